From an optimization exercise on the open Yosys and OpenROAD flow, aimed at small area; shortcuts taken in it are not production practice.
Where RTL was checked, it was by simulation tests only, not by an equivalence proof against the original.
Order is by start time. A run may have started before the one above it ended, and the first run may already hold edits.
The series may have gaps, and a smaller design here may also do less where the tests do not look.
Only the layout flow was run in run 1; the RTL was not checked for function there.
Power figures rest on the tool's default switching activity, not on a simulated workload.

[flow/config.mk]
export PLATFORM = sky130hd
export DESIGN_NAME = traccar_fcb
export DESIGN_NICKNAME = traccar_fcb
export VERILOG_FILES = /design/flow/design.v
export SDC_FILE = /design/flow/constraint.sdc
export NUM_CORES = 4
export LEC_CHECK = 0
export CAP_MARGIN = 20
export CORE_MARGIN = 2
export CORE_UTILIZATION = 40
export SLEW_MARGIN = 20
[flow/constraint.sdc]
create_clock -name core_clock -period 15.0 [get_ports {clk}]
set_input_delay 3.0000 -clock core_clock [delete_from_list [all_inputs] [get_ports {clk}]]
set_output_delay 3.0000 -clock core_clock [all_outputs]
set_load 0.01 [all_outputs]
[flow/design.v]
module traccar_fcb #(
    parameter [15:0] CRC_POLY            = 16'h8005,
    parameter [15:0] CRC_INIT            = 16'h0000,
    parameter        CRC_REFIN           = 1,
    parameter        CRC_REFOUT          = 1,
    parameter [15:0] CRC_XOROUT          = 16'h0000,
    parameter integer CRC_REGION_LAST    = 25,    
    parameter integer TCP_DATA_LEN_BYTES = 0,     
    parameter [7:0]  GPS_SLEEP_RST       = 8'd3,
    parameter [7:0]  SLEEP_CODE_GPS_RST  = 8'd1,
    parameter [7:0]  SLEEP_CODE_DEEP_RST = 8'd2
) (
    input  wire        clk,
    input  wire        rst,       
    input  wire        bus_en,    
    input  wire        bus_we,    
    input  wire [5:0]  addr,      
    input  wire [31:0] wdata,
    output reg  [31:0] rdata
);
    localparam [3:0] ERR_OK          = 4'd0,
                     ERR_TRUNCATED   = 4'd1,
                     ERR_CODEC       = 4'd2,
                     ERR_UNKNOWN_XFR = 4'd3,
                     ERR_CAPACITY    = 4'd4,
                     ERR_ILLEGAL     = 4'd5,
                     ERR_CLOSED      = 4'd6;
    localparam [3:0] S_IDLE    = 4'd0,
                     S_T_LEAD  = 4'd1,
                     S_T_ID    = 4'd2,
                     S_T_MARK  = 4'd3,
                     S_T_DLEN  = 4'd4,
                     S_U_HDR   = 4'd5,
                     S_U_IDLEN = 4'd6,
                     S_U_ID    = 4'd7,
                     S_B_CODEC = 4'd8,
                     S_B_COUNT = 4'd9,
                     S_B_BODY  = 4'd10,
                     S_H_DONE  = 4'd11,
                     S_CLOSED  = 4'd12,
                     S_ERROR   = 4'd13;
    localparam [1:0] K_NONE = 2'd0, K_HANDSHAKE = 2'd1, K_DATA = 2'd2;
    localparam [5:0] A_CMD    = 6'h00, A_STATUS = 6'h01, A_CRCACC = 6'h02,
                     A_CRCVAL = 6'h03, A_PSTAT  = 6'h04, A_PHDR0  = 6'h05,
                     A_PHDR1  = 6'h06, A_PBLK   = 6'h07, A_PPOS   = 6'h08,
                     A_PBOFF  = 6'h09, A_PDLEN  = 6'h0A, A_TID    = 6'h0C,
                     A_OFF    = 6'h0D, A_RSZ    = 6'h0E, A_DECL   = 6'h0F,
                     A_XSTAT  = 6'h10, A_XTID   = 6'h11, A_XDECL  = 6'h12,
                     A_XWOFF  = 6'h13, A_VIN    = 6'h14, A_VCFG   = 6'h15,
                     A_VOUT   = 6'h16, A_TXLEN  = 6'h17;
    function [15:0] reflect16(input [15:0] x);
        integer i;
        begin
            for (i = 0; i < 16; i = i + 1)
                reflect16[i] = x[15 - i];
        end
    endfunction
    function [15:0] crc_step(input [15:0] acc_in, input [7:0] b);
        reg [15:0] acc;
        integer i;
        begin
            if (CRC_REFIN) begin
                acc = acc_in ^ {8'h00, b};
                for (i = 0; i < 8; i = i + 1)
                    acc = acc[0] ? ((acc >> 1) ^ reflect16(CRC_POLY)) : (acc >> 1);
            end else begin
                acc = acc_in ^ {b, 8'h00};
                for (i = 0; i < 8; i = i + 1)
                    acc = acc[15] ? ((acc << 1) ^ CRC_POLY) : (acc << 1);
            end
            crc_step = acc;
        end
    endfunction
    function [15:0] crc_final(input [15:0] acc);
        begin
            crc_final = ((CRC_REFIN != CRC_REFOUT) ? reflect16(acc) : acc) ^ CRC_XOROUT;
        end
    endfunction
    localparam [15:0] ACC0 = CRC_REFIN ? {CRC_INIT[0], CRC_INIT[1], CRC_INIT[2], CRC_INIT[3],
                                          CRC_INIT[4], CRC_INIT[5], CRC_INIT[6], CRC_INIT[7],
                                          CRC_INIT[8], CRC_INIT[9], CRC_INIT[10], CRC_INIT[11],
                                          CRC_INIT[12], CRC_INIT[13], CRC_INIT[14], CRC_INIT[15]}
                                       : CRC_INIT;
    reg  [3:0]   st_err;
    reg  [15:0]  crc_acc;
    reg  [3:0]   p_st;
    reg          p_mode;
    reg  [1:0]   p_kind;
    reg  [3:0]   p_err;
    reg  [3:0]   p_k;
    reg  [15:0]  p_rem;
    reg  [15:0]  p_len16;
    reg  [15:0]  p_pktid;
    reg  [7:0]   p_ptype;
    reg  [7:0]   p_locid;
    reg  [15:0]  p_idlen;
    reg  [7:0]   p_codec;
    reg  [7:0]   p_nrec;
    reg          p_have_codec;
    reg          p_have_count;
    reg  [31:0]  p_pos;
    reg  [31:0]  p_boff;
    reg  [31:0]  p_dlen;
    reg  [31:0]  r_tid;
    reg  [31:0]  r_off;
    reg  [15:0]  r_rsz;
    reg  [31:0]  r_decl;
    reg          x_active;
    reg          x_complete;
    reg  [31:0]  x_tid;
    reg  [31:0]  x_decl;
    reg  [31:0]  x_woff;
    reg  [31:0]  r_vin;
    reg  [23:0]  r_vcfg;
    reg  [2:0]   r_vout;
    reg  [5:0]   tx_len;
    reg  [255:0] tx_buf;      
    wire do_read  = bus_en & ~bus_we;
    wire do_write = bus_en &  bus_we;
    wire do_cmd   = do_write & (addr == A_CMD);
    wire [31:0] w    = wdata;
    wire [7:0]  opb  = w[7:0];
    wire c_nop     = (w == 32'h0000_0000);
    wire c_srst    = (w == 32'h0100_0000);
    wire c_crcinit = (w == 32'h1000_0000);
    wire c_crcbyte = (w[31:8] == 24'h11_0000);
    wire c_pstart  = (w[31:1] == 31'h1000_0000);    
    wire c_pbyte   = (w[31:8] == 24'h21_0000);
    wire c_pend    = (w == 32'h2200_0000);
    wire c_idack   = (w[31:1] == 31'h1800_0000);    
    wire c_tcpack  = (w[31:8] == 24'h31_0000);
    wire c_udpack  = (w[31:16] == 16'h3200);
    wire c_imgreq  = (w == 32'h3300_0000);
    wire c_xinit   = (w == 32'h4000_0000);
    wire c_xchunk  = (w[31:16] == 16'h4100);
    wire c_vcheck  = (w == 32'h5000_0000);
    wire c_legal = c_nop | c_srst | c_crcinit | c_crcbyte | c_pstart | c_pbyte |
                   c_pend | c_idack | c_tcpack | c_udpack | c_imgreq | c_xinit |
                   c_xchunk | c_vcheck;
    wire [31:0] chunk_len   = {16'h0000, w[15:0]};
    wire [31:0] x_remaining = x_decl - x_woff;
    wire        x_known     = x_active & (r_tid == x_tid);
    wire        x_fits      = (chunk_len <= x_remaining);
    wire [31:0] x_new_woff  = x_woff + chunk_len;
    wire        x_done      = (x_new_woff == x_decl);
    wire [31:0] x_left      = x_decl - x_new_woff;
    wire [15:0] x_next_size = (x_left > 32'd2048) ? 16'd2048 : x_left[15:0];
    wire [15:0] x_init_size = (r_decl > 32'd2048) ? 16'd2048 : r_decl[15:0];
    reg  [31:0] b_tid;
    reg  [31:0] b_off;
    reg  [15:0] b_size;
    always @(*) begin
        if (c_xinit) begin
            b_tid  = r_tid;
            b_off  = 32'd0;
            b_size = x_init_size;
        end else if (c_xchunk) begin
            b_tid  = x_tid;
            b_off  = x_new_woff;
            b_size = x_next_size;
        end else begin
            b_tid  = r_tid;
            b_off  = r_off;
            b_size = r_rsz;
        end
    end
    wire [231:0] img_frame = {32'h0000_0000, 16'h0000, 16'h0013,
                              8'h0C, 8'h01, 8'h0D, 32'h0000_000B, 8'h02,
                              b_tid, b_off, b_size, 8'h01, 16'h0000};
    reg [15:0] img_acc;
    integer    ci;
    always @(*) begin
        img_acc = ACC0;
        for (ci = 8; ci <= CRC_REGION_LAST; ci = ci + 1)
            img_acc = crc_step(img_acc, img_frame[231 - 8*ci -: 8]);
    end
    wire [15:0]  img_crc = crc_final(img_acc);
    wire [255:0] img_buf = {img_frame, img_crc, 8'h00};
    wire       v_valid    = r_vin[0];
    wire       v_has_attr = r_vin[1];
    wire       v_gps_pres = r_vin[2];
    wire       v_slp_pres = r_vin[3];
    wire [7:0] v_sats     = r_vin[15:8];
    wire [7:0] v_gps      = r_vin[23:16];
    wire [7:0] v_slp      = r_vin[31:24];
    wire v_corr = ~v_valid & (v_sats == 8'd0) &
                  ((v_gps_pres & (v_gps == r_vcfg[7:0])) |
                   (v_slp_pres & ((v_slp == r_vcfg[15:8]) | (v_slp == r_vcfg[23:16]))));
    wire v_emit = v_valid | v_has_attr | v_gps_pres | v_slp_pres;
    wire p_closed = (p_st == S_IDLE) | (p_st == S_CLOSED) | (p_st == S_ERROR);
    wire p_accept = (p_st == S_B_BODY) | (p_st == S_H_DONE);
    wire codec_known = (opb == 8'h07) | (opb == 8'h08) | (opb == 8'h8E) |
                       (opb == 8'h0C) | (opb == 8'h10);
    wire [15:0] len16_next = {p_len16[7:0], opb};
    wire [15:0] idlen_next = {p_idlen[7:0], opb};
    always @(posedge clk) begin
        if (rst || (do_cmd && c_srst)) begin
            st_err       <= ERR_OK;
            crc_acc      <= ACC0;
            p_st         <= S_IDLE;
            p_mode       <= 1'b0;
            p_kind       <= K_NONE;
            p_err        <= 4'd0;
            p_k          <= 4'd0;
            p_rem        <= 16'd0;
            p_len16      <= 16'd0;
            p_pktid      <= 16'd0;
            p_ptype      <= 8'd0;
            p_locid      <= 8'd0;
            p_idlen      <= 16'd0;
            p_codec      <= 8'd0;
            p_nrec       <= 8'd0;
            p_have_codec <= 1'b0;
            p_have_count <= 1'b0;
            p_pos        <= 32'd0;
            p_boff       <= 32'd0;
            p_dlen       <= 32'd0;
            r_tid        <= 32'd0;
            r_off        <= 32'd0;
            r_rsz        <= 16'd0;
            r_decl       <= 32'd0;
            x_active     <= 1'b0;
            x_complete   <= 1'b0;
            x_tid        <= 32'd0;
            x_decl       <= 32'd0;
            x_woff       <= 32'd0;
            r_vin        <= 32'd0;
            r_vcfg       <= {SLEEP_CODE_DEEP_RST, SLEEP_CODE_GPS_RST, GPS_SLEEP_RST};
            r_vout       <= 3'd0;
            tx_len       <= 6'd0;
            tx_buf       <= 256'd0;
        end else if (do_write) begin
            case (addr)
                A_TID:  r_tid  <= wdata;
                A_OFF:  r_off  <= wdata;
                A_RSZ:  r_rsz  <= wdata[15:0];
                A_DECL: r_decl <= wdata;
                A_VIN:  r_vin  <= wdata & 32'hFFFF_FF0F;
                A_VCFG: r_vcfg <= wdata[23:0];
                A_CMD: begin
                    st_err <= ERR_OK;
                    if (!c_legal) begin
                        st_err <= ERR_ILLEGAL;
                    end else if (c_crcinit) begin
                        crc_acc <= ACC0;
                    end else if (c_crcbyte) begin
                        crc_acc <= crc_step(crc_acc, opb);
                    end else if (c_pstart) begin
                        p_st         <= w[0] ? S_U_HDR : S_T_LEAD;
                        p_mode       <= w[0];
                        p_kind       <= w[0] ? K_DATA : K_NONE;
                        p_err        <= 4'd0;
                        p_k          <= 4'd0;
                        p_rem        <= 16'd0;
                        p_len16      <= 16'd0;
                        p_pktid      <= 16'd0;
                        p_ptype      <= 8'd0;
                        p_locid      <= 8'd0;
                        p_idlen      <= 16'd0;
                        p_codec      <= 8'd0;
                        p_nrec       <= 8'd0;
                        p_have_codec <= 1'b0;
                        p_have_count <= 1'b0;
                        p_pos        <= 32'd0;
                        p_boff       <= 32'd0;
                        p_dlen       <= 32'd0;
                    end else if (c_pbyte) begin
                        if (p_closed) begin
                            st_err <= ERR_CLOSED;
                        end else begin
                            p_pos <= p_pos + 32'd1;
                            case (p_st)
                                S_T_LEAD: begin
                                    p_len16 <= len16_next;
                                    if (p_k == 4'd0) begin
                                        p_k <= 4'd1;
                                    end else begin
                                        p_k <= 4'd0;
                                        if (len16_next != 16'd0) begin
                                            p_kind  <= K_HANDSHAKE;
                                            p_idlen <= len16_next;
                                            p_rem   <= len16_next;
                                            p_st    <= S_T_ID;
                                        end else begin
                                            p_kind  <= K_DATA;
                                            p_st    <= S_T_MARK;
                                        end
                                    end
                                end
                                S_T_ID: begin
                                    p_rem <= p_rem - 16'd1;
                                    if (p_rem == 16'd1)
                                        p_st <= S_H_DONE;
                                end
                                S_T_MARK: begin
                                    if (p_k == 4'd0) begin
                                        p_k <= 4'd1;
                                    end else begin
                                        p_k  <= 4'd0;
                                        p_st <= (TCP_DATA_LEN_BYTES == 4) ? S_T_DLEN : S_B_CODEC;
                                    end
                                end
                                S_T_DLEN: begin
                                    p_dlen <= {p_dlen[23:0], opb};
                                    if (p_k == 4'd3) begin
                                        p_k  <= 4'd0;
                                        p_st <= S_B_CODEC;
                                    end else begin
                                        p_k  <= p_k + 4'd1;
                                    end
                                end
                                S_U_HDR: begin
                                    case (p_k)
                                        4'd0, 4'd1: p_len16 <= len16_next;
                                        4'd2, 4'd3: p_pktid <= {p_pktid[7:0], opb};
                                        4'd4:       p_ptype <= opb;
                                        default:    p_locid <= opb;
                                    endcase
                                    if (p_k < 4'd5) begin
                                        p_k <= p_k + 4'd1;
                                    end else begin
                                        p_k  <= 4'd0;
                                        p_st <= S_U_IDLEN;
                                    end
                                end
                                S_U_IDLEN: begin
                                    p_idlen <= idlen_next;
                                    if (p_k == 4'd0) begin
                                        p_k <= 4'd1;
                                    end else begin
                                        p_k <= 4'd0;
                                        if (idlen_next == 16'd0) begin
                                            p_st <= S_B_CODEC;
                                        end else begin
                                            p_rem <= idlen_next;
                                            p_st  <= S_U_ID;
                                        end
                                    end
                                end
                                S_U_ID: begin
                                    p_rem <= p_rem - 16'd1;
                                    if (p_rem == 16'd1)
                                        p_st <= S_B_CODEC;
                                end
                                S_B_CODEC: begin
                                    p_codec      <= opb;
                                    p_have_codec <= 1'b1;
                                    if (codec_known) begin
                                        p_st <= S_B_COUNT;
                                    end else begin
                                        p_err  <= 4'd2;
                                        p_st   <= S_ERROR;
                                        st_err <= ERR_CODEC;
                                    end
                                end
                                S_B_COUNT: begin
                                    p_nrec       <= opb;
                                    p_have_count <= 1'b1;
                                    p_boff       <= p_pos + 32'd1;
                                    p_st         <= S_B_BODY;
                                end
                                default: ;    
                            endcase
                        end
                    end else if (c_pend) begin
                        if (p_closed) begin
                            st_err <= ERR_CLOSED;
                        end else if (p_accept) begin
                            p_st <= S_CLOSED;
                        end else begin
                            p_err  <= 4'd1;
                            p_k    <= 4'd0;
                            p_rem  <= 16'd0;
                            p_st   <= S_ERROR;
                            st_err <= ERR_TRUNCATED;
                        end
                    end else if (c_idack) begin
                        tx_buf <= {7'd0, w[0], 248'd0};
                        tx_len <= 6'd1;
                    end else if (c_tcpack) begin
                        tx_buf <= {24'd0, opb, 224'd0};
                        tx_len <= 6'd4;
                    end else if (c_udpack) begin
                        tx_buf <= {16'h0005, 16'h0000, 8'h01, w[15:8], w[7:0], 200'd0};
                        tx_len <= 6'd7;
                    end else if (c_imgreq) begin
                        tx_buf  <= img_buf;
                        tx_len  <= 6'd31;
                        crc_acc <= img_acc;
                    end else if (c_xinit) begin
                        x_tid      <= r_tid;
                        x_decl     <= r_decl;
                        x_woff     <= 32'd0;
                        x_active   <= 1'b1;
                        x_complete <= 1'b0;
                        r_off      <= 32'd0;
                        r_rsz      <= x_init_size;
                        tx_buf     <= img_buf;
                        tx_len     <= 6'd31;
                        crc_acc    <= img_acc;
                    end else if (c_xchunk) begin
                        if (!x_known) begin
                            st_err <= ERR_UNKNOWN_XFR;
                        end else if (!x_fits) begin
                            st_err <= ERR_CAPACITY;
                        end else begin
                            x_woff <= x_new_woff;
                            if (x_done) begin
                                x_active   <= 1'b0;
                                x_complete <= 1'b1;
                                tx_buf     <= 256'd0;
                                tx_len     <= 6'd0;
                            end else begin
                                r_off   <= x_new_woff;
                                r_rsz   <= x_next_size;
                                tx_buf  <= img_buf;
                                tx_len  <= 6'd31;
                                crc_acc <= img_acc;
                            end
                        end
                    end else if (c_vcheck) begin
                        r_vout <= {v_corr, v_emit, v_valid | v_corr};
                    end
                end
                default: ;    
            endcase
        end
    end
    reg [31:0] rd_mux;
    always @(*) begin
        case (addr)
            A_STATUS: rd_mux = {28'd0, st_err};
            A_CRCACC: rd_mux = {16'd0, crc_acc};
            A_CRCVAL: rd_mux = {16'd0, crc_final(crc_acc)};
            A_PSTAT:  rd_mux = {p_rem, p_k, p_err, 1'b0, p_kind, p_mode, p_st};
            A_PHDR0:  rd_mux = {p_pktid, p_len16};
            A_PHDR1:  rd_mux = {p_idlen, p_locid, p_ptype};
            A_PBLK:   rd_mux = {14'd0, p_have_count, p_have_codec, p_nrec, p_codec};
            A_PPOS:   rd_mux = p_pos;
            A_PBOFF:  rd_mux = p_boff;
            A_PDLEN:  rd_mux = p_dlen;
            A_TID:    rd_mux = r_tid;
            A_OFF:    rd_mux = r_off;
            A_RSZ:    rd_mux = {16'd0, r_rsz};
            A_DECL:   rd_mux = r_decl;
            A_XSTAT:  rd_mux = {30'd0, x_complete, x_active};
            A_XTID:   rd_mux = x_tid;
            A_XDECL:  rd_mux = x_decl;
            A_XWOFF:  rd_mux = x_woff;
            A_VIN:    rd_mux = r_vin;
            A_VCFG:   rd_mux = {8'd0, r_vcfg};
            A_VOUT:   rd_mux = {29'd0, r_vout};
            A_TXLEN:  rd_mux = {26'd0, tx_len};
            6'h20:    rd_mux = tx_buf[255:224];
            6'h21:    rd_mux = tx_buf[223:192];
            6'h22:    rd_mux = tx_buf[191:160];
            6'h23:    rd_mux = tx_buf[159:128];
            6'h24:    rd_mux = tx_buf[127:96];
            6'h25:    rd_mux = tx_buf[95:64];
            6'h26:    rd_mux = tx_buf[63:32];
            6'h27:    rd_mux = tx_buf[31:0];
            default:  rd_mux = 32'd0;    
        endcase
    end
    always @(posedge clk) begin
        if (rst)
            rdata <= 32'd0;
        else if (do_read)
            rdata <= rd_mux;
    end
endmodule
[flow/run.sh]
#!/bin/bash
# synth_recipe.tcl (not shown) runs the flow's synth.tcl, then flattens the netlist and writes it again
# the make line also repeats each setting of config.mk as NAME=value (left out here)
make -C /OpenROAD-flow-scripts/flow DESIGN_CONFIG=/design/flow/config.mk WORK_HOME=/design/flow/orfs CLKGATE_MAP_FILE= SYNTH_SCRIPT=/design/flow/synth_recipe.tcl finish
==> impl_results.md, run 1 <==
- Max-slew violations: 0
- Worst setup SP type: primary input
- Compound-Gate Fraction of Synth Area: 23.1%
- Dpl ws: about 3100 ps
- Final worst setup slack: 3510 ps
- # DRC: 0
- Lkg Pwr: around 16 nW
- Initial antenna violation count: 9
- # Post-CTS Setup Buffers: 0
- Nets: between 5000 and 6000
- Syn Inst Count: 5467
- CTS Sinks: 650
- Ys async rst share: 0%
- Post-cts sizing count: 0
- Cts bufs inserted: 76
- Die Y: 322 um
- Pwr Density: roughly 90 mW/mm^2
- Layout area overhead: 11.3%
- Post-synth cell types: 99
- Die Area: 0.104 mm^2
- Worst Path Required: 15510 ps
- Status: no timing/DRC/antenna violations
- Layout cell share with drive strength beyond 1: 6.85%
- IO buf count: 73
- Adder-Cell Fraction of Synth Area: 3.31%
- Core area: roughly 0.10 mm^2
- Routed Antenna Nets: 0
- Worst EP arrival: 12000 ps
- Initial Utilization: roughly two fifths
- CTS Buffer Depth: 3
- YS warnings: 1
- Simple-Gate Fraction of Synth Area: roughly 25%
- F_max: 87.1 MHz
- Synthesized flop and latch total: 650
- DR vias: 44444
- Max_cap viols: 0
- Max-Slew Margin vs Limit: around 11%
- Seq/Total Area, Yosys: 32.2%
- Worst Skew: 38.5 ps
- Mux contribution to synthesized area: 2.32%
- Finished layout cell area: ~0.045 mm^2
- CP delay by family, top: compound AO/OA/AOI/OAI gates
- Syn nets: 5614
- Rows: between 100 and 150
- Fillers: 10212
- Max FO, Critical Path: 12
- Final hold viol count: 0
- DP Area: roughly 0.042 mm^2
- Clock transition at path regs: 60 ps
- Crit Path Class: in -> reg
- First-pass GRT wire length: 307000 um
- CTS Root Cell: clkbuf_16
- GPL Wtd Cong: between 1 and 1.5
- Final setup violation count: 0
- Routed vias/inst: 6.66
- Clock latency on the worst-skew pair: 690 ps
- Worst slew pin tran: 1340 ps
- Iteration-0 DRC Markers: 7537
- CTS HTree Levels: 3
- Synth area leaders: dfxtp_1 32%, nand2_1 9.9%, a21oi_1 8.1%
- Clock period minus worst slack: 11490 ps
- Mapped Area: 0.0404 mm^2
- Fin crit share: ~77%
- Max VDD drop: 92.5 uV
- Hold_ws: 449 ps
- Width of the die: 322 um
- Total Power: 4.04 mW
- Hold Path Class: reg -> reg
- GRT Util Overall: 41.7%
- CP max stage delay: approximately 890 ps
- GRT Residual Overflow: 0
- Post-synthesis xor/xnor area fraction: 9.04%
- CTS tree: done
- Slowest-stage cell, CP: clkdlybuf4s50_1
- Post-Route WL: 224000 um
- I/O pin count: 74
- Setup tns final: 0 ps
- WL/cell: 33.5 um
- Ys flop type: dfxtp_1
- Post-synth EDFFs: 0
- CP endpoint kind: flip-flop
- Largest net degree at the start of global routing: 228
- Top cell type by total area after synthesis: dfxtp_1
- Synth top area share: 32.2%
- Post-synthesis average cell area: 7.39 um^2
- Unrepaired setup endpoints after global routing: no
- Post-CTS Hold Fix Bufs: 0
- DR pass1 iterations: 9
- DP HPWL: 162000 um
- CP bufs+invs: 2
- Main combinational cell family by area after synthesis: simple AND/OR/NAND/NOR gates
- Vias in the first global route: around 39000
## metal layers
layer	up-vias	routed length [um]	GRT usage, %
li1	19025	-	-
met1	21275	85900	54.2
met2	3336	87200	57.8
met3	802	29700	12.7
met4	6	21000	30.7
met5	-	35	0
## per-stage QoR
stage               util [%]  std cells
detailed placement      42.2       6530
global route            44.9       6671
floorplan                  -       5467
global placement        42.2       6529
CTS                     44.9       6670
finish                  44.9       6674
## cell usage in the layout (no fill, tap or decap), types with 87 or more instances in the layout
master	instances
mux2i_1	87
nor3_1	126
nand2_1	1066
o21ai_0	128
inv_1	93
dfxtp_1	650
a22oi_1	157
xor2_1	140
xnor2_1	220
ha_1	102
buf_4	118
nor2_1	440
nand3_1	174
a21oi_1	656
## registers in the layout (all words and copies together) (netlist names), 8 cells and up
register  count
p_nrec        8
r_vin        28
p_pktid      16
x_tid        32
p_idlen      16
r_decl       32
r_tid        32
p_len16      16
tx_buf      123
x_woff       32
p_ptype       8
r_off        32
p_boff       32
r_vcfg       24
p_rem        16
p_codec       8
x_decl       32
crc_acc      16
p_locid       8
r_rsz        16
rdata        32
p_pos        32
p_dlen       32
## power by group
group          switching [mW]  internal [mW]  total [mW]
combinational           0.183         0.0925       0.276
sequential            0.00537           1.73        1.74
clock                   0.831           1.20        2.03
## kinds of logic (layout without fill, tap and decap cells)
family	after synthesis	in the layout
AND/OR/NAND/NOR	2250	2250
AO/OA/AOI/OAI	1463	1463
flip-flops	650	650
buffers and inverters	521	427
XOR/XNOR	386	386
adder cells (fa/ha/maj)	105	105
multiplexers	92	92
other	0	3
## Yosys cell counts, types with 10 or more instances
library cell,count
nand2_1,1071
a21oi_1,657
dfxtp_1,650
nor2_1,458
clkbuf_1,387
xnor2_1,220
nand3_1,175
a22oi_1,157
xor2_1,140
nor3_1,133
o21ai_0,130
ha_1,102
inv_1,93
mux2i_1,87
nand4_1,80
a221oi_1,75
a22o_1,65
a211oi_1,64
nor4_1,53
o211ai_1,47
or3_1,42
nand2b_1,40
and3_1,37
o21a_1,35
nor2b_1,33
a21o_1,29
a31oi_1,26
buf_1,21
and2_1,20
a2111oi_0,19
a311oi_1,18
o21ai_1,15
or4_1,15
and4_1,14
buf_2,14
o22ai_1,14
nor3b_1,13
nand3b_1,12
or3b_2,11
a222oi_1,10
o21bai_1,10
xnor2_2,10
## worst register-to-register path, delay by kind of cell, from the launching register on
family / cells / cell delay, ps
compound gates: 15 / 5000
buf+inv: 3 / 950
simple gates: 5 / 1280
xor+xnor: 1 / 90
flops: 1 / 610
fa+ha+maj: 3 / 960
## worst paths after layout
check	from	to	slack, ps	depth (start not counted)
min	tx_buf[206]	tx_buf[206]	450	2
max	wdata[9]	tx_buf[8]	3510	25
min reg2reg	tx_buf[206]	tx_buf[206]	450	2
max reg2reg	x_woff[0]	tx_buf[87]	5930	27
## area by class of cell
class	instances	area [um^2]	share of cell area [%]
Multi-Input combinational cell	4296	25600	57.0
Sequential cell	650	13000	28.9
Inverter	93	349	0.776
Clock inverter	29	385	0.857
Tap cell	1298	1620	3.61
Clock buffer	111	2280	5.07
Timing Repair Buffer	194	1660	3.70
Antenna cell	3	7.51	0.0167
==> inputs of run 2 (changes only) <==
==> flow/design.v (replaced) <==
module traccar_fcb (
    input  wire        clk,
    input  wire        rst,       
    input  wire        bus_en,    
    input  wire        bus_we,    
    input  wire [5:0]  addr,      
    input  wire [31:0] wdata,
    output reg  [31:0] rdata
);
    localparam [2:0] ERR_OK          = 3'd0,
                     ERR_TRUNCATED   = 3'd1,
                     ERR_CODEC       = 3'd2,
                     ERR_UNKNOWN_XFR = 3'd3,
                     ERR_CAPACITY    = 3'd4,
                     ERR_ILLEGAL     = 3'd5,
                     ERR_CLOSED      = 3'd6;
    localparam [3:0] S_IDLE    = 4'd0,
                     S_T_LEAD  = 4'd1,
                     S_T_ID    = 4'd2,
                     S_T_MARK  = 4'd3,
                     S_U_HDR   = 4'd5,
                     S_U_IDLEN = 4'd6,
                     S_U_ID    = 4'd7,
                     S_B_CODEC = 4'd8,
                     S_B_COUNT = 4'd9,
                     S_B_BODY  = 4'd10,
                     S_H_DONE  = 4'd11,
                     S_CLOSED  = 4'd12,
                     S_ERROR   = 4'd13;
    localparam [1:0] K_NONE = 2'd0, K_HANDSHAKE = 2'd1, K_DATA = 2'd2;
    localparam [2:0] T_NONE = 3'd0, T_ID = 3'd1, T_TCP = 3'd2, T_UDP = 3'd3, T_IMG = 3'd4;
    localparam [5:0] A_CMD    = 6'h00, A_STATUS = 6'h01, A_CRCACC = 6'h02,
                     A_CRCVAL = 6'h03, A_PSTAT  = 6'h04, A_PHDR0  = 6'h05,
                     A_PHDR1  = 6'h06, A_PBLK   = 6'h07, A_PPOS   = 6'h08,
                     A_PBOFF  = 6'h09, A_PDLEN  = 6'h0A, A_TID    = 6'h0C,
                     A_OFF    = 6'h0D, A_RSZ    = 6'h0E, A_DECL   = 6'h0F,
                     A_XSTAT  = 6'h10, A_XTID   = 6'h11, A_XDECL  = 6'h12,
                     A_XWOFF  = 6'h13, A_VIN    = 6'h14, A_VCFG   = 6'h15,
                     A_VOUT   = 6'h16, A_TXLEN  = 6'h17;
    function [15:0] crc_step(input [15:0] acc, input [7:0] b);
        reg [7:0] x;
        reg       p;
        begin
            x = acc[7:0] ^ b;
            p = ^x;
            crc_step = {8'h00, acc[15:8]} ^ ({8'h00, x} << 6) ^ ({8'h00, x} << 7) ^
                       {p, p, 13'd0, p};
        end
    endfunction
    reg  [2:0]   st_err;
    reg  [15:0]  crc_acc;
    reg          crc_virt;      
    reg  [3:0]   p_st;
    reg          p_mode;
    reg  [1:0]   p_kind;
    reg          p_ecodec;      
    reg          p_have_codec;
    reg  [15:0]  p_len16;
    reg  [15:0]  p_pktid;
    reg  [7:0]   p_ptype;
    reg  [7:0]   p_locid;
    reg  [15:0]  p_idlen;
    reg  [7:0]   p_codec;
    reg  [7:0]   p_nrec;
    reg  [31:0]  p_pos;
    reg  [31:0]  r_tid;
    reg  [31:0]  r_off;
    reg  [15:0]  r_rsz;
    reg  [31:0]  r_decl;
    reg          x_active;
    reg          x_complete;
    reg  [31:0]  x_tid;
    reg  [31:0]  x_decl;
    reg  [31:0]  x_woff;
    reg  [31:0]  r_vin;
    reg  [23:0]  r_vcfg;
    reg  [2:0]   r_vout;
    reg  [2:0]   t_kind;
    reg  [31:0]  t_tid;
    reg  [31:0]  t_off;
    reg  [15:0]  t_size;        
    reg  [5:0]   rd_addr;
    wire do_write = bus_en &  bus_we;
    wire do_cmd   = do_write & (addr == A_CMD);
    wire [31:0] w    = wdata;
    wire [7:0]  opb  = w[7:0];
    wire c_nop     = (w == 32'h0000_0000);
    wire c_srst    = (w == 32'h0100_0000);
    wire c_crcinit = (w == 32'h1000_0000);
    wire c_crcbyte = (w[31:8] == 24'h11_0000);
    wire c_pstart  = (w[31:1] == 31'h1000_0000);
    wire c_pbyte   = (w[31:8] == 24'h21_0000);
    wire c_pend    = (w == 32'h2200_0000);
    wire c_idack   = (w[31:1] == 31'h1800_0000);
    wire c_tcpack  = (w[31:8] == 24'h31_0000);
    wire c_udpack  = (w[31:16] == 16'h3200);
    wire c_imgreq  = (w == 32'h3300_0000);
    wire c_xinit   = (w == 32'h4000_0000);
    wire c_xchunk  = (w[31:16] == 16'h4100);
    wire c_vcheck  = (w == 32'h5000_0000);
    wire c_legal = c_nop | c_srst | c_crcinit | c_crcbyte | c_pstart | c_pbyte |
                   c_pend | c_idack | c_tcpack | c_udpack | c_imgreq | c_xinit |
                   c_xchunk | c_vcheck;
    wire [79:0] img_var = {t_tid, t_off, t_size};
    reg  [15:0] img_crc;
    integer ci;
    always @(*) begin
        img_crc = 16'h0000;
        img_crc = crc_step(img_crc, 8'h0C);
        img_crc = crc_step(img_crc, 8'h01);
        img_crc = crc_step(img_crc, 8'h0D);
        img_crc = crc_step(img_crc, 8'h00);
        img_crc = crc_step(img_crc, 8'h00);
        img_crc = crc_step(img_crc, 8'h00);
        img_crc = crc_step(img_crc, 8'h0B);
        img_crc = crc_step(img_crc, 8'h02);
        for (ci = 0; ci < 10; ci = ci + 1)
            img_crc = crc_step(img_crc, img_var[79 - 8*ci -: 8]);
    end
    wire [15:0] crc_cur = crc_virt ? img_crc : crc_acc;
    wire [32:0] x_sum     = {1'b0, x_woff} + {17'd0, w[15:0]};
    wire [32:0] x_diff    = {1'b0, x_decl} - x_sum;
    wire        x_known   = x_active & (r_tid == x_tid);
    wire        x_fits    = ~x_diff[32];
    wire [31:0] x_left    = x_diff[31:0];
    wire        x_done    = (x_left == 32'd0);
    wire        x_left_gt = (|x_left[31:12]) | (x_left[11] & (|x_left[10:0]));
    wire [15:0] x_next_size = x_left_gt ? 16'd2048 : {4'd0, x_left[11:0]};
    wire        d_gt      = (|r_decl[31:12]) | (r_decl[11] & (|r_decl[10:0]));
    wire [15:0] x_init_size = d_gt ? 16'd2048 : {4'd0, r_decl[11:0]};
    wire       v_valid    = r_vin[0];
    wire       v_has_attr = r_vin[1];
    wire       v_gps_pres = r_vin[2];
    wire       v_slp_pres = r_vin[3];
    wire [7:0] v_sats     = r_vin[15:8];
    wire [7:0] v_gps      = r_vin[23:16];
    wire [7:0] v_slp      = r_vin[31:24];
    wire v_corr = ~v_valid & (v_sats == 8'd0) &
                  ((v_gps_pres & (v_gps == r_vcfg[7:0])) |
                   (v_slp_pres & ((v_slp == r_vcfg[15:8]) | (v_slp == r_vcfg[23:16]))));
    wire v_emit = v_valid | v_has_attr | v_gps_pres | v_slp_pres;
    wire st_idle  = (p_st == S_IDLE);
    wire st_tlead = (p_st == S_T_LEAD);
    wire st_tid   = (p_st == S_T_ID);
    wire st_tmark = (p_st == S_T_MARK);
    wire st_uhdr  = (p_st == S_U_HDR);
    wire st_uidln = (p_st == S_U_IDLEN);
    wire st_uid   = (p_st == S_U_ID);
    wire st_bbody = (p_st == S_B_BODY);
    wire st_hdone = (p_st == S_H_DONE);
    wire st_clsd  = (p_st == S_CLOSED);
    wire st_err_s = (p_st == S_ERROR);
    wire p_closed = st_idle | st_clsd | st_err_s;
    wire p_accept = st_bbody | st_hdone;
    wire codec_known = (opb == 8'h07) | (opb == 8'h08) | (opb == 8'h8E) |
                       (opb == 8'h0C) | (opb == 8'h10);
    wire [15:0] len16_next = {p_len16[7:0], opb};
    wire [15:0] idlen_next = {p_idlen[7:0], opb};
    wire [15:0] p_rem_id = p_idlen + (st_uid ? 16'd8 : 16'd2) - p_pos[15:0];
    wire [15:0] p_rem    = (st_tid | st_uid) ? p_rem_id : 16'd0;
    wire [3:0]  p_k      = st_uhdr ? {1'b0, p_pos[2:0]} :
                           (st_tlead | st_tmark | st_uidln) ? {3'd0, p_pos[0]} : 4'd0;
    wire [3:0]  p_err    = st_err_s ? (p_ecodec ? 4'd2 : 4'd1) : 4'd0;
    wire        p_have_count = st_bbody | (st_clsd & (p_kind == K_DATA));
    wire [31:0] p_boff   = ~p_have_count ? 32'd0 :
                           p_mode ? {15'd0, {1'b0, p_idlen} + 17'd10} : 32'd6;
    always @(posedge clk) begin
        rd_addr <= addr;
        if (rst || (do_cmd && c_srst)) begin
            st_err       <= ERR_OK;
            crc_acc      <= 16'd0;
            crc_virt     <= 1'b0;
            p_st         <= S_IDLE;
            p_mode       <= 1'b0;
            p_kind       <= K_NONE;
            p_ecodec     <= 1'b0;
            p_have_codec <= 1'b0;
            p_len16      <= 16'd0;
            p_pktid      <= 16'd0;
            p_ptype      <= 8'd0;
            p_locid      <= 8'd0;
            p_idlen      <= 16'd0;
            p_codec      <= 8'd0;
            p_nrec       <= 8'd0;
            p_pos        <= 32'd0;
            r_tid        <= 32'd0;
            r_off        <= 32'd0;
            r_rsz        <= 16'd0;
            r_decl       <= 32'd0;
            x_active     <= 1'b0;
            x_complete   <= 1'b0;
            x_tid        <= 32'd0;
            x_decl       <= 32'd0;
            x_woff       <= 32'd0;
            r_vin        <= 32'd0;
            r_vcfg       <= 24'h020103;
            r_vout       <= 3'd0;
            t_kind       <= T_NONE;
            t_tid        <= 32'd0;
            t_off        <= 32'd0;
            t_size       <= 16'd0;
        end else if (do_write) begin
            case (addr)
                A_TID:  r_tid  <= wdata;
                A_OFF:  r_off  <= wdata;
                A_RSZ:  r_rsz  <= wdata[15:0];
                A_DECL: r_decl <= wdata;
                A_VIN:  r_vin  <= wdata & 32'hFFFF_FF0F;
                A_VCFG: r_vcfg <= wdata[23:0];
                A_CMD: begin
                    st_err <= ERR_OK;
                    if (!c_legal) begin
                        st_err <= ERR_ILLEGAL;
                    end else if (c_crcinit) begin
                        crc_acc  <= 16'd0;
                        crc_virt <= 1'b0;
                    end else if (c_crcbyte) begin
                        crc_acc  <= crc_step(crc_cur, opb);
                        crc_virt <= 1'b0;
                    end else if (c_pstart) begin
                        p_st         <= w[0] ? S_U_HDR : S_T_LEAD;
                        p_mode       <= w[0];
                        p_kind       <= w[0] ? K_DATA : K_NONE;
                        p_ecodec     <= 1'b0;
                        p_have_codec <= 1'b0;
                        p_len16      <= 16'd0;
                        p_pktid      <= 16'd0;
                        p_ptype      <= 8'd0;
                        p_locid      <= 8'd0;
                        p_idlen      <= 16'd0;
                        p_codec      <= 8'd0;
                        p_nrec       <= 8'd0;
                        p_pos        <= 32'd0;
                    end else if (c_pbyte) begin
                        if (p_closed) begin
                            st_err <= ERR_CLOSED;
                        end else begin
                            p_pos <= p_pos + 32'd1;
                            case (p_st)
                                S_T_LEAD: begin
                                    p_len16 <= len16_next;
                                    if (p_pos[0]) begin
                                        if (len16_next != 16'd0) begin
                                            p_kind  <= K_HANDSHAKE;
                                            p_idlen <= len16_next;
                                            p_st    <= S_T_ID;
                                        end else begin
                                            p_kind  <= K_DATA;
                                            p_st    <= S_T_MARK;
                                        end
                                    end
                                end
                                S_T_ID: begin
                                    if (p_rem_id == 16'd1)
                                        p_st <= S_H_DONE;
                                end
                                S_T_MARK: begin
                                    if (p_pos[0])
                                        p_st <= S_B_CODEC;
                                end
                                S_U_HDR: begin
                                    case (p_pos[2:0])
                                        3'd0, 3'd1: p_len16 <= len16_next;
                                        3'd2, 3'd3: p_pktid <= {p_pktid[7:0], opb};
                                        3'd4:       p_ptype <= opb;
                                        default:    p_locid <= opb;
                                    endcase
                                    if (p_pos[2:0] == 3'd5)
                                        p_st <= S_U_IDLEN;
                                end
                                S_U_IDLEN: begin
                                    p_idlen <= idlen_next;
                                    if (p_pos[0])
                                        p_st <= (idlen_next == 16'd0) ? S_B_CODEC : S_U_ID;
                                end
                                S_U_ID: begin
                                    if (p_rem_id == 16'd1)
                                        p_st <= S_B_CODEC;
                                end
                                S_B_CODEC: begin
                                    p_codec      <= opb;
                                    p_have_codec <= 1'b1;
                                    if (codec_known) begin
                                        p_st <= S_B_COUNT;
                                    end else begin
                                        p_ecodec <= 1'b1;
                                        p_st     <= S_ERROR;
                                        st_err   <= ERR_CODEC;
                                    end
                                end
                                S_B_COUNT: begin
                                    p_nrec <= opb;
                                    p_st   <= S_B_BODY;
                                end
                                default: ;
                            endcase
                        end
                    end else if (c_pend) begin
                        if (p_closed) begin
                            st_err <= ERR_CLOSED;
                        end else if (p_accept) begin
                            p_st <= S_CLOSED;
                        end else begin
                            p_st   <= S_ERROR;
                            st_err <= ERR_TRUNCATED;
                        end
                    end else if (c_idack | c_tcpack | c_udpack) begin
                        t_kind   <= c_idack ? T_ID : c_tcpack ? T_TCP : T_UDP;
                        t_size   <= w[15:0];
                        crc_acc  <= crc_cur;
                        crc_virt <= 1'b0;
                    end else if (c_imgreq) begin
                        t_kind   <= T_IMG;
                        t_tid    <= r_tid;
                        t_off    <= r_off;
                        t_size   <= r_rsz;
                        crc_virt <= 1'b1;
                    end else if (c_xinit) begin
                        x_tid      <= r_tid;
                        x_decl     <= r_decl;
                        x_woff     <= 32'd0;
                        x_active   <= 1'b1;
                        x_complete <= 1'b0;
                        r_off      <= 32'd0;
                        r_rsz      <= x_init_size;
                        t_kind     <= T_IMG;
                        t_tid      <= r_tid;
                        t_off      <= 32'd0;
                        t_size     <= x_init_size;
                        crc_virt   <= 1'b1;
                    end else if (c_xchunk) begin
                        if (!x_known) begin
                            st_err <= ERR_UNKNOWN_XFR;
                        end else if (!x_fits) begin
                            st_err <= ERR_CAPACITY;
                        end else begin
                            x_woff <= x_sum[31:0];
                            if (x_done) begin
                                x_active   <= 1'b0;
                                x_complete <= 1'b1;
                                t_kind     <= T_NONE;
                            end else begin
                                r_off    <= x_sum[31:0];
                                r_rsz    <= x_next_size;
                                t_kind   <= T_IMG;
                                t_tid    <= r_tid;
                                t_off    <= x_sum[31:0];
                                t_size   <= x_next_size;
                                crc_virt <= 1'b1;
                            end
                        end
                    end else if (c_vcheck) begin
                        r_vout <= {v_corr, v_emit, v_valid | v_corr};
                    end
                end
                default: ;
            endcase
        end
    end
    wire tk_id  = (t_kind == T_ID);
    wire tk_tcp = (t_kind == T_TCP);
    wire tk_udp = (t_kind == T_UDP);
    wire tk_img = (t_kind == T_IMG);
    reg [31:0] tx_word;
    always @(*) begin
        tx_word = 32'd0;
        case (rd_addr[2:0])
            3'd0: tx_word = tk_id  ? {7'd0, t_size[0], 24'd0} :
                            tk_tcp ? {24'd0, t_size[7:0]} :
                            tk_udp ? 32'h0005_0000 : 32'd0;
            3'd1: tx_word = tk_udp ? {8'h01, t_size, 8'h00} :
                            tk_img ? 32'h0000_0013 : 32'd0;
            3'd2: tx_word = tk_img ? 32'h0C01_0D00 : 32'd0;
            3'd3: tx_word = tk_img ? 32'h0000_0B02 : 32'd0;
            3'd4: tx_word = tk_img ? t_tid : 32'd0;
            3'd5: tx_word = tk_img ? t_off : 32'd0;
            3'd6: tx_word = tk_img ? {t_size, 16'h0100} : 32'd0;
            3'd7: tx_word = tk_img ? {8'h00, img_crc, 8'h00} : 32'd0;
        endcase
    end
    wire [5:0] tx_len = tk_id ? 6'd1 : tk_tcp ? 6'd4 : tk_udp ? 6'd7 : tk_img ? 6'd31 : 6'd0;
    always @(*) begin
        case (rd_addr)
            A_STATUS: rdata = {29'd0, st_err};
            A_CRCACC: rdata = {16'd0, crc_cur};
            A_CRCVAL: rdata = {16'd0, crc_cur};
            A_PSTAT:  rdata = {p_rem, p_k, p_err, 1'b0, p_kind, p_mode, p_st};
            A_PHDR0:  rdata = {p_pktid, p_len16};
            A_PHDR1:  rdata = {p_idlen, p_locid, p_ptype};
            A_PBLK:   rdata = {14'd0, p_have_count, p_have_codec, p_nrec, p_codec};
            A_PPOS:   rdata = p_pos;
            A_PBOFF:  rdata = p_boff;
            A_TID:    rdata = r_tid;
            A_OFF:    rdata = r_off;
            A_RSZ:    rdata = {16'd0, r_rsz};
            A_DECL:   rdata = r_decl;
            A_XSTAT:  rdata = {30'd0, x_complete, x_active};
            A_XTID:   rdata = x_tid;
            A_XDECL:  rdata = x_decl;
            A_XWOFF:  rdata = x_woff;
            A_VIN:    rdata = r_vin;
            A_VCFG:   rdata = {8'd0, r_vcfg};
            A_VOUT:   rdata = {29'd0, r_vout};
            A_TXLEN:  rdata = {26'd0, tx_len};
            6'h20, 6'h21, 6'h22, 6'h23, 6'h24, 6'h25, 6'h26, 6'h27:
                      rdata = tx_word;
            default:  rdata = 32'd0;
        endcase
    end
endmodule
==> run 2 against run 1 <==
Utilization rose by 0.74 points; final area fell by 21%; fmax rose by 4.2%; hold slack improved by 2.7 ps; highest routed layer unchanged; via count fell by 24%; non-clock buffer count fell by 22; largest power group unchanged; die area fell by 22%; sequential power fell by 24%; final cell count fell by 23%; flip-flop and latch count fell by 155; setup slack improved by 460 ps.
==> impl_results.md, run 2 <==
- Clock transition at path regs: 60 ps (about the same)
- Die Y: 284 um (-12%)
- R2R Path End: t_size[6]
- Crit Path Class: in -> reg
- Final hold viol count: 0 (unchanged)
- Post-synth EDFFs: 0 (unchanged)
- Top cell type by total area after synthesis: dfxtp_1
- GPL Wtd Cong: 1.10 (+2.9%)
- Layout area overhead: 12.8%
- Max-slew violations: 0 (unchanged)
- Post-synthesis xor/xnor area fraction: 11.0% (+2.0 points)
- Pwr Density: 89.0 mW/mm^2 (-0.96%)
- Max_cap viols: 0 (unchanged)
- Worst setup SP type: primary input
- CTS Root Cell: clkbuf_16
- Total Power: 3.16 mW (-22%)
- Worst slew pin tran: 1250 ps (-90.6 ps)
- Fin crit share: 73.5% (-3.1 points)
- Post-cts sizing count: 0 (unchanged)
- Layout cell share with drive strength beyond 1: 7.34% (+0.49 points)
- IO buf count: 73 (unchanged)
- Hold Path Class: reg -> reg
- Ys async rst share: 0% (unchanged)
- Dpl ws: 3580 ps (+484 ps)
- Worst Skew: 33.6 ps (-4.91 ps)
- F_max: 90.7 MHz (+4.2%)
- GRT Residual Overflow: 0 (unchanged)
- Layout Utilization: 45.6% (+0.74 points)
- Core area: 0.0777 mm^2 (-22%)
- Max VDD drop: 88.3 uV (-4.6%)
- Ys flop type: dfxtp_1
- Synthesized flop and latch total: 495 (-24%)
- CTS Buffer Depth: 3 (unchanged)
- Mux contribution to synthesized area: 3.50% (+1.2 points)
- Initial antenna violation count: 3 (-6)
- Post-synthesis average cell area: 7.64 um^2 (+3.4%)
- HP Start: crc_acc[14]
- Iteration-0 DRC Markers: 5909 (-22%)
- Status: no timing/DRC/antenna violations
- First-pass GRT wire length: 232000 um (-25%)
- Seq/Total Area, Yosys: 31.5% (-0.70 points)
- Clock period minus worst slack: 11020 ps (-464 ps)
- Slowest-stage cell, CP: nor4_1
- Largest net degree at the start of global routing: 178 (-22%)
- Nets: 4184 (-23%)
- I/O pin count: 74 (unchanged)
- Setup tns final: 0 ps (unchanged)
- CP delay by family, top: compound AO/OA/AOI/OAI gates
- CP endpoint kind: flip-flop
- WL/cell: 32.3 um (-3.8%)
- Compound-Gate Fraction of Synth Area: 22.3% (-0.75 points)
- YS warnings: 1 (unchanged)
- Cts bufs inserted: 57 (-25%)
- Most frequent cells in the layout: 773 x nand2_1, 493 x dfxtp_1, 397 x a21oi_1
- Final worst setup slack: 3980 ps (+464 ps)
- CP most frequent cell: a21oi_1
- Unrepaired setup endpoints after global routing: no
- Vias in the first global route: 30363 (-23%)
- DP HPWL: 122000 um (-24%)
- Routed vias/inst: 6.57 (-1.3%)
- Flop2flop setup slack: 6660 ps (+730 ps)
- Post-synth cell types: 96 (-3.0%)
- Commonest non-fill, non-tap cell in the layout: nand2_1
- Synth area leaders: dfxtp_1 31%, nand2_1 9.3%, a21oi_1 6.3%
- Lkg Pwr: 12.9 nW (-17%)
- Clock latency on the worst-skew pair: 650 ps (-40 ps)
- Syn Inst Count: 4116 (-25%)
- Worst EP arrival: 11610 ps (-390 ps)
- Simple-Gate Fraction of Synth Area: 23.5% (-1.6 points)
- R2r worst-path depth: 26 (-3.7%)
- Finished layout cell area: 0.0355 mm^2 (-21%)
- CTS HTree Levels: 2 (-1)
- End of the worst hold path: crc_acc[14]
- Syn nets: 4244 (-24%)
- Rows: 102 (-12%)
- Die Area: 0.0809 mm^2 (-22%)
- RR Startpoint: x_woff[0]
- Initial Utilization: 40.5% (+0.12 points)
- CTS Sinks: 495 (-24%)
- Count leader, synth: nand2_1
- Post-Route WL: 166000 um (-26%)
- DR pass1 iterations: 6 (-3)
- Post-CTS Hold Fix Bufs: 0 (unchanged)
- Max FO, Critical Path: 18 (+6)
- Synth top area share: 31.5% (-0.70 points)
- Width of the die: 284 um (-12%)
- CTS tree: done
- Max-Slew Margin vs Limit: 15.9% (+4.9 points)
- CP max stage delay: 980 ps (+90 ps)
- Worst Path Required: 15590 ps (+80 ps)
- Adder-Cell Fraction of Synth Area: 3.54% (+0.23 points)
- Mapped Area: 0.0315 mm^2 (-22%)
- Final setup violation count: 0 (unchanged)
- Min-Delay Path Depth: 2 (unchanged)
- Routed Antenna Nets: 0 (unchanged)
- # DRC: 0 (unchanged)
- Main combinational cell family by area after synthesis: simple AND/OR/NAND/NOR gates
- DP Area: 0.0332 mm^2 (-21%)
- GRT Util Overall: 39.6% (-2.1 points)
- Synth cell count leaders: 776 x nand2_1, 495 x dfxtp_1, 397 x a21oi_1, 305 x nor2_1, 248 x clkbuf_1
- CP bufs+invs: 2 (unchanged)
- DR vias: 33834 (-24%)
- # Post-CTS Setup Buffers: 0 (unchanged)
run 2: changes by cell type in the layout (fill, tap and decap cells not counted), sizes merged, moves of 73 or more:
cell | before | now
nand2 | 1073 | 776
a21oi | 660 | 398
dfxtp | 650 | 495
nor2 | 458 | 306
nor3 | 135 | 62
run 2: worst reg2reg max path: cells and delay by family, from the launching register on:
family	cells	cell delay [ps]
simple gates	6	2470
compound gates	16	4100
flops	1	360
xor+xnor	1	320
fa+ha+maj	3	1030
run 2: worst max path at each step:
stage                        start  depth (start not counted)        end
after floorplan           wdata[1]                         31  t_tid[16]
final                     wdata[0]                         28  t_size[6]
after CTS                 wdata[0]                         29  r_off[27]
after detailed placement  wdata[0]                         28  t_size[6]
after global routing      wdata[0]                         28  t_size[6]
after global placement    wdata[0]                         28  t_size[6]
run 2: area by class of cell:
class,instances,area [um^2]
Antenna cell,5,12.5
Clock buffer,74,1610
Clock inverter,31,578
Fill cell,7908,42200
Inverter,78,293
Multi-Input combinational cell,3252,20300
Sequential cell,495,9910
Tap cell,1040,1300
Timing Repair Buffer,172,1510
run 2: where the power goes:
group          internal, mW  leakage, nW  total, mW  switching, mW
Clock                  1.03         1.06       1.67          0.635
Sequential             1.32         3.99       1.32        0.00324
Combinational        0.0449         7.88      0.172          0.127
run 2: through the flow:
stage | cells | hold WS [ps]
3_5_place_dp | 5034 | 444
4_1_cts | 5139 | 455
2_1_floorplan | 4116 | 424
5_1_grt | 5142 | 475
3_3_place_gp | 5034 | 439
6_report | 5147 | 452
run 2: kinds of logic after synthesis:
kind of cell	after synthesis
AO/OA/AOI/OAI	1094
buffers and inverters	369
XOR/XNOR	318
AND/OR/NAND/NOR	1647
multiplexers	107
adder cells (fa/ha/maj)	86
flip-flops	495
run 2: routing by layer:
metal  wire length (um)  up-vias  GRT usage (%)
met5                 16        -              0
met4              15300        2           29.1
met3              21500      571           11.0
met2              66500     2455           56.2
met1              62900    16258           51.3
li1                   -    14548              -
==> inputs of run 3 (changes only) <==
==> flow/design.v (replaced) <==
module traccar_fcb (
    input  wire        clk,
    input  wire        rst,       
    input  wire        bus_en,    
    input  wire        bus_we,    
    input  wire [5:0]  addr,      
    input  wire [31:0] wdata,
    output reg  [31:0] rdata
);
    localparam [2:0] ERR_OK          = 3'd0,
                     ERR_TRUNCATED   = 3'd1,
                     ERR_CODEC       = 3'd2,
                     ERR_UNKNOWN_XFR = 3'd3,
                     ERR_CAPACITY    = 3'd4,
                     ERR_ILLEGAL     = 3'd5,
                     ERR_CLOSED      = 3'd6;
    localparam [3:0] S_IDLE    = 4'd0,
                     S_T_LEAD  = 4'd1,
                     S_T_ID    = 4'd2,
                     S_T_MARK  = 4'd3,
                     S_U_HDR   = 4'd5,
                     S_U_IDLEN = 4'd6,
                     S_U_ID    = 4'd7,
                     S_B_CODEC = 4'd8,
                     S_B_COUNT = 4'd9,
                     S_B_BODY  = 4'd10,
                     S_H_DONE  = 4'd11,
                     S_CLOSED  = 4'd12,
                     S_ERROR   = 4'd13;
    localparam [1:0] K_NONE = 2'd0, K_HANDSHAKE = 2'd1, K_DATA = 2'd2;
    localparam [2:0] T_NONE = 3'd0, T_ID = 3'd1, T_TCP = 3'd2, T_UDP = 3'd3, T_IMG = 3'd4;
    localparam [5:0] A_CMD    = 6'h00, A_STATUS = 6'h01, A_CRCACC = 6'h02,
                     A_CRCVAL = 6'h03, A_PSTAT  = 6'h04, A_PHDR0  = 6'h05,
                     A_PHDR1  = 6'h06, A_PBLK   = 6'h07, A_PPOS   = 6'h08,
                     A_PBOFF  = 6'h09, A_PDLEN  = 6'h0A, A_TID    = 6'h0C,
                     A_OFF    = 6'h0D, A_RSZ    = 6'h0E, A_DECL   = 6'h0F,
                     A_XSTAT  = 6'h10, A_XTID   = 6'h11, A_XDECL  = 6'h12,
                     A_XWOFF  = 6'h13, A_VIN    = 6'h14, A_VCFG   = 6'h15,
                     A_VOUT   = 6'h16, A_TXLEN  = 6'h17;
    function [15:0] crc_step(input [15:0] acc, input [7:0] b);
        reg [7:0] x;
        reg       p;
        begin
            x = acc[7:0] ^ b;
            p = ^x;
            crc_step = {8'h00, acc[15:8]} ^ ({8'h00, x} << 6) ^ ({8'h00, x} << 7) ^
                       {p, p, 13'd0, p};
        end
    endfunction
    reg  [2:0]   st_err;
    reg  [15:0]  crc_acc;
    reg          crc_virt;      
    reg  [3:0]   p_st;
    reg          p_mode;
    reg  [1:0]   p_kind;
    reg          p_ecodec;      
    reg          p_have_codec;
    reg  [15:0]  p_len16;
    reg  [15:0]  p_pktid;
    reg  [7:0]   p_ptype;
    reg  [7:0]   p_locid;
    reg  [15:0]  p_idlen;
    reg  [7:0]   p_codec;
    reg  [7:0]   p_nrec;
    reg  [31:0]  p_pos;
    reg  [31:0]  r_tid;
    reg  [31:0]  r_off;
    reg  [15:0]  r_rsz;
    reg  [31:0]  r_decl;
    reg          x_active;
    reg          x_complete;
    reg          x_valid;       
    reg  [31:0]  x_tid;
    reg  [31:0]  x_decl_n;      
    reg  [31:0]  x_woff;
    reg  [31:0]  r_vin;
    reg  [23:0]  r_vcfg;
    reg  [2:0]   r_vout;
    reg  [2:0]   t_kind;
    reg  [31:0]  t_tid;
    reg  [31:0]  t_off;
    reg  [15:0]  t_size;        
    reg  [5:0]   rd_addr;
    wire [31:0] w    = wdata;
    wire [7:0]  opb  = w[7:0];
    wire wr     = bus_en & bus_we & ~rst;
    wire wa_cmd = wr & (addr == A_CMD);
    wire c_srst    = (w == 32'h0100_0000);
    wire c_nop     = (w == 32'h0000_0000);
    wire c_crcinit = (w == 32'h1000_0000);
    wire c_crcbyte = (w[31:8] == 24'h11_0000);
    wire c_pstart  = (w[31:1] == 31'h1000_0000);
    wire c_pbyte   = (w[31:8] == 24'h21_0000);
    wire c_pend    = (w == 32'h2200_0000);
    wire c_idack   = (w[31:1] == 31'h1800_0000);
    wire c_tcpack  = (w[31:8] == 24'h31_0000);
    wire c_udpack  = (w[31:16] == 16'h3200);
    wire c_imgreq  = (w == 32'h3300_0000);
    wire c_xinit   = (w == 32'h4000_0000);
    wire c_xchunk  = (w[31:16] == 16'h4100);
    wire c_vcheck  = (w == 32'h5000_0000);
    wire c_legal = c_nop | c_srst | c_crcinit | c_crcbyte | c_pstart | c_pbyte |
                   c_pend | c_idack | c_tcpack | c_udpack | c_imgreq | c_xinit |
                   c_xchunk | c_vcheck;
    wire clr = rst | (wa_cmd & c_srst);
    wire [31:0] wd_g = wdata & {32{~clr}};
    wire wa_tid  = wr & (addr == A_TID);
    wire wa_off  = wr & (addr == A_OFF);
    wire wa_rsz  = wr & (addr == A_RSZ);
    wire wa_decl = wr & (addr == A_DECL);
    wire wa_vin  = wr & (addr == A_VIN);
    wire wa_vcfg = wr & (addr == A_VCFG);
    wire [79:0] img_var = {t_tid, t_off, t_size};
    reg  [15:0] img_crc;
    integer ci;
    always @(*) begin
        img_crc = 16'h0000;
        img_crc = crc_step(img_crc, 8'h0C);
        img_crc = crc_step(img_crc, 8'h01);
        img_crc = crc_step(img_crc, 8'h0D);
        img_crc = crc_step(img_crc, 8'h00);
        img_crc = crc_step(img_crc, 8'h00);
        img_crc = crc_step(img_crc, 8'h00);
        img_crc = crc_step(img_crc, 8'h0B);
        img_crc = crc_step(img_crc, 8'h02);
        for (ci = 0; ci < 10; ci = ci + 1)
            img_crc = crc_step(img_crc, img_var[79 - 8*ci -: 8]);
    end
    wire [15:0] crc_cur = crc_virt ? img_crc : crc_acc;
    genvar gi;
    wire [31:0] x_sum;
    wire [16:0] xs_c, xt_c;
    wire [15:0] x_t;
    assign xs_c[0] = 1'b0;
    assign xt_c[0] = 1'b0;
    generate for (gi = 0; gi < 16; gi = gi + 1) begin : g_xl
        assign x_sum[gi]  = x_woff[gi] ^ w[gi] ^ xs_c[gi];
        assign xs_c[gi+1] = (x_woff[gi] & w[gi]) | (x_woff[gi] & xs_c[gi]) | (w[gi] & xs_c[gi]);
        assign x_t[gi]    = x_decl_n[gi] ^ x_sum[gi] ^ xt_c[gi];
        assign xt_c[gi+1] = (x_decl_n[gi] & x_sum[gi]) | (x_decl_n[gi] & xt_c[gi]) | (x_sum[gi] & xt_c[gi]);
    end endgenerate
    wire [16:0] xh_c, xp_c;
    wire [15:0] x_p;
    assign xh_c[0] = xs_c[16];
    assign xp_c[0] = 1'b0;
    generate for (gi = 0; gi < 16; gi = gi + 1) begin : g_xh
        assign x_sum[16+gi] = x_woff[16+gi] ^ xh_c[gi];
        assign xh_c[gi+1]   = x_woff[16+gi] & xh_c[gi];
        assign x_p[gi]      = x_decl_n[16+gi] ^ x_woff[16+gi] ^ xp_c[gi];
        assign xp_c[gi+1]   = (x_decl_n[16+gi] & x_woff[16+gi]) | (x_decl_n[16+gi] & xp_c[gi]) |
                              (x_woff[16+gi] & xp_c[gi]);
    end endgenerate
    wire        x_p_top   = &x_p[15:2];
    wire        x_f0      = x_p_top & (x_p[1:0] == 2'd3);    
    wire        x_f1      = x_p_top & (x_p[1:0] == 2'd2);    
    wire        x_f2      = x_p_top & (x_p[1:0] == 2'd1);    
    wire        x_k0      = ~xs_c[16] & ~xt_c[16];
    wire        x_k2      = xs_c[16] & xt_c[16];
    wire        x_k1      = ~x_k0 & ~x_k2;
    wire        x_known   = x_active & (r_tid == x_tid);
    wire        x_fits    = ~xp_c[16] & (x_k0 | (x_k1 & ~x_f0) | (x_k2 & ~x_f0 & ~x_f1));
    wire        x_hi_zero = ~xp_c[16] & ((x_k0 & x_f0) | (x_k1 & x_f1) | (x_k2 & x_f2));
    wire [15:0] x_left    = ~x_t;                                
    wire        x_done    = x_hi_zero & (x_t == 16'hFFFF);
    wire        x_left_gt = ~x_hi_zero | (|x_left[15:12]) | (x_left[11] & (|x_left[10:0]));
    wire [15:0] x_next_size = x_left_gt ? 16'd2048 : {4'd0, x_left[11:0]};
    wire        d_gt      = (|r_decl[31:12]) | (r_decl[11] & (|r_decl[10:0]));
    wire [15:0] x_init_size = d_gt ? 16'd2048 : {4'd0, r_decl[11:0]};
    wire       v_valid    = r_vin[0];
    wire       v_has_attr = r_vin[1];
    wire       v_gps_pres = r_vin[2];
    wire       v_slp_pres = r_vin[3];
    wire [7:0] v_sats     = r_vin[15:8];
    wire [7:0] v_gps      = r_vin[23:16];
    wire [7:0] v_slp      = r_vin[31:24];
    wire v_corr = ~v_valid & (v_sats == 8'd0) &
                  ((v_gps_pres & (v_gps == r_vcfg[7:0])) |
                   (v_slp_pres & ((v_slp == r_vcfg[15:8]) | (v_slp == r_vcfg[23:16]))));
    wire v_emit = v_valid | v_has_attr | v_gps_pres | v_slp_pres;
    wire st_idle  = (p_st == S_IDLE);
    wire st_tlead = (p_st == S_T_LEAD);
    wire st_tid   = (p_st == S_T_ID);
    wire st_tmark = (p_st == S_T_MARK);
    wire st_uhdr  = (p_st == S_U_HDR);
    wire st_uidln = (p_st == S_U_IDLEN);
    wire st_uid   = (p_st == S_U_ID);
    wire st_bcodc = (p_st == S_B_CODEC);
    wire st_bcnt  = (p_st == S_B_COUNT);
    wire st_bbody = (p_st == S_B_BODY);
    wire st_hdone = (p_st == S_H_DONE);
    wire st_clsd  = (p_st == S_CLOSED);
    wire st_err_s = (p_st == S_ERROR);
    wire p_closed = st_idle | st_clsd | st_err_s;
    wire p_accept = st_bbody | st_hdone;
    wire codec_known = (opb == 8'h07) | (opb == 8'h08) | (opb == 8'h8E) |
                       (opb == 8'h0C) | (opb == 8'h10);
    wire        st_idb   = st_tid | st_uid;
    wire [15:0] p_cn     = {p_nrec, p_codec};
    wire        p_rem_one = (p_cn == 16'd1);
    wire [15:0] p_rem    = st_idb ? p_cn : 16'd0;
    wire [15:0] p_cn_dec;
    wire [16:0] p_cn_bw;
    assign p_cn_bw[0] = 1'b1;
    generate for (gi = 0; gi < 16; gi = gi + 1) begin : g_dec
        assign p_cn_dec[gi]  = p_cn[gi] ^ p_cn_bw[gi];
        assign p_cn_bw[gi+1] = p_cn_bw[gi] & ~p_cn[gi];
    end endgenerate
    wire [3:0]  p_k      = st_uhdr ? {1'b0, p_pos[2:0]} :
                           (st_tlead | st_tmark | st_uidln) ? {3'd0, p_pos[0]} : 4'd0;
    wire [3:0]  p_err    = st_err_s ? (p_ecodec ? 4'd2 : 4'd1) : 4'd0;
    wire        p_have_count = st_bbody | (st_clsd & (p_kind == K_DATA));
    wire [16:0] p_id10;
    wire [16:0] p_id10_c;
    assign p_id10[0]   = p_idlen[0];
    assign p_id10[1]   = ~p_idlen[1];
    assign p_id10_c[2] = p_idlen[1];
    assign p_id10[2]   = p_idlen[2] ^ p_id10_c[2];
    assign p_id10_c[3] = p_idlen[2] & p_id10_c[2];
    assign p_id10[3]   = ~(p_idlen[3] ^ p_id10_c[3]);
    assign p_id10_c[4] = p_idlen[3] | p_id10_c[3];
    generate for (gi = 4; gi < 16; gi = gi + 1) begin : g_b10
        assign p_id10[gi]     = p_idlen[gi] ^ p_id10_c[gi];
        assign p_id10_c[gi+1] = p_idlen[gi] & p_id10_c[gi];
    end endgenerate
    assign p_id10[16] = p_id10_c[16];
    wire [31:0] p_boff   = ~p_have_count ? 32'd0 :
                           p_mode ? {15'd0, p_id10} : 32'd6;
    wire e_crcinit = wa_cmd & c_crcinit;
    wire e_crcbyte = wa_cmd & c_crcbyte;
    wire e_pstart  = wa_cmd & c_pstart;
    wire e_pbyte   = wa_cmd & c_pbyte & ~p_closed;
    wire e_pend    = wa_cmd & c_pend & ~p_closed;
    wire e_ack     = wa_cmd & (c_idack | c_tcpack | c_udpack);
    wire e_img     = wa_cmd & c_imgreq;
    wire e_xinit   = wa_cmd & c_xinit;
    wire e_xchunk  = wa_cmd & c_xchunk & x_known & x_fits;    
    wire e_xbuild  = e_xchunk & ~x_done;                      
    wire e_xdone   = e_xchunk & x_done;
    wire e_vcheck  = wa_cmd & c_vcheck;
    wire e_build   = e_img | e_xinit | e_xbuild;              
    reg [2:0] err_code;
    always @(*) begin
        err_code = ERR_OK;
        if (!c_legal)
            err_code = ERR_ILLEGAL;
        else if ((c_pbyte | c_pend) & p_closed)
            err_code = ERR_CLOSED;
        else if (c_pbyte & st_bcodc & ~codec_known)
            err_code = ERR_CODEC;
        else if (c_pend & ~p_accept)
            err_code = ERR_TRUNCATED;
        else if (c_xchunk & ~x_known)
            err_code = ERR_UNKNOWN_XFR;
        else if (c_xchunk & ~x_fits)
            err_code = ERR_CAPACITY;
    end
    reg [3:0] p_st_nx;
    always @(*) begin
        p_st_nx = p_st;
        case (p_st)
            S_T_LEAD:  if (p_pos[0]) p_st_nx = (p_len16[7:0] != 8'd0 || opb != 8'd0) ? S_T_ID : S_T_MARK;
            S_T_ID:    if (p_rem_one) p_st_nx = S_H_DONE;
            S_T_MARK:  if (p_pos[0]) p_st_nx = S_B_CODEC;
            S_U_HDR:   if (p_pos[2:0] == 3'd5) p_st_nx = S_U_IDLEN;
            S_U_IDLEN: if (p_pos[0]) p_st_nx = (p_idlen[7:0] == 8'd0 && opb == 8'd0) ? S_B_CODEC : S_U_ID;
            S_U_ID:    if (p_rem_one) p_st_nx = S_B_CODEC;
            S_B_CODEC: p_st_nx = codec_known ? S_B_COUNT : S_ERROR;
            S_B_COUNT: p_st_nx = S_B_BODY;
            default:   ;
        endcase
    end
    wire [7:0] opb_g = opb & {8{e_pbyte}};
    always @(posedge clk)
        rd_addr <= addr;
    always @(posedge clk)
        if (wa_cmd | rst)
            st_err <= err_code & {3{~rst}};
    always @(posedge clk)
        if (clr | e_crcinit | e_crcbyte | (e_ack & crc_virt))
            crc_acc <= ({16{e_crcbyte}} & crc_step(crc_cur, opb)) | ({16{e_ack}} & img_crc);
    always @(posedge clk)
        if (clr | e_crcinit | e_crcbyte | e_ack | e_build)
            crc_virt <= e_build;
    always @(posedge clk)
        if (clr | e_pstart | e_pbyte | e_pend)
            p_st <= ({4{e_pstart}} & (w[0] ? S_U_HDR : S_T_LEAD)) |
                    ({4{e_pbyte}}  & p_st_nx) |
                    ({4{e_pend}}   & (p_accept ? S_CLOSED : S_ERROR));
    always @(posedge clk)
        if (clr | e_pstart)
            p_mode <= e_pstart & w[0];
    always @(posedge clk)
        if (clr | e_pstart | (e_pbyte & st_tlead & p_pos[0]))
            p_kind <= e_pstart ? {w[0], 1'b0} :
                      e_pbyte  ? ((p_len16[7:0] != 8'd0 || opb != 8'd0) ? K_HANDSHAKE : K_DATA) :
                                 K_NONE;
    always @(posedge clk)
        if (clr | e_pstart | (e_pbyte & st_bcodc))
            p_ecodec <= e_pbyte & ~codec_known;
    always @(posedge clk)
        if (clr | e_pstart | (e_pbyte & st_bcodc))
            p_have_codec <= e_pbyte;
    always @(posedge clk)
        if (clr | e_pstart | (e_pbyte & (st_tlead | (st_uhdr & p_pos[2:1] == 2'd0))))
            p_len16 <= {p_len16[7:0] & {8{e_pbyte}}, opb_g};
    always @(posedge clk)
        if (clr | e_pstart | (e_pbyte & st_uhdr & p_pos[2:1] == 2'd1))
            p_pktid <= {p_pktid[7:0] & {8{e_pbyte}}, opb_g};
    always @(posedge clk)
        if (clr | e_pstart | (e_pbyte & st_uhdr & p_pos[2:0] == 3'd4))
            p_ptype <= opb_g;
    always @(posedge clk)
        if (clr | e_pstart | (e_pbyte & st_uhdr & p_pos[2:0] == 3'd5))
            p_locid <= opb_g;
    always @(posedge clk)
        if (clr | e_pstart | (e_pbyte & ((st_tlead & p_pos[0]) | st_uidln)))
            p_idlen <= {(st_tlead ? p_len16[7:0] : p_idlen[7:0]) & {8{e_pbyte}}, opb_g};
    wire cn_ld  = e_pbyte & (st_tlead | st_uidln) & p_pos[0];
    wire cn_dec = e_pbyte & st_idb;
    wire [7:0] cn_ld_hi = st_tlead ? p_len16[7:0] : p_idlen[7:0];
    always @(posedge clk)
        if (clr | e_pstart | (e_pbyte & st_bcodc) | cn_ld | cn_dec | (e_pend & st_idb))
            p_codec <= (opb & {8{(e_pbyte & st_bcodc) | cn_ld}}) | (p_cn_dec[7:0] & {8{cn_dec}});
    always @(posedge clk)
        if (clr | e_pstart | (e_pbyte & st_bcnt) | cn_ld | cn_dec | (e_pend & st_idb))
            p_nrec <= (opb & {8{e_pbyte & st_bcnt}}) | (cn_ld_hi & {8{cn_ld}}) |
                      (p_cn_dec[15:8] & {8{cn_dec}});
    wire [31:0] p_pos_inc;
    wire [32:0] p_pos_c;
    assign p_pos_c[0] = e_pbyte;
    generate for (gi = 0; gi < 32; gi = gi + 1) begin : g_pos
        assign p_pos_inc[gi] = p_pos[gi] ^ p_pos_c[gi];
        assign p_pos_c[gi+1] = p_pos[gi] & p_pos_c[gi];
    end endgenerate
    always @(posedge clk)
        p_pos <= p_pos_inc & {32{~(clr | e_pstart)}};
    always @(posedge clk)
        if (clr | wa_tid)
            r_tid <= wd_g;
    always @(posedge clk)
        if (clr | wa_decl)
            r_decl <= wd_g;
    always @(posedge clk)
        if (clr | wa_vin)
            r_vin <= wd_g & 32'hFFFF_FF0F;
    always @(posedge clk)
        if (clr | wa_vcfg)
            r_vcfg <= wd_g[23:0] | ({24{clr}} & 24'h020103);
    always @(posedge clk)
        if (clr | e_vcheck)
            r_vout <= {3{e_vcheck}} & {v_corr, v_emit, v_valid | v_corr};
    wire [31:0] woff_nx = x_sum & {32{e_xchunk}};
    wire [15:0] rsz_x   = ({16{e_xinit}} & x_init_size) | ({16{e_xbuild}} & x_next_size);
    always @(posedge clk)
        if (clr | wa_off | e_xinit | e_xbuild)
            r_off <= (wdata & {32{wa_off}}) | woff_nx;
    always @(posedge clk)
        if (clr | wa_rsz | e_xinit | e_xbuild)
            r_rsz <= (wdata[15:0] & {16{wa_rsz}}) | rsz_x;
    always @(posedge clk)
        if (clr | e_xinit | e_xchunk)
            x_woff <= woff_nx;
    always @(posedge clk)
        if (clr | e_xinit | e_xdone) begin
            x_active   <= e_xinit;
            x_complete <= e_xdone;
        end
    always @(posedge clk)
        if (clr | e_xinit)
            x_valid <= e_xinit;
    always @(posedge clk)
        if (e_xinit) begin
            x_tid    <= r_tid;
            x_decl_n <= ~r_decl;
        end
    always @(posedge clk)
        if (clr | e_ack | e_build | e_xdone)
            t_kind <= e_build ? T_IMG :
                      ~e_ack  ? T_NONE :
                      c_idack ? T_ID : c_tcpack ? T_TCP : T_UDP;
    always @(posedge clk)
        if (e_build)
            t_tid <= r_tid;
    always @(posedge clk)
        if (e_build)
            t_off <= (r_off & {32{e_img}}) | woff_nx;
    always @(posedge clk)
        if (e_build | e_ack)
            t_size <= (wdata[15:0] & {16{e_ack}}) | (r_rsz & {16{e_img}}) | rsz_x;
    wire tk_id  = (t_kind == T_ID);
    wire tk_tcp = (t_kind == T_TCP);
    wire tk_udp = (t_kind == T_UDP);
    wire tk_img = (t_kind == T_IMG);
    reg [31:0] tx_word;
    always @(*) begin
        tx_word = 32'd0;
        case (rd_addr[2:0])
            3'd0: tx_word = tk_id  ? {7'd0, t_size[0], 24'd0} :
                            tk_tcp ? {24'd0, t_size[7:0]} :
                            tk_udp ? 32'h0005_0000 : 32'd0;
            3'd1: tx_word = tk_udp ? {8'h01, t_size, 8'h00} :
                            tk_img ? 32'h0000_0013 : 32'd0;
            3'd2: tx_word = tk_img ? 32'h0C01_0D00 : 32'd0;
            3'd3: tx_word = tk_img ? 32'h0000_0B02 : 32'd0;
            3'd4: tx_word = tk_img ? t_tid : 32'd0;
            3'd5: tx_word = tk_img ? t_off : 32'd0;
            3'd6: tx_word = tk_img ? {t_size, 16'h0100} : 32'd0;
            3'd7: tx_word = tk_img ? {8'h00, img_crc, 8'h00} : 32'd0;
        endcase
    end
    wire [5:0] tx_len = tk_id ? 6'd1 : tk_tcp ? 6'd4 : tk_udp ? 6'd7 : tk_img ? 6'd31 : 6'd0;
    always @(*) begin
        case (rd_addr)
            A_STATUS: rdata = {29'd0, st_err};
            A_CRCACC: rdata = {16'd0, crc_cur};
            A_CRCVAL: rdata = {16'd0, crc_cur};
            A_PSTAT:  rdata = {p_rem, p_k, p_err, 1'b0, p_kind, p_mode, p_st};
            A_PHDR0:  rdata = {p_pktid, p_len16};
            A_PHDR1:  rdata = {p_idlen, p_locid, p_ptype};
            A_PBLK:   rdata = {14'd0, p_have_count, p_have_codec, p_cn & {16{~st_idb}}};
            A_PPOS:   rdata = p_pos;
            A_PBOFF:  rdata = p_boff;
            A_TID:    rdata = r_tid;
            A_OFF:    rdata = r_off;
            A_RSZ:    rdata = {16'd0, r_rsz};
            A_DECL:   rdata = r_decl;
            A_XSTAT:  rdata = {30'd0, x_complete, x_active};
            A_XTID:   rdata = x_tid & {32{x_valid}};
            A_XDECL:  rdata = ~x_decl_n & {32{x_valid}};
            A_XWOFF:  rdata = x_woff;
            A_VIN:    rdata = r_vin;
            A_VCFG:   rdata = {8'd0, r_vcfg};
            A_VOUT:   rdata = {29'd0, r_vout};
            A_TXLEN:  rdata = {26'd0, tx_len};
            6'h20, 6'h21, 6'h22, 6'h23, 6'h24, 6'h25, 6'h26, 6'h27:
                      rdata = tx_word;
            default:  rdata = 32'd0;
        endcase
    end
endmodule
--- a/flow/config.mk
+++ b/flow/config.mk
@@ -10,2 +10,4 @@
 export CORE_UTILIZATION = 40
+export CTS_CLUSTER_DIAMETER = 100
+export CTS_CLUSTER_SIZE = 20
 export SLEW_MARGIN = 20
==> run 3 against run 2 <==
Area after synthesis shrank 12%; largest cell class is now registers; final cell count fell by 36%; sequential power up 24%; die area down 12%; clock skew fell by 6.9 ps; hold slack better by 130 ps; combinational power rose by 62%; count of clock-buffer cells in the layout is 31 lower.
==> impl_results.md, run 3 <==
- Ys flop type: edfxtp_1
- Fin crit share: 86.5% (+13 points)
- CP max stage delay: 650 ps (-330 ps)
- Layout area overhead: 10.5%
- Synth area leaders: edfxtp_1 50%, xnor2_1 4.7%, xnor3_1 3.8%
- Syn Inst Count: 2347 (-43%)
- DR pass1 iterations: 9 (+3)
- Core area: 0.0683 mm^2 (-12%)
- Clock latency on the worst-skew pair: 640 ps (about the same)
- Setup tns final: 0 ps (unchanged)
- Total Power: 2.82 mW (-11%)
- Width of the die: 266 um (-6.3%)
- Final hold viol count: 0 (unchanged)
- Vias in the first global route: 20180 (-34%)
- GRT Util Overall: 34.6% (-5.0 points)
- Most frequent cells in the layout: 458 x edfxtp_1, 217 x nand2_1, 160 x inv_1
- Clock transition at path regs: 90 ps (+30 ps)
- Crit Path Class: in -> reg
- Worst Skew: 26.7 ps (-6.88 ps)
- Post-CTS Hold Fix Bufs: 0 (unchanged)
- Post-cts sizing count: 0 (unchanged)
- Initial antenna violation count: 7 (+4)
- DR vias: 21773 (-36%)
- Post-Route WL: 124000 um (-25%)
- Synth top area share: 49.9% (+18 points)
- Count leader, synth: edfxtp_1
- CP endpoint kind: flip-flop
- Clock period minus worst slack: 12970 ps (+1950 ps)
- I/O pin count: 74 (unchanged)
- Top cell type by total area after synthesis: edfxtp_1
- # Post-CTS Setup Buffers: 0 (unchanged)
- YS warnings: 1 (unchanged)
- WL/cell: 37.7 um (+17%)
- Lkg Pwr: 11.8 nW (-8.4%)
- Placed cell count: 3241 (-36%)
- Cts bufs inserted: 30 (-47%)
- DP HPWL: 97300 um (-21%)
- Worst EP arrival: 13290 ps (+1680 ps)
- CTS Root Cell: clkbuf_16
- Die Area: 0.0710 mm^2 (-12%)
- CTS HTree Levels: 1 (-1)
- Fillers: 6301 (-20%)
- Iteration-0 DRC Markers: 4258 (-28%)
- Commonest non-fill, non-tap cell in the layout: edfxtp_1
- Post-synthesis average cell area: 11.7 um^2 (+54%)
- GRT Residual Overflow: 0 (unchanged)
- Slowest-stage cell, CP: clkdlybuf4s50_1
- Max_cap viols: 0 (unchanged)
- GPL Wtd Cong: 1.06 (-3.9%)
- Finished Layout Cells: 3297 (-36%)
- CTS tree: done
- Status: no timing/DRC/antenna violations
- Nets: 2558 (-39%)
- CP bufs+invs: 6 (+4)
- CTS Sinks: 496 (+0.20%)
- Die Y: 266 um (-6.3%)
- Seq/Total Area, Yosys: 52.7% (+21 points)
- Initial Utilization: 40.3% (-0.17 points)
- Hold Path Class: reg -> reg
- Hold_ws: 582 ps (+130 ps)
- Max FO, Critical Path: 32 (+14)
- Worst Path Required: 15320 ps (-270 ps)
- First-pass GRT wire length: 169000 um (-27%)
- Routed Antenna Nets: 0 (unchanged)
- Post-synth EDFFs: 458 (+458)
- F_max: 77.1 MHz (-15%)
- Final setup violation count: 0 (unchanged)
- Max-Slew Margin vs Limit: 19.1% (+3.2 points)
- Max-slew violations: 0 (unchanged)
- Syn nets: 2514 (-41%)
- CP most frequent cell: fa_1
- Post-synth cell types: 68 (-29%)
- # DRC: 0 (unchanged)
- Layout cell share with drive strength beyond 1: 6.10% (-1.2 points)
- Worst slew pin tran: 1210 ps (-35.5 ps)
- Max VDD drop: 77.9 uV (-12%)
- Mapped Area: 0.0276 mm^2 (-12%)
- Ys async rst share: 0% (unchanged)
- Synth cell count leaders: 458 x edfxtp_1, 217 x nand2_1, 161 x inv_1, 148 x xnor2_1, 130 x nor2_1
- Rows: 96 (-5.9%)
- Pwr Density: 92.8 mW/mm^2 (+4.3%)
- Routed vias/inst: 6.60 (+0.46%)
- CP delay by family, top: adder cells
- Largest net degree at the start of global routing: 67 (-62%)
- IO buf count: 73 (unchanged)
- CTS Buffer Depth: 3 (unchanged)
- Unrepaired setup endpoints after global routing: no
- Synthesized flop and latch total: 496 (+0.20%)
- Worst setup SP type: primary input
## run 3: cell families (layout without fill, tap and decap cells)
| group | count (synthesis) | in the layout | share of synthesized area [%] |
|---|---|---|---|
| muxes | 53 | 53 | 1.98 |
| other | 0 | 4 | 0 |
| and+or+nand+nor | 671 | 671 | 11.9 |
| buffers and inverters | 280 | 344 | 3.84 |
| DFF | 496 | 496 | 52.7 |
| adders and majority gates | 125 | 125 | 6.90 |
| xor gates and xnor gates | 240 | 240 | 10.3 |
| AOI/OAI and AO/OA | 482 | 482 | 12.4 |
## run 3: per-layer routing
layer / GRT usage [%] / routed length (um)
met1: 49.7 / 50100
met2: 49.0 / 50700
met3: 9.22 / 16600
met4: 15.2 / 6870
met5: 0 / 26
## run 3: path summary, 6_finish.rpt
kind,endpoint,startpoint,slack [ps],depth (start not counted)
worst max-delay path,r_off[27],wdata[0],2030,31
worst min register to register,p_pktid[15],p_pktid[7],580,1
worst max register to register,r_off[27],x_woff[0],4750,30
worst min-delay path,p_pktid[15],p_pktid[7],580,1
## run 3: report_power, final
group	internal [mW]	switching [mW]
clock	0.401	0.501
sequential	1.56	0.0841
combinational	0.106	0.172
## run 3: cell type report
cell class              count  area, um^2  area share, %
flip-flops and latches    496       14500           47.7
multi-input cells        1571       12100           39.9
repair buffers            131        1170           3.83
well taps                 882        1100           3.63
clock buffers              43         821           2.70
inverters                 161         604           1.99
clock inverters             9        82.6          0.271
diodes                      4        10.0         0.0329
## run 3: worst reg2reg max path: cells and delay by family, from the launching register on
family	cells	cell delay, ps
compound gates	4	940
fa+ha+maj	18	7490
buf+inv	5	680
flops	1	360
simple gates	3	460
## run 3: through the flow
stage               area, um^2  worst slack [ps]  util (%)
floorplan                27600              1070         -
global placement         29500              1410      43.2
detailed placement       29500              1380      43.2
CTS                      30400              2030      44.5
global route             30400              1700      44.5
finish                   30400              2030      44.5
==> inputs of run 4 (changes only) <==
--- a/flow/design.v
+++ b/flow/design.v
@@ -277,5 +277,6 @@
             st_err <= err_code & {3{~rst}};
+    wire crc_hold = ~(clr | e_crcinit | e_crcbyte | e_ack);
     always @(posedge clk)
-        if (clr | e_crcinit | e_crcbyte | (e_ack & crc_virt))
-            crc_acc <= ({16{e_crcbyte}} & crc_step(crc_cur, opb)) | ({16{e_ack}} & img_crc);
+        crc_acc <= ({16{e_crcbyte}} & crc_step(crc_cur, opb)) | ({16{e_ack}} & crc_cur) |
+                   ({16{crc_hold}} & crc_acc);
     always @(posedge clk)
@@ -302,8 +303,10 @@
             p_have_codec <= e_pbyte;
+    wire ld_len16 = e_pbyte & (st_tlead | (st_uhdr & p_pos[2:1] == 2'd0));
+    wire hd_len16 = ~(clr | e_pstart | ld_len16);
     always @(posedge clk)
-        if (clr | e_pstart | (e_pbyte & (st_tlead | (st_uhdr & p_pos[2:1] == 2'd0))))
-            p_len16 <= {p_len16[7:0] & {8{e_pbyte}}, opb_g};
+        p_len16 <= ({p_len16[7:0], opb} & {16{ld_len16}}) | (p_len16 & {16{hd_len16}});
+    wire ld_pktid = e_pbyte & st_uhdr & p_pos[2:1] == 2'd1;
+    wire hd_pktid = ~(clr | e_pstart | ld_pktid);
     always @(posedge clk)
-        if (clr | e_pstart | (e_pbyte & st_uhdr & p_pos[2:1] == 2'd1))
-            p_pktid <= {p_pktid[7:0] & {8{e_pbyte}}, opb_g};
+        p_pktid <= ({p_pktid[7:0], opb} & {16{ld_pktid}}) | (p_pktid & {16{hd_pktid}});
     always @(posedge clk)
@@ -314,5 +317,7 @@
             p_locid <= opb_g;
+    wire ld_idlen = e_pbyte & ((st_tlead & p_pos[0]) | st_uidln);
+    wire hd_idlen = ~(clr | e_pstart | ld_idlen);
     always @(posedge clk)
-        if (clr | e_pstart | (e_pbyte & ((st_tlead & p_pos[0]) | st_uidln)))
-            p_idlen <= {(st_tlead ? p_len16[7:0] : p_idlen[7:0]) & {8{e_pbyte}}, opb_g};
+        p_idlen <= ({st_tlead ? p_len16[7:0] : p_idlen[7:0], opb} & {16{ld_idlen}}) |
+                   (p_idlen & {16{hd_idlen}});
     wire cn_ld  = e_pbyte & (st_tlead | st_uidln) & p_pos[0];
@@ -320,9 +325,10 @@
     wire [7:0] cn_ld_hi = st_tlead ? p_len16[7:0] : p_idlen[7:0];
+    wire hd_codec = ~(clr | e_pstart | (e_pbyte & st_bcodc) | cn_ld | cn_dec | (e_pend & st_idb));
+    wire hd_nrec  = ~(clr | e_pstart | (e_pbyte & st_bcnt) | cn_ld | cn_dec | (e_pend & st_idb));
     always @(posedge clk)
-        if (clr | e_pstart | (e_pbyte & st_bcodc) | cn_ld | cn_dec | (e_pend & st_idb))
-            p_codec <= (opb & {8{(e_pbyte & st_bcodc) | cn_ld}}) | (p_cn_dec[7:0] & {8{cn_dec}});
+        p_codec <= (opb & {8{(e_pbyte & st_bcodc) | cn_ld}}) | (p_cn_dec[7:0] & {8{cn_dec}}) |
+                   (p_codec & {8{hd_codec}});
     always @(posedge clk)
-        if (clr | e_pstart | (e_pbyte & st_bcnt) | cn_ld | cn_dec | (e_pend & st_idb))
-            p_nrec <= (opb & {8{e_pbyte & st_bcnt}}) | (cn_ld_hi & {8{cn_ld}}) |
-                      (p_cn_dec[15:8] & {8{cn_dec}});
+        p_nrec <= (opb & {8{e_pbyte & st_bcnt}}) | (cn_ld_hi & {8{cn_ld}}) |
+                  (p_cn_dec[15:8] & {8{cn_dec}}) | (p_nrec & {8{hd_nrec}});
     wire [31:0] p_pos_inc;
@@ -351,13 +357,13 @@
             r_vout <= {3{e_vcheck}} & {v_corr, v_emit, v_valid | v_corr};
-    wire [31:0] woff_nx = x_sum & {32{e_xchunk}};
     wire [15:0] rsz_x   = ({16{e_xinit}} & x_init_size) | ({16{e_xbuild}} & x_next_size);
+    wire [31:0] off_x   = x_sum & {32{e_xbuild}};
+    wire hd_off = ~(clr | wa_off | e_xinit | e_xbuild);
     always @(posedge clk)
-        if (clr | wa_off | e_xinit | e_xbuild)
-            r_off <= (wdata & {32{wa_off}}) | woff_nx;
+        r_off <= (wdata & {32{wa_off}}) | off_x | (r_off & {32{hd_off}});
+    wire hd_rsz = ~(clr | wa_rsz | e_xinit | e_xbuild);
     always @(posedge clk)
-        if (clr | wa_rsz | e_xinit | e_xbuild)
-            r_rsz <= (wdata[15:0] & {16{wa_rsz}}) | rsz_x;
+        r_rsz <= (wdata[15:0] & {16{wa_rsz}}) | rsz_x | (r_rsz & {16{hd_rsz}});
+    wire hd_woff = ~(clr | e_xinit | e_xchunk);
     always @(posedge clk)
-        if (clr | e_xinit | e_xchunk)
-            x_woff <= woff_nx;
+        x_woff <= (x_sum & {32{e_xchunk}}) | (x_woff & {32{hd_woff}});
     always @(posedge clk)
@@ -384,7 +390,6 @@
     always @(posedge clk)
-        if (e_build)
-            t_off <= (r_off & {32{e_img}}) | woff_nx;
+        t_off <= (r_off & {32{e_img}}) | off_x | (t_off & {32{~e_build}});
     always @(posedge clk)
-        if (e_build | e_ack)
-            t_size <= (wdata[15:0] & {16{e_ack}}) | (r_rsz & {16{e_img}}) | rsz_x;
+        t_size <= (wdata[15:0] & {16{e_ack}}) | (r_rsz & {16{e_img}}) | rsz_x |
+                  (t_size & {16{~(e_build | e_ack)}});
     wire tk_id  = (t_kind == T_ID);
==> run 4 against run 3 <==
Area after synthesis shrank 1.8%; power shrank 5.3%; fmax shrank 1.2%; final area shrank 1.0%; clock skew shrank 3.0 ps; via count grew 11%; largest cell class is now multi-input gates; combinational power shrank 22%; setup slack lost 160 ps.
==> impl_results.md, run 4 <==
- Pwr Density: 88.8 mW/mm^2 (-4.3%)
- Largest net degree at the start of global routing: 54 (-19%)
- Commonest non-fill, non-tap cell in the layout: nand2_1
- DR pass1 iterations: 19 (+10)
- Main combinational cell family by area after synthesis: compound AO/OA/AOI/OAI gates
- Layout area overhead: 11.4%
- Slowest-stage cell, CP: nand2_1
- Clock period minus worst slack: 13130 ps (+163 ps)
- Routed Antenna Nets: 0 (unchanged)
- Synth area leaders: edfxtp_1 28%, dfxtp_1 18%, nand2_1 5.2%
- Compound-Gate Fraction of Synth Area: 15.7% (+3.3 points)
- Worst Path Required: 15560 ps (+240 ps)
- CP bufs+invs: 5 (-1)
- Final hold viol count: 0 (unchanged)
- Synth top area share: 27.8% (-22 points)
- Multi-input logic area: 0.0136 mm^2 (+12%)
- Post-synth cell types: 72 (+5.9%)
- RR Startpoint: x_woff[0]
- Initial Utilization: 40.3% (about the same)
- Rows: 95 (-1.0%)
- Unrepaired setup endpoints after global routing: no
- CTS Sinks: 496 (unchanged)
- Finished Layout Cells: 3644 (+11%)
- I/O pin count: 74 (unchanged)
- Worst slew pin tran: 1310 ps (+98.3 ps)
- Layout Utilization: 44.9% (+0.40 points)
- Placed cell count: 3576 (+10%)
- Max-Slew Margin vs Limit: 12.8% (-6.3 points)
- Setup crit start: wdata[1]
- Initial antenna violation count: 15 (+8)
- CP max stage delay: 770 ps (+120 ps)
- Synth cell count leaders: 378 x nand2_1, 250 x edfxtp_1, 246 x dfxtp_1, 160 x xnor2_1, 154 x inv_1
- Width of the die: 264 um (-0.91%)
- Syn nets: 2874 (+14%)
- Syn Inst Count: 2707 (+15%)
- Clock transition at path regs: 90 ps (about the same)
- CTS Buffer Depth: 3 (unchanged)
- Cts bufs inserted: 31 (+3.3%)
- Top cell type by total area after synthesis: edfxtp_1
- Most frequent cells in the layout: 378 x nand2_1, 250 x edfxtp_1, 245 x dfxtp_1
- DR vias: 24132 (+11%)
- Nets: 2907 (+14%)
- Post-CTS Hold Fix Bufs: 0 (unchanged)
- Max-slew violations: 0 (unchanged)
- DP HPWL: 108000 um (+11%)
- Post-synthesis average cell area: 9.99 um^2 (-15%)
- Routed vias/inst: 6.62 (+0.28%)
- Die Area: 0.0697 mm^2 (-1.8%)
- Synthesized flop and latch total: 496 (unchanged)
- Vias in the first global route: 22083 (+9.4%)
- Hold Path Class: reg -> reg
- Worst setup SP type: primary input
- Layout cell share with drive strength beyond 1: 6.76% (+0.67 points)
- Max VDD drop: 90.2 uV (+16%)
- Post-cts sizing count: 0 (unchanged)
- Ys flop type: edfxtp_1
- WL/cell: 38.1 um (+1.1%)
- Lkg Pwr: 11.0 nW (-6.8%)
- Post-synth EDFFs: 250 (-45%)
- Max FO, Critical Path: 18 (-44%)
- Simple-Gate Fraction of Synth Area: 15.1% (+3.2 points)
- Adder-Cell Fraction of Synth Area: 7.03% (+0.13 points)
- CP delay by family, top: adder cells
- F_max: 76.1 MHz (-1.2%)
- GPL Wtd Cong: 1.03 (-1.9%)
- FF/Latch Area: 0.0124 mm^2 (-14%)
- # Post-CTS Setup Buffers: 0 (unchanged)
- CTS Root Cell: clkbuf_16
- Die Y: 264 um (-0.91%)
- Count leader, synth: nand2_1
- Fin crit share: 87.5% (+1.1 points)
- Max_cap viols: 0 (unchanged)
- Mux contribution to synthesized area: 2.09% (+0.11 points)
- Clock latency on the worst-skew pair: 650 ps (about the same)
- Iteration-0 DRC Markers: 4352 (+2.2%)
- Core area: 0.0670 mm^2 (-1.9%)
- Post-Route WL: 139000 um (+12%)
- Final setup violation count: 0 (unchanged)
- GRT Residual Overflow: 0 (unchanged)
- Crit Path Class: in -> reg
- Worst EP arrival: 13690 ps (+400 ps)
- Mapped Area: 0.0270 mm^2 (-1.8%)
- # DRC: 0 (unchanged)
- Worst Skew: 23.8 ps (-2.99 ps)
- Status: no timing/DRC/antenna violations
- GRT Util Overall: 38.9% (+4.3 points)
- HP Start: p_len16[10]
- IO buf count: 73 (unchanged)
- Ys async rst share: 0% (unchanged)
- CTS HTree Levels: 1 (unchanged)
- Fillers: 6404 (+1.6%)
- CTS tree: done
- First-pass GRT wire length: 187000 um (+11%)
- CP endpoint kind: flip-flop
- Post-synthesis xor/xnor area fraction: 9.73% (-0.61 points)
- Seq/Total Area, Yosys: 46.0% (-6.7 points)
- YS warnings: 1 (unchanged)
- CP most frequent cell: fa_1
- Setup tns final: 0 ps (unchanged)
[run 4: cell count changes after synthesis, moves of 39 or more]
cell / before / now
edfxtp_1: 458 / 250
o211ai_1: 10 / 77
nand2_1: 217 / 378
and2_1: 80 / 32
nand3_1: 41 / 130
dfxtp_1: 38 / 246
a21o_1: 43 / 4
[run 4: worst min-delay path, delay by kind of cell, from the launching register on]
family	cells	cell delay, ps
simple gates	1	50
compound gates	1	60
flops	1	320
[run 4: cell type report]
cell class / count / area share, %
antenna: 6 / 0.0498
inverter: 154 / 1.92
clock buffer: 49 / 2.87
multi-input combinational: 1895 / 45.2
tap: 873 / 3.63
clock inverter: 9 / 0.349
sequential: 496 / 41.3
timing repair buffer: 162 / 4.75
[run 4: kinds of logic (layout without fill, tap and decap cells)]
logic type | after synthesis | count (layout)
AO/OA/AOI/OAI | 596 | 596
AND/OR/NAND/NOR | 869 | 869
other | 0 | 6
adder cells (fa/ha/maj) | 125 | 125
XOR/XNOR | 251 | 251
buffers and inverters | 316 | 374
multiplexers | 54 | 54
flip-flops | 496 | 496
[run 4: path summary, 6_finish.rpt]
kind,end,slack [ps],cells past startpoint
hold reg to reg,p_len16[10],480,2
setup / recovery,t_off[5],1870,27
setup reg to reg,t_off[5],4370,27
hold / removal,p_len16[10],480,2
[run 4: report_power, final]
group	leakage (nW)	internal (mW)	switching [mW]
clock	0.467	0.423	0.513
combinational	6.21	0.0702	0.148
sequential	4.35	1.46	0.0613
total	11.0	1.95	0.722
[run 4: stage by stage]
stage / setup slack, ps / instance area [um^2] / power [mW] / hold slack (ps)
finish: 1870 / 30100 / 2.67 / 475
floorplan: 1600 / 27000 / 1.62 / 426
detailed placement: 1220 / 29100 / 1.75 / 450
CTS: 1930 / 30000 / 2.66 / 475
global route: 1530 / 30100 / 2.73 / 494
global placement: 1420 / 29100 / 1.75 / 434
[run 4: metal layers]
metal  track usage (%)  vias to the layer above  part of all wire (%)
li1                  -                     9976                     -
met1              54.0                    12026                    40
met2              55.2                     1815                    41
met3              12.5                      301                    14
met4              16.9                       14                   5.1
met5                 0                        -                  0.10
==> inputs of run 5 (changes only) <==
--- a/flow/design.v
+++ b/flow/design.v
@@ -71,3 +71,2 @@
     reg          x_complete;
-    reg          x_valid;       
     reg  [31:0]  x_tid;
@@ -357,2 +356,3 @@
             r_vout <= {3{e_vcheck}} & {v_corr, v_emit, v_valid | v_corr};
+    wire        x_valid = x_active | x_complete;
     wire [15:0] rsz_x   = ({16{e_xinit}} & x_init_size) | ({16{e_xbuild}} & x_next_size);
@@ -374,5 +374,2 @@
     always @(posedge clk)
-        if (clr | e_xinit)
-            x_valid <= e_xinit;
-    always @(posedge clk)
         if (e_xinit) begin
==> run 5 against run 4 <==
Global-route usage is 3.3 points lower; synthesized cell count down 0.92%; non-clock buffer count is 16 lower; first-iteration DRC count down 13%; combinational power is 6% lower; hold slack worse by 18 ps; fmax fell by 0.59%; flip-flop and latch count fell by 1.
==> impl_results.md, run 5 <==
- GRT Util Overall: 35.6% (-3.3 points)
- R2R Path End: r_off[31]
- Lkg Pwr: 11.2 nW (+1.1%)
- Post-cts sizing count: 0 (unchanged)
- First-pass GRT wire length: 173000 um (-7.4%)
- CTS Sinks: 495 (-0.20%)
- Die Y: 263 um (-0.34%)
- Worst Skew: 42.5 ps (+18.8 ps)
- Pwr Density: 89.2 mW/mm^2 (+0.45%)
- Count leader, synth: nand2_1
- YS warnings: 1 (unchanged)
- Ys async rst share: 0% (unchanged)
- Worst setup SP type: primary input
- Top cell type by total area after synthesis: edfxtp_1
- Dpl ws: 1210 ps (-7.18 ps)
- Nets: 2872 (-1.2%)
- Routed vias/inst: 6.52 (-1.5%)
- Initial antenna violation count: 9 (-6)
- Worst Path Required: 15580 ps (+20 ps)
- Finished Layout Cells: 3604 (-1.1%)
- Max VDD drop: 104 uV (+16%)
- Finished layout cell area: 0.0298 mm^2 (-0.99%)
- Cts bufs inserted: 31 (unchanged)
- Simple-Gate Fraction of Synth Area: 15.6% (+0.54 points)
- GRT Residual Overflow: 0 (unchanged)
- DR vias: 23500 (-2.6%)
- Layout area overhead: 11.0%
- Core area: 0.0668 mm^2 (-0.35%)
- Final setup violation count: 0 (unchanged)
- IO buf count: 73 (unchanged)
- CTS Root Cell: clkbuf_16
- CP endpoint kind: flip-flop
- Synth top area share: 27.8% (+0.081 points)
- Flop pwr share: 56.9% (about the same)
- Adder-Cell Fraction of Synth Area: 7.08% (+0.049 points)
- CTS HTree Levels: 1 (unchanged)
- Slowest-stage cell, CP: nor3b_2
- # Post-CTS Setup Buffers: 0 (unchanged)
- Mux contribution to synthesized area: 2.18% (+0.098 points)
- HP Start: crc_acc[11]
- CTS Buffer Depth: 3 (unchanged)
- F_max: 75.7 MHz (-0.59%)
- Total Power: 2.66 mW (-0.54%)
- Synthesized flop and latch total: 495 (-0.20%)
- Final worst setup slack: 1790 ps (-77.5 ps)
- Switching power: 0.709 mW (-1.9%)
- Syn nets: 2849 (-0.87%)
- Setup tns final: 0 ps (unchanged)
- R2r worst-path depth: 30 (+11%)
- Worst slew pin tran: 1140 ps (-169 ps)
- Net Sw Frac: 26.7% (-0.36 points)
- Post-Route WL: 127000 um (-8.9%)
- CP max stage delay: 910 ps (+140 ps)
- Largest net degree at the start of global routing: 67 (+24%)
- DP HPWL: 99900 um (-7.3%)
- # DRC: 0 (unchanged)
- Max-Slew Margin vs Limit: 23.4% (+11 points)
- Crit Path Class: in -> reg
- Vias in the first global route: 21671 (-1.9%)
- Hold Path Class: reg -> reg
- Seq/Total Area, Yosys: 46.2% (+0.21 points)
- Initial Utilization: 40.2% (-0.14 points)
- Unrepaired setup endpoints after global routing: no
- Post-synth EDFFs: 249 (-0.40%)
- DR pass1 iterations: 9 (-10)
- End of the worst hold path: crc_acc[11]
- Status: no timing/DRC/antenna violations
- Fillers: 6387 (-0.27%)
- Rows: 95 (unchanged)
- Clock transition at path regs: 90 ps (about the same)
- Main combinational cell family by area after synthesis: simple AND/OR/NAND/NOR gates
- CTS tree: done
- Ys flop type: edfxtp_1
- Max_cap viols: 0 (unchanged)
- Most frequent cells in the layout: 304 x nand2_1, 249 x edfxtp_1, 245 x dfxtp_1
- Width of the die: 263 um (-0.34%)
- Max-slew violations: 0 (unchanged)
- Compound-Gate Fraction of Synth Area: 14.7% (-0.96 points)
- RR Startpoint: x_woff[0]
- Mapped Area: 0.0269 mm^2 (-0.69%)
- Post-synth cell types: 69 (-4.2%)
- Max FO, Critical Path: 20 (+2)
- Placed cell count: 3545 (-0.87%)
- Synth area leaders: edfxtp_1 28%, dfxtp_1 18%, xnor2_1 4.3%
- Clock period minus worst slack: 13210 ps (+77.5 ps)
- I/O pin count: 74 (unchanged)
- Final hold viol count: 0 (unchanged)
- Layout cell share with drive strength beyond 1: 6.37% (-0.39 points)
- Post-synthesis xor/xnor area fraction: 9.70% (-0.026 points)
- Iteration-0 DRC Markers: 3767 (-13%)
- Internal: 1.95 mW (about the same)
- Worst EP arrival: 13790 ps (+100 ps)
- DP Area: 0.0288 mm^2 (-0.88%)
- Gate power share: 7.7% (-0.5 points)
- Synth cell count leaders: 304 x nand2_1, 249 x edfxtp_1, 246 x dfxtp_1, 163 x inv_1, 159 x nand3_1
- CP most frequent cell: fa_1
- Routed Antenna Nets: 0 (unchanged)
- Flop2flop setup slack: 4160 ps (-210 ps)
- Fin crit share: 88.1% (+0.52 points)
- Clock latency on the worst-skew pair: 650 ps (about the same)
- Post-synthesis average cell area: 10.0 um^2 (+0.24%)
- Commonest non-fill, non-tap cell in the layout: nand2_1
- Post-CTS Hold Fix Bufs: 0 (unchanged)
- Clk pwr share: 35.4% (+0.4 points)
- Die Area: 0.0692 mm^2 (-0.68%)
- Syn Inst Count: 2682 (-0.92%)
- Min-Delay Path Depth: 1 (-1)
- WL/cell: 35.1 um (-7.9%)
- GPL Wtd Cong: 1.03 (-0.92%)
## run 5: cell count changes after synthesis, moves of 12 or more
cell / previous run / this run
nor2_1: 107 / 129
xnor2_1: 160 / 133
o211ai_1: 77 / 12
clkbuf_1: 150 / 138
and3_1: 37 / 13
o22ai_1: 9 / 28
o21ai_0: 126 / 141
nand3_1: 130 / 159
and2_1: 32 / 68
nand2_1: 378 / 304
a22oi_1: 92 / 106
## run 5: power groups by stage
stage	logic (mW)	clock network, mW	registers (mW)
floorplan	0.106	0	1.50
global placement	0.196	0	1.54
detailed placement	0.197	0	1.54
CTS	0.198	0.942	1.51
global route	0.213	0.986	1.51
finish	0.206	0.941	1.51
## run 5: how the worst max path moves through the flow
| stage | start | endpoint | slack (ps) | cells after the start |
|---|---|---|---|---|
| after floorplan | wdata[1] | crc_virt | 1900 | 29 |
| after global placement | wdata[1] | r_off[31] | 1300 | 30 |
| after detailed placement | wdata[1] | r_off[31] | 1210 | 30 |
| after CTS | wdata[1] | r_off[31] | 1860 | 30 |
| after global routing | wdata[1] | r_off[21] | 1350 | 30 |
| final | wdata[1] | r_off[31] | 1790 | 30 |
## run 5: critical path, delay by kind of cell
| family | cells | cell delay [ps] |
|---|---|---|
| AOI/OAI and AO/OA | 3 | 330 |
| adders and majority gates | 17 | 7460 |
| buffers and inverters | 4 | 1140 |
| and+or+nand+nor | 5 | 1760 |
| muxes | 1 | 60 |
## run 5: area by class of cell
type | count | area [um^2] | share of cell area (%)
clock buffers | 48 | 850 | 2.85
inverters | 164 | 616 | 2.06
multi-input cells | 1867 | 13400 | 45.1
flip-flops and latches | 495 | 12400 | 41.6
clock inverters | 10 | 140 | 0.470
diodes | 1 | 2.50 | 0.00839
well taps | 873 | 1090 | 3.66
repair buffers | 146 | 1280 | 4.29
## run 5: cell families after synthesis
| kind of cell | Yosys count |
|---|---|
| adders and majority gates | 125 |
| xor gates and xnor gates | 239 |
| buffers and inverters | 320 |
| muxes | 56 |
| and+or+nand+nor | 874 |
| DFF | 495 |
| AOI/OAI and AO/OA | 573 |
## run 5: layer usage
metal / vias up / routed length [um] / global-route usage [%]
met2: 1810 / 51700 / 51.0
li1: 9800 / - / -
met3: 333 / 17400 / 10.6
met1: 11551 / 50000 / 49.2
met5: - / 41 / 0
met4: 6 / 7420 / 16.8
## run 5: through the flow
| step | utilization, % | hold slack, ps |
|---|---|---|
| after floorplan | - | 421 |
| after global placement | 43.1 | 431 |
| after detailed placement | 43.1 | 439 |
| after CTS | 44.6 | 460 |
| after global routing | 44.6 | 472 |
| final | 44.6 | 457 |
==> inputs of run 6 (changes only) <==
==> flow/flow/run.sh (new file) <==
#!/bin/bash
# Layout flow: the standard flow (standard synthesis, floorplan, power
# grid, placement, CTS, routing) with two changes:
#  - the port buffers that placement inserts on every input and output are
#    sky130_fd_sc_hd__buf_1 cells;
#  - clock tree synthesis clusters up to 20 sinks within 100 um per leaf
#    buffer and inserts no dummy loads.
# The whole flow's output goes to flow_standard.log in this folder; each ORFS
# step also writes its own log under orfs/logs/.
set -euo pipefail
export BUFFER_PORTS_ARGS="-buffer_cell sky130_fd_sc_hd__buf_1"
export CTS_ARGS="-sink_clustering_enable -repair_clock_nets -sink_clustering_size 20 -sink_clustering_max_diameter 100 -dont_use_dummy_load"
bash standard.sh > flow_standard.log 2>&1
==> flow/standard.sh (new file) <==
#!/bin/bash
# synth_recipe.tcl (not shown) runs the flow's synth.tcl, then flattens the netlist and writes it again
# the make line also repeats each setting of config.mk as NAME=value (left out here)
make -C /OpenROAD-flow-scripts/flow DESIGN_CONFIG=/design/flow/config.mk WORK_HOME=/design/flow/orfs CLKGATE_MAP_FILE= SYNTH_SCRIPT=/design/flow/synth_recipe.tcl "${@:-finish}"
removed: flow/run.sh
==> run 6 against run 5 <==
Non-clock buffer count is the same; clock power shrank 13%; highest routed layer is now met4; setup slack better by 260 ps.
==> impl_results.md, run 6 <==
- CTS HTree Levels: 1 (unchanged)
- DR pass1 iterations: 7 (-2)
- Synth cell count leaders: 304 x nand2_1, 249 x edfxtp_1, 246 x dfxtp_1, 163 x inv_1, 159 x nand3_1
- Vias in the first global route: 21771 (+0.46%)
- Met1 GRT Util: 49.5% (+0.32 points)
- Synth area leaders: edfxtp_1 28%, dfxtp_1 18%, xnor2_1 4.3%
- GPL Wtd Cong: 1.07 (+4.1%)
- Max FO, Critical Path: 38 (+90%)
- Max-Slew Margin vs Limit: 19.0% (-4.3 points)
- Ys flop type: edfxtp_1
- HP Start: crc_acc[12]
- Initial Utilization: 40.2% (unchanged)
- First-pass GRT wire length: 175000 um (+0.79%)
- Post-synth EDFFs: 249 (unchanged)
- Initial antenna violation count: 5 (-4)
- CTS tree: done
- Worst Skew: 47.0 ps (+4.47 ps)
- CP delay by family, top: adder cells
- Die Area: 0.0692 mm^2 (unchanged)
- Grt met2 use: 51.9% (+0.92 points)
- YS warnings: 1 (unchanged)
- Width of the die: 263 um (unchanged)
- Routing usage on met3: 10.3% (-0.29 points)
- Max_cap viols: 0 (unchanged)
- CP endpoint kind: flip-flop
- Final setup violation count: 0 (unchanged)
- GRT Util Overall: 35.9% (+0.26 points)
- Layout cell share with drive strength beyond 1: 6.03% (-0.34 points)
- Syn Inst Count: 2682 (unchanged)
- Synth top area share: 27.8% (unchanged)
- Layout Utilization: 43.6% (-1.0 points)
- Finished layout cell area: 0.0291 mm^2 (-2.3%)
- Post-cts sizing count: 0 (unchanged)
- CP bufs+invs: 5 (+1)
- IO buf count: 73 (unchanged)
- Clock period minus worst slack: 12950 ps (-256 ps)
- GRT Residual Overflow: 0 (unchanged)
- Post-CTS Hold Fix Bufs: 0 (unchanged)
- Fillers: 6370 (-0.27%)
- CTS Buffer Depth: 3 (unchanged)
- Synthesized flop and latch total: 495 (unchanged)
- Commonest non-fill, non-tap cell in the layout: nand2_1
- CP most frequent cell: fa_1
- Unrepaired setup endpoints after global routing: no
- Worst EP arrival: 13470 ps (-320 ps)
- Pwr Density: 86.7 mW/mm^2 (-2.8%)
- Routed Antenna Nets: 0 (unchanged)
- Routed vias/inst: 6.61 (+1.4%)
- I/O pin count: 74 (unchanged)
- Post-Route WL: 127000 um (+0.65%)
- F_max: 77.2 MHz (+2.0%)
- Layout area overhead: 8.43%
- # Post-CTS Setup Buffers: 0 (unchanged)
- Post-synth cell types: 69 (unchanged)
- DR vias: 23636 (+0.58%)
- Final hold viol count: 0 (unchanged)
- Die Y: 263 um (unchanged)
- Status: no timing/DRC/antenna violations
- Seq/Total Area, Yosys: 46.2% (unchanged)
- Most frequent cells in the layout: 304 x nand2_1, 249 x edfxtp_1, 245 x dfxtp_1
- Nets: 2871 (-0.035%)
- Rows: 95 (unchanged)
- Core area: 0.0668 mm^2 (unchanged)
- Max VDD drop: 105 uV (+0.65%)
- Crit Path Class: in -> reg
- Post-synthesis average cell area: 10.0 um^2 (unchanged)
- GRT busiest layer: met2
- Clock transition at path regs: 60 ps (-30 ps)
- DP Area: 0.0284 mm^2 (-1.6%)
- Worst Path Required: 15510 ps (-70 ps)
- Cts bufs inserted: 30 (-3.2%)
- Total Power: 2.52 mW (-5.0%)
- Slowest-stage cell, CP: nand3_1
- CP max stage delay: 720 ps (-190 ps)
- Lkg Pwr: 10.9 nW (-2.6%)
- Worst slew pin tran: 1200 ps (+64.6 ps)
- CTS Root Cell: clkbuf_16
- Largest net degree at the start of global routing: 67 (unchanged)
- CTS Sinks: 495 (unchanged)
- Mapped Area: 0.0269 mm^2 (unchanged)
- WL/cell: 35.6 um (+1.4%)
- RR Startpoint: x_woff[0]
- Setup tns final: 0 ps (unchanged)
- Count leader, synth: nand2_1
- Fin crit share: 86.4% (-1.7 points)
- # DRC: 0 (unchanged)
- Top cell type by total area after synthesis: edfxtp_1
- Hold Path Class: reg -> reg
- Ys async rst share: 0% (unchanged)
- Worst setup SP type: primary input
- Clock latency on the worst-skew pair: 640 ps (about the same)
- Syn nets: 2849 (unchanged)
- Setup crit start: wdata[1]
- Max-slew violations: 0 (unchanged)
- Iteration-0 DRC Markers: 4166 (+11%)
- DP HPWL: 99600 um (-0.29%)
run 6: metal layers:
layer  vias up  wire [um]
met2      1848      52700
met4         0       6990
met1     11718      50300
met3       309      17300
met5         -          0
li1       9761          -
run 6: final timing paths:
check                      to  slack (ps)  cells past startpoint
setup reg to reg   t_size[12]        4350                     30
hold / removal    crc_acc[12]         450                      1
hold reg to reg   crc_acc[12]         450                      1
setup / recovery   t_size[12]        2050                     31
run 6: logic make-up (layout without fill, tap and decap cells):
| group | after synthesis | after routing | share of synthesized area, % |
|---|---|---|---|
| AOI/OAI and AO/OA | 573 | 573 | 14.7 |
| xor gates and xnor gates | 239 | 239 | 9.70 |
| adders and majority gates | 125 | 125 | 7.08 |
| buffers and inverters | 320 | 340 | 4.48 |
| DFF | 495 | 495 | 46.2 |
| muxes | 56 | 56 | 2.18 |
| other | 0 | 1 | 0 |
| and+or+nand+nor | 874 | 874 | 15.6 |
run 6: layout make-up:
class / instances / area, um^2 / area share (%)
clock buffers: 30 / 751 / 2.58
well taps: 873 / 1090 / 3.75
diodes: 1 / 2.50 / 0.00859
multi-input cells: 1867 / 13400 / 46.1
repair buffers: 146 / 822 / 2.82
inverters: 164 / 616 / 2.11
flip-flops and latches: 495 / 12400 / 42.6
run 6: where the power goes:
| part | total, mW | switching [mW] | internal [mW] |
|---|---|---|---|
| registers | 1.51 | 0.0547 | 1.46 |
| clock network | 0.821 | 0.468 | 0.353 |
| logic | 0.194 | 0.137 | 0.0568 |
| total | 2.52 | 0.660 | 1.86 |
run 6: through the flow:
| step | setup WS (ps) | hold slack [ps] | std cells |
|---|---|---|---|
| final | 2050 | 453 | 3576 |
| after detailed placement | 1480 | 438 | 3545 |
| after global placement | 1540 | 431 | 3545 |
| after global routing | 1580 | 474 | 3575 |
| after floorplan | 1900 | 421 | 2682 |
| after CTS | 2100 | 453 | 3575 |
==> inputs of run 7 (changes only) <==
--- a/flow/config.mk
+++ b/flow/config.mk
@@ -9,5 +9,6 @@
 export CORE_MARGIN = 2
-export CORE_UTILIZATION = 40
+export CORE_UTILIZATION = 55
 export CTS_CLUSTER_DIAMETER = 100
 export CTS_CLUSTER_SIZE = 20
+export PLACE_DENSITY = 0.65
 export SLEW_MARGIN = 20
==> run 7 against run 6 <==
Fmax up 1.0%; final cell count down 7.5%; largest power group unchanged; sequential share of layout area increased by 0.59 points; utilization is 16 points higher; highest routed layer is now met5; routed wire length down 4.5%; die area decreased by 27%; critical endpoint is now r_rsz[11]; via count increased by 2.3%.
==> impl_results.md, run 7 <==
- CP most frequent cell: fa_1
- Internal: 1.85 mW (-0.67%)
- Fillers: 4114 (-35%)
- Clock period minus worst slack: 12830 ps (-128 ps)
- Worst Skew: 57.3 ps (+10.3 ps)
- # DRC: 0 (unchanged)
- Ys async rst share: 0% (unchanged)
- Worst Path Required: 15570 ps (+60 ps)
- Post-CTS Hold Fix Bufs: 0 (unchanged)
- Max_cap viols: 0 (unchanged)
- Iteration-0 DRC Markers: 4861 (+17%)
- Hold_ws: 454 ps (+1.12 ps)
- CP max stage delay: 600 ps (-120 ps)
- Final setup violation count: 0 (unchanged)
- Post-synth EDFFs: 249 (unchanged)
- Clock latency on the worst-skew pair: 630 ps (about the same)
- Lkg Pwr: 10.8 nW (-0.54%)
- CTS HTree Levels: 1 (unchanged)
- DR pass1 iterations: 9 (+2)
- Layout area overhead: 6.95%
- Routing usage on met3: 20.4% (+10 points)
- Post-synth cell types: 69 (unchanged)
- Setup tns final: 0 ps (unchanged)
- Die Y: 225 um (-14%)
- Synthesized flop and latch total: 495 (unchanged)
- Syn nets: 2849 (unchanged)
- YS warnings: 1 (unchanged)
- First-pass GRT wire length: 168000 um (-3.8%)
- Max VDD drop: 88.2 uV (-16%)
- Hold Path Class: reg -> reg
- Commonest non-fill, non-tap cell in the layout: nand2_1
- Most frequent cells in the layout: 304 x nand2_1, 249 x edfxtp_1, 245 x dfxtp_1
- Syn Inst Count: 2682 (unchanged)
- Unrepaired setup endpoints after global routing: no
- Initial antenna violation count: 7 (+2)
- Worst slew pin tran: 1180 ps (-23.4 ps)
- GRT Util Overall: 47.7% (+12 points)
- DP HPWL: 94400 um (-5.2%)
- Vias in the first global route: 22117 (+1.6%)
- Worst EP arrival: 13400 ps (-70 ps)
- Routed vias/inst: 7.31 (+11%)
- Initial Utilization: 56.0% (+16 points)
- Post-synthesis average cell area: 10.0 um^2 (unchanged)
- Total Power: 2.50 mW (-0.94%)
- Width of the die: 225 um (-14%)
- Routed Antenna Nets: 0 (unchanged)
- Crit Path Class: in -> reg
- Largest net degree at the start of global routing: 67 (unchanged)
- Post-cts sizing count: 0 (unchanged)
- Rows: 80 (-16%)
- Grt met2 use: 65.1% (+13 points)
- Fin crit share: 85.5% (-0.85 points)
- Layout cell share with drive strength beyond 1: 5.72% (-0.31 points)
- CTS Root Cell: clkbuf_16
- Status: no timing/DRC/antenna violations
- RR Startpoint: x_woff[0]
- CTS Sinks: 495 (unchanged)
- GRT busiest layer: met2
- F_max: 78.0 MHz (+1.0%)
- GPL Wtd Cong: 1.15 (+7.3%)
- Max FO, Critical Path: 17 (-55%)
- Die Area: 0.0506 mm^2 (-27%)
- DR vias: 24191 (+2.3%)
- Top cell type by total area after synthesis: edfxtp_1
- Setup crit start: wdata[1]
- Mapped Area: 0.0269 mm^2 (unchanged)
- Met1 GRT Util: 63.0% (+13 points)
- Count leader, synth: nand2_1
- Post-Route WL: 122000 um (-4.5%)
- CP delay by family, top: adder cells
- CP endpoint kind: flip-flop
- IO buf count: 73 (unchanged)
- FF/Latch Area: 0.0124 mm^2 (unchanged)
- Ys flop type: edfxtp_1
- Max-Slew Margin vs Limit: 21.3% (+2.3 points)
- GRT Residual Overflow: 0 (unchanged)
- I/O pin count: 74 (unchanged)
- HP Start: crc_acc[4]
- Synth cell count leaders: 304 x nand2_1, 249 x edfxtp_1, 246 x dfxtp_1, 163 x inv_1, 159 x nand3_1
- Nets: 2860 (-0.38%)
- Net Sw Frac: 25.9% (-0.20 points)
- WL/cell: 36.8 um (+3.2%)
- CP bufs+invs: 5 (unchanged)
- Clk pwr share: 32.0% (-0.5 points)
- Core area: 0.0479 mm^2 (-28%)
- Worst setup SP type: primary input
- Multi-input logic area: 0.0135 mm^2 (+0.18%)
- Clock transition at path regs: 90 ps (+30 ps)
- Slowest-stage cell, CP: nor2_2
- CTS tree: done
- Flop pwr share: 60.4% (+0.6 points)
- Switching power: 0.649 mW (-1.7%)
- Max-slew violations: 0 (unchanged)
- Seq/Total Area, Yosys: 46.2% (unchanged)
- # Post-CTS Setup Buffers: 0 (unchanged)
- Final hold viol count: 0 (unchanged)
- Synth top area share: 27.8% (unchanged)
- Cts bufs inserted: 29 (-3.3%)
- CTS Buffer Depth: 3 (unchanged)
- Pwr Density: 87.1 mW/mm^2 (+0.43%)
- Gate power share: 7.6% (about the same)
- Synth area leaders: edfxtp_1 28%, dfxtp_1 18%, xnor2_1 4.3%
==> run 7: per-stage QoR <==
step	util [%]	std cells	area [um^2]	setup slack, ps
after floorplan	-	2682	26900	1900
after global placement	58.3	3277	28000	1550
after detailed placement	58.3	3277	28000	1340
after CTS	59.8	3306	28700	1960
after global routing	59.9	3306	28700	1800
final	59.9	3308	28700	2170
==> run 7: logic make-up after synthesis <==
family,after synthesis,share of synthesized area (%)
flops,495,46.2
fa+ha+maj,125,7.08
buf+inv,320,4.48
compound gates,573,14.7
simple gates,874,15.6
xor+xnor,239,9.70
mux,56,2.18
==> run 7: area by class of cell <==
type	count	area share [%]
clock buffers	29	2.53
well taps	615	2.68
inverters	164	2.14
repair buffers	136	2.60
multi-input cells	1867	46.9
diodes	2	0.0174
flip-flops and latches	495	43.2
==> run 7: final timing paths <==
kind           endpoint  slack (ps)  depth (start not counted)
min          crc_acc[4]         450                          1
max           r_rsz[11]        2170                         32
max reg2reg   r_rsz[11]        4590                         31
min reg2reg  crc_acc[4]         450                          1
==> run 7: layer usage <==
metal / up-vias / routed length, um
met4: 14 / 9180
met3: 523 / 21600
li1: 9747 / -
met5: - / 247
met2: 2292 / 47400
met1: 11615 / 43200
==> run 7: power by group through the flow <==
stage          registers (mW)  logic, mW  clock network [mW]
2_1_floorplan            1.50      0.106                   0
3_3_place_gp             1.53      0.176                   0
3_5_place_dp             1.53      0.178                   0
4_1_cts                  1.50      0.179               0.795
5_1_grt                  1.51      0.195               0.841
6_report                 1.51      0.191               0.800
==> inputs of run 8 (changes only) <==
--- a/flow/design.v
+++ b/flow/design.v
@@ -112,17 +112,87 @@
     wire [79:0] img_var = {t_tid, t_off, t_size};
-    reg  [15:0] img_crc;
-    integer ci;
-    always @(*) begin
-        img_crc = 16'h0000;
-        img_crc = crc_step(img_crc, 8'h0C);
-        img_crc = crc_step(img_crc, 8'h01);
-        img_crc = crc_step(img_crc, 8'h0D);
-        img_crc = crc_step(img_crc, 8'h00);
-        img_crc = crc_step(img_crc, 8'h00);
-        img_crc = crc_step(img_crc, 8'h00);
-        img_crc = crc_step(img_crc, 8'h0B);
-        img_crc = crc_step(img_crc, 8'h02);
-        for (ci = 0; ci < 10; ci = ci + 1)
-            img_crc = crc_step(img_crc, img_var[79 - 8*ci -: 8]);
-    end
+    wire [15:0] cr;
+    wire cx80 = img_var[78] ^ img_var[44];
+    wire cx81 = img_var[47] ^ img_var[46];
+    wire cx82 = img_var[33] ^ img_var[32];
+    wire cx83 = img_var[75] ^ img_var[73];
+    wire cx84 = img_var[39] ^ img_var[24];
+    wire cx85 = img_var[77] ^ img_var[65];
+    wire cx86 = img_var[66] ^ img_var[48];
+    wire cx87 = img_var[45] ^ img_var[9];
+    wire cx88 = img_var[10] ^ cx80;
+    wire cx89 = cx85 ^ cx87;
+    wire cx90 = img_var[79] ^ img_var[67];
+    wire cx91 = img_var[29] ^ cx81;
+    wire cx92 = img_var[11] ^ cx90;
+    wire cx93 = img_var[68] ^ img_var[64];
+    wire cx94 = img_var[12] ^ cx93;
+    wire cx95 = img_var[31] ^ cx82;
+    wire cx96 = img_var[34] ^ img_var[16];
+    wire cx97 = img_var[71] ^ img_var[53];
+    wire cx98 = img_var[74] ^ img_var[72];
+    wire cx99 = img_var[56] ^ img_var[54];
+    wire cx100 = img_var[36] ^ img_var[35];
+    wire cx101 = img_var[55] ^ cx83;
+    wire cx102 = img_var[38] ^ img_var[37];
+    wire cx103 = img_var[59] ^ img_var[41];
+    wire cx104 = img_var[22] ^ cx84;
+    wire cx105 = img_var[25] ^ img_var[23];
+    wire cx106 = img_var[60] ^ img_var[43];
+    wire cx107 = img_var[28] ^ cx86;
+    wire cx108 = img_var[26] ^ cx89;
+    wire cx109 = cx88 ^ cx107;
+    wire cx110 = img_var[66] ^ img_var[49];
+    wire cx111 = img_var[45] ^ cx92;
+    wire cx112 = img_var[50] ^ img_var[30];
+    wire cx113 = cx94 ^ cx112;
+    wire cx114 = img_var[69] ^ img_var[65];
+    wire cx115 = img_var[51] ^ img_var[13];
+    wire cx116 = cx91 ^ cx95;
+    wire cx117 = cx115 ^ cx116;
+    wire cx118 = img_var[70] ^ img_var[52];
+    wire cx119 = img_var[14] ^ cx96;
+    wire cx120 = img_var[70] ^ cx97;
+    wire cx121 = img_var[67] ^ img_var[15];
+    wire cx122 = img_var[34] ^ img_var[17];
+    wire cx123 = img_var[71] ^ cx98;
+    wire cx124 = img_var[68] ^ img_var[0];
+    wire cx125 = img_var[18] ^ cx100;
+    wire cx126 = cx99 ^ cx123;
+    wire cx127 = img_var[69] ^ img_var[57];
+    wire cx128 = img_var[56] ^ cx101;
+    wire cx129 = img_var[1] ^ cx127;
+    wire cx130 = img_var[76] ^ img_var[58];
+    wire cx131 = img_var[40] ^ cx130;
+    wire cx132 = img_var[20] ^ cx102;
+    wire cx133 = img_var[77] ^ img_var[21];
+    wire cx134 = img_var[58] ^ cx103;
+    wire cx135 = img_var[19] ^ img_var[3];
+    wire cx136 = img_var[76] ^ img_var[59];
+    wire cx137 = img_var[42] ^ img_var[4];
+    wire cx138 = cx104 ^ cx137;
+    wire cx139 = img_var[79] ^ cx105;
+    wire cx140 = img_var[61] ^ img_var[57];
+    wire cx141 = img_var[5] ^ cx140;
+    wire cx142 = img_var[64] ^ img_var[25];
+    wire cx143 = img_var[62] ^ img_var[6];
+    wire cx144 = img_var[8] ^ cx142;
+    wire cx145 = img_var[63] ^ img_var[27];
+    wire cx146 = img_var[7] ^ cx145;
+    assign cr[4] = img_var[72] ^ img_var[47] ^ img_var[30] ^ img_var[13] ^ cx82 ^ cx86 ^ cx114 ^ cx118 ^ cx119;
+    assign cr[9] = img_var[39] ^ img_var[36] ^ img_var[2] ^ cx83 ^ cx102 ^ cx120 ^ cx133 ^ cx134 ^ cx135;
+    assign cr[8] = img_var[2] ^ cx98 ^ cx118 ^ cx125 ^ cx129 ^ cx131 ^ cx132;
+    assign cr[2] = img_var[62] ^ img_var[32] ^ img_var[28] ^ cx81 ^ cx111 ^ cx113;
+    assign cr[5] = img_var[73] ^ img_var[35] ^ img_var[14] ^ cx95 ^ cx110 ^ cx120 ^ cx121 ^ cx122;
+    assign cr[12] = img_var[74] ^ img_var[26] ^ cx80 ^ cx104 ^ cx131 ^ cx141 ^ cx143 ^ cx144;
+    assign cr[1] = img_var[61] ^ img_var[27] ^ cx88 ^ cx91 ^ cx110 ^ cx111;
+    assign cr[3] = img_var[63] ^ cx94 ^ cx114 ^ cx117;
+    assign cr[15] = img_var[49] ^ img_var[21] ^ img_var[17] ^ img_var[15] ^ img_var[8] ^ img_var[7] ^ img_var[6] ^ img_var[5] ^ img_var[0] ^ cx92 ^ cx97 ^ cx99 ^ cx101 ^ cx103 ^ cx105 ^ cx109 ^ cx113 ^ cx117 ^ cx119 ^ cx135 ^ cx138 ^ cr[8];
+    assign cr[11] = img_var[38] ^ img_var[4] ^ cx84 ^ cx106 ^ cx128 ^ cx133 ^ cx139 ^ cx141;
+    assign cr[0] = img_var[46] ^ cx106 ^ cx108 ^ cx109 ^ cr[15];
+    assign cr[6] = img_var[50] ^ img_var[33] ^ cx96 ^ cx121 ^ cx124 ^ cx125 ^ cx126;
+    assign cr[7] = img_var[51] ^ img_var[37] ^ img_var[19] ^ cx100 ^ cx122 ^ cx124 ^ cx128 ^ cx129;
+    assign cr[14] = img_var[44] ^ img_var[43] ^ img_var[42] ^ cx89 ^ cx136 ^ cx144 ^ cx146 ^ cr[15];
+    assign cr[10] = img_var[78] ^ img_var[60] ^ img_var[3] ^ cx126 ^ cx132 ^ cx136 ^ cx138;
+    assign cr[13] = img_var[75] ^ img_var[24] ^ cx108 ^ cx134 ^ cx139 ^ cx143 ^ cx146;
+    wire [15:0] img_crc = cr ^ 16'h35B8;
     wire [15:0] crc_cur = crc_virt ? img_crc : crc_acc;
--- a/flow/config.mk
+++ b/flow/config.mk
@@ -9,6 +9,5 @@
 export CORE_MARGIN = 2
-export CORE_UTILIZATION = 55
+export CORE_UTILIZATION = 40
 export CTS_CLUSTER_DIAMETER = 100
 export CTS_CLUSTER_SIZE = 20
-export PLACE_DENSITY = 0.65
 export SLEW_MARGIN = 20
==> run 8 against run 7 <==
Still clean; non-clock buffer count grew 20; global-route usage decreased by 7.5 points; die area grew 36%; sequential power about the same; critical path depth down 2; final area increased by 1.3%; fmax rose by 0.35%; count of clock-buffer cells in the layout up 2; final cell count rose by 10%.
==> impl_results.md, run 8 <==
- Worst Path Required: 15590 ps (+20 ps)
- Final worst setup slack: 2220 ps (+45.2 ps)
- R2r worst-path depth: 30 (-3.2%)
- Status: no timing/DRC/antenna violations
- Clock latency on the worst-skew pair: 660 ps (+30 ps)
- CP bufs+invs: 4 (-1)
- Count leader, synth: nand2_1
- Clock transition at path regs: 90 ps (about the same)
- CP max stage delay: 580 ps (-20 ps)
- Seq/Total Area, Yosys: 46.4% (+0.22 points)
- Lkg Pwr: 10.9 nW (+0.76%)
- Routed Antenna Nets: 0 (unchanged)
- Finished Layout Cells: 3647 (+10%)
- Commonest non-fill, non-tap cell in the layout: nand2_1
- Placed cell count: 3611 (+10%)
- Routed vias/inst: 6.65 (-9.1%)
- DR pass1 iterations: 6 (-3)
- Pwr Density: 87.9 mW/mm^2 (+0.93%)
- GPL Wtd Cong: 1.04 (-9.0%)
- Nets: 2948 (+3.1%)
- Max VDD drop: 89.4 uV (+1.4%)
- Rows: 94 (+18%)
- DR vias: 24256 (+0.27%)
- CP delay by family, top: adder cells
- Synth cell count leaders: 388 x nand2_1, 249 x edfxtp_1, 246 x dfxtp_1, 184 x xnor2_1, 159 x nor2_1
- Dpl ws: 1690 ps (+352 ps)
- Max-Slew Margin vs Limit: 12.7% (-8.7 points)
- Worst slew pin tran: 1310 ps (+130 ps)
- Ys flop type: edfxtp_1
- Flop2flop setup slack: 4500 ps (-90 ps)
- CP endpoint kind: flip-flop
- Max FO, Critical Path: 25 (+8)
- Hold_ws: 461 ps (+7.35 ps)
- CTS HTree Levels: 1 (unchanged)
- Post-synth EDFFs: 249 (unchanged)
- CTS Buffer Depth: 3 (unchanged)
- F_max: 78.2 MHz (+0.35%)
- Post-cts sizing count: 0 (unchanged)
- Synth area leaders: edfxtp_1 28%, dfxtp_1 18%, xnor2_1 6.0%
- Max_cap viols: 0 (unchanged)
- CTS Root Cell: clkbuf_16
- Syn Inst Count: 2746 (+2.4%)
- Post-CTS Hold Fix Bufs: 0 (unchanged)
- Final setup violation count: 0 (unchanged)
- Slowest-stage cell, CP: fa_1
- Layout area overhead: 8.89%
- Hold Path Class: reg -> reg
- Mapped Area: 0.0267 mm^2 (-0.48%)
- Layout cell share with drive strength beyond 1: 6.30% (+0.57 points)
- Post-synthesis average cell area: 9.73 um^2 (-2.8%)
- Clock period minus worst slack: 12780 ps (-45.2 ps)
- CTS Sinks: 495 (unchanged)
- Crit Path Class: in -> reg
- Min-Delay Path Depth: 2 (+1)
- Core area: 0.0660 mm^2 (+38%)
- GRT Util Overall: 40.2% (-7.5 points)
- YS warnings: 1 (unchanged)
- Initial antenna violation count: 8 (+1)
- Total Power: 2.56 mW (+2.3%)
- Iteration-0 DRC Markers: 4531 (-6.8%)
- Unrepaired setup endpoints after global routing: no
- Ys async rst share: 0% (unchanged)
- I/O pin count: 74 (unchanged)
- Initial Utilization: 40.5% (-16 points)
- # Post-CTS Setup Buffers: 0 (unchanged)
- Fin crit share: 85.2% (-0.30 points)
- Die Y: 262 um (+17%)
- # DRC: 0 (unchanged)
- Vias in the first global route: 22071 (-0.21%)
- Worst Skew: 56.4 ps (-0.934 ps)
- DP HPWL: 110000 um (+16%)
- Worst setup SP type: primary input
- Syn nets: 2913 (+2.2%)
- Largest net degree at the start of global routing: 61 (-9.0%)
- First-pass GRT wire length: 191000 um (+14%)
- WL/cell: 39.1 um (+6.4%)
- Setup tns final: 0 ps (unchanged)
- Post-Route WL: 143000 um (+17%)
- Width of the die: 262 um (+17%)
- Crit path depth: 30 (-6.3%)
- Top cell type by total area after synthesis: edfxtp_1
- CP most frequent cell: fa_1
- IO buf count: 73 (unchanged)
- Die Area: 0.0689 mm^2 (+36%)
- Synthesized flop and latch total: 495 (unchanged)
- Synth top area share: 28.0% (+0.14 points)
- Cts bufs inserted: 31 (+6.9%)
- Post-synth cell types: 73 (+5.8%)
- GRT Residual Overflow: 0 (unchanged)
- Max-slew violations: 0 (unchanged)
- Final hold viol count: 0 (unchanged)
- CTS tree: done
- Worst EP arrival: 13370 ps (-30 ps)
- Most frequent cells in the layout: 386 x nand2_1, 249 x edfxtp_1, 245 x dfxtp_1
-- run 8: cell types whose count changed in the layout (fill, tap and decap cells not counted), sizes merged, moves of 24 or more --
cell   delta
xor2     -34
nand2    +84
a22oi    -24
nor2     +30
xnor2    +49
a21oi    +48
-- run 8: logic make-up after synthesis --
logic type      Yosys count  share of synthesized area [%]
buf+inv                 303                           4.26
fa+ha+maj               125                           7.12
simple gates            945                           16.4
mux                      51                           2.01
compound gates          585                           14.7
xor+xnor                242                           9.12
flops                   495                           46.4
-- run 8: per-layer routing --
layer	share of wire (%)	global-route usage, %	vias to the layer above
met4	6.3	21.3	6
met1	40	55.4	12115
met2	40	56.4	1885
li1	-	-	9935
met5	0.035	0	-
met3	14	12.4	315
-- run 8: final cells by class --
type | count | area (um^2)
Tap cell | 864 | 1080
Clock buffer | 31 | 776
Inverter | 149 | 559
Sequential cell | 495 | 12400
Multi-Input combinational cell | 1948 | 13400
Timing Repair Buffer | 156 | 895
Fill cell | 6352 | 36900
Antenna cell | 4 | 10.0
-- run 8: per-stage QoR --
stage          utilization, %  cell area, um^2
6_report                 44.1            29100
4_1_cts                  44.1            29100
3_5_place_dp             42.9            28300
3_3_place_gp             42.9            28300
5_1_grt                  44.1            29100
2_1_floorplan               -            26700
-- run 8: path summary, 6_finish.rpt --
| kind | startpoint | to |
|---|---|---|
| max | wdata[1] | t_off[18] |
| min reg2reg | p_len16[9] | p_len16[9] |
| min | p_len16[9] | p_len16[9] |
| max reg2reg | x_woff[0] | t_off[18] |
-- run 8: tightest hold or removal path, delay by kind of cell (launching register included) --
kind / cells / cell delay (ps)
simple gates: 2 / 110
flops: 1 / 310
-- run 8: where the power goes --
part	total [mW]	internal, mW	switching (mW)
logic	0.201	0.0570	0.144
registers	1.52	1.46	0.0596
clock network	0.841	0.364	0.477
==> inputs of run 9 (changes only) <==
--- a/flow/config.mk
+++ b/flow/config.mk
@@ -9,5 +9,6 @@
 export CORE_MARGIN = 2
-export CORE_UTILIZATION = 40
+export CORE_UTILIZATION = 55
 export CTS_CLUSTER_DIAMETER = 100
 export CTS_CLUSTER_SIZE = 20
+export PLACE_DENSITY = 0.65
 export SLEW_MARGIN = 20
==> run 9 against run 8 <==
Flip-flop and latch count unchanged; still clean on timing, DRC and antenna; first-iteration DRC count is 9.7% higher; global-route usage is 10 points higher; final cell count is 7.3% lower; largest cell class unchanged; area after synthesis did not move.
==> impl_results.md, run 9 <==
- Synth cell count leaders: 388 x nand2_1, 249 x edfxtp_1, 246 x dfxtp_1, 184 x xnor2_1, 159 x nor2_1
- DP HPWL: 97800 um (-11%)
- Initial antenna violation count: 16 (+8)
- # Post-CTS Setup Buffers: 0 (unchanged)
- Die Area: 0.0504 mm^2 (-27%)
- Max-Slew Margin vs Limit: 11.1% (-1.5 points)
- Clock transition at path regs: 100 ps (about the same)
- Width of the die: 224 um (-14%)
- Finished layout cell area: 0.0287 mm^2 (-1.5%)
- WL/cell: 37.9 um (-3.1%)
- Seq/Total Area, Yosys: 46.4% (unchanged)
- Synthesized flop and latch total: 495 (unchanged)
- Iteration-0 DRC Markers: 4969 (+9.7%)
- Largest net degree at the start of global routing: 69 (+13%)
- CTS tree: done
- Synth top area share: 28.0% (unchanged)
- Syn Inst Count: 2746 (unchanged)
- DP Area: 0.0279 mm^2 (-1.5%)
- Max VDD drop: 128 uV (+43%)
- Worst setup SP type: primary input
- Max-slew violations: 0 (unchanged)
- CTS HTree Levels: 1 (unchanged)
- Clk pwr share: 31.9% (-1.0 points)
- Post-synth EDFFs: 249 (unchanged)
- Final setup violation count: 0 (unchanged)
- Gate power share: 7.8% (about the same)
- DR pass1 iterations: 8 (+2)
- Commonest non-fill, non-tap cell in the layout: nand2_1
- Fin crit share: 89.3% (+4.1 points)
- Fillers: 4115 (-35%)
- Nets: 2931 (-0.58%)
- Lkg Pwr: 10.8 nW (-0.81%)
- IO buf count: 73 (unchanged)
- Synth area leaders: edfxtp_1 28%, dfxtp_1 18%, xnor2_1 6.0%
- Post-synthesis average cell area: 9.73 um^2 (unchanged)
- CTS Root Cell: clkbuf_16
- Routed Antenna Nets: 0 (unchanged)
- HP Start: crc_acc[1]
- CTS Sinks: 495 (unchanged)
- CP delay by family, top: adder cells
- Ys flop type: edfxtp_1
- Finished Layout Cells: 3382 (-7.3%)
- Crit Path Class: in -> reg
- CTS Buffer Depth: 3 (unchanged)
- # DRC: 0 (unchanged)
- Status: no timing/DRC/antenna violations
- CP bufs+invs: 5 (+1)
- Layout area overhead: 7.21%
- CP most frequent cell: fa_1
- Core area: 0.0478 mm^2 (-27%)
- Layout cell share with drive strength beyond 1: 5.76% (-0.54 points)
- Worst slew pin tran: 1330 ps (+23.0 ps)
- F_max: 74.7 MHz (-4.6%)
- Net Sw Frac: 26.3% (-0.33 points)
- GRT Util Overall: 50.3% (+10 points)
- Setup tns final: 0 ps (unchanged)
- Mux contribution to synthesized area: 2.01% (unchanged)
- Post-synth cell types: 73 (unchanged)
- Main combinational cell family by area after synthesis: simple AND/OR/NAND/NOR gates
- Post-Route WL: 128000 um (-10%)
- Vias in the first global route: 22585 (+2.3%)
- Post-CTS Hold Fix Bufs: 0 (unchanged)
- Routed vias/inst: 7.40 (+11%)
- Worst Skew: 72.0 ps (+15.6 ps)
- Top cell type by total area after synthesis: edfxtp_1
- RR Startpoint: x_woff[0]
- Setup crit start: wdata[1]
- GRT Residual Overflow: 0 (unchanged)
- Max FO, Critical Path: 21 (-16%)
- GPL Wtd Cong: 1.13 (+8.5%)
- Post-synthesis xor/xnor area fraction: 9.12% (unchanged)
- Compound-Gate Fraction of Synth Area: 14.7% (unchanged)
- Cts bufs inserted: 29 (-6.5%)
- Switching power: 0.662 mW (-2.9%)
- Pwr Density: 87.8 mW/mm^2 (-0.12%)
- I/O pin count: 74 (unchanged)
- Internal: 1.85 mW (-1.2%)
- Final hold viol count: 0 (unchanged)
- YS warnings: 1 (unchanged)
- Slowest-stage cell, CP: nor3_2
- Placed cell count: 3346 (-7.3%)
- Most frequent cells in the layout: 386 x nand2_1, 249 x edfxtp_1, 245 x dfxtp_1
- DR vias: 25013 (+3.1%)
- Total Power: 2.52 mW (-1.7%)
- First-pass GRT wire length: 175000 um (-8.3%)
- Hold Path Class: reg -> reg
- CP max stage delay: 950 ps (+370 ps)
- Worst EP arrival: 13940 ps (+570 ps)
- Layout Utilization: 59.9% (+16 points)
- Post-cts sizing count: 0 (unchanged)
- Adder-Cell Fraction of Synth Area: 7.12% (unchanged)
- Die Y: 224 um (-14%)
- Simple-Gate Fraction of Synth Area: 16.4% (unchanged)
- Clock period minus worst slack: 13390 ps (+611 ps)
- Worst Path Required: 15550 ps (-40 ps)
- Count leader, synth: nand2_1
- Flop pwr share: 60.3% (+1.1 points)
- Unrepaired setup endpoints after global routing: no
- Syn nets: 2913 (unchanged)
- Ys async rst share: 0% (unchanged)
- Rows: 80 (-15%)
- CP endpoint kind: flip-flop
- Max_cap viols: 0 (unchanged)
- Mapped Area: 0.0267 mm^2 (unchanged)
- Initial Utilization: 55.9% (+15 points)
- Clock latency on the worst-skew pair: 640 ps (-20 ps)
==> run 9: cell count changes in the layout (fill, tap and decap cells not counted), moves of 2 or more <==
cell	delta
nor3_2	-3
nor4_1	-3
clkbuf_16	-2
nor4_2	+4
buf_4	-16
nor3_4	+2
==> run 9: path summary, 6_finish.rpt <==
check	end	slack [ps]	cells past startpoint
worst min register to register	crc_acc[1]	470	1
worst max-delay path	t_off[29]	1610	31
worst max register to register	t_off[29]	4100	30
worst min-delay path	crc_acc[1]	470	1
==> run 9: area by class of cell <==
cell class	count	area, um^2	area share, %
inverters	149	559	1.95
diodes	5	12.5	0.0437
repair buffers	141	782	2.73
multi-input cells	1948	13400	46.8
clock buffers	29	726	2.53
flip-flops and latches	495	12400	43.3
well taps	615	769	2.69
==> run 9: stage by stage <==
step	worst slack (ps)	hold WS (ps)
5_1_grt	1430	483
6_report	1610	466
2_1_floorplan	1980	421
3_3_place_gp	1500	428
4_1_cts	1890	464
3_5_place_dp	1310	442
==> run 9: worst reg2reg max path, delay by kind of cell (launching register included) <==
kind / cells / cell delay [ps]
flip-flops: 1 / 380
AND/OR/NAND/NOR: 7 / 2080
multiplexers: 1 / 150
buffers and inverters: 3 / 590
AO/OA/AOI/OAI: 1 / 150
adder cells (fa/ha/maj): 18 / 7460
==> run 9: cell families (layout without fill, tap and decap cells) <==
| family | count (synthesis) | in the layout |
|---|---|---|
| xor+xnor | 242 | 242 |
| other cells | 0 | 5 |
| buf+inv | 303 | 319 |
| fa+ha+maj | 125 | 125 |
| mux | 51 | 51 |
| flops | 495 | 495 |
| compound gates | 585 | 585 |
| simple gates | 945 | 945 |
==> run 9: metal layers <==
layer	wire length [um]	track usage (%)	part of all wire [%]
met1	44100	64.8	34
met3	23200	22.0	18
met4	11300	33.7	8.8
met2	49400	67.7	39
met5	132	1.56	0.10
==> run 9: power groups by stage <==
stage	registers [mW]	clock network, mW	logic (mW)
after floorplan	1.50	0	0.105
after global placement	1.54	0	0.183
after detailed placement	1.54	0	0.185
after CTS	1.51	0.787	0.186
after global routing	1.51	0.832	0.200
final	1.52	0.802	0.197

what the ideal ports hide:
The flow's constraints put no driver on any port. The routed layouts listed below were extracted and timed again, unchanged, in two steps.
Step 1: set_driving_cell puts a clkbuf_16 on clk and a buf_2 on each other input, an assumption about the parent block.
Step 2, shift: input delay + t, output delay - t, t = (earliest + latest rising clock arrival at the registers) / 2. This alone moves slack from input paths to output paths.
Slacks: no drivers / after step 1 / after step 2; pairs: no drivers / after step 1.
run	t, ns	slack for setup (ns)	worst setup path after step 2	worst register clock-pin slew, ns
run 1	0.746	3.513 / 3.567 / 2.820	input to register	0.07 / 0.07
run 2	0.701	3.977 / 4.023 / 3.322	input to register	0.07 / 0.07
run 3	0.692	2.031 / 2.073 / 1.381	input to register	0.10 / 0.10
run 4	0.697	1.868 / 1.903 / 1.206	input to register	0.10 / 0.10
run 5	0.694	1.790 / 1.832 / 1.138	input to register	0.10 / 0.10
run 6	0.676	2.046 / 2.081 / 1.405	input to register	0.11 / 0.11
run 7	0.660	2.174 / 2.212 / 1.552	input to register	0.10 / 0.10
run 8	0.694	2.219 / 2.248 / 1.554	input to register	0.10 / 0.10
run 9	0.665	1.608 / 1.639 / 0.974	input to register	0.10 / 0.10
After both steps every run listed still meets setup and hold. For run 1, which loses most, drivers alone change the setup slack by +0.054 ns; drivers and shift together by -0.693 ns.
